Context: an optimization exercise on an open-source flow, tuned for small area. The choices shown serve that exercise and are no tape-out recipe.
RTL that was checked went through simulation tests only; none was proved equivalent to the original.
Order is by start time. A run may have started before the one above it ended, and the first run may already hold edits.
Not every run is shown, and edits may drop behaviour that the tests do not exercise.
The RTL of run 13 was laid out without a check of its function.
The clock port is modelled as an ideal driver; clocking choices that lean on that would not hold on a real chip.
No activity file was given, so power comes from the tool's default toggle rates.

===== flow/run.sh =====
#!/bin/bash
# synth_recipe.tcl (not shown) runs the flow's synth.tcl, then flattens the netlist and writes it again
# the make line also repeats each setting of config.mk as NAME=value (left out here)
make -C /OpenROAD-flow-scripts/flow DESIGN_CONFIG=/design/flow/config.mk WORK_HOME=/design/flow/orfs CLKGATE_MAP_FILE= SYNTH_SCRIPT=/design/flow/synth_recipe.tcl finish

===== flow/config.mk =====
export PLATFORM = sky130hd
export DESIGN_NAME = osj_lpe
export DESIGN_NICKNAME = osj_lpe
export VERILOG_FILES = /design/flow/design.v
export SDC_FILE = /design/flow/constraint.sdc
export NUM_CORES = 4
export LEC_CHECK = 0
export CAP_MARGIN = 20
export CORE_MARGIN = 2
export CORE_UTILIZATION = 40
export SLEW_MARGIN = 20

===== flow/constraint.sdc =====
create_clock -name core_clock -period 12.0 [get_ports {clk_i}]
set_input_delay 2.4000 -clock core_clock [delete_from_list [all_inputs] [get_ports {clk_i}]]
set_output_delay 2.4000 -clock core_clock [all_outputs]
set_load 0.01 [all_outputs]

===== flow/design.v =====
module osj_lpe #(
    parameter integer DEBOUNCE_CYCLES = 200,
    parameter [7:0]   KA_PREAMBLE     = 8'hE0,
    parameter integer T_W             = 32,
    parameter integer KA_W            = 16,
    parameter integer LEN_W           = 8
) (
    input  wire              clk_i,
    input  wire              rst_i,
    input  wire              op_valid_i,
    input  wire [3:0]        op_i,
    output wire              ready_o,
    input  wire [4:0]        arg_keys_i,
    input  wire [9:0]        arg_x_i,
    input  wire [9:0]        arg_y_i,
    input  wire [4:0]        btn_raw_i,
    input  wire [9:0]        axis_x_i,
    input  wire [9:0]        axis_y_i,
    input  wire [LEN_W-1:0]  rx_len_i,
    input  wire [55:0]       rx_frame_i,
    input  wire [T_W-1:0]    now_i,
    input  wire [9:0]        cfg_thr_x_i,
    input  wire [9:0]        cfg_thr_y_i,
    input  wire [KA_W-1:0]   cfg_ka_interval_i,
    input  wire [T_W-1:0]    cfg_timeout_i,
    output wire [55:0]       tx_frame_o,
    output wire              tx_valid_o,
    output wire [4:0]        sampled_keys_o,
    output wire [4:0]        cur_keys_o,
    output wire [9:0]        cur_x_o,
    output wire [9:0]        cur_y_o,
    output wire              changed_o,
    output wire [7:0]        cks_o,
    output wire [2:0]        dec_code_o,
    output wire [7:0]        dec_keys_o,
    output wire [15:0]       dec_x_o,
    output wire [15:0]       dec_y_o,
    output wire              illegal_o,
    output wire              alive_o,
    output wire              alive_r_o,
    output wire              seen_o,
    output wire              expired_o,
    output wire [T_W-1:0]    last_seen_o
);
    localparam integer DBN_W = (DEBOUNCE_CYCLES < 2) ? 1 : $clog2(DEBOUNCE_CYCLES + 1);
    localparam [3:0] OP_NOP       = 4'h0;
    localparam [3:0] OP_SAMPLE    = 4'h1;
    localparam [3:0] OP_HAS_CHG   = 4'h2;
    localparam [3:0] OP_ENC_ST    = 4'h3;
    localparam [3:0] OP_ENC_KA    = 4'h4;
    localparam [3:0] OP_DECODE    = 4'h5;
    localparam [3:0] OP_CHECKSUM  = 4'h6;
    localparam [3:0] OP_TX_TICK   = 4'h7;
    localparam [3:0] OP_IS_ALIVE  = 4'h8;
    localparam [1:0] SEQ_IDLE    = 2'd0;
    localparam [1:0] SEQ_SB_WAIT = 2'd1;
    localparam [1:0] SEQ_TT_WAIT = 2'd2;
    localparam [1:0] SEQ_TT_KA   = 2'd3;
    localparam [2:0] DEC_NONE     = 3'd0;
    localparam [2:0] DEC_STATUS   = 3'd1;
    localparam [2:0] DEC_KEEPALV  = 3'd2;
    localparam [2:0] DEC_LEN_ERR  = 3'd3;
    localparam [2:0] DEC_CKS_ERR  = 3'd4;
    localparam [2:0] DEC_UNKNOWN  = 3'd5;
    localparam [7:0] ST_PREAMBLE = 8'hAA;
    function [7:0] frame_byte(input [55:0] f, input integer k);
        frame_byte = f[55 - 8*k -: 8];
    endfunction
    function [55:0] enc_status(input [4:0] keys, input [9:0] x, input [9:0] y);
        reg [7:0] b0, b1, b2, b3, b4, b5;
        begin
            b0 = ST_PREAMBLE;
            b1 = {3'b000, keys};
            b2 = {6'b000000, x[9:8]};
            b3 = x[7:0];
            b4 = {6'b000000, y[9:8]};
            b5 = y[7:0];
            enc_status = {b0, b1, b2, b3, b4, b5, b0 ^ b1 ^ b2 ^ b3 ^ b4 ^ b5};
        end
    endfunction
    localparam [55:0] KA_FRAME = {KA_PREAMBLE, 8'hAA, 8'h55, 8'hAA, 8'h55, 8'hAA,
                                  KA_PREAMBLE ^ 8'hAA ^ 8'h55 ^ 8'hAA ^ 8'h55 ^ 8'hAA};
    reg [1:0]        seq;
    reg [4:0]        dbn_lvl;
    reg [4:0]        dbn_ph;
    reg [DBN_W-1:0]  dbn_cnt [0:4];
    reg [4:0]        sampled_keys;
    reg              cur_valid;
    reg [4:0]        cur_keys;
    reg [9:0]        cur_x;
    reg [9:0]        cur_y;
    reg              changed;
    reg [KA_W-1:0]   ka_cnt;
    reg [55:0]       frame_out;
    reg              tx_stb;
    reg              illegal_stb;
    reg [7:0]        cks_result;
    reg [2:0]        dec_code;
    reg [7:0]        dec_keys;
    reg [15:0]       dec_x;
    reg [15:0]       dec_y;
    reg              seen;
    reg [T_W-1:0]    last_seen;
    reg              expired;
    reg              alive_r;
    wire accept   = (seq == SEQ_IDLE) && op_valid_i;
    wire acc_samp = accept && (op_i == OP_SAMPLE);
    wire acc_hc   = accept && (op_i == OP_HAS_CHG);
    wire acc_tick = accept && (op_i == OP_TX_TICK);
    wire acc_dec  = accept && (op_i == OP_DECODE);
    wire       none_pressed = &btn_raw_i;
    reg  [4:0] dbn_second;
    reg  [4:0] dbn_busy;      
    reg  [4:0] dbn_keys;
    integer    i;
    always @(*) begin
        for (i = 0; i < 5; i = i + 1) begin
            dbn_second[i] = dbn_ph[i] && (dbn_cnt[i] == 1);
            dbn_busy[i]   = dbn_ph[i] && (dbn_cnt[i] > 1);
            dbn_keys[i]   = dbn_second[i] ? ~btn_raw_i[i] : ~dbn_lvl[i];
        end
    end
    wire dbn_wait = (seq == SEQ_SB_WAIT) || (seq == SEQ_TT_WAIT);
    wire dbn_done = dbn_wait && (dbn_busy == 5'b00000);
    wire tt_complete = (acc_tick && none_pressed) ||
                       ((seq == SEQ_TT_WAIT) && dbn_done);
    wire hc_run      = acc_hc || tt_complete;
    reg [4:0] hc_keys;
    always @(*) begin
        if (seq == SEQ_TT_WAIT)
            hc_keys = dbn_keys;
        else if (acc_hc)
            hc_keys = sampled_keys;
        else
            hc_keys = 5'b00000;
    end
    wire [9:0] diff_x = (axis_x_i >= cur_x) ? (axis_x_i - cur_x) : (cur_x - axis_x_i);
    wire [9:0] diff_y = (axis_y_i >= cur_y) ? (axis_y_i - cur_y) : (cur_y - axis_y_i);
    wire hc_ch = !cur_valid ||
                 (hc_keys != cur_keys) ||
                 (diff_x > cfg_thr_x_i) ||
                 (diff_y > cfg_thr_y_i);
    wire [KA_W-1:0] ka_iv   = (cfg_ka_interval_i == 0) ? {{(KA_W-1){1'b0}}, 1'b1} : cfg_ka_interval_i;
    wire [KA_W:0]   ka_next = {1'b0, ka_cnt} + 1'b1;
    wire            ka_due  = (ka_next >= {1'b0, ka_iv});
    wire [7:0] rx_b0 = frame_byte(rx_frame_i, 0);
    wire [7:0] rx_b1 = frame_byte(rx_frame_i, 1);
    wire [7:0] rx_b2 = frame_byte(rx_frame_i, 2);
    wire [7:0] rx_b3 = frame_byte(rx_frame_i, 3);
    wire [7:0] rx_b4 = frame_byte(rx_frame_i, 4);
    wire [7:0] rx_b5 = frame_byte(rx_frame_i, 5);
    wire [7:0] rx_b6 = frame_byte(rx_frame_i, 6);
    wire [7:0] rx_cks6 = rx_b0 ^ rx_b1 ^ rx_b2 ^ rx_b3 ^ rx_b4 ^ rx_b5;
    reg [2:0] dec_result;
    always @(*) begin
        if (rx_len_i != 7)
            dec_result = DEC_LEN_ERR;
        else if (rx_cks6 != rx_b6)
            dec_result = DEC_CKS_ERR;
        else if (rx_b0 == ST_PREAMBLE)
            dec_result = DEC_STATUS;
        else if (rx_b0 == KA_PREAMBLE)
            dec_result = DEC_KEEPALV;
        else
            dec_result = DEC_UNKNOWN;
    end
    wire dec_good = (dec_result == DEC_STATUS) || (dec_result == DEC_KEEPALV);
    wire refresh  = acc_dec && dec_good;
    reg [7:0] cks_slice;
    always @(*) begin
        cks_slice = 8'h00;
        for (i = 0; i < 7; i = i + 1)
            if (rx_len_i > i)
                cks_slice = cks_slice ^ frame_byte(rx_frame_i, i);
    end
    wire [T_W-1:0] delta      = now_i - last_seen;
    wire           in_time     = (delta <= cfg_timeout_i);
    wire           alive_cmp  = seen && !expired && in_time;
    always @(posedge clk_i) begin
        if (rst_i) begin
            seq          <= SEQ_IDLE;
            dbn_lvl      <= 5'b11111;
            dbn_ph       <= 5'b00000;
            for (i = 0; i < 5; i = i + 1)
                dbn_cnt[i] <= {DBN_W{1'b0}};
            sampled_keys <= 5'b00000;
            cur_valid    <= 1'b0;
            cur_keys     <= 5'b00000;
            cur_x        <= 10'd0;
            cur_y        <= 10'd0;
            changed      <= 1'b0;
            ka_cnt       <= {KA_W{1'b0}};
            frame_out    <= 56'd0;
            tx_stb       <= 1'b0;
            illegal_stb  <= 1'b0;
            cks_result   <= 8'h00;
            dec_code     <= DEC_NONE;
            dec_keys     <= 8'h00;
            dec_x        <= 16'h0000;
            dec_y        <= 16'h0000;
            seen         <= 1'b0;
            last_seen    <= {T_W{1'b0}};
            expired      <= 1'b0;
            alive_r      <= 1'b0;
        end else begin
            tx_stb      <= 1'b0;
            illegal_stb <= 1'b0;
            if (acc_samp || acc_tick) begin
                dbn_lvl <= btn_raw_i;
                for (i = 0; i < 5; i = i + 1) begin
                    dbn_ph[i]  <= ~btn_raw_i[i];
                    dbn_cnt[i] <= btn_raw_i[i] ? {DBN_W{1'b0}} : DEBOUNCE_CYCLES[DBN_W-1:0];
                end
                if (none_pressed)
                    sampled_keys <= 5'b00000;
                else
                    seq <= acc_samp ? SEQ_SB_WAIT : SEQ_TT_WAIT;
            end
            if (dbn_wait) begin
                for (i = 0; i < 5; i = i + 1) begin
                    if (dbn_second[i]) begin
                        dbn_lvl[i] <= btn_raw_i[i];
                        dbn_ph[i]  <= 1'b0;
                        dbn_cnt[i] <= {DBN_W{1'b0}};
                    end else if (dbn_ph[i]) begin
                        dbn_cnt[i] <= dbn_cnt[i] - 1'b1;
                    end
                end
                if (dbn_done) begin
                    sampled_keys <= dbn_keys;
                    if (seq == SEQ_SB_WAIT)
                        seq <= SEQ_IDLE;
                end
            end
            if (hc_run) begin
                changed <= hc_ch;
                if (hc_ch) begin
                    cur_keys  <= hc_keys;
                    cur_x     <= axis_x_i;
                    cur_y     <= axis_y_i;
                    cur_valid <= 1'b1;
                end
            end
            if (tt_complete) begin
                if (ka_due)
                    ka_cnt <= {KA_W{1'b0}};
                else
                    ka_cnt <= ka_next[KA_W-1:0];
                if (hc_ch) begin
                    frame_out <= enc_status(hc_keys, axis_x_i, axis_y_i);
                    tx_stb    <= 1'b1;
                    seq       <= ka_due ? SEQ_TT_KA : SEQ_IDLE;
                end else if (ka_due) begin
                    frame_out <= KA_FRAME;
                    tx_stb    <= 1'b1;
                    seq       <= SEQ_IDLE;
                end else begin
                    seq       <= SEQ_IDLE;
                end
            end
            if (seq == SEQ_TT_KA) begin
                frame_out <= KA_FRAME;
                tx_stb    <= 1'b1;
                seq       <= SEQ_IDLE;
            end
            if (accept) begin
                case (op_i)
                    OP_NOP, OP_SAMPLE, OP_HAS_CHG, OP_TX_TICK: ;
                    OP_ENC_ST: begin
                        frame_out <= enc_status(arg_keys_i, arg_x_i, arg_y_i);
                        tx_stb    <= 1'b1;
                    end
                    OP_ENC_KA: begin
                        frame_out <= KA_FRAME;
                        tx_stb    <= 1'b1;
                    end
                    OP_DECODE: begin
                        dec_code <= dec_result;
                        if (dec_result == DEC_STATUS) begin
                            dec_keys <= rx_b1;
                            dec_x    <= {rx_b2, rx_b3};
                            dec_y    <= {rx_b4, rx_b5};
                        end
                    end
                    OP_CHECKSUM: cks_result <= cks_slice;
                    OP_IS_ALIVE: alive_r    <= alive_cmp;
                    default:     illegal_stb <= 1'b1;
                endcase
            end
            if (refresh) begin
                seen      <= 1'b1;
                last_seen <= now_i;
                expired   <= 1'b0;
            end else if (seen && !expired && !in_time) begin
                expired   <= 1'b1;
            end
        end
    end
    assign ready_o        = (seq == SEQ_IDLE);
    assign tx_frame_o     = frame_out;
    assign tx_valid_o     = tx_stb;
    assign sampled_keys_o = sampled_keys;
    assign cur_keys_o     = cur_keys;
    assign cur_x_o        = cur_x;
    assign cur_y_o        = cur_y;
    assign changed_o      = changed;
    assign cks_o          = cks_result;
    assign dec_code_o     = dec_code;
    assign dec_keys_o     = dec_keys;
    assign dec_x_o        = dec_x;
    assign dec_y_o        = dec_y;
    assign illegal_o      = illegal_stb;
    assign alive_o        = alive_cmp;
    assign alive_r_o      = alive_r;
    assign seen_o         = seen;
    assign expired_o      = expired;
    assign last_seen_o    = last_seen;
endmodule

==> results of run 1 <==
## kinds of logic (layout without fill, tap and decap cells)
kind of cell    after synthesis  after routing  synth area share (%)
compound gates              495            495                  18.4
xor+xnor                    189            189                  9.71
fa+ha+maj                   157            157                  11.7
buf+inv                     276            653                  6.47
flops                       244            244                  28.6
mux                          82             82                  4.84
other cells                   0              3                     0
simple gates                726            726                  20.2
## per-layer routing
| layer | vias up | global-route usage [%] |
|---|---|---|
| li1 | 8224 | - |
| met1 | 7864 | 31.4 |
| met2 | 482 | 43.0 |
| met3 | 78 | 6.41 |
| met4 | 0 | 6.44 |
| met5 | - | 0 |
## power by group through the flow
stage	Sequential (mW)	Combinational, mW	Clock [mW]
floorplan	0.850	0.280	0
global placement	0.848	0.462	0
detailed placement	0.848	0.470	0
CTS	0.831	0.473	0.976
global route	0.832	0.518	1.00
finish	0.831	0.472	0.949
## flip-flops by register name, summed over array words and instances (netlist names), 2 cells and up
| signal | flops |
|---|---|
| cks_result | 8 |
| cur_keys | 5 |
| cur_x | 10 |
| cur_y | 10 |
| dbn_cnt | 40 |
| dbn_lvl | 5 |
| dbn_ph | 5 |
| dec_code | 3 |
| dec_keys | 8 |
| dec_x | 16 |
| dec_y | 16 |
| frame_out | 56 |
| ka_cnt | 16 |
| last_seen | 32 |
| sampled_keys | 5 |
| seq | 2 |
## final timing paths
kind / startpoint / to / slack [ns] / cells past startpoint
max reg2reg: cur_y[0] / frame_out[30] / 5.62 / 23
min: frame_out[55] / frame_out[55] / 0.45 / 2
max: now_i[0] / alive_o / 1.58 / 22
min reg2reg: frame_out[55] / frame_out[55] / 0.45 / 2
## cells in the mapped netlist, types with 11 or more instances
library cell / count
sky130_fd_sc_hd__dfxtp_1: 244
sky130_fd_sc_hd__nand2b_1: 21
sky130_fd_sc_hd__xnor2_1: 147
sky130_fd_sc_hd__nor3b_1: 17
sky130_fd_sc_hd__a221oi_1: 12
sky130_fd_sc_hd__o21ai_0: 99
sky130_fd_sc_hd__nor2b_1: 24
sky130_fd_sc_hd__o21bai_1: 15
sky130_fd_sc_hd__nor4_1: 24
sky130_fd_sc_hd__a21oi_1: 195
sky130_fd_sc_hd__nand4_1: 29
sky130_fd_sc_hd__xor2_1: 42
sky130_fd_sc_hd__ha_1: 152
sky130_fd_sc_hd__o211ai_1: 11
sky130_fd_sc_hd__inv_1: 189
sky130_fd_sc_hd__and3_1: 15
sky130_fd_sc_hd__nand3_1: 44
sky130_fd_sc_hd__a21o_1: 39
sky130_fd_sc_hd__a211oi_1: 15
sky130_fd_sc_hd__clkbuf_1: 63
sky130_fd_sc_hd__or3_1: 14
sky130_fd_sc_hd__nor3_1: 63
sky130_fd_sc_hd__nand2_1: 191
sky130_fd_sc_hd__o21a_1: 11
sky130_fd_sc_hd__and2_1: 21
sky130_fd_sc_hd__nor2_1: 234
sky130_fd_sc_hd__mux2i_1: 78
sky130_fd_sc_hd__a222oi_1: 13
sky130_fd_sc_hd__a31oi_1: 13
## final cells by class
class | count | area, um^2 | share of cell area [%]
tap | 539 | 674 | 3.00
multi-input combinational | 1649 | 11100 | 49.4
clock buffer | 44 | 865 | 3.85
antenna | 3 | 7.51 | 0.0334
clock inverter | 10 | 153 | 0.679
sequential | 244 | 4880 | 21.7
timing repair buffer | 410 | 4070 | 18.1
inverter | 189 | 709 | 3.16
## worst min-delay path: stages, from the launching register on
cell and delay [ns]:
sky130_fd_sc_hd__dfxtp_1 0.31, sky130_fd_sc_hd__inv_1 0.05, sky130_fd_sc_hd__a21oi_1 0.05
==> flow_summary.json, run 1 <==
{
  "cellLeakagePower_nw": 9.00,
  "worst_setup_path_end_kind": "primary output",
  "cts_resized": 0,
  "global_route.overflow_total": 0,
  "placedCellCount": 3031,
  "grt_pass1_wl_um": 89000,
  "dieWidth_um": 210,
  "yosys.area.top_type": "sky130_fd_sc_hd__dfxtp_1",
  "status": "no timing/DRC/antenna violations",
  "port_buffer_cells": 397,
  "final_layout_size_suffix_gt1_share_pct": 3.85,
  "count_of_buffers_added_by_post_cts_timing_repair_for_setup": 0,
  "tritoncts": "done",
  "globalplace.congestion": 0.928,
  "sw_frac_of_total_pct": 27.5,
  "power.density_cell_area_nw_per_um2": 100,
  "num-fill-cells": 4022,
  "initial_utilization_pct": 40.6,
  "global_routing_usage_summed_across_all_routing_layers_pct": 25.1,
  "clock_power_share_pct": 42.1,
  "min_period_over_period_pct": 86.8,
  "actual_slew_at_the_worst_max_slew_pin_ns": 1.13,
  "setup_repair_after_global_routing_missed_its_margin": "false",
  "vdd_drop_max_uv": 96.7,
  "dpl_worst_slack_ns": 1.70,
  "critical_path_class": "in -> out",
  "met2RoutedLength_um": 26700,
  "post-route-drc-count": 0,
  "synth_largest_type_area_fraction_pct": 28.6,
  "design.die.area_um2": 44300,
  "io_pins": 398,
  "layout.cells.most_common": "sky130_fd_sc_hd__clkdlybuf4s50_1",
  "path_clk_slew_ns": 0.06,
  "yosys_register_bits": 244,
  "grt_start_max_net_pins": 96,
  "cpLargestDelayFamily": "compound AO/OA/AOI/OAI gates",
  "timing.slew.headroom_pct": 24.0,
  "fin_total_pwr_mw": 2.25,
  "total_switching_power_mw": 0.620,
  "fin_area_um2": 22500,
  "setup_viol": 0,
  "placement_rows": 75,
  "finalSetupTns_ns": 0,
  "cts_bufs_inserted": 30,
  "syn-mean-instance-area_um2": 7.86,
  "layout.nets": 2902,
  "mappedNetlistArea_um2": 17100,
  "cp.required_ns": 9.60,
  "hold_viol": 0,
  "post_drt_via_cell_ratio": 5.39,
  "highest-signal-layer": "met4",
  "p_comb_share_pct": 21.0,
  "m1WireLength_um": 25200,
  "vias": 16600,
  "routed-wl-met3_um": 4230,
  "crit_path_top_delay_cell": "sky130_fd_sc_hd__a221oi_1",
  "worst-path-buf-inv": 4,
  "crit_fanout": 4,
  "critical_path.startpoint_type": "input pin",
  "cts_max_path_buffers": 3,
  "async_reset_ff_share_pct": 0,
  "max_stage_delay_ns": 0.56,
  "timing.critical_path.cells": "clkdlybuf4s50_1, inv_1, ha_1, fa_1, nor2b_1, o31a_1, o2111a_1, o41ai_1, buf_4, o21ai_0, a221oi_1, o21ai_0, a21oi_1, xnor2_1, ha_1, and3_1, nand4_1, or3_1, nor4_1, a41oi_1, nor3_1, clkdlybuf4s50_1",
  "drt_wl_total_um": 57500,
  "synth_edf_count": 0,
  "utilization_after_layout_pct": 53.5,
  "flip_flop_cell_with_the_highest_count_after_synthesis": "sky130_fd_sc_hd__dfxtp_1",
  "detailedRoute.firstPassIterationCount": 7,
  "syn_inst": 2169,
  "maxSlewViolCount": 0,
  "area_delta_synth_final_pct": 31.8,
  "holdBufCountCts": 0,
  "detail_route.iter0.violations": 1026,
  "fmaxAchievable_ghz": 0.0960,
  "clock_tree.htree_level_count": 1,
  "final.min_clock_period_ns": 10.42,
  "grt_antenna_before_repair": 3,
  "power.share.sequential_pct": 36.9,
  "finish.cell_count_without_fillers": 3088,
  "ys_top_cells_by_area": "sky130_fd_sc_hd__dfxtp_1, sky130_fd_sc_hd__ha_1, sky130_fd_sc_hd__xnor2_1, sky130_fd_sc_hd__a21oi_1, sky130_fd_sc_hd__nor2_1",
  "cell_int_power_mw": 1.63,
  "clk_skew_ns": 0.0315,
  "cts-root-buf": "sky130_fd_sc_hd__clkbuf_16",
  "cts.sinks": 244,
  "drv_cap": 0,
  "worst_skew_pair.late_latency_ns": 0.59,
  "final_cell_mix": "sky130_fd_sc_hd__clkdlybuf4s50_1, sky130_fd_sc_hd__dfxtp_1, sky130_fd_sc_hd__nor2_1, sky130_fd_sc_hd__a21oi_1, sky130_fd_sc_hd__nand2_1",
  "hpwlAfterDp_um": 44800,
  "coreArea_um2": 42000,
  "synth.yosys.warnings": 2,
  "synthDistinctLibCells": 83,
  "routed_wire_length_per_instance_um": 18.6,
  "seq_area_frac_synth_pct": 28.6,
  "hold_path_class": "reg -> reg",
  "setup_ws_ns": 1.58,
  "ant_nets": 0,
  "detailed_place.area_um2": 21400,
  "smallest_hold_slack_ns": 0.447,
  "die_height_um": 210,
  "worstPathArrival_ns": 8.02,
  "grt_pass1_vias": 16100
}
==> inputs of run 2 (changes only) <==
==> flow/design.v (replaced) <==
module osj_lpe (
    input  wire              clk_i,
    input  wire              rst_i,
    input  wire              op_valid_i,
    input  wire [3:0]        op_i,
    output wire              ready_o,
    input  wire [4:0]        arg_keys_i,
    input  wire [9:0]        arg_x_i,
    input  wire [9:0]        arg_y_i,
    input  wire [4:0]        btn_raw_i,
    input  wire [9:0]        axis_x_i,
    input  wire [9:0]        axis_y_i,
    input  wire [7:0]        rx_len_i,
    input  wire [55:0]       rx_frame_i,
    input  wire [31:0]       now_i,
    input  wire [9:0]        cfg_thr_x_i,
    input  wire [9:0]        cfg_thr_y_i,
    input  wire [15:0]       cfg_ka_interval_i,
    input  wire [31:0]       cfg_timeout_i,
    output wire [55:0]       tx_frame_o,
    output wire              tx_valid_o,
    output wire [4:0]        sampled_keys_o,
    output wire [4:0]        cur_keys_o,
    output wire [9:0]        cur_x_o,
    output wire [9:0]        cur_y_o,
    output wire              changed_o,
    output wire [7:0]        cks_o,
    output wire [2:0]        dec_code_o,
    output wire [7:0]        dec_keys_o,
    output wire [15:0]       dec_x_o,
    output wire [15:0]       dec_y_o,
    output wire              illegal_o,
    output wire              alive_o,
    output wire              alive_r_o,
    output wire              seen_o,
    output wire              expired_o,
    output wire [31:0]       last_seen_o
);
    reg              seq_w;         
    reg              seq_t;         
    reg  [4:0]       dbn_msk;       
    reg  [7:0]       dbn_lfsr;      
    reg  [4:0]       sampled_keys;
    reg              cur_valid;
    reg  [4:0]       cur_keys;
    reg  [9:0]       cur_x;
    reg  [9:0]       cur_y;
    reg              changed;
    reg  [15:0]      ka_cnt;
    reg              fr_s;          
    reg              fr_k;          
    reg  [4:0]       fr_keys;
    reg  [9:0]       fr_x;
    reg  [9:0]       fr_y;
    reg              tx_stb;
    reg              illegal_stb;
    reg  [7:0]       cks_result;
    reg  [2:0]       dec_code;
    reg  [7:0]       dec_keys;
    reg  [15:0]      dec_x;
    reg  [15:0]      dec_y;
    reg              seen;
    reg  [31:0]      last_seen;
    reg              expired;
    reg              alive_r;
    wire seq_idle = !seq_w && !seq_t;
    wire seq_ka   = !seq_w &&  seq_t;
    wire accept   = seq_idle && op_valid_i;
    wire acc_samp = accept && (op_i == 4'h1);
    wire acc_hc   = accept && (op_i == 4'h2);
    wire acc_est  = accept && (op_i == 4'h3);
    wire acc_eka  = accept && (op_i == 4'h4);
    wire acc_dec  = accept && (op_i == 4'h5);
    wire acc_cks  = accept && (op_i == 4'h6);
    wire acc_tick = accept && (op_i == 4'h7);
    wire acc_alv  = accept && (op_i == 4'h8);
    wire acc_ill  = accept && op_i[3] && (op_i[2:0] != 3'b000);
    wire start    = acc_samp || acc_tick;
    localparam [7:0] DBN_INIT = 8'h01;
    localparam [7:0] DBN_LAST = 8'h0E;
    wire       none_pressed = &btn_raw_i;
    wire [7:0] lfsr_next = {dbn_lfsr[6:0], dbn_lfsr[7] ^ dbn_lfsr[5] ^ dbn_lfsr[4] ^ dbn_lfsr[3]};
    wire       dbn_done  = seq_w && (dbn_lfsr == DBN_LAST);
    wire [4:0] dbn_keys  = dbn_msk & ~btn_raw_i;
    wire tt_complete = (acc_tick && none_pressed) || (seq_w && seq_t && dbn_done);
    wire hc_run      = acc_hc || tt_complete;
    wire [4:0] hc_keys = (seq_w && seq_t) ? dbn_keys :
                         acc_hc           ? sampled_keys : 5'b00000;
    wire ch_x, ch_y;
    osj_absgt u_gx (.a(axis_x_i), .b(cur_x), .t(cfg_thr_x_i), .gt(ch_x));
    osj_absgt u_gy (.a(axis_y_i), .b(cur_y), .t(cfg_thr_y_i), .gt(ch_y));
    wire hc_ch = !cur_valid || (hc_keys != cur_keys) || ch_x || ch_y;
    wire [15:0] ka_inc;
    wire [16:0] ka_c;
    assign ka_c[0] = 1'b1;
    genvar g;
    generate
        for (g = 0; g < 16; g = g + 1) begin : g_ka
            assign ka_inc[g]  = ka_cnt[g] ^ ka_c[g];
            assign ka_c[g+1]  = ka_cnt[g] & ka_c[g];
        end
    endgenerate
    wire ka_ge;
    osj_ge16 u_kage (.a(ka_inc), .b(cfg_ka_interval_i), .ge(ka_ge));
    wire ka_due = ka_ge || ka_c[16];
    wire [7:0] rx_b0 = rx_frame_i[55:48];
    wire [7:0] rx_b1 = rx_frame_i[47:40];
    wire [7:0] rx_b2 = rx_frame_i[39:32];
    wire [7:0] rx_b3 = rx_frame_i[31:24];
    wire [7:0] rx_b4 = rx_frame_i[23:16];
    wire [7:0] rx_b5 = rx_frame_i[15:8];
    wire [7:0] rx_b6 = rx_frame_i[7:0];
    wire len_hi = |rx_len_i[7:3];
    wire [6:0] m;
    assign m[0] = len_hi | (rx_len_i[2:0] != 3'd0);
    assign m[1] = len_hi | (rx_len_i[2:0] >  3'd1);
    assign m[2] = len_hi | (rx_len_i[2:0] >  3'd2);
    assign m[3] = len_hi | rx_len_i[2];
    assign m[4] = len_hi | (rx_len_i[2:0] >  3'd4);
    assign m[5] = len_hi | (rx_len_i[2:0] >  3'd5);
    assign m[6] = len_hi | (rx_len_i[2:0] == 3'd7);
    wire [7:0] cks_slice = ({8{m[0]}} & rx_b0) ^ ({8{m[1]}} & rx_b1) ^
                           ({8{m[2]}} & rx_b2) ^ ({8{m[3]}} & rx_b3) ^
                           ({8{m[4]}} & rx_b4) ^ ({8{m[5]}} & rx_b5) ^
                           ({8{m[6]}} & rx_b6);
    wire len7   = (rx_len_i == 8'd7);
    wire cks_ok = (cks_slice == 8'h00);
    wire is_st  = (rx_b0 == 8'hAA);
    wire is_ka  = (rx_b0 == 8'hE0);
    wire [2:0] dec_result = !len7   ? 3'd3 :
                            !cks_ok ? 3'd4 :
                            is_st   ? 3'd1 :
                            is_ka   ? 3'd2 : 3'd5;
    wire dec_st  = len7 && cks_ok && is_st;
    wire refresh = acc_dec && len7 && cks_ok && (is_st || is_ka);
    wire [31:0] delta     = now_i - last_seen;
    wire        in_time   = (delta <= cfg_timeout_i);
    wire        alive_cmp = seen && !expired && in_time;
    wire fr_load_st = acc_est || (tt_complete && hc_ch);
    wire fr_load_ka = acc_eka || seq_ka || (tt_complete && !hc_ch && ka_due);
    always @(posedge clk_i) begin
        if (start)
            dbn_msk <= ~btn_raw_i;
        dbn_lfsr <= start ? DBN_INIT : lfsr_next;
    end
    always @(posedge clk_i) begin
        if (rst_i) begin
            seq_w        <= 1'b0;
            seq_t        <= 1'b0;
            sampled_keys <= 5'b00000;
            cur_valid    <= 1'b0;
            cur_keys     <= 5'b00000;
            cur_x        <= 10'd0;
            cur_y        <= 10'd0;
            changed      <= 1'b0;
            ka_cnt       <= 16'd0;
            fr_s         <= 1'b0;
            fr_k         <= 1'b0;
            fr_keys      <= 5'd0;
            fr_x         <= 10'd0;
            fr_y         <= 10'd0;
            tx_stb       <= 1'b0;
            illegal_stb  <= 1'b0;
            cks_result   <= 8'h00;
            dec_code     <= 3'd0;
            dec_keys     <= 8'h00;
            dec_x        <= 16'h0000;
            dec_y        <= 16'h0000;
            seen         <= 1'b0;
            last_seen    <= 32'd0;
            expired      <= 1'b0;
            alive_r      <= 1'b0;
        end else begin
            tx_stb      <= fr_load_st || fr_load_ka;
            illegal_stb <= acc_ill;
            if (start && !none_pressed) begin
                seq_w <= 1'b1;
                seq_t <= acc_tick;
            end else if (dbn_done && !seq_t) begin
                seq_w <= 1'b0;
            end else if (tt_complete) begin
                seq_w <= 1'b0;
                seq_t <= hc_ch && ka_due;
            end else if (seq_ka) begin
                seq_t <= 1'b0;
            end
            if (start && none_pressed)
                sampled_keys <= 5'b00000;
            else if (dbn_done)
                sampled_keys <= dbn_keys;
            if (hc_run) begin
                changed <= hc_ch;
                if (hc_ch) begin
                    cur_keys  <= hc_keys;
                    cur_x     <= axis_x_i;
                    cur_y     <= axis_y_i;
                    cur_valid <= 1'b1;
                end
            end
            if (tt_complete)
                ka_cnt <= ka_due ? 16'd0 : ka_inc;
            if (fr_load_st) begin
                fr_s    <= 1'b1;
                fr_k    <= 1'b0;
                fr_keys <= acc_est ? arg_keys_i : hc_keys;
                fr_x    <= acc_est ? arg_x_i    : axis_x_i;
                fr_y    <= acc_est ? arg_y_i    : axis_y_i;
            end else if (fr_load_ka) begin
                fr_s    <= 1'b0;
                fr_k    <= 1'b1;
                fr_keys <= 5'b01010;
                fr_x    <= 10'b01_1010_1010;
                fr_y    <= 10'b01_1010_1010;
            end
            if (acc_dec) begin
                dec_code <= dec_result;
                if (dec_st) begin
                    dec_keys <= rx_b1;
                    dec_x    <= {rx_b2, rx_b3};
                    dec_y    <= {rx_b4, rx_b5};
                end
            end
            if (acc_cks)
                cks_result <= cks_slice;
            if (acc_alv)
                alive_r <= alive_cmp;
            if (refresh) begin
                seen      <= 1'b1;
                last_seen <= now_i;
                expired   <= 1'b0;
            end else if (seen && !expired && !in_time) begin
                expired   <= 1'b1;
            end
        end
    end
    wire fr_nz = fr_s | fr_k;
    wire [7:0] fr_b2 = {1'b0, fr_k, 1'b0, fr_k, 1'b0, fr_k, fr_x[9:8]};
    wire [7:0] fr_b4 = {1'b0, fr_k, 1'b0, fr_k, 1'b0, fr_k, fr_y[9:8]};
    wire [7:0] fr_cks = {fr_s, fr_k, fr_s, 1'b0, fr_s, 1'b0, fr_s, 1'b0} ^
                        {3'b000, fr_keys} ^ {6'd0, fr_x[9:8]} ^ fr_x[7:0] ^
                        {6'd0, fr_y[9:8]} ^ fr_y[7:0];
    assign tx_frame_o = {fr_nz, fr_k, fr_nz, 1'b0, fr_s, 1'b0, fr_s, 1'b0,
                         fr_k, 1'b0, fr_k, fr_keys,
                         fr_b2, fr_x[7:0], fr_b4, fr_y[7:0], fr_cks};
    assign ready_o        = seq_idle;
    assign tx_valid_o     = tx_stb;
    assign sampled_keys_o = sampled_keys;
    assign cur_keys_o     = cur_keys;
    assign cur_x_o        = cur_x;
    assign cur_y_o        = cur_y;
    assign changed_o      = changed;
    assign cks_o          = cks_result;
    assign dec_code_o     = dec_code;
    assign dec_keys_o     = dec_keys;
    assign dec_x_o        = dec_x;
    assign dec_y_o        = dec_y;
    assign illegal_o      = illegal_stb;
    assign alive_o        = alive_cmp;
    assign alive_r_o      = alive_r;
    assign seen_o         = seen;
    assign expired_o      = expired;
    assign last_seen_o    = last_seen;
endmodule
module osj_absgt (
    input  wire [9:0] a,
    input  wire [9:0] b,
    input  wire [9:0] t,
    output wire       gt
);
    wire [10:0] c;
    wire [9:0]  d;
    assign c[0] = 1'b1;
    genvar g;
    generate
        for (g = 0; g < 10; g = g + 1) begin : g_sub
            assign d[g]   = a[g] ^ ~b[g] ^ c[g];
            assign c[g+1] = (a[g] & ~b[g]) | (a[g] & c[g]) | (~b[g] & c[g]);
        end
    endgenerate
    wire s = ~c[10];
    wire [9:0] e = d ^ {10{s}};
    wire [10:0] k;
    assign k[0] = s;
    generate
        for (g = 0; g < 10; g = g + 1) begin : g_cmp
            assign k[g+1] = (e[g] & ~t[g]) | (e[g] & k[g]) | (~t[g] & k[g]);
        end
    endgenerate
    assign gt = k[10];
endmodule
module osj_ge16 (
    input  wire [15:0] a,
    input  wire [15:0] b,
    output wire        ge
);
    wire [16:0] k;
    assign k[0] = 1'b1;
    genvar g;
    generate
        for (g = 0; g < 16; g = g + 1) begin : g_cmp
            assign k[g+1] = (a[g] & ~b[g]) | (a[g] & k[g]) | (~b[g] & k[g]);
        end
    endgenerate
    assign ge = k[16];
endmodule
==> run 2 against run 1 <==
Via count decreased by 32%. Sequential share of layout area decreased by 0.095 points. Non-clock buffer count decreased by 14. Critical endpoint unchanged. Largest cell class unchanged.
==> flow_summary.json, run 2 <==
{
  "maxSlewViolCount": 0,
  "global_routing_usage_summed_across_all_routing_layers_pct": 24.8,
  "cts_bufs_inserted": 17,
  "syn-mean-instance-area_um2": 8.63,
  "hold_viol": 0,
  "placement_rows": 63,
  "timing.slew.headroom_pct": 31.2,
  "area_delta_synth_final_pct": 37.8,
  "worst_skew_pair.late_latency_ns": 0.44,
  "crit-reg2reg-launch": "cur_x[0]",
  "crit_path_start": "now_i[0]",
  "yosys.area.top_type": "sky130_fd_sc_hd__dfxtp_1",
  "synth_edf_count": 5,
  "regToRegEndpoint": "cur_keys[1]",
  "final_cell_mix": "sky130_fd_sc_hd__clkdlybuf4s50_1, sky130_fd_sc_hd__nor2_1, sky130_fd_sc_hd__dfxtp_1, sky130_fd_sc_hd__inv_1, sky130_fd_sc_hd__mux2i_1",
  "smallest_hold_slack_ns": 0.453,
  "flip_flop_cell_with_the_highest_count_after_synthesis": "sky130_fd_sc_hd__dfxtp_1",
  "coreArea_um2": 29700,
  "status": "no timing/DRC/antenna violations",
  "global_route.overflow_total": 0,
  "port_buffer_cells": 387,
  "actual_slew_at_the_worst_max_slew_pin_ns": 1.02,
  "drt_wl_total_um": 40500,
  "utilization_after_layout_pct": 56.2,
  "fmaxAchievable_ghz": 0.0992,
  "hpwlAfterDp_um": 32400,
  "grt_pass1_vias": 10700,
  "vdd_drop_max_uv": 103,
  "min_period_over_period_pct": 84.0,
  "dieWidth_um": 178,
  "largest_reg_flops": 32,
  "synthDistinctLibCells": 75,
  "drv_cap": 0,
  "cell_int_power_mw": 1.13,
  "synth.yosys.warnings": 1,
  "crit_fanout": 3,
  "globalplace.congestion": 0.893,
  "cts.sinks": 178,
  "largest-register": "last_seen",
  "timing.critical_path.cells": "clkdlybuf4s50_1, inv_1, ha_1, inv_1, fa_1, a211oi_1, o21ai_0, a21boi_0, a22oi_1, a31oi_1, inv_1, a31o_2, a21oi_1, xnor2_1, ha_1, and4_1, nand4_1, nor3_1, o21a_1, a31oi_1, o211ai_1, o21a_1, nor3b_1, clkdlybuf4s50_1",
  "routed_wire_length_per_instance_um": 18.8,
  "clock_tree.htree_level_count": 4,
  "setup.reg_to_reg.worst_slack_ns": 5.01,
  "cts-root-buf": "sky130_fd_sc_hd__clkbuf_16",
  "path_clk_slew_ns": 0.07,
  "max_stage_delay_ns": 0.59,
  "setup_ws_ns": 1.92,
  "design.die.area_um2": 31700,
  "seq_area_frac_synth_pct": 29.8,
  "post_drt_via_cell_ratio": 5.23,
  "cp.required_ns": 9.60,
  "count_of_buffers_added_by_post_cts_timing_repair_for_setup": 0,
  "cts_max_path_buffers": 2,
  "io_pins": 398,
  "clock_power_share_pct": 36.5,
  "detail_route.iter0.violations": 586,
  "tritoncts": "done",
  "dpl_worst_slack_ns": 1.90,
  "post-route-drc-count": 0,
  "cellLeakagePower_nw": 6.64,
  "vias": 11300,
  "synthMostInstantiatedCell": "sky130_fd_sc_hd__nor2_1",
  "p_comb_share_pct": 23.2,
  "clk_skew_ns": 0.0111,
  "critical_path.startpoint_type": "input pin",
  "cpLargestDelayFamily": "compound AO/OA/AOI/OAI gates",
  "critPathMostFrequentCell": "sky130_fd_sc_hd__inv_1",
  "grt_start_max_net_pins": 63,
  "power.density_cell_area_nw_per_um2": 93.7,
  "layout.cells.most_common": "sky130_fd_sc_hd__clkdlybuf4s50_1",
  "final_layout_size_suffix_gt1_share_pct": 4.48,
  "ys_top_cells_by_area": "sky130_fd_sc_hd__dfxtp_1, sky130_fd_sc_hd__ha_1, sky130_fd_sc_hd__mux2i_1, sky130_fd_sc_hd__nor2_1, sky130_fd_sc_hd__xnor2_1",
  "worst-path-buf-inv": 5,
  "timing.hold.worst.start": "changed",
  "holdBufCountCts": 0,
  "worst_hold_path_cell_count": 2,
  "detailedRoute.firstPassIterationCount": 5,
  "layout.nets": 2069,
  "crit_path_top_delay_cell": "sky130_fd_sc_hd__clkdlybuf4s50_1",
  "finalSetupTns_ns": 0,
  "setup_viol": 0,
  "syn_inst": 1404,
  "die_height_um": 178,
  "synth_largest_type_area_fraction_pct": 28.6,
  "power.share.sequential_pct": 40.3,
  "hold_path_class": "reg -> reg",
  "min_to": "changed",
  "yosys-top-cells-count": "sky130_fd_sc_hd__nor2_1, sky130_fd_sc_hd__dfxtp_1, sky130_fd_sc_hd__inv_1, sky130_fd_sc_hd__mux2i_1, sky130_fd_sc_hd__ha_1",
  "grt_pass1_wl_um": 60600,
  "grt_antenna_before_repair": 6,
  "worst_setup_path_end_kind": "primary output",
  "cts_resized": 0,
  "mappedNetlistArea_um2": 12100,
  "setup_repair_after_global_routing_missed_its_margin": "false",
  "async_reset_ff_share_pct": 0,
  "worstRegToRegCells": 20,
  "yosys_register_bits": 178,
  "critical_path_class": "in -> out",
  "final.min_clock_period_ns": 10.08,
  "worstPathArrival_ns": 7.68,
  "total_switching_power_mw": 0.439,
  "initial_utilization_pct": 40.8,
  "ant_nets": 0,
  "sw_frac_of_total_pct": 28.1
}
run 2: cell count changes after synthesis, moves of 43 or more:
cell / previous run / this run
sky130_fd_sc_hd__inv_1: 189 / 135
sky130_fd_sc_hd__nand2_1: 191 / 63
sky130_fd_sc_hd__nor3_1: 63 / 20
sky130_fd_sc_hd__a21oi_1: 195 / 73
sky130_fd_sc_hd__dfxtp_1: 244 / 173
sky130_fd_sc_hd__xnor2_1: 147 / 61
sky130_fd_sc_hd__ha_1: 152 / 80
sky130_fd_sc_hd__o21ai_0: 99 / 45
run 2: final cells by class:
type,count,area [um^2]
flip-flops and latches,178,3610
clock buffers,22,495
fillers,2791,13000
well taps,390,488
repair buffers,396,3940
diodes,3,7.51
multi-input cells,1021,7550
inverters,135,507
clock inverters,10,100
run 2: worst register-to-register path, delay by kind of cell, from the launching register on:
kind                       cells  cell delay (ns)
AOI/OAI and AO/OA              6             2.01
DFF                            1             0.35
muxes                          1             0.27
and+or+nand+nor                1             0.06
adders and majority gates     10             3.88
buffers and inverters          2             0.28
run 2: power groups by stage:
stage	clock network (mW)	logic (mW)	registers [mW]
after floorplan	0	0.205	0.640
after global placement	0	0.360	0.643
after detailed placement	0	0.362	0.644
after CTS	0.583	0.365	0.630
after global routing	0.606	0.398	0.632
final	0.571	0.363	0.630
run 2: cell families (layout without fill, tap and decap cells):
group / count (synthesis) / count (layout) / share of synthesized area (%)
xor+xnor: 92 / 92 / 7.60
flops: 178 / 178 / 29.8
compound gates: 309 / 309 / 18.0
fa+ha+maj: 104 / 104 / 11.8
simple gates: 407 / 407 / 16.3
buf+inv: 214 / 563 / 8.25
other cells: 1 / 13 / 0.0309
mux: 99 / 99 / 8.18
run 2: worst max path at each step:
stage / end / slack, ns / cells after the start
6_report: alive_o / 1.92 / 24
5_1_grt: alive_o / 1.53 / 24
4_1_cts: alive_o / 1.87 / 24
3_5_place_dp: alive_o / 1.90 / 24
3_3_place_gp: alive_o / 1.98 / 24
2_1_floorplan: alive_o / 3.53 / 22
run 2: routing by layer:
metal | global-route usage [%] | routed length, um | vias up
li1 | - | - | 5564
met3 | 6.93 | 3220 | 52
met4 | 7.65 | 882 | 4
met2 | 41.7 | 18900 | 400
met5 | 0 | 26 | -
met1 | 30.8 | 17500 | 5249
run 2: stage by stage:
stage | total power [mW] | std cells | cell area [um^2]
after detailed placement | 1.01 | 2120 | 16100
after global routing | 1.64 | 2154 | 16700
final | 1.56 | 2155 | 16700
after CTS | 1.58 | 2152 | 16700
after global placement | 1.00 | 2120 | 16100
after floorplan | 0.845 | 1413 | 12200
==> inputs of run 3 (changes only) <==
==> flow/flow/run.sh (new file) <==
#!/bin/bash
set -euo pipefail
export BUFFER_PORTS_ARGS="-buffer_cell sky130_fd_sc_hd__buf_1"
export CTS_ARGS="-sink_clustering_enable -repair_clock_nets -dont_use_dummy_load -buf_list {sky130_fd_sc_hd__clkbuf_8}"
bash standard.sh finish > standard_flow.log 2>&1
==> flow/standard.sh (new file) <==
#!/bin/bash
# synth_recipe.tcl (not shown) runs the flow's synth.tcl, then flattens the netlist and writes it again
# the make line also repeats each setting of config.mk as NAME=value (left out here)
make -C /OpenROAD-flow-scripts/flow DESIGN_CONFIG=/design/flow/config.mk WORK_HOME=/design/flow/orfs CLKGATE_MAP_FILE= SYNTH_SCRIPT=/design/flow/synth_recipe.tcl "${@:-finish}"
removed: flow/run.sh
==> run 3 against run 2 <==
Global-route usage is 1.8 points lower. Still clean. Sequential power hardly changed. Cell count is 0.60% lower. Critical endpoint unchanged. Register-to-register slack worse by 0.25 ns. Non-clock buffer count is 1 lower. Synthesized area stayed put. Worst setup slack better by 0.77 ns.
==> flow_summary.json, run 3 <==
{
  "status": "no timing/DRC/antenna violations",
  "yosys.area.top_type": "sky130_fd_sc_hd__dfxtp_1",
  "layout.nets": 2068,
  "synth_edf_count": 5,
  "flip_flop_cell_with_the_highest_count_after_synthesis": "sky130_fd_sc_hd__dfxtp_1",
  "drv_cap": 0,
  "fmaxAchievable_ghz": 0.107,
  "path_clk_slew_ns": 0.09,
  "cts_bufs_inserted": 17,
  "io_pins": 398,
  "regToRegEndpoint": "cur_y[8]",
  "actual_slew_at_the_worst_max_slew_pin_ns": 0.990,
  "cts_resized": 0,
  "setup_repair_after_global_routing_missed_its_margin": "false",
  "tritoncts": "done",
  "grt_antenna_before_repair": 7,
  "min_to": "dbn_lfsr[3]",
  "setup.reg_to_reg.worst_slack_ns": 4.76,
  "timing.hold.worst.start": "dbn_lfsr[2]",
  "worst_skew_pair.late_latency_ns": 0.49,
  "yosys-top-cells-count": "sky130_fd_sc_hd__nor2_1, sky130_fd_sc_hd__dfxtp_1, sky130_fd_sc_hd__inv_1, sky130_fd_sc_hd__mux2i_1, sky130_fd_sc_hd__ha_1",
  "min_period_over_period_pct": 77.6,
  "initial_utilization_pct": 40.8,
  "drt_wl_total_um": 37300,
  "maxSlewViolCount": 0,
  "design.die.area_um2": 31700,
  "worst_setup_path_end_kind": "primary output",
  "globalplace.congestion": 0.905,
  "placedCellCount": 2119,
  "final.min_clock_period_ns": 9.31,
  "synth.yosys.warnings": 1,
  "hpwlAfterDp_um": 29900,
  "detail_route.iter0.violations": 616,
  "critical_path.startpoint_type": "input pin",
  "setup_viol": 0,
  "clock_tree.htree_level_count": 4,
  "die_height_um": 178,
  "finalSetupTns_ns": 0,
  "fin_total_pwr_mw": 1.26,
  "worstPathArrival_ns": 6.91,
  "async_reset_ff_share_pct": 0,
  "dieWidth_um": 178,
  "grt_start_max_net_pins": 82,
  "crit-reg2reg-launch": "cur_x[0]",
  "ant_nets": 0,
  "largest-register": "last_seen",
  "syn-mean-instance-area_um2": 8.63,
  "smallest_hold_slack_ns": 0.457,
  "power.density_cell_area_nw_per_um2": 90.5,
  "vias": 11200,
  "mappedNetlistArea_um2": 12100,
  "layout.cells.most_common": "sky130_fd_sc_hd__buf_1",
  "grt_pass1_wl_um": 56800,
  "grt_pass1_vias": 10700,
  "clk_skew_ns": 0.0415,
  "yosys_register_bits": 178,
  "seq_area_frac_synth_pct": 29.8,
  "synthMostInstantiatedCell": "sky130_fd_sc_hd__nor2_1",
  "syn_inst": 1404,
  "synth_largest_type_area_fraction_pct": 28.6,
  "worstRegToRegCells": 19,
  "utilization_after_layout_pct": 46.8,
  "critical_path_class": "in -> out",
  "largest_reg_flops": 32,
  "cts-root-buf": "sky130_fd_sc_hd__clkbuf_8",
  "finish.cell_count_without_fillers": 2142,
  "crit_fanout": 3,
  "cellLeakagePower_nw": 5.51,
  "detailedRoute.firstPassIterationCount": 5,
  "area_delta_synth_final_pct": 14.9,
  "vdd_drop_max_uv": 50.7,
  "synthDistinctLibCells": 75,
  "hold_viol": 0,
  "cts.sinks": 178,
  "post-route-drc-count": 0,
  "timing.slew.headroom_pct": 33.5,
  "cts_max_path_buffers": 2,
  "port_buffer_cells": 387,
  "final_cell_mix": "sky130_fd_sc_hd__buf_1, sky130_fd_sc_hd__nor2_1, sky130_fd_sc_hd__dfxtp_1, sky130_fd_sc_hd__inv_1, sky130_fd_sc_hd__mux2i_1",
  "ys_top_cells_by_area": "sky130_fd_sc_hd__dfxtp_1, sky130_fd_sc_hd__ha_1, sky130_fd_sc_hd__mux2i_1, sky130_fd_sc_hd__nor2_1, sky130_fd_sc_hd__xnor2_1",
  "placement_rows": 63,
  "final_layout_size_suffix_gt1_share_pct": 3.67,
  "num-fill-cells": 3026,
  "cp.required_ns": 9.60,
  "count_of_buffers_added_by_post_cts_timing_repair_for_setup": 0,
  "holdBufCountCts": 0,
  "worst_hold_path_cell_count": 1,
  "coreArea_um2": 29700,
  "hold_path_class": "reg -> reg",
  "post_drt_via_cell_ratio": 5.23,
  "routed_wire_length_per_instance_um": 17.4,
  "global_route.overflow_total": 0,
  "global_routing_usage_summed_across_all_routing_layers_pct": 23.0
}
## run 3: cell counts after synthesis
No cell type changed its count.
## run 3: worst max-delay path by stage
stage,startpoint,slack (ns),cells past startpoint,end
final,now_i[0],2.69,24,alive_o
after detailed placement,axis_x_i[0],2.61,21,cur_y[2]
after global routing,now_i[0],2.28,24,alive_o
after CTS,now_i[0],2.71,24,alive_o
after floorplan,now_i[0],3.53,22,alive_o
after global placement,axis_x_i[0],2.83,21,cur_y[4]
## run 3: metal layers
layer,track usage [%],vias up,routed length [um]
li1,-,5548,-
met1,27.6,5233,16200
met2,39.3,372,17400
met3,5.88,58,2580
met4,8.81,2,1160
met5,0,-,11
## run 3: layout make-up
class,count,area [um^2],share of cell area [%]
Multi-Input combinational cell,1021,7550,54.2
Antenna cell,6,15.0,0.108
Tap cell,390,488,3.50
Timing Repair Buffer,395,1520,10.9
Sequential cell,178,3610,26.0
Clock buffer,17,234,1.68
Inverter,135,507,3.64
## run 3: cell families after synthesis
group | synth area share [%]
buf+inv | 8.25
other cells | 0.0309
flops | 29.8
simple gates | 16.3
fa+ha+maj | 11.8
mux | 8.18
xor+xnor | 7.60
compound gates | 18.0
## run 3: power breakdown
part | switching [mW] | internal [mW] | leakage [nW]
Sequential | 0.0161 | 0.614 | 1.44
Clock | 0.203 | 0.126 | 0.122
Combinational | 0.169 | 0.132 | 3.94
## run 3: critical path, stage by stage
cell and delay, ns:
sky130_fd_sc_hd__buf_1 0.08, sky130_fd_sc_hd__inv_1 0.05, sky130_fd_sc_hd__ha_1 0.16, sky130_fd_sc_hd__inv_1 0.06, sky130_fd_sc_hd__fa_1 0.43, sky130_fd_sc_hd__a211oi_1 0.28, sky130_fd_sc_hd__o21ai_0 0.14, sky130_fd_sc_hd__a21boi_0 0.27
sky130_fd_sc_hd__a22oi_1 0.20, sky130_fd_sc_hd__a31oi_1 0.37, sky130_fd_sc_hd__inv_1 0.11, sky130_fd_sc_hd__a31o_2 0.26, sky130_fd_sc_hd__a21oi_1 0.18, sky130_fd_sc_hd__xnor2_1 0.14, sky130_fd_sc_hd__ha_1 0.24, sky130_fd_sc_hd__and4_1 0.20
sky130_fd_sc_hd__nand4_1 0.14, sky130_fd_sc_hd__nor3_1 0.09, sky130_fd_sc_hd__o21a_1 0.13, sky130_fd_sc_hd__a31oi_1 0.19, sky130_fd_sc_hd__o211ai_1 0.13, sky130_fd_sc_hd__o21a_1 0.24, sky130_fd_sc_hd__nor3b_1 0.23, sky130_fd_sc_hd__buf_1 0.18
## run 3: stage by stage
stage                     instance area [um^2]  worst slack [ns]
final                                    13900              2.69
after global routing                     13900              2.28
after CTS                                13900              2.71
after detailed placement                 13700              2.61
after global placement                   13700              2.83
after floorplan                          12200              3.53
==> inputs of run 4 (changes only) <==
==> flow/design.v (replaced) <==
module osj_lpe (
    input  wire              clk_i,
    input  wire              rst_i,
    input  wire              op_valid_i,
    input  wire [3:0]        op_i,
    output wire              ready_o,
    input  wire [4:0]        arg_keys_i,
    input  wire [9:0]        arg_x_i,
    input  wire [9:0]        arg_y_i,
    input  wire [4:0]        btn_raw_i,
    input  wire [9:0]        axis_x_i,
    input  wire [9:0]        axis_y_i,
    input  wire [7:0]        rx_len_i,
    input  wire [55:0]       rx_frame_i,
    input  wire [31:0]       now_i,
    input  wire [9:0]        cfg_thr_x_i,
    input  wire [9:0]        cfg_thr_y_i,
    input  wire [15:0]       cfg_ka_interval_i,
    input  wire [31:0]       cfg_timeout_i,
    output wire [55:0]       tx_frame_o,
    output wire              tx_valid_o,
    output wire [4:0]        sampled_keys_o,
    output wire [4:0]        cur_keys_o,
    output wire [9:0]        cur_x_o,
    output wire [9:0]        cur_y_o,
    output wire              changed_o,
    output wire [7:0]        cks_o,
    output wire [2:0]        dec_code_o,
    output wire [7:0]        dec_keys_o,
    output wire [15:0]       dec_x_o,
    output wire [15:0]       dec_y_o,
    output wire              illegal_o,
    output wire              alive_o,
    output wire              alive_r_o,
    output wire              seen_o,
    output wire              expired_o,
    output wire [31:0]       last_seen_o
);
    reg              seq_w;         
    reg              seq_t;         
    reg  [4:0]       dbn_first;     
    reg  [7:0]       dbn_lfsr;      
    reg  [4:0]       sampled_keys;
    reg              cur_valid;
    reg  [4:0]       cur_keys;
    reg  [9:0]       cur_x;
    reg  [9:0]       cur_y;
    reg              changed;
    reg  [15:0]      ka_cnt1;       
    reg              fr_s;          
    reg              fr_k;          
    reg  [4:0]       fr_keys;
    reg  [9:0]       fr_x;
    reg  [9:0]       fr_y;
    reg              tx_stb;
    reg              illegal_stb;
    reg  [7:0]       cks_result;
    reg  [2:0]       dec_code;
    reg  [7:0]       dec_keys;
    reg  [15:0]      dec_x;
    reg  [15:0]      dec_y;
    reg              seen;
    reg  [31:0]      last_seen;
    reg              expired;
    reg              alive_r;
    wire nrst     = !rst_i;
    wire seq_idle = !seq_w && !seq_t;
    wire seq_ka   = !seq_w &&  seq_t;
    wire accept   = seq_idle && op_valid_i;
    wire acc_samp = accept && (op_i == 4'h1);
    wire acc_hc   = accept && (op_i == 4'h2);
    wire acc_est  = accept && (op_i == 4'h3);
    wire acc_eka  = accept && (op_i == 4'h4);
    wire acc_dec  = accept && (op_i == 4'h5);
    wire acc_cks  = accept && (op_i == 4'h6);
    wire acc_tick = accept && (op_i == 4'h7);
    wire acc_alv  = accept && (op_i == 4'h8);
    wire acc_ill  = accept && op_i[3] && (op_i[2:0] != 3'b000);
    wire start    = acc_samp || acc_tick;
    localparam [7:0] DBN_INIT = 8'h01;
    localparam [7:0] DBN_LAST = 8'h0E;
    wire       none_pressed = &btn_raw_i;
    wire [7:0] lfsr_next = {dbn_lfsr[6:0], dbn_lfsr[7] ^ dbn_lfsr[5] ^ dbn_lfsr[4] ^ dbn_lfsr[3]};
    wire       dbn_done  = seq_w && (dbn_lfsr == DBN_LAST);
    wire [4:0] dbn_keys  = ~(dbn_first | btn_raw_i);
    wire tt_complete = (acc_tick && none_pressed) || (seq_w && seq_t && dbn_done);
    wire hc_run      = acc_hc || tt_complete;
    wire [4:0] hc_keys = (seq_w && seq_t) ? dbn_keys :
                         acc_hc           ? sampled_keys : 5'b00000;
    wire ch_x, ch_y;
    osj_absgt u_gx (.a(axis_x_i), .b(cur_x), .t(cfg_thr_x_i), .gt(ch_x));
    osj_absgt u_gy (.a(axis_y_i), .b(cur_y), .t(cfg_thr_y_i), .gt(ch_y));
    wire hc_ch = !cur_valid || (hc_keys != cur_keys) || ch_x || ch_y;
    wire        ka_due;
    wire [15:0] ka_inc;
    osj_kaunit u_ka (.q(ka_cnt1), .iv(cfg_ka_interval_i), .due(ka_due), .inc(ka_inc));
    wire [7:0] rx_b0 = rx_frame_i[55:48];
    wire len_hi = |rx_len_i[7:3];
    wire [6:0] m;
    assign m[0] = len_hi | (rx_len_i[2:0] != 3'd0);
    assign m[1] = len_hi | (rx_len_i[2:0] >  3'd1);
    assign m[2] = len_hi | (rx_len_i[2:0] >  3'd2);
    assign m[3] = len_hi | rx_len_i[2];
    assign m[4] = len_hi | (rx_len_i[2:0] >  3'd4);
    assign m[5] = len_hi | (rx_len_i[2:0] >  3'd5);
    assign m[6] = len_hi | (rx_len_i[2:0] == 3'd7);
    wire [7:0] cks_slice;
    osj_cksum u_cks (.f(rx_frame_i), .m(m), .x(cks_slice));
    wire len7   = (rx_len_i == 8'd7);
    wire cks_ok = (cks_slice == 8'h00);
    wire is_st  = (rx_b0 == 8'hAA);
    wire is_ka  = (rx_b0 == 8'hE0);
    wire [2:0] dec_result = !len7   ? 3'd3 :
                            !cks_ok ? 3'd4 :
                            is_st   ? 3'd1 :
                            is_ka   ? 3'd2 : 3'd5;
    wire dec_st  = len7 && cks_ok && is_st;
    wire refresh = acc_dec && len7 && cks_ok && (is_st || is_ka);
    wire in_time;
    osj_live u_live (.now(now_i), .ls(last_seen), .t(cfg_timeout_i), .in_time(in_time));
    wire alive_cmp = seen && !expired && in_time;
    wire cur_upd  = hc_run && hc_ch;
    wire ld_cur   = nrst && cur_upd;
    wire hd_cur   = nrst && !cur_upd;
    wire fr_ld_a  = acc_est;                       
    wire fr_ld_x  = tt_complete && hc_ch;          
    wire fr_ld_k  = acc_eka || seq_ka || (tt_complete && !hc_ch && ka_due);
    wire ld_fra   = nrst && fr_ld_a;
    wire ld_frx   = nrst && fr_ld_x;
    wire ld_frk   = nrst && fr_ld_k;
    wire hd_fr    = nrst && !(fr_ld_a || fr_ld_x || fr_ld_k);
    wire dec_upd  = acc_dec && dec_st;
    wire ld_dec   = nrst && dec_upd;
    wire hd_dec   = nrst && !dec_upd;
    wire ld_cks   = nrst && acc_cks;
    wire hd_cks   = nrst && !acc_cks;
    wire ld_ls    = nrst && refresh;
    wire hd_ls    = nrst && !refresh;
    wire ld_ka    = nrst && tt_complete && !ka_due;
    wire hd_ka    = nrst && !tt_complete;
    wire sk_zero  = start && none_pressed;
    wire ld_sk    = nrst && dbn_done;
    wire hd_sk    = nrst && !dbn_done && !sk_zero;
    wire [4:0]  cur_keys_d, sk_d;
    wire [9:0]  cur_x_d, cur_y_d;
    wire [15:0] dec_x_d, dec_y_d, ka_d;
    wire [7:0]  dec_keys_d, cks_d;
    wire [31:0] ls_d;
    wire [4:0]  first_d;
    osj_ldv #(5)  l_ck (.ld(ld_cur), .n(hc_keys),  .hd(hd_cur), .q(cur_keys), .d(cur_keys_d));
    osj_ldv #(10) l_cx (.ld(ld_cur), .n(axis_x_i), .hd(hd_cur), .q(cur_x),    .d(cur_x_d));
    osj_ldv #(10) l_cy (.ld(ld_cur), .n(axis_y_i), .hd(hd_cur), .q(cur_y),    .d(cur_y_d));
    osj_ldv #(8)  l_dk (.ld(ld_dec), .n(rx_frame_i[47:40]), .hd(hd_dec), .q(dec_keys), .d(dec_keys_d));
    osj_ldv #(16) l_dx (.ld(ld_dec), .n(rx_frame_i[39:24]), .hd(hd_dec), .q(dec_x),    .d(dec_x_d));
    osj_ldv #(16) l_dy (.ld(ld_dec), .n(rx_frame_i[23:8]),  .hd(hd_dec), .q(dec_y),    .d(dec_y_d));
    osj_ldv #(8)  l_cs (.ld(ld_cks), .n(cks_slice), .hd(hd_cks), .q(cks_result), .d(cks_d));
    osj_ldv #(32) l_ls (.ld(ld_ls),  .n(now_i),     .hd(hd_ls),  .q(last_seen),  .d(ls_d));
    osj_ldv #(15) l_ka (.ld(ld_ka),  .n(ka_inc[15:1]), .hd(hd_ka), .q(ka_cnt1[15:1]), .d(ka_d[15:1]));
    osj_ldv #(5)  l_sk (.ld(ld_sk),  .n(dbn_keys),  .hd(hd_sk),  .q(sampled_keys), .d(sk_d));
    osj_ldv #(5)  l_fb (.ld(start),  .n(btn_raw_i), .hd(!start), .q(dbn_first),    .d(first_d));
    assign ka_d[0] = rst_i || (tt_complete && ka_due) || (ld_ka && ka_inc[0]) || (hd_ka && ka_cnt1[0]);
    localparam [24:0] KA_FIELDS = {5'b01010, 10'b01_1010_1010, 10'b01_1010_1010};
    wire [24:0] fr_q  = {fr_keys, fr_x, fr_y};
    wire [24:0] fr_na = {arg_keys_i, arg_x_i, arg_y_i};
    wire [24:0] fr_nx = {hc_keys, axis_x_i, axis_y_i};
    wire [24:0] fr_d;
    wire        nld_frk = !ld_frk;
    genvar g;
    generate
        for (g = 0; g < 25; g = g + 1) begin : g_fr
            wire y;
            osj_g_a222oi u_m (.a1(ld_fra), .a2(fr_na[g]), .b1(ld_frx), .b2(fr_nx[g]),
                              .c1(hd_fr), .c2(fr_q[g]), .y(y));
            if (KA_FIELDS[g]) begin : g_one
                osj_g_nand2 u_o (.a(y), .b(nld_frk), .y(fr_d[g]));
            end else begin : g_zero
                assign fr_d[g] = !y;
            end
        end
    endgenerate
    always @(posedge clk_i) begin
        dbn_first <= first_d;
        dbn_lfsr  <= start ? DBN_INIT : lfsr_next;
    end
    always @(posedge clk_i) begin
        cur_keys     <= cur_keys_d;
        cur_x        <= cur_x_d;
        cur_y        <= cur_y_d;
        dec_keys     <= dec_keys_d;
        dec_x        <= dec_x_d;
        dec_y        <= dec_y_d;
        cks_result   <= cks_d;
        last_seen    <= ls_d;
        ka_cnt1      <= ka_d;
        sampled_keys <= sk_d;
        {fr_keys, fr_x, fr_y} <= fr_d;
    end
    always @(posedge clk_i) begin
        if (rst_i) begin
            seq_w        <= 1'b0;
            seq_t        <= 1'b0;
            cur_valid    <= 1'b0;
            changed      <= 1'b0;
            fr_s         <= 1'b0;
            fr_k         <= 1'b0;
            tx_stb       <= 1'b0;
            illegal_stb  <= 1'b0;
            dec_code     <= 3'd0;
            seen         <= 1'b0;
            expired      <= 1'b0;
            alive_r      <= 1'b0;
        end else begin
            tx_stb      <= fr_ld_a || fr_ld_x || fr_ld_k;
            illegal_stb <= acc_ill;
            if (start && !none_pressed) begin
                seq_w <= 1'b1;
                seq_t <= acc_tick;
            end else if (dbn_done && !seq_t) begin
                seq_w <= 1'b0;
            end else if (tt_complete) begin
                seq_w <= 1'b0;
                seq_t <= hc_ch && ka_due;
            end else if (seq_ka) begin
                seq_t <= 1'b0;
            end
            if (hc_run)
                changed <= hc_ch;
            if (cur_upd)
                cur_valid <= 1'b1;
            if (fr_ld_a || fr_ld_x) begin
                fr_s <= 1'b1;
                fr_k <= 1'b0;
            end else if (fr_ld_k) begin
                fr_s <= 1'b0;
                fr_k <= 1'b1;
            end
            if (acc_dec)
                dec_code <= dec_result;
            if (acc_alv)
                alive_r <= alive_cmp;
            if (refresh) begin
                seen    <= 1'b1;
                expired <= 1'b0;
            end else if (seen && !expired && !in_time) begin
                expired <= 1'b1;
            end
        end
    end
    wire fr_nz = fr_s | fr_k;
    wire [7:0] fr_cks;
    osj_frcks u_fc (.s(fr_s), .k(fr_k), .keys(fr_keys), .x(fr_x), .y(fr_y), .c(fr_cks));
    assign tx_frame_o = {fr_nz, fr_k, fr_nz, 1'b0, fr_s, 1'b0, fr_s, 1'b0,
                         fr_k, 1'b0, fr_k, fr_keys,
                         1'b0, fr_k, 1'b0, fr_k, 1'b0, fr_k, fr_x[9:8], fr_x[7:0],
                         1'b0, fr_k, 1'b0, fr_k, 1'b0, fr_k, fr_y[9:8], fr_y[7:0],
                         fr_cks};
    assign ready_o        = seq_idle;
    assign tx_valid_o     = tx_stb;
    assign sampled_keys_o = sampled_keys;
    assign cur_keys_o     = cur_keys;
    assign cur_x_o        = cur_x;
    assign cur_y_o        = cur_y;
    assign changed_o      = changed;
    assign cks_o          = cks_result;
    assign dec_code_o     = dec_code;
    assign dec_keys_o     = dec_keys;
    assign dec_x_o        = dec_x;
    assign dec_y_o        = dec_y;
    assign illegal_o      = illegal_stb;
    assign alive_o        = alive_cmp;
    assign alive_r_o      = alive_r;
    assign seen_o         = seen;
    assign expired_o      = expired;
    assign last_seen_o    = last_seen;
endmodule
module osj_ldv #(parameter integer W = 1) (
    input  wire         ld,
    input  wire [W-1:0] n,
    input  wire         hd,
    input  wire [W-1:0] q,
    output wire [W-1:0] d
);
    genvar g;
    generate
        for (g = 0; g < W; g = g + 1) begin : g_b
            osj_g_a22o u (.a1(ld), .a2(n[g]), .b1(hd), .b2(q[g]), .x(d[g]));
        end
    endgenerate
endmodule
module osj_absgt (
    input  wire [9:0] a,
    input  wire [9:0] b,
    input  wire [9:0] t,
    output wire       gt
);
    wire [9:0] nb = ~b;
    wire [9:0] nt = ~t;
    wire [10:0] c;
    wire [9:0]  d;
    assign d[0] = a[0] ^ b[0];
    assign c[1] = a[0] | nb[0];
    wire [10:0] ka, kb;            
    assign ka[1] = d[0] & nt[0];
    assign kb[1] = d[0] & t[0];
    genvar g;
    generate
        for (g = 1; g < 10; g = g + 1) begin : g_b
            osj_g_fa  u_s (.a(a[g]), .b(nb[g]), .c(c[g]), .s(d[g]), .co(c[g+1]));
            osj_g_maj u_a (.a(d[g]), .b(nt[g]), .c(ka[g]), .y(ka[g+1]));
            osj_g_maj u_b (.a(d[g]), .b(t[g]),  .c(kb[g]), .y(kb[g+1]));
        end
    endgenerate
    assign gt = c[10] ? ka[10] : !kb[10];
endmodule
module osj_kaunit (
    input  wire [15:0] q,
    input  wire [15:0] iv,
    output wire        due,
    output wire [15:0] inc
);
    wire [15:0] niv = ~iv;
    wire [16:0] k;                 
    assign k[1] = q[0] | niv[0];
    wire [16:0] c;
    assign inc[0] = !q[0];
    assign c[1]   = q[0];
    genvar g;
    generate
        for (g = 1; g < 16; g = g + 1) begin : g_b
            osj_g_maj u_k (.a(q[g]), .b(niv[g]), .c(k[g]), .y(k[g+1]));
            if (g < 15) begin : g_h
                osj_g_ha u_h (.a(q[g]), .b(c[g]), .s(inc[g]), .co(c[g+1]));
            end else begin : g_t
                assign inc[g] = q[g] ^ c[g];
            end
        end
    endgenerate
    assign due = k[16];
endmodule
module osj_cksum (
    input  wire [55:0] f,
    input  wire [6:0]  m,
    output wire [7:0]  x
);
    genvar g, j;
    generate
        for (g = 0; g < 8; g = g + 1) begin : g_b
            wire [6:0] n;
            for (j = 0; j < 7; j = j + 1) begin : g_t
                osj_g_nand2 u_n (.a(f[55 - 8*j - 7 + g]), .b(m[j]), .y(n[j]));
            end
            wire x01, x23, x45, x03, x46;
            osj_g_xor2  u_a (.a(n[0]), .b(n[1]), .y(x01));
            osj_g_xor2  u_b (.a(n[2]), .b(n[3]), .y(x23));
            osj_g_xor2  u_c (.a(n[4]), .b(n[5]), .y(x45));
            osj_g_xor2  u_d (.a(x01),  .b(x23),  .y(x03));
            osj_g_xor2  u_e (.a(x45),  .b(n[6]), .y(x46));
            osj_g_xnor2 u_f (.a(x03),  .b(x46),  .y(x[g]));
        end
    endgenerate
endmodule
module osj_frcks (
    input  wire       s,
    input  wire       k,
    input  wire [4:0] keys,
    input  wire [9:0] x,
    input  wire [9:0] y,
    output wire [7:0] c
);
    wire [7:0] xy;
    genvar g;
    generate
        for (g = 0; g < 8; g = g + 1) begin : g_xy
            osj_g_xor2 u (.a(x[g]), .b(y[g]), .y(xy[g]));
        end
    endgenerate
    wire h8, h9, a0, a1, a2, a3, a4, b1, b3;
    osj_g_xor2 u_h8 (.a(x[8]),  .b(y[8]),  .y(h8));
    osj_g_xor2 u_h9 (.a(x[9]),  .b(y[9]),  .y(h9));
    osj_g_xor2 u_a0 (.a(xy[0]), .b(keys[0]), .y(a0));
    osj_g_xor2 u_c0 (.a(a0),    .b(h8),    .y(c[0]));
    osj_g_xor2 u_a1 (.a(xy[1]), .b(keys[1]), .y(a1));
    osj_g_xor2 u_b1 (.a(h9),    .b(s),     .y(b1));
    osj_g_xor2 u_c1 (.a(a1),    .b(b1),    .y(c[1]));
    osj_g_xor2 u_c2 (.a(xy[2]), .b(keys[2]), .y(c[2]));
    osj_g_xor2 u_a3 (.a(xy[3]), .b(keys[3]), .y(a3));
    osj_g_xor2 u_c3 (.a(a3),    .b(s),     .y(c[3]));
    osj_g_xor2 u_c4 (.a(xy[4]), .b(keys[4]), .y(c[4]));
    osj_g_xor2 u_c5 (.a(xy[5]), .b(s),     .y(c[5]));
    osj_g_xor2 u_c6 (.a(xy[6]), .b(k),     .y(c[6]));
    osj_g_xor2 u_c7 (.a(xy[7]), .b(s),     .y(c[7]));
endmodule
module osj_live (
    input  wire [31:0] now,
    input  wire [31:0] ls,
    input  wire [31:0] t,
    output wire        in_time
);
    wire [31:0] nn = ~now;
    wire [31:0] s;
    wire [32:0] cv;
    assign cv[0] = 1'b1;
    genvar g;
    generate
        for (g = 0; g < 32; g = g + 1) begin : g_csa
            osj_g_fa u (.a(t[g]), .b(ls[g]), .c(nn[g]), .s(s[g]), .co(cv[g+1]));
        end
    endgenerate
    wire co;
    osj_cy32 u_co (.a(s), .b(cv[31:0]), .c1(s[0]), .co(co));
    wire w;
    osj_cy32 u_w (.a(nn), .b(ls), .c1(nn[0] & ls[0]), .co(w));
    assign in_time = w ? (cv[32] & co) : (cv[32] | co);
endmodule
module osj_cy32 (
    input  wire [31:0] a,
    input  wire [31:0] b,
    input  wire        c1,
    output wire        co
);
    wire [32:0] k;
    wire [3:0]  bg, bp;
    genvar i, j;
    generate
        for (i = 0; i < 4; i = i + 1) begin : g_blk
            wire [8:0] r;
            if (i == 0) begin : g_c0
                assign r[1] = c1;
            end else begin : g_c
                assign r[1] = a[8*i] & b[8*i];
            end
            for (j = 1; j < 8; j = j + 1) begin : g_r
                osj_g_maj u (.a(a[8*i+j]), .b(b[8*i+j]), .c(r[j]), .y(r[j+1]));
            end
            assign bg[i] = r[8];
            if (i > 0) begin : g_p
                assign bp[i] = &(a[8*i+7:8*i] | b[8*i+7:8*i]);
            end else begin : g_p0
                assign bp[i] = 1'b0;
            end
        end
    endgenerate
    wire cb1 = bg[0];
    wire c2 = bg[1] | (bp[1] & cb1);
    wire c3 = bg[2] | (bp[2] & c2);
    assign co = bg[3] | (bp[3] & c3);
endmodule
module osj_g_a22o (input wire a1, input wire a2, input wire b1, input wire b2, output wire x);
    assign x = (a1 & a2) | (b1 & b2);
endmodule
module osj_g_a222oi (input wire a1, input wire a2, input wire b1, input wire b2,
                     input wire c1, input wire c2, output wire y);
    assign y = !((a1 & a2) | (b1 & b2) | (c1 & c2));
endmodule
module osj_g_fa (input wire a, input wire b, input wire c, output wire s, output wire co);
    assign s  = a ^ b ^ c;
    assign co = (a & b) | (a & c) | (b & c);
endmodule
module osj_g_ha (input wire a, input wire b, output wire s, output wire co);
    assign s  = a ^ b;
    assign co = a & b;
endmodule
module osj_g_maj (input wire a, input wire b, input wire c, output wire y);
    assign y = (a & b) | (a & c) | (b & c);
endmodule
module osj_g_nand2 (input wire a, input wire b, output wire y);
    assign y = !(a & b);
endmodule
module osj_g_xor2 (input wire a, input wire b, output wire y);
    assign y = a ^ b;
endmodule
module osj_g_xnor2 (input wire a, input wire b, output wire y);
    assign y = !(a ^ b);
endmodule
--- a/flow/flow/run.sh
+++ b/flow/flow/run.sh
@@ -1,2 +1,6 @@
 #!/bin/bash
+# Own layout flow: the standard ORFS flow (standard synthesis unchanged),
+# with smaller cells for the port buffers and the clock tree:
+# every input and output port still gets its own buffer, a buf_1, and CTS
+# builds the tree from clkbuf_8 cells without dummy loads.
 set -euo pipefail
--- a/flow/config.mk
+++ b/flow/config.mk
@@ -11 +11,3 @@
 export SLEW_MARGIN = 20
+export SYNTH_HIERARCHICAL = 1
+export SYNTH_MINIMUM_KEEP_SIZE = 0
==> run 4 against run 3 <==
First-iteration DRC count is 7.5% lower. Routed wire length down 15%. Highest routed layer is now met4. Non-clock buffer count up 1. Sequential power about the same. Global-route usage is 0.22 points higher. Clock skew shrank 0.0011 ns. Synthesized cell count down 28%. Power down 5.7%. Final area down 12%. Clock power is 3% lower. Cell count fell by 19%.
==> flow_summary.json, run 4 <==
{
  "drv_cap": 0,
  "post_drt_via_cell_ratio": 5.22,
  "placedCellCount": 1718,
  "layout.nets": 1694,
  "actual_slew_at_the_worst_max_slew_pin_ns": 1.02,
  "grt_pass1_vias": 8965,
  "cts_resized": 0,
  "grt_pass1_wl_um": 48500,
  "grt_start_max_net_pins": 41,
  "maxSlewViolCount": 0,
  "crit_path_top_delay_cell": "sky130_fd_sc_hd__fa_1",
  "cts.sinks": 178,
  "dieWidth_um": 164,
  "timing.slew.headroom_pct": 31.8,
  "io_pins": 398,
  "placement_rows": 58,
  "finish.cell_count_without_fillers": 1736,
  "initial_utilization_pct": 40.8,
  "finalSetupTns_ns": 0,
  "detail_route.iter0.violations": 570,
  "design.die.area_um2": 27000,
  "die_height_um": 164,
  "clock_tree.htree_level_count": 4,
  "status": "no timing/DRC/antenna violations",
  "syn-mean-instance-area_um2": 10.1,
  "holdBufCountCts": 0,
  "syn_inst": 1015,
  "setup_repair_after_global_routing_missed_its_margin": "false",
  "hpwlAfterDp_um": 25500,
  "hold_viol": 0,
  "fmaxAchievable_ghz": 0.114,
  "crit_fanout": 3,
  "cts_bufs_inserted": 17,
  "path_clk_slew_ns": 0.07,
  "cts_max_path_buffers": 2,
  "ant_nets": 0,
  "layout.cells.most_common": "sky130_fd_sc_hd__buf_1",
  "fin_area_um2": 12300,
  "critical_path.startpoint_type": "input pin",
  "vdd_drop_max_uv": 58.6,
  "vias": 9069,
  "coreArea_um2": 25200,
  "max_stage_delay_ns": 0.45,
  "post-route-drc-count": 0,
  "global_routing_usage_summed_across_all_routing_layers_pct": 23.2,
  "hold_path_class": "reg -> reg",
  "worstPathArrival_ns": 6.39,
  "drt_wl_total_um": 31800,
  "cp.required_ns": 9.60,
  "grt_antenna_before_repair": 1,
  "final_layout_size_suffix_gt1_share_pct": 11.2,
  "min_period_over_period_pct": 73.3,
  "mappedNetlistArea_um2": 10300,
  "clk_skew_ns": 0.0404,
  "worst_skew_pair.late_latency_ns": 0.46,
  "global_route.overflow_total": 0,
  "area_delta_synth_final_pct": 19.5,
  "detailedRoute.firstPassIterationCount": 7,
  "final_cell_mix": "sky130_fd_sc_hd__buf_1, sky130_fd_sc_hd__dfxtp_1, sky130_fd_sc_hd__a22o_1, sky130_fd_sc_hd__inv_1, sky130_fd_sc_hd__maj3_2",
  "globalplace.congestion": 0.870,
  "cts-root-buf": "sky130_fd_sc_hd__clkbuf_8",
  "routed_wire_length_per_instance_um": 18.3,
  "largest_reg_flops": 32,
  "power.density_cell_area_nw_per_um2": 96.7,
  "tritoncts": "done",
  "setup_viol": 0,
  "port_buffer_cells": 387,
  "timing.critical_path.cells": "buf_1, inv_1, fa_1, and2_1, maj3_2, maj3_2, maj3_2, maj3_2, maj3_2, maj3_2, maj3_2, a211oi_1, a211oi_2, maj3_2, inv_1, nor3_1, buf_1",
  "critical_path_class": "in -> out",
  "cellLeakagePower_nw": 5.20,
  "detailed_place.area_um2": 12100,
  "largest-register": "last_seen",
  "final.min_clock_period_ns": 8.79,
  "worst_setup_path_end_kind": "primary output",
  "synth.yosys.warnings": 7,
  "count_of_buffers_added_by_post_cts_timing_repair_for_setup": 0,
  "critPathMostFrequentCell": "sky130_fd_sc_hd__maj3_2"
}
==> run 4: metal layers <==
metal,track usage (%),vias up,wire length [um]
li1,-,4386,-
met1,27.6,4301,13000
met2,40.0,340,15500
met3,6.34,42,2410
met4,8.41,0,900
met5,0,-,0
==> run 4: path summary, 6_finish.rpt <==
check / cells past startpoint / endpoint / startpoint / slack, ns
hold / removal: 1 / dbn_lfsr[7] / dbn_lfsr[6] / 0.46
setup / recovery: 17 / alive_o / now_i[16] / 3.21
setup reg to reg: 21 / fr_x[8] / cur_y[0] / 5.43
hold reg to reg: 1 / dbn_lfsr[7] / dbn_lfsr[6] / 0.46
==> run 4: cell type report <==
| type | count | area (um^2) |
|---|---|---|
| timing repair buffer | 396 | 1520 |
| clock buffer | 17 | 234 |
| multi-input combinational | 700 | 6130 |
| fill | 2484 | 12900 |
| inverter | 114 | 428 |
| sequential | 178 | 3560 |
| antenna | 1 | 2.50 |
| tap | 330 | 413 |
==> run 4: per-stage QoR <==
stage                     utilization [%]  hold slack [ns]  power [mW]  setup slack, ns
after global placement               47.8            0.430       0.876             3.20
after detailed placement             47.9            0.448       0.881             3.25
after CTS                            48.8            0.465        1.21             3.22
after floorplan                         -            0.421       0.799             3.04
final                                48.8            0.459        1.19             3.21
after global routing                 48.8            0.482        1.26             3.00
==> run 4: worst max-delay path: cells and delay by family <==
family / cells / cell delay (ns)
adder cells (fa/ha/maj): 9 / 2.98
buffers and inverters: 4 / 0.41
AO/OA/AOI/OAI: 2 / 0.34
AND/OR/NAND/NOR: 2 / 0.26
==> run 4: power breakdown <==
part	internal, mW	switching, mW
combinational	0.108	0.130
clock	0.126	0.195
sequential	0.613	0.0169
total	0.847	0.341
==> inputs of run 5 (changes only) <==
==> flow/flow/run.sh (replaced) <==
#!/bin/bash
# Own layout flow: the standard ORFS flow (standard synthesis unchanged),
# with smaller cells for the port buffers and the clock tree, and
# combinational cells set to their smallest drive before placement:
# - every input and output port still gets its own buffer, a buf_1;
# - CTS builds the tree from clkbuf_8 cells without dummy loads;
# - flow/downsize.tcl runs at the start of global placement; the flow's
#   repair steps size cells up again where needed.
set -euo pipefail
here="$(pwd)"
export BUFFER_PORTS_ARGS="-buffer_cell sky130_fd_sc_hd__buf_1"
export CTS_ARGS="-sink_clustering_enable -repair_clock_nets -dont_use_dummy_load -buf_list {sky130_fd_sc_hd__clkbuf_8}"
export PRE_GLOBAL_PLACE_TCL="$here/flow/downsize.tcl"
bash standard.sh finish > standard_flow.log 2>&1
==> flow/flow/downsize.tcl (new file) <==
# Before global placement: set every combinational cell to the smallest drive
# strength of its function (e.g. maj3_2 -> maj3_1). The placement-time
# repair_design and the later repair_timing steps size up again where slew,
# capacitance or timing need it. Flip-flops, tie cells and tap cells are
# left alone.
set db [ord::get_db]
set block [ord::get_db_block]
set dont_use {}
if {[info exists ::env(DONT_USE_CELLS)]} { set dont_use $::env(DONT_USE_CELLS) }
set n 0
foreach inst [$block getInsts] {
  set m [$inst getMaster]
  set name [$m getName]
  if {![regexp {^(sky130_fd_sc_hd__[a-z0-9]+)_([0-9]+)$} $name -> base drive]} { continue }
  if {[regexp {df|dl|conb|tap|fill|decap|diode|clkbuf|clkinv|sdl|ebuf} $base]} { continue }
  foreach d {0 1 2} {
    if {$d >= $drive} { break }
    set cand "${base}_$d"
    set skip 0
    foreach p $dont_use { if {[string match $p $cand]} { set skip 1 } }
    if {$skip} { continue }
    set nm [$db findMaster $cand]
    if {$nm ne "NULL" && $nm ne ""} {
      $inst swapMaster $nm
      incr n
      break
    }
  }
}
puts "downsize.tcl: $n cells set to a smaller drive strength"
==> run 5 against run 4 <==
Still clean. Final area shrank 1.7%. Via count stayed put. Worst setup slack got worse by 0.40 ns. Routed wire length down 0.22%. Critical path depth stayed put. Non-clock buffer count unchanged. Clock-buffer cell count is the same.
==> flow_summary.json, run 5 <==
{
  "hold_path_class": "reg -> reg",
  "final.min_clock_period_ns": 9.20,
  "global_route.overflow_total": 0,
  "setup_repair_after_global_routing_missed_its_margin": "false",
  "final_cell_mix": "sky130_fd_sc_hd__buf_1, sky130_fd_sc_hd__dfxtp_1, sky130_fd_sc_hd__a22o_1, sky130_fd_sc_hd__inv_1, sky130_fd_sc_hd__maj3_1",
  "finalSetupTns_ns": 0,
  "initial_utilization_pct": 40.8,
  "layout.cells.most_common": "sky130_fd_sc_hd__buf_1",
  "syn_inst": 1015,
  "io_pins": 398,
  "clock_power_share_pct": 27.6,
  "layout.nets": 1694,
  "status": "no timing/DRC/antenna violations",
  "largest-register": "last_seen",
  "worstPathArrival_ns": 6.80,
  "cts_max_path_buffers": 2,
  "die_height_um": 164,
  "final_layout_size_suffix_gt1_share_pct": 2.35,
  "seq_area_um2": 3560,
  "p_comb_share_pct": 19.1,
  "grt_antenna_before_repair": 2,
  "setup_viol": 0,
  "vias": 9069,
  "count_of_buffers_added_by_post_cts_timing_repair_for_setup": 0,
  "drt_wl_total_um": 31700,
  "globalplace.congestion": 0.855,
  "area_taken_by_multi_input_logic_gates_um2": 5930,
  "critical_path.startpoint_type": "input pin",
  "worst_skew_pair.late_latency_ns": 0.47,
  "drv_cap": 0,
  "design.die.area_um2": 27000,
  "routed_wire_length_per_instance_um": 18.3,
  "total_switching_power_mw": 0.343,
  "global_routing_usage_summed_across_all_routing_layers_pct": 23.0,
  "power.share.sequential_pct": 53.3,
  "cp.required_ns": 9.60,
  "detail_route.iter0.violations": 551,
  "cts-root-buf": "sky130_fd_sc_hd__clkbuf_8",
  "path_clk_slew_ns": 0.11,
  "utilization_after_layout_pct": 48.0,
  "syn-mean-instance-area_um2": 10.1,
  "mappedNetlistArea_um2": 10300,
  "post-route-drc-count": 0,
  "detailed_place.area_um2": 11800,
  "synth.yosys.warnings": 7,
  "hold_viol": 0,
  "tritoncts": "done",
  "fin_area_um2": 12100,
  "cts.sinks": 178,
  "dieWidth_um": 164,
  "area_delta_synth_final_pct": 17.5,
  "cts_bufs_inserted": 17,
  "num-fill-cells": 2559,
  "sw_frac_of_total_pct": 29.0,
  "fmaxAchievable_ghz": 0.109,
  "vdd_drop_max_uv": 56.3,
  "timing.slew.headroom_pct": 28.1,
  "min_period_over_period_pct": 76.6,
  "post_drt_via_cell_ratio": 5.22,
  "placement_rows": 58,
  "grt_start_max_net_pins": 41,
  "grt_pass1_vias": 8917,
  "largest_reg_flops": 32,
  "coreArea_um2": 25200,
  "cellLeakagePower_nw": 5.01,
  "crit_fanout": 3,
  "clk_skew_ns": 0.0564,
  "port_buffer_cells": 387,
  "ant_nets": 0,
  "worst_setup_path_end_kind": "primary output",
  "hpwlAfterDp_um": 25300,
  "maxSlewViolCount": 0,
  "grt_pass1_wl_um": 48200,
  "fin_total_pwr_mw": 1.18,
  "detailedRoute.firstPassIterationCount": 6,
  "cell_int_power_mw": 0.839,
  "cts_resized": 0,
  "clock_tree.htree_level_count": 4,
  "holdBufCountCts": 0,
  "actual_slew_at_the_worst_max_slew_pin_ns": 1.08,
  "critical_path_class": "in -> out",
  "power.density_cell_area_nw_per_um2": 97.8
}
## run 5: metrics by stage
stage	setup WS [ns]	cells	hold slack, ns
after floorplan	3.04	1024	0.421
after global placement	2.49	1718	0.430
after detailed placement	2.37	1718	0.439
after CTS	2.82	1735	0.413
after global routing	2.59	1735	0.437
final	2.80	1736	0.410
## run 5: layout make-up
| type | count | area share, % |
|---|---|---|
| inverter | 114 | 3.54 |
| clock buffer | 17 | 1.94 |
| antenna | 1 | 0.0207 |
| tap | 330 | 3.42 |
| multi-input combinational | 700 | 49.0 |
| timing repair buffer | 396 | 12.6 |
| sequential | 178 | 29.5 |
## run 5: power by group through the flow
stage | logic (mW) | registers (mW) | clock network, mW
floorplan | 0.158 | 0.641 | 0
global placement | 0.221 | 0.643 | 0
detailed placement | 0.224 | 0.643 | 0
CTS | 0.226 | 0.630 | 0.341
global route | 0.251 | 0.634 | 0.360
finish | 0.226 | 0.630 | 0.326
## run 5: final timing paths
| check | startpoint | to | slack (ns) | cells past startpoint |
|---|---|---|---|---|
| setup / recovery | now_i[24] | alive_o | 2.80 | 17 |
| hold / removal | dbn_lfsr[6] | dbn_lfsr[7] | 0.41 | 1 |
| setup reg to reg | ka_cnt1[0] | fr_x[8] | 4.60 | 20 |
| hold reg to reg | dbn_lfsr[6] | dbn_lfsr[7] | 0.41 | 1 |
## run 5: critical path: stages
cell and delay, ns:
sky130_fd_sc_hd__buf_1 0.10, sky130_fd_sc_hd__inv_1 0.08, sky130_fd_sc_hd__fa_1 0.45, sky130_fd_sc_hd__and2_0 0.18
sky130_fd_sc_hd__maj3_1 0.36, sky130_fd_sc_hd__maj3_1 0.37, sky130_fd_sc_hd__maj3_1 0.37, sky130_fd_sc_hd__maj3_1 0.37
sky130_fd_sc_hd__maj3_1 0.37, sky130_fd_sc_hd__maj3_1 0.36, sky130_fd_sc_hd__maj3_1 0.42, sky130_fd_sc_hd__a211oi_1 0.20
sky130_fd_sc_hd__a211oi_1 0.10, sky130_fd_sc_hd__maj3_1 0.37, sky130_fd_sc_hd__inv_1 0.08, sky130_fd_sc_hd__nor3_1 0.06
sky130_fd_sc_hd__buf_1 0.15
## run 5: metal layers
metal / GRT usage, % / routed length, um / vias to the layer above
met5: 0 / 0 / -
met4: 7.38 / 760 / 0
met3: 5.53 / 2330 / 44
met2: 40.0 / 15600 / 335
met1: 28.0 / 13100 / 4299
li1: - / - / 4391
==> inputs of run 6 (changes only) <==
--- a/flow/flow/run.sh
+++ b/flow/flow/run.sh
@@ -11,3 +11,3 @@
 export BUFFER_PORTS_ARGS="-buffer_cell sky130_fd_sc_hd__buf_1"
-export CTS_ARGS="-sink_clustering_enable -repair_clock_nets -dont_use_dummy_load -buf_list {sky130_fd_sc_hd__clkbuf_8}"
+export CTS_ARGS="-sink_clustering_enable -repair_clock_nets -dont_use_dummy_load -sink_clustering_size 10 -sink_clustering_max_diameter 60 -buf_list {sky130_fd_sc_hd__clkbuf_8}"
 export PRE_GLOBAL_PLACE_TCL="$here/flow/downsize.tcl"
==> run 6 against run 5 <==
Die area did not move. Critical path depth unchanged. Critical path type unchanged. Clock-buffer cell count unchanged. Synthesized cell count is the same. Utilization is the same. Highest routed layer unchanged. Register-to-register slack about the same. Sequential share of layout area unchanged. Sequential cell count unchanged.
==> flow_summary.json, run 6 <==
{
  "dieWidth_um": 164,
  "actual_slew_at_the_worst_max_slew_pin_ns": 1.08,
  "min_period_over_period_pct": 76.6,
  "finalSetupTns_ns": 0,
  "drt_wl_total_um": 31700,
  "layout.cells.most_common": "sky130_fd_sc_hd__buf_1",
  "power.share.sequential_pct": 53.3,
  "cts_bufs_inserted": 17,
  "die_height_um": 164,
  "design.die.area_um2": 27000,
  "coreArea_um2": 25200,
  "largest-register": "last_seen",
  "timing.slew.headroom_pct": 28.1,
  "clock_power_share_pct": 27.6,
  "worstRegToRegCells": 20,
  "final_cell_mix": "sky130_fd_sc_hd__buf_1, sky130_fd_sc_hd__dfxtp_1, sky130_fd_sc_hd__a22o_1, sky130_fd_sc_hd__inv_1, sky130_fd_sc_hd__maj3_1",
  "routed_wire_length_per_instance_um": 18.3,
  "critical_path_class": "in -> out",
  "crit_fanout": 3,
  "tritoncts": "done",
  "area_taken_by_multi_input_logic_gates_um2": 5930,
  "fmaxAchievable_ghz": 0.109,
  "cts.sinks": 178,
  "placement_rows": 58,
  "detailedRoute.firstPassIterationCount": 6,
  "sw_frac_of_total_pct": 29.0,
  "post-route-drc-count": 0,
  "path_clk_slew_ns": 0.11,
  "layout.nets": 1694,
  "maxSlewViolCount": 0,
  "cell_int_power_mw": 0.839,
  "p_comb_share_pct": 19.1,
  "port_buffer_cells": 387,
  "total_switching_power_mw": 0.343,
  "holdBufCountCts": 0,
  "cts_resized": 0,
  "syn_inst": 1015,
  "grt_antenna_before_repair": 2,
  "initial_utilization_pct": 40.8,
  "area_delta_synth_final_pct": 17.5,
  "largest_reg_flops": 32,
  "worst_hold_path_cell_count": 1,
  "vias": 9069,
  "cellLeakagePower_nw": 5.01,
  "setup_repair_after_global_routing_missed_its_margin": "false",
  "syn-mean-instance-area_um2": 10.1,
  "io_pins": 398,
  "vdd_drop_max_uv": 56.3,
  "detail_route.iter0.violations": 551,
  "setup_viol": 0,
  "worst_skew_pair.late_latency_ns": 0.47,
  "fin_total_pwr_mw": 1.18,
  "cts-root-buf": "sky130_fd_sc_hd__clkbuf_8",
  "critical_path.startpoint_type": "input pin",
  "grt_pass1_vias": 8917,
  "seq_area_um2": 3560,
  "hold_viol": 0,
  "clock_tree.htree_level_count": 4,
  "globalplace.congestion": 0.855,
  "power.density_cell_area_nw_per_um2": 97.8,
  "worstPathArrival_ns": 6.80,
  "worst_setup_path_end_kind": "primary output",
  "grt_start_max_net_pins": 41,
  "hold_path_class": "reg -> reg",
  "post_drt_via_cell_ratio": 5.22,
  "count_of_buffers_added_by_post_cts_timing_repair_for_setup": 0,
  "status": "no timing/DRC/antenna violations",
  "dpl_worst_slack_ns": 2.37,
  "global_route.overflow_total": 0,
  "global_routing_usage_summed_across_all_routing_layers_pct": 23.0,
  "final_layout_size_suffix_gt1_share_pct": 2.35,
  "setup_ws_ns": 2.80,
  "final.min_clock_period_ns": 9.20,
  "ant_nets": 0,
  "drv_cap": 0,
  "hpwlAfterDp_um": 25300,
  "clk_skew_ns": 0.0564,
  "cts_max_path_buffers": 2,
  "grt_pass1_wl_um": 48200,
  "utilization_after_layout_pct": 48.0,
  "num-fill-cells": 2559,
  "cp.required_ns": 9.60,
  "synth.yosys.warnings": 7,
  "mappedNetlistArea_um2": 10300
}
==> run 6: power groups by stage <==
| stage | Sequential [mW] | Combinational (mW) | Clock [mW] |
|---|---|---|---|
| final | 0.630 | 0.226 | 0.326 |
| after global routing | 0.634 | 0.251 | 0.360 |
| after CTS | 0.630 | 0.226 | 0.341 |
| after detailed placement | 0.643 | 0.224 | 0 |
| after global placement | 0.643 | 0.221 | 0 |
| after floorplan | 0.641 | 0.158 | 0 |
==> run 6: final timing paths <==
kind          startpoint          end  slack [ns]
max reg2reg   ka_cnt1[0]      fr_x[8]        4.60
min reg2reg  dbn_lfsr[6]  dbn_lfsr[7]        0.41
max            now_i[24]      alive_o        2.80
min          dbn_lfsr[6]  dbn_lfsr[7]        0.41
==> run 6: area by class of cell <==
type / instances / area share (%)
flip-flops and latches: 178 / 29.5
well taps: 330 / 3.42
diodes: 1 / 0.0207
multi-input cells: 700 / 49.0
clock buffers: 17 / 1.94
inverters: 114 / 3.54
repair buffers: 396 / 12.6
==> run 6: worst max-delay path, cell delays in order <==
cell and delay, ns:
sky130_fd_sc_hd__buf_1 0.10, sky130_fd_sc_hd__inv_1 0.08, sky130_fd_sc_hd__fa_1 0.45, sky130_fd_sc_hd__and2_0 0.18
sky130_fd_sc_hd__maj3_1 0.36, sky130_fd_sc_hd__maj3_1 0.37, sky130_fd_sc_hd__maj3_1 0.37, sky130_fd_sc_hd__maj3_1 0.37
sky130_fd_sc_hd__maj3_1 0.37, sky130_fd_sc_hd__maj3_1 0.36, sky130_fd_sc_hd__maj3_1 0.42, sky130_fd_sc_hd__a211oi_1 0.20
sky130_fd_sc_hd__a211oi_1 0.10, sky130_fd_sc_hd__maj3_1 0.37, sky130_fd_sc_hd__inv_1 0.08, sky130_fd_sc_hd__nor3_1 0.06
sky130_fd_sc_hd__buf_1 0.15
==> run 6: layer usage <==
layer	vias up	routed length, um	global-route usage, %
li1	4391	-	-
met1	4299	13100	28.0
met2	335	15600	40.0
met3	44	2330	5.53
met4	0	760	7.38
met5	-	0	0
==> run 6: through the flow <==
step | hold WS, ns | instances | area (um^2)
global route | 0.437 | 1735 | 12100
floorplan | 0.421 | 1024 | 10300
detailed placement | 0.439 | 1718 | 11800
CTS | 0.413 | 1735 | 12100
finish | 0.410 | 1736 | 12100
global placement | 0.430 | 1718 | 11800
==> inputs of run 7 (changes only) <==
--- a/flow/flow/run.sh
+++ b/flow/flow/run.sh
@@ -11,3 +11,3 @@
 export BUFFER_PORTS_ARGS="-buffer_cell sky130_fd_sc_hd__buf_1"
-export CTS_ARGS="-sink_clustering_enable -repair_clock_nets -dont_use_dummy_load -sink_clustering_size 10 -sink_clustering_max_diameter 60 -buf_list {sky130_fd_sc_hd__clkbuf_8}"
+export CTS_ARGS="-sink_clustering_enable -repair_clock_nets -dont_use_dummy_load -root_buf sky130_fd_sc_hd__clkbuf_16 -buf_list {sky130_fd_sc_hd__clkbuf_8}"
 export PRE_GLOBAL_PLACE_TCL="$here/flow/downsize.tcl"
==> run 7 against run 6 <==
Sequential cell count is the same. Register-to-register slack is essentially flat. Maximum frequency is the same. Worst setup slack is the same. Non-clock buffer count is the same. Critical path depth is the same. Clock skew is essentially flat. Largest power group unchanged. Via count is essentially flat. Still clean. Largest cell class unchanged. Power grew 0.75%.
==> flow_summary.json, run 7 <==
{
  "die_height_um": 164,
  "utilization_after_layout_pct": 48.0,
  "setup_ws_ns": 2.80,
  "layout.nets": 1694,
  "drt_wl_total_um": 31700,
  "port_buffer_cells": 387,
  "crit_path_top_delay_cell": "sky130_fd_sc_hd__fa_1",
  "finalSetupTns_ns": 0,
  "mappedNetlistArea_um2": 10300,
  "critical_path.startpoint_type": "input pin",
  "cpLargestDelayFamily": "adder cells",
  "finish.cell_count_without_fillers": 1736,
  "critical_path_class": "in -> out",
  "drv_cap": 0,
  "globalplace.congestion": 0.855,
  "worstRegToRegCells": 20,
  "ant_nets": 0,
  "smallest_hold_slack_ns": 0.410,
  "syn-mean-instance-area_um2": 10.1,
  "final_layout_size_suffix_gt1_share_pct": 2.35,
  "area_delta_synth_final_pct": 17.6,
  "cts_max_path_buffers": 2,
  "hold_path_class": "reg -> reg",
  "vdd_drop_max_uv": 56.5,
  "vias": 9071,
  "count_of_buffers_added_by_post_cts_timing_repair_for_setup": 0,
  "timing.critical_path.cells": "buf_1, inv_1, fa_1, and2_0, maj3_1, maj3_1, maj3_1, maj3_1, maj3_1, maj3_1, maj3_1, a211oi_1, a211oi_1, maj3_1, inv_1, nor3_1, buf_1",
  "cts_resized": 0,
  "routed_wire_length_per_instance_um": 18.3,
  "largest_reg_flops": 32,
  "grt_antenna_before_repair": 2,
  "design.die.area_um2": 27000,
  "min_period_over_period_pct": 76.6,
  "cts_bufs_inserted": 17,
  "dieWidth_um": 164,
  "worst_setup_path_end_kind": "primary output",
  "placement_rows": 58,
  "crit_fanout": 3,
  "clock_tree.htree_level_count": 4,
  "worst_hold_path_cell_count": 1,
  "global_route.overflow_total": 0,
  "detailed_place.area_um2": 11800,
  "holdBufCountCts": 0,
  "hpwlAfterDp_um": 25300,
  "global_routing_usage_summed_across_all_routing_layers_pct": 23.0,
  "timing.slew.headroom_pct": 28.1,
  "critPathMostFrequentCell": "sky130_fd_sc_hd__maj3_1",
  "cp.required_ns": 9.60,
  "detail_route.iter0.violations": 551,
  "detailedRoute.firstPassIterationCount": 6,
  "cellLeakagePower_nw": 5.02,
  "hold_viol": 0,
  "clk_skew_ns": 0.0561,
  "power.density_cell_area_nw_per_um2": 98.4,
  "initial_utilization_pct": 40.8,
  "area_taken_by_multi_input_logic_gates_um2": 5930,
  "tritoncts": "done",
  "path_clk_slew_ns": 0.11,
  "grt_start_max_net_pins": 41,
  "fin_area_um2": 12100,
  "largest-register": "last_seen",
  "synth.yosys.warnings": 7,
  "post-route-drc-count": 0,
  "status": "no timing/DRC/antenna violations",
  "worstPathArrival_ns": 6.80,
  "final.min_clock_period_ns": 9.20,
  "worst_skew_pair.late_latency_ns": 0.40,
  "maxSlewViolCount": 0,
  "layout.cells.most_common": "sky130_fd_sc_hd__buf_1",
  "syn_inst": 1015,
  "final_cell_mix": "sky130_fd_sc_hd__buf_1, sky130_fd_sc_hd__dfxtp_1, sky130_fd_sc_hd__a22o_1, sky130_fd_sc_hd__inv_1, sky130_fd_sc_hd__maj3_1",
  "actual_slew_at_the_worst_max_slew_pin_ns": 1.08,
  "grt_pass1_wl_um": 48200,
  "post_drt_via_cell_ratio": 5.23,
  "fin_total_pwr_mw": 1.19,
  "worst-path-buf-inv": 4,
  "num-fill-cells": 2559,
  "path_depth": 17,
  "io_pins": 398,
  "cts-root-buf": "sky130_fd_sc_hd__clkbuf_16",
  "placedCellCount": 1718,
  "fmaxAchievable_ghz": 0.109,
  "max_stage_delay_ns": 0.45,
  "dpl_worst_slack_ns": 2.37,
  "coreArea_um2": 25200,
  "setup_viol": 0,
  "seq_area_um2": 3560,
  "grt_pass1_vias": 8917,
  "setup_repair_after_global_routing_missed_its_margin": "false",
  "cts.sinks": 178
}
## run 7: metal layers
layer  GRT usage [%]  part of all wire (%)
met1            28.0                    41
met2            40.0                    49
met5               0                     0
met4            7.38                   2.4
met3            5.53                   7.4
## run 7: power breakdown
part	switching [mW]	leakage, nW	internal (mW)
Combinational	0.126	3.45	0.0994
Clock	0.200	0.127	0.135
Sequential	0.0168	1.44	0.613
## run 7: layout make-up
type                            instances  area share [%]
Multi-Input combinational cell        700            49.0
Sequential cell                       178            29.5
Timing Repair Buffer                  396            12.6
Inverter                              114            3.54
Tap cell                              330            3.41
Clock buffer                           17            2.03
Antenna cell                            1          0.0207
## run 7: final timing paths
path	from	to	slack, ns
worst max-delay path	now_i[24]	alive_o	2.80
worst min-delay path	dbn_lfsr[6]	dbn_lfsr[7]	0.41
worst max register to register	ka_cnt1[0]	fr_x[8]	4.60
worst min register to register	dbn_lfsr[6]	dbn_lfsr[7]	0.41
==> inputs of run 8 (changes only) <==
--- a/flow/design.v
+++ b/flow/design.v
@@ -87,4 +87,3 @@
     wire hc_run      = acc_hc || tt_complete;
-    wire [4:0] hc_keys = (seq_w && seq_t) ? dbn_keys :
-                         acc_hc           ? sampled_keys : 5'b00000;
+    wire [4:0] hc_keys = acc_hc ? sampled_keys : dbn_keys;
     wire ch_x, ch_y;
@@ -398,50 +397,75 @@
 );
+    localparam integer K = 10;
     wire [31:0] nn = ~now;
-    wire [31:0] s;
-    wire [32:0] cv;
-    assign cv[0] = 1'b1;
-    genvar g;
+    wire [K:0]   m, g;
+    wire [K-1:0] nd;
+    assign nd[0] = nn[0] ^ ls[0];
+    assign m[1]  = nn[0] & ls[0];
+    assign g[1]  = t[0] | nd[0];
+    genvar i;
+    generate
+        for (i = 1; i < K; i = i + 1) begin : g_lo
+            osj_g_fa  u_s (.a(nn[i]), .b(ls[i]), .c(m[i]), .s(nd[i]), .co(m[i+1]));
+            osj_g_maj u_c (.a(t[i]), .b(nd[i]), .c(g[i]), .y(g[i+1]));
+        end
+    endgenerate
+    wire [31:K]  s;
+    wire [32:K+1] cv;
     generate
-        for (g = 0; g < 32; g = g + 1) begin : g_csa
-            osj_g_fa u (.a(t[g]), .b(ls[g]), .c(nn[g]), .s(s[g]), .co(cv[g+1]));
+        for (i = K; i < 32; i = i + 1) begin : g_csa
+            osj_g_fa u (.a(t[i]), .b(ls[i]), .c(nn[i]), .s(s[i]), .co(cv[i+1]));
         end
     endgenerate
-    wire co;
-    osj_cy32 u_co (.a(s), .b(cv[31:0]), .c1(s[0]), .co(co));
-    wire w;
-    osj_cy32 u_w (.a(nn), .b(ls), .c1(nn[0] & ls[0]), .co(w));
+    wire ck;
+    osj_g_maj u_ck (.a(s[K]), .b(g[K]), .c(m[K]), .y(ck));
+    wire co, w;
+    osj_cy21 u_co (.a(s[31:K+1]), .b(cv[31:K+1]), .cin(ck), .co(co));
+    osj_cy22 u_w  (.a(nn[31:K]), .b(ls[31:K]), .cin(m[K]), .co(w));
     assign in_time = w ? (cv[32] & co) : (cv[32] | co);
 endmodule
-module osj_cy32 (
-    input  wire [31:0] a,
-    input  wire [31:0] b,
-    input  wire        c1,
+module osj_cy21 (
+    input  wire [20:0] a,
+    input  wire [20:0] b,
+    input  wire        cin,
     output wire        co
 );
-    wire [32:0] k;
-    wire [3:0]  bg, bp;
+    wire [11:0] r0;
+    wire [10:0] r1;
+    assign r0[1] = a[0] & b[0];
+    assign r1[1] = a[11] & b[11];
+    genvar j;
+    generate
+        for (j = 1; j < 11; j = j + 1) begin : g_r0
+            osj_g_maj u (.a(a[j]), .b(b[j]), .c(r0[j]), .y(r0[j+1]));
+        end
+        for (j = 1; j < 10; j = j + 1) begin : g_r1
+            osj_g_maj u (.a(a[11+j]), .b(b[11+j]), .c(r1[j]), .y(r1[j+1]));
+        end
+    endgenerate
+    wire p0 = &(a[10:0] | b[10:0]);
+    wire p1 = &(a[20:11] | b[20:11]);
+    wire c1 = r0[11] | (p0 & cin);
+    assign co = r1[10] | (p1 & c1);
+endmodule
+module osj_cy22 (
+    input  wire [21:0] a,
+    input  wire [21:0] b,
+    input  wire        cin,
+    output wire        co
+);
+    wire [1:0] bg, bp;
     genvar i, j;
     generate
-        for (i = 0; i < 4; i = i + 1) begin : g_blk
-            wire [8:0] r;
-            if (i == 0) begin : g_c0
-                assign r[1] = c1;
-            end else begin : g_c
-                assign r[1] = a[8*i] & b[8*i];
-            end
-            for (j = 1; j < 8; j = j + 1) begin : g_r
-                osj_g_maj u (.a(a[8*i+j]), .b(b[8*i+j]), .c(r[j]), .y(r[j+1]));
-            end
-            assign bg[i] = r[8];
-            if (i > 0) begin : g_p
-                assign bp[i] = &(a[8*i+7:8*i] | b[8*i+7:8*i]);
-            end else begin : g_p0
-                assign bp[i] = 1'b0;
+        for (i = 0; i < 2; i = i + 1) begin : g_blk
+            wire [11:0] r;
+            assign r[1] = a[11*i] & b[11*i];
+            for (j = 1; j < 11; j = j + 1) begin : g_r
+                osj_g_maj u (.a(a[11*i+j]), .b(b[11*i+j]), .c(r[j]), .y(r[j+1]));
             end
+            assign bg[i] = r[11];
+            assign bp[i] = &(a[11*i+10:11*i] | b[11*i+10:11*i]);
         end
     endgenerate
-    wire cb1 = bg[0];
-    wire c2 = bg[1] | (bp[1] & cb1);
-    wire c3 = bg[2] | (bp[2] & c2);
-    assign co = bg[3] | (bp[3] & c3);
+    wire c1 = bg[0] | (bp[0] & cin);
+    assign co = bg[1] | (bp[1] & c1);
 endmodule
--- a/flow/flow/run.sh
+++ b/flow/flow/run.sh
@@ -7,3 +7,5 @@
 # - flow/downsize.tcl runs at the start of global placement; the flow's
-#   repair steps size cells up again where needed.
+#   repair steps size cells up again where needed;
+# - flow/clkfix.tcl runs at the end of CTS and gives the clock buffers with
+#   the most sinks a stronger cell.
 set -euo pipefail
@@ -11,4 +13,5 @@
 export BUFFER_PORTS_ARGS="-buffer_cell sky130_fd_sc_hd__buf_1"
-export CTS_ARGS="-sink_clustering_enable -repair_clock_nets -dont_use_dummy_load -root_buf sky130_fd_sc_hd__clkbuf_16 -buf_list {sky130_fd_sc_hd__clkbuf_8}"
+export CTS_ARGS="-sink_clustering_enable -repair_clock_nets -dont_use_dummy_load -buf_list {sky130_fd_sc_hd__clkbuf_8}"
 export PRE_GLOBAL_PLACE_TCL="$here/flow/downsize.tcl"
+export POST_CTS_TCL="$here/flow/clkfix.tcl"
 bash standard.sh finish > standard_flow.log 2>&1
==> flow/flow/clkfix.tcl (new file) <==
set db [ord::get_db]
set block [ord::get_db_block]
set big [$db findMaster sky130_fd_sc_hd__clkbuf_16]
set n 0
foreach inst [$block getInsts] {
  if {[[$inst getMaster] getName] ne "sky130_fd_sc_hd__clkbuf_8"} { continue }
  set out [$inst findITerm X]
  set net [$out getNet]
  if {$net eq "NULL" || $net eq ""} { continue }
  set sinks 0
  foreach it [$net getITerms] {
    if {[$it isInputSignal]} { incr sinks }
  }
  if {$sinks > 11} {
    $inst swapMaster $big
    incr n
  }
}
if {$n > 0} {
  detailed_placement
  estimate_parasitics -placement
}
puts "clkfix.tcl: $n clock buffers set to clkbuf_16"
==> run 8 against run 7 <==
Final area is 0.41% lower. Worst setup slack worse by 1.6 ns. Clock skew is 0.034 ns lower. Sequential share of layout area is 0.12 points higher. Utilization is 0.079 points higher. Sequential cell count stayed put. Power is 3.5% higher. Via count is 2.1% lower. Register-to-register slack better by 0.10 ns. Critical endpoint unchanged. Largest power group unchanged.
==> flow_summary.json, run 8 <==
{
  "status": "no timing/DRC/antenna violations",
  "global_route.overflow_total": 0,
  "smallest_hold_slack_ns": 0.448,
  "async_reset_ff_share_pct": 0,
  "dieWidth_um": 163,
  "detail_route.iter0.violations": 533,
  "utilization_after_layout_pct": 48.1,
  "crit-reg2reg-launch": "ka_cnt1[0]",
  "largest_reg_flops": 32,
  "grt_start_max_net_pins": 41,
  "syn-mean-instance-area_um2": 10.2,
  "flip_flop_cell_with_the_highest_count_after_synthesis": "sky130_fd_sc_hd__dfxtp_1",
  "setup_viol": 0,
  "layout.nets": 1674,
  "hpwlAfterDp_um": 24300,
  "timing.slew.headroom_pct": 33.0,
  "synthDistinctLibCells": 59,
  "detailedRoute.firstPassIterationCount": 5,
  "cp.required_ns": 9.60,
  "post_drt_via_cell_ratio": 5.18,
  "fin_total_pwr_mw": 1.23,
  "layout.cells.most_common": "sky130_fd_sc_hd__buf_1",
  "seq_area_frac_synth_pct": 35.2,
  "post-route-drc-count": 0,
  "synth.yosys.warnings": 7,
  "initial_utilization_pct": 40.4,
  "global_routing_usage_summed_across_all_routing_layers_pct": 22.5,
  "worst_setup_path_end_kind": "primary output",
  "ant_nets": 0,
  "worstPathArrival_ns": 8.35,
  "ys_top_cells_by_area": "sky130_fd_sc_hd__dfxtp_1, sky130_fd_sc_hd__a22o_1, sky130_fd_sc_hd__maj3_2, sky130_fd_sc_hd__fa_1, sky130_fd_sc_hd__xor2_1",
  "final_cell_mix": "sky130_fd_sc_hd__buf_1, sky130_fd_sc_hd__dfxtp_1, sky130_fd_sc_hd__a22o_1, sky130_fd_sc_hd__inv_1, sky130_fd_sc_hd__maj3_1",
  "power.density_cell_area_nw_per_um2": 102,
  "tritoncts": "done",
  "maxSlewViolCount": 0,
  "coreArea_um2": 25000,
  "syn_inst": 989,
  "synth_largest_type_area_fraction_pct": 35.2,
  "fin_area_um2": 12000,
  "num_antenna_cells": 0,
  "grt_antenna_before_repair": 0,
  "finalSetupTns_ns": 0,
  "yosys-top-cells-count": "sky130_fd_sc_hd__dfxtp_1, sky130_fd_sc_hd__a22o_1, sky130_fd_sc_hd__inv_1, sky130_fd_sc_hd__maj3_2, sky130_fd_sc_hd__nand2_1",
  "crit_fanout": 2,
  "drt_wl_total_um": 30900,
  "finish.cell_count_without_fillers": 1715,
  "synth_edf_count": 0,
  "yosys.area.top_type": "sky130_fd_sc_hd__dfxtp_1",
  "clk_skew_ns": 0.0219,
  "vdd_drop_max_uv": 54.7,
  "routed_wire_length_per_instance_um": 18.0,
  "crit_path_start": "now_i[0]",
  "port_buffer_cells": 387,
  "design.die.area_um2": 26600,
  "actual_slew_at_the_worst_max_slew_pin_ns": 1.00,
  "hold_path_class": "reg -> reg",
  "synthMostInstantiatedCell": "sky130_fd_sc_hd__dfxtp_1",
  "timing.hold.worst.start": "cur_valid",
  "mappedNetlistArea_um2": 10100,
  "cellLeakagePower_nw": 5.01,
  "final.min_clock_period_ns": 10.75,
  "placement_rows": 58,
  "min_period_over_period_pct": 89.6,
  "dpl_worst_slack_ns": 1.22,
  "setup_ws_ns": 1.25,
  "num-fill-cells": 2523,
  "setup_repair_after_global_routing_missed_its_margin": "false",
  "io_pins": 398,
  "final_layout_size_suffix_gt1_share_pct": 2.53,
  "largest-register": "last_seen",
  "die_height_um": 163,
  "path_clk_slew_ns": 0.06,
  "area_delta_synth_final_pct": 19.1,
  "vias": 8876,
  "hold_viol": 0,
  "placedCellCount": 1698,
  "grt_pass1_wl_um": 46600,
  "globalplace.congestion": 0.853,
  "critical_path.startpoint_type": "input pin",
  "critical_path_class": "in -> out",
  "cts.sinks": 178,
  "fmaxAchievable_ghz": 0.0930,
  "yosys_register_bits": 178,
  "drv_cap": 0,
  "grt_pass1_vias": 8625,
  "worst_skew_pair.late_latency_ns": 0.40,
  "detailed_place.area_um2": 11700
}
==> run 8: changes by cell type in the layout (fill, tap and decap cells not counted), sizes merged, moves of 4 or more <==
cell,previous run,this run
and2,17,12
inv,114,110
maj3,108,101
mux2,0,5
nand2,91,87
nand3,12,8
nor2b,6,2
nor3b,2,10
o21a,0,4
o22ai,24,20
o31ai,4,0
xnor2,10,14
==> run 8: cell families (layout without fill, tap and decap cells) <==
| family | Yosys count | count (layout) | synth area share, % |
|---|---|---|---|
| buf+inv | 138 | 525 | 6.06 |
| xor+xnor | 80 | 80 | 6.93 |
| compound gates | 222 | 222 | 18.1 |
| simple gates | 197 | 197 | 9.97 |
| flops | 178 | 178 | 35.2 |
| other cells | 1 | 10 | 0.0371 |
| mux | 6 | 6 | 0.655 |
| fa+ha+maj | 167 | 167 | 23.0 |
==> run 8: worst max-delay path, cell delays in order <==
cell and delay, ns:
sky130_fd_sc_hd__buf_1 0.09, sky130_fd_sc_hd__inv_1 0.05, sky130_fd_sc_hd__ha_1 0.20, sky130_fd_sc_hd__fa_1 0.39
sky130_fd_sc_hd__fa_1 0.40, sky130_fd_sc_hd__fa_1 0.39, sky130_fd_sc_hd__fa_1 0.39, sky130_fd_sc_hd__fa_1 0.39
sky130_fd_sc_hd__fa_1 0.39, sky130_fd_sc_hd__fa_1 0.39, sky130_fd_sc_hd__fa_1 0.39, sky130_fd_sc_hd__fa_1 0.50
sky130_fd_sc_hd__maj3_1 0.18, sky130_fd_sc_hd__maj3_1 0.17, sky130_fd_sc_hd__o21ai_0 0.10, sky130_fd_sc_hd__nor4_1 0.28
sky130_fd_sc_hd__a21oi_1 0.13, sky130_fd_sc_hd__o41ai_1 0.26, sky130_fd_sc_hd__maj3_1 0.27, sky130_fd_sc_hd__nand2_1 0.07
sky130_fd_sc_hd__nor2_1 0.30, sky130_fd_sc_hd__buf_1 0.20
==> run 8: path summary, 6_finish.rpt <==
kind | to | slack (ns) | depth (start not counted)
max reg2reg | ka_cnt1[9] | 4.70 | 18
max | alive_o | 1.25 | 22
min reg2reg | cur_valid | 0.45 | 2
min | cur_valid | 0.45 | 2
==> run 8: layout make-up <==
cell class	count	area (um^2)	share of cell area, %
flip-flops and latches	178	3560	29.6
well taps	330	413	3.43
repair buffers	398	1540	12.7
clock buffers	17	313	2.60
multi-input cells	682	5810	48.2
inverters	110	413	3.43
==> run 8: where the power goes <==
part           total, mW  internal, mW  switching [mW]
Sequential         0.629         0.612          0.0171
Combinational      0.218        0.0966           0.121
Clock              0.385         0.177           0.208
Total               1.23         0.886           0.346
==> run 8: metal layers <==
metal / vias up / share of wire (%) / GRT usage [%]
met3: 28 / 7.5 / 5.99
met2: 342 / 49 / 39.4
li1: 4311 / - / -
met1: 4195 / 42 / 27.7
met4: 0 / 1.5 / 5.31
met5: - / 0 / 0
==> run 8: Yosys stat by module (local to each module, per instance), excerpt <==
| module | area, um^2 | copies in the design | cells inside | flops+latches |
|---|---|---|---|---|
| osj_cy21 | 123 | 1 | 19 | 0 |
| osj_g_ha | 12.5 | 14 | 1 | 0 |
| osj_live | 154 | 1 | 36 | 0 |
| osj_cy22 | 124 | 1 | 22 | 0 |
| osj_g_nand2 | 3.75 | 68 | 1 | 0 |
| osj_lpe | 4880 | 1 | 388 | 178 |
| osj_g_fa | 20.0 | 49 | 1 | 0 |
| osj_g_maj | 11.3 | 100 | 1 | 0 |
| osj_g_xor2 | 8.76 | 62 | 1 | 0 |
==> inputs of run 9 (changes only) <==
--- a/flow/flow/clkfix.tcl
+++ b/flow/flow/clkfix.tcl
@@ -13,3 +13,3 @@
   }
-  if {$sinks > 11} {
+  if {$sinks > 13} {
     $inst swapMaster $big
==> run 9 against run 8 <==
Still clean. Synthesized area unchanged. Routed wire length grew 0.10%. Sequential cell count unchanged. Final area shrank 0.28%. Power decreased by 1.9%. Critical path depth stayed put. Cell count unchanged. Combinational power about the same. Worst hold slack got worse by 0.0027 ns. Sequential power barely moved. Via count is 0.27% lower. Clock skew grew 0.0035 ns. Critical path type unchanged. Critical endpoint unchanged. Largest power group unchanged. Highest routed layer unchanged.
==> flow_summary.json, run 9 <==
{
  "synthMostInstantiatedCell": "sky130_fd_sc_hd__dfxtp_1",
  "post-route-drc-count": 0,
  "power.density_cell_area_nw_per_um2": 101,
  "final_cell_mix": "sky130_fd_sc_hd__buf_1, sky130_fd_sc_hd__dfxtp_1, sky130_fd_sc_hd__a22o_1, sky130_fd_sc_hd__inv_1, sky130_fd_sc_hd__maj3_1",
  "tritoncts": "done",
  "yosys-top-cells-count": "sky130_fd_sc_hd__dfxtp_1, sky130_fd_sc_hd__a22o_1, sky130_fd_sc_hd__inv_1, sky130_fd_sc_hd__maj3_2, sky130_fd_sc_hd__nand2_1",
  "synth.yosys.warnings": 7,
  "global_route.overflow_total": 0,
  "sw_frac_of_total_pct": 28.4,
  "worst_skew_pair.late_latency_ns": 0.39,
  "highest-signal-layer": "met4",
  "min_period_over_period_pct": 89.6,
  "cp.required_ns": 9.60,
  "crit-reg2reg-launch": "ka_cnt1[0]",
  "power.share.sequential_pct": 52.1,
  "design.die.area_um2": 26600,
  "regToRegEndpoint": "ka_cnt1[1]",
  "layout.cells.most_common": "sky130_fd_sc_hd__buf_1",
  "num-fill-cells": 2524,
  "final.min_clock_period_ns": 10.75,
  "ant_nets": 0,
  "dieWidth_um": 163,
  "placement_rows": 58,
  "vdd_drop_max_uv": 52.1,
  "setup_repair_after_global_routing_missed_its_margin": "false",
  "met2RoutedLength_um": 15200,
  "async_reset_ff_share_pct": 0,
  "coreArea_um2": 25000,
  "timing.slew.headroom_pct": 33.7,
  "hpwlAfterDp_um": 24300,
  "largest_reg_flops": 32,
  "routed_wire_length_per_instance_um": 18.0,
  "global_routing_usage_summed_across_all_routing_layers_pct": 22.5,
  "routed-wl-met3_um": 2250,
  "layout.nets": 1674,
  "setup_viol": 0,
  "mappedNetlistArea_um2": 10100,
  "final_layout_size_suffix_gt1_share_pct": 2.53,
  "seq_area_um2": 3560,
  "utilization_after_layout_pct": 48.0,
  "worst_setup_path_end_kind": "primary output",
  "grt_start_max_net_pins": 41,
  "actual_slew_at_the_worst_max_slew_pin_ns": 0.991,
  "clock_power_share_pct": 29.9,
  "timing.critical_path.cells": "buf_1, inv_1, ha_1, fa_1, fa_1, fa_1, fa_1, fa_1, fa_1, fa_1, fa_1, fa_1, maj3_1, maj3_1, o21ai_0, nor4_1, a21oi_1, o41ai_1, maj3_1, nand2_1, nor2_1, buf_1",
  "max_stage_delay_ns": 0.50,
  "total_switching_power_mw": 0.344,
  "area_delta_synth_final_pct": 18.8,
  "drv_cap": 0,
  "area_taken_by_multi_input_logic_gates_um2": 5810,
  "io_pins": 398,
  "status": "no timing/DRC/antenna violations",
  "synth_largest_type_area_fraction_pct": 35.2,
  "globalplace.congestion": 0.853,
  "ys_top_cells_by_area": "sky130_fd_sc_hd__dfxtp_1, sky130_fd_sc_hd__a22o_1, sky130_fd_sc_hd__maj3_2, sky130_fd_sc_hd__fa_1, sky130_fd_sc_hd__xor2_1",
  "cts.sinks": 178,
  "yosys.area.top_type": "sky130_fd_sc_hd__dfxtp_1",
  "critPathMostFrequentCell": "sky130_fd_sc_hd__fa_1",
  "hold_path_class": "reg -> reg",
  "initial_utilization_pct": 40.4,
  "hold_viol": 0,
  "p_comb_share_pct": 18.0,
  "cellLeakagePower_nw": 4.99,
  "num_antenna_cells": 0,
  "worstRegToRegCells": 18,
  "maxSlewViolCount": 0,
  "setup.reg_to_reg.worst_slack_ns": 4.73,
  "m1WireLength_um": 13000,
  "clk_skew_ns": 0.0255,
  "detail_route.iter0.violations": 543,
  "critical_path_class": "in -> out",
  "drt_wl_total_um": 30900,
  "grt_antenna_before_repair": 0,
  "crit_path_start": "now_i[0]",
  "largest-register": "last_seen",
  "critical_path.startpoint_type": "input pin",
  "synthDistinctLibCells": 59,
  "syn_inst": 989,
  "cell_int_power_mw": 0.864,
  "seq_area_frac_synth_pct": 35.2,
  "grt_pass1_vias": 8625,
  "crit_end": "alive_o",
  "fmaxAchievable_ghz": 0.0931,
  "flip_flop_cell_with_the_highest_count_after_synthesis": "sky130_fd_sc_hd__dfxtp_1",
  "crit_fanout": 2,
  "grt_pass1_wl_um": 46600,
  "die_height_um": 163,
  "worstPathArrival_ns": 8.35,
  "crit_path_top_delay_cell": "sky130_fd_sc_hd__fa_1",
  "path_clk_slew_ns": 0.06,
  "port_buffer_cells": 387,
  "post_drt_via_cell_ratio": 5.16,
  "finalSetupTns_ns": 0,
  "detailedRoute.firstPassIterationCount": 7,
  "vias": 8852,
  "syn-mean-instance-area_um2": 10.2,
  "yosys_register_bits": 178,
  "synth_edf_count": 0
}
[run 9: cell counts after synthesis]
Identical to the previous run, type by type.
[run 9: layout make-up]
cell class / instances / area share [%]
repair buffers: 398 / 12.8
well taps: 330 / 3.44
multi-input cells: 682 / 48.4
inverters: 110 / 3.44
flip-flops and latches: 178 / 29.7
clock buffers: 17 / 2.32
[run 9: worst min path at each step]
stage                         start   endpoint  slack [ns]  cells past startpoint
after floorplan           cur_valid  cur_valid        0.42                      2
after global placement    cur_valid  cur_valid        0.43                      2
after detailed placement  cur_valid  cur_valid        0.44                      2
after global routing      cur_valid  cur_valid        0.47                      2
final                     cur_valid  cur_valid        0.45                      2
[run 9: through the flow]
stage / power, mW / setup slack, ns / hold WS, ns / std cells / cell area, um^2
final: 1.21 / 1.25 / 0.445 / 1715 / 12000
after global routing: 1.27 / 0.845 / 0.475 / 1715 / 12000
after detailed placement: 0.859 / 1.22 / 0.441 / 1698 / 11700
after global placement: 0.857 / 1.33 / 0.433 / 1698 / 11700
after floorplan: 0.795 / 2.05 / 0.421 / 998 / 10200
[run 9: logic make-up after synthesis]
kind of cell	count (synthesis)	share of synthesized area, %
adders and majority gates	167	23.0
muxes	6	0.655
other	1	0.0371
DFF	178	35.2
xor gates and xnor gates	80	6.93
and+or+nand+nor	197	9.97
buffers and inverters	138	6.06
AOI/OAI and AO/OA	222	18.1
[run 9: metal layers]
layer	vias up	GRT usage, %
met5	-	0
met4	0	5.31
met3	31	5.99
met2	323	39.4
met1	4186	27.6
li1	4312	-
[run 9: per-module statistics from Yosys, one instance, submodules excluded, excerpt]
module / cells / copies in the design
osj_cy22: 22 / 1
osj_g_xor2: 1 / 62
osj_g_a22o: 1 / 130
osj_g_nand2: 1 / 68
osj_live: 36 / 1
osj_absgt: 25 / 2
osj_kaunit: 18 / 1
osj_g_xnor2: 1 / 8
osj_g_a222oi: 1 / 25
osj_g_fa: 1 / 49
osj_g_ha: 1 / 14
osj_cy21: 19 / 1
[run 9: power groups by stage]
stage                     Combinational [mW]  Clock (mW)  Sequential, mW
after floorplan                        0.155           0           0.640
after global placement                 0.215           0           0.642
after detailed placement               0.217           0           0.642
after global routing                   0.242       0.398           0.632
final                                  0.218       0.361           0.629
[run 9: critical path: cells and delay by family]
kind	cells	cell delay, ns
adder cells (fa/ha/maj)	13	4.45
AO/OA/AOI/OAI	3	0.48
buffers and inverters	3	0.34
AND/OR/NAND/NOR	3	0.65
==> inputs of run 10 (changes only) <==
--- a/flow/flow/run.sh
+++ b/flow/flow/run.sh
@@ -13,5 +13,5 @@
 export BUFFER_PORTS_ARGS="-buffer_cell sky130_fd_sc_hd__buf_1"
-export CTS_ARGS="-sink_clustering_enable -repair_clock_nets -dont_use_dummy_load -buf_list {sky130_fd_sc_hd__clkbuf_8}"
+export CTS_ARGS="-sink_clustering_enable -repair_clock_nets -dont_use_dummy_load -sink_clustering_size 30 -sink_clustering_max_diameter 150 -buf_list {sky130_fd_sc_hd__clkbuf_8 sky130_fd_sc_hd__clkbuf_16}"
 export PRE_GLOBAL_PLACE_TCL="$here/flow/downsize.tcl"
-export POST_CTS_TCL="$here/flow/clkfix.tcl"
+
 bash standard.sh finish > standard_flow.log 2>&1
==> run 10 against run 9 <==
Routed wire length about the same. Sequential cell count unchanged. Via count increased by 0.26%. First-iteration DRC count rose by 7.2%. Die area is the same. Non-clock buffer count unchanged. Critical endpoint unchanged. Highest routed layer unchanged.
==> flow_summary.json, run 10 <==
{
  "routed_wire_length_per_instance_um": 18.0,
  "busiest_layer_in_global_routing": "met2",
  "syn-mean-instance-area_um2": 10.2,
  "final_layout_size_suffix_gt1_share_pct": 2.53,
  "mappedNetlistArea_um2": 10100,
  "grt.met3_usage_pct": 5.61,
  "clock_tree.htree_level_count": 4,
  "design.die.area_um2": 26600,
  "cellLeakagePower_nw": 5.06,
  "synth.yosys.warnings": 7,
  "critical_path.startpoint_type": "input pin",
  "dpl_worst_slack_ns": 1.22,
  "worst_skew_pair.late_latency_ns": 0.43,
  "cts_max_path_buffers": 2,
  "min_period_over_period_pct": 89.6,
  "post-route-drc-count": 0,
  "grt_pass1_wl_um": 46600,
  "timing.hold.worst.start": "cur_valid",
  "setup_ws_ns": 1.24,
  "actual_slew_at_the_worst_max_slew_pin_ns": 0.998,
  "grt_antenna_before_repair": 0,
  "vdd_drop_max_uv": 85.0,
  "global_route.overflow_total": 0,
  "globalplace.congestion": 0.853,
  "ys_top_cells_by_area": "sky130_fd_sc_hd__dfxtp_1, sky130_fd_sc_hd__a22o_1, sky130_fd_sc_hd__maj3_2, sky130_fd_sc_hd__fa_1, sky130_fd_sc_hd__xor2_1",
  "synth_largest_type_area_fraction_pct": 35.2,
  "finalSetupTns_ns": 0,
  "drt_wl_total_um": 30900,
  "syn_inst": 989,
  "io_pins": 398,
  "layout.cells.most_common": "sky130_fd_sc_hd__buf_1",
  "post_drt_via_cell_ratio": 5.17,
  "largest_reg_flops": 32,
  "seq_area_frac_synth_pct": 35.2,
  "port_buffer_cells": 387,
  "global_route.usage.met1_pct": 27.9,
  "detailedRoute.firstPassIterationCount": 5,
  "die_height_um": 163,
  "global_routing_usage_summed_across_all_routing_layers_pct": 22.5,
  "drv_cap": 0,
  "largest-register": "last_seen",
  "area_taken_by_multi_input_logic_gates_um2": 5810,
  "cts-root-buf": "sky130_fd_sc_hd__clkbuf_16",
  "cp.required_ns": 9.60,
  "status": "no timing/DRC/antenna violations",
  "worstPathArrival_ns": 8.36,
  "worst_hold_path_cell_count": 2,
  "initial_utilization_pct": 40.4,
  "crit-reg2reg-launch": "ka_cnt1[0]",
  "layout.nets": 1674,
  "yosys_register_bits": 178,
  "hold_path_class": "reg -> reg",
  "num_antenna_cells": 0,
  "fmaxAchievable_ghz": 0.0930,
  "crit_path_start": "now_i[0]",
  "grt_start_max_net_pins": 41,
  "hpwlAfterDp_um": 24300,
  "clk_skew_ns": 0.0256,
  "yosys-top-cells-count": "sky130_fd_sc_hd__dfxtp_1, sky130_fd_sc_hd__a22o_1, sky130_fd_sc_hd__inv_1, sky130_fd_sc_hd__maj3_2, sky130_fd_sc_hd__nand2_1",
  "hold_viol": 0,
  "seq_area_um2": 3560,
  "flip_flop_cell_with_the_highest_count_after_synthesis": "sky130_fd_sc_hd__dfxtp_1",
  "grt_pass1_vias": 8597,
  "vias": 8875,
  "cts_bufs_inserted": 17,
  "async_reset_ff_share_pct": 0,
  "synth_edf_count": 0,
  "dieWidth_um": 163,
  "holdBufCountCts": 0,
  "critical_path_class": "in -> out",
  "num-fill-cells": 2507,
  "power.density_cell_area_nw_per_um2": 108,
  "worstRegToRegCells": 18,
  "fin_total_pwr_mw": 1.32,
  "area_delta_synth_final_pct": 20.2,
  "placement_rows": 58,
  "crit_fanout": 2,
  "coreArea_um2": 25000,
  "count_of_buffers_added_by_post_cts_timing_repair_for_setup": 0,
  "global_route_met2_usage_pct": 39.3,
  "yosys.area.top_type": "sky130_fd_sc_hd__dfxtp_1",
  "final_cell_mix": "sky130_fd_sc_hd__buf_1, sky130_fd_sc_hd__dfxtp_1, sky130_fd_sc_hd__a22o_1, sky130_fd_sc_hd__inv_1, sky130_fd_sc_hd__maj3_1",
  "cts.sinks": 178,
  "timing.slew.headroom_pct": 33.2,
  "final.min_clock_period_ns": 10.76,
  "setup_repair_after_global_routing_missed_its_margin": "false",
  "utilization_after_layout_pct": 48.6,
  "cts_resized": 0,
  "synthMostInstantiatedCell": "sky130_fd_sc_hd__dfxtp_1",
  "ant_nets": 0,
  "detail_route.iter0.violations": 582,
  "maxSlewViolCount": 0,
  "synthDistinctLibCells": 59,
  "path_clk_slew_ns": 0.05,
  "setup_viol": 0,
  "tritoncts": "done",
  "worst_setup_path_end_kind": "primary output"
}
run 10: area by class of cell:
| cell class | instances | share of cell area (%) |
|---|---|---|
| Multi-Input combinational cell | 682 | 47.8 |
| Tap cell | 330 | 3.40 |
| Timing Repair Buffer | 398 | 12.6 |
| Clock buffer | 17 | 3.50 |
| Inverter | 110 | 3.40 |
| Sequential cell | 178 | 29.3 |
run 10: kinds of logic after synthesis:
family,synth area share [%]
muxes,0.655
buffers and inverters,6.06
xor gates and xnor gates,6.93
and+or+nand+nor,9.97
adders and majority gates,23.0
AOI/OAI and AO/OA,18.1
DFF,35.2
other,0.0371
run 10: metal layers:
layer	wire length (um)	vias to the layer above
met2	15100	341
met3	2340	28
met4	484	0
met1	13000	4190
met5	0	-
li1	-	4316
run 10: path summary, 6_finish.rpt:
check	end	slack, ns
max	alive_o	1.24
min	cur_valid	0.44
max reg2reg	ka_cnt1[9]	4.73
min reg2reg	cur_valid	0.44
run 10: Yosys stat by module, one instance, submodules excluded, excerpt:
module,copies in the design,cell area [um^2]
osj_cy21,1,123
osj_cy22,1,124
osj_g_a222oi,25,10.0
osj_g_a22o,130,8.76
osj_g_fa,49,20.0
osj_g_ha,14,12.5
osj_g_maj,100,11.3
osj_g_xnor2,8,8.76
osj_g_xor2,62,8.76
osj_kaunit,1,75.1
osj_live,1,154
run 10: per-stage QoR:
stage	area [um^2]	hold WS, ns	instances
global route	12200	0.472	1715
global placement	11700	0.433	1698
CTS	12200	0.449	1715
finish	12200	0.444	1715
floorplan	10200	0.421	998
detailed placement	11700	0.441	1698
run 10: power by group:
group	switching, mW	internal [mW]	leakage, nW	total [mW]
registers	0.0171	0.612	1.44	0.629
clock network	0.221	0.247	0.209	0.468
logic	0.121	0.0966	3.41	0.218
run 10: critical path, cell delays in order:
cell and delay [ns]:
sky130_fd_sc_hd__buf_1 0.09, sky130_fd_sc_hd__inv_1 0.05, sky130_fd_sc_hd__ha_1 0.20, sky130_fd_sc_hd__fa_1 0.39, sky130_fd_sc_hd__fa_1 0.40, sky130_fd_sc_hd__fa_1 0.39, sky130_fd_sc_hd__fa_1 0.39, sky130_fd_sc_hd__fa_1 0.39
sky130_fd_sc_hd__fa_1 0.39, sky130_fd_sc_hd__fa_1 0.39, sky130_fd_sc_hd__fa_1 0.39, sky130_fd_sc_hd__fa_1 0.50, sky130_fd_sc_hd__maj3_1 0.18, sky130_fd_sc_hd__maj3_1 0.17, sky130_fd_sc_hd__o21ai_0 0.10, sky130_fd_sc_hd__nor4_1 0.28
sky130_fd_sc_hd__a21oi_1 0.13, sky130_fd_sc_hd__o41ai_1 0.26, sky130_fd_sc_hd__maj3_1 0.28, sky130_fd_sc_hd__nand2_1 0.07, sky130_fd_sc_hd__nor2_1 0.30, sky130_fd_sc_hd__buf_1 0.20
==> inputs of run 11 (changes only) <==
--- a/flow/flow/run.sh
+++ b/flow/flow/run.sh
@@ -13,3 +13,3 @@
 export BUFFER_PORTS_ARGS="-buffer_cell sky130_fd_sc_hd__buf_1"
-export CTS_ARGS="-sink_clustering_enable -repair_clock_nets -dont_use_dummy_load -sink_clustering_size 30 -sink_clustering_max_diameter 150 -buf_list {sky130_fd_sc_hd__clkbuf_8 sky130_fd_sc_hd__clkbuf_16}"
+export CTS_ARGS="-sink_clustering_enable -repair_clock_nets -dont_use_dummy_load -sink_clustering_size 40 -sink_clustering_max_diameter 200 -buf_list {sky130_fd_sc_hd__clkbuf_16}"
 export PRE_GLOBAL_PLACE_TCL="$here/flow/downsize.tcl"
==> run 11 against run 10 <==
Still clean on timing, DRC and antenna. Utilization unchanged. Worst hold slack unchanged. Via count unchanged. Synthesized area unchanged. Sequential cell count unchanged. Synthesized cell count unchanged. Routed wire length unchanged. Sequential power about the same. Power unchanged. Critical path type unchanged.
==> flow_summary.json, run 11 <==
{
  "final_cell_mix": "sky130_fd_sc_hd__buf_1, sky130_fd_sc_hd__dfxtp_1, sky130_fd_sc_hd__a22o_1, sky130_fd_sc_hd__inv_1, sky130_fd_sc_hd__maj3_1",
  "synth.area.mux_share_pct": 0.655,
  "dieWidth_um": 163,
  "hpwlAfterDp_um": 24300,
  "area_delta_synth_final_pct": 20.2,
  "worst_setup_path_end_kind": "primary output",
  "finalSetupTns_ns": 0,
  "layout.cells.most_common": "sky130_fd_sc_hd__buf_1",
  "count_of_buffers_added_by_post_cts_timing_repair_for_setup": 0,
  "vias": 8875,
  "actual_slew_at_the_worst_max_slew_pin_ns": 0.998,
  "cts_max_path_buffers": 2,
  "io_pins": 398,
  "global_route.overflow_total": 0,
  "synth_compound_area_share_pct": 18.1,
  "utilization_after_layout_pct": 48.6,
  "global_routing_usage_summed_across_all_routing_layers_pct": 22.5,
  "fmaxAchievable_ghz": 0.0930,
  "largest_reg_flops": 32,
  "synthMostInstantiatedCell": "sky130_fd_sc_hd__dfxtp_1",
  "hold_viol": 0,
  "yosys_register_bits": 178,
  "final_layout_size_suffix_gt1_share_pct": 2.53,
  "worst_skew_pair.late_latency_ns": 0.43,
  "maxSlewViolCount": 0,
  "status": "no timing/DRC/antenna violations",
  "worst-path-buf-inv": 3,
  "design.die.area_um2": 26600,
  "critical_path_class": "in -> out",
  "synth_xor_xnor_area_share_pct": 6.93,
  "cts_bufs_inserted": 17,
  "post-route-drc-count": 0,
  "routed_wire_length_per_instance_um": 18.0,
  "coreArea_um2": 25000,
  "crit_path_top_delay_cell": "sky130_fd_sc_hd__fa_1",
  "syn_inst": 989,
  "globalplace.congestion": 0.853,
  "worstPathArrival_ns": 8.36,
  "power.density_cell_area_nw_per_um2": 108,
  "cp.required_ns": 9.60,
  "min_period_over_period_pct": 89.6,
  "drv_cap": 0,
  "cellLeakagePower_nw": 5.06,
  "path_clk_slew_ns": 0.05,
  "cts_resized": 0,
  "flip_flop_cell_with_the_highest_count_after_synthesis": "sky130_fd_sc_hd__dfxtp_1",
  "setup_viol": 0,
  "timing.critical_path.cells": "buf_1, inv_1, ha_1, fa_1, fa_1, fa_1, fa_1, fa_1, fa_1, fa_1, fa_1, fa_1, maj3_1, maj3_1, o21ai_0, nor4_1, a21oi_1, o41ai_1, maj3_1, nand2_1, nor2_1, buf_1",
  "placement_rows": 58,
  "grt_pass1_wl_um": 46600,
  "layout.nets": 1674,
  "timing.slew.headroom_pct": 33.2,
  "synth_adder_area_share_pct": 23.0,
  "crit_fanout": 2,
  "synth_comb_area_leader": "adder cells",
  "die_height_um": 163,
  "hold_path_class": "reg -> reg",
  "ys_top_cells_by_area": "sky130_fd_sc_hd__dfxtp_1, sky130_fd_sc_hd__a22o_1, sky130_fd_sc_hd__maj3_2, sky130_fd_sc_hd__fa_1, sky130_fd_sc_hd__xor2_1",
  "synth_edf_count": 0,
  "syn-mean-instance-area_um2": 10.2,
  "vdd_drop_max_uv": 85.0,
  "async_reset_ff_share_pct": 0,
  "seq_area_frac_synth_pct": 35.2,
  "cpLargestDelayFamily": "adder cells",
  "tritoncts": "done",
  "holdBufCountCts": 0,
  "yosys-top-cells-count": "sky130_fd_sc_hd__dfxtp_1, sky130_fd_sc_hd__a22o_1, sky130_fd_sc_hd__inv_1, sky130_fd_sc_hd__maj3_2, sky130_fd_sc_hd__nand2_1",
  "ant_nets": 0,
  "synth-simple-area-share_pct": 9.97,
  "drt_wl_total_um": 30900,
  "grt_start_max_net_pins": 41,
  "final.min_clock_period_ns": 10.76,
  "synth.yosys.warnings": 7,
  "max_stage_delay_ns": 0.50,
  "largest-register": "last_seen",
  "clk_skew_ns": 0.0256,
  "post_drt_via_cell_ratio": 5.17,
  "num_antenna_cells": 0,
  "grt_antenna_before_repair": 0,
  "cts-root-buf": "sky130_fd_sc_hd__clkbuf_16",
  "critical_path.startpoint_type": "input pin",
  "mappedNetlistArea_um2": 10100,
  "yosys.area.top_type": "sky130_fd_sc_hd__dfxtp_1",
  "synth_largest_type_area_fraction_pct": 35.2,
  "critPathMostFrequentCell": "sky130_fd_sc_hd__fa_1",
  "synthDistinctLibCells": 59,
  "initial_utilization_pct": 40.4,
  "detail_route.iter0.violations": 582,
  "detailedRoute.firstPassIterationCount": 5,
  "cts.sinks": 178,
  "setup_repair_after_global_routing_missed_its_margin": "false",
  "port_buffer_cells": 387,
  "clock_tree.htree_level_count": 4,
  "grt_pass1_vias": 8597
}
==> run 11: cell counts after synthesis <==
No cell type changed its count.
==> run 11: modules after synthesis (local to each module, per instance), excerpt <==
module | cell area, um^2 | cells | flip-flops and latches | copies in the design
osj_g_a222oi | 10.0 | 1 | 0 | 25
osj_lpe | 4880 | 388 | 178 | 1
osj_g_a22o | 8.76 | 1 | 0 | 130
osj_g_maj | 11.3 | 1 | 0 | 100
osj_g_fa | 20.0 | 1 | 0 | 49
osj_live | 154 | 36 | 0 | 1
osj_g_xnor2 | 8.76 | 1 | 0 | 8
osj_g_nand2 | 3.75 | 1 | 0 | 68
osj_absgt | 109 | 25 | 0 | 2
osj_kaunit | 75.1 | 18 | 0 | 1
osj_g_ha | 12.5 | 1 | 0 | 14
osj_cy22 | 124 | 22 | 0 | 1
osj_cy21 | 123 | 19 | 0 | 1
osj_g_xor2 | 8.76 | 1 | 0 | 62
==> run 11: per-stage QoR <==
step                instance area [um^2]  worst slack, ns  hold WS (ns)  instances  power [mW]
CTS                                12200             1.21         0.449       1715        1.33
detailed placement                 11700             1.22         0.441       1698       0.859
global route                       12200            0.845         0.472       1715        1.38
floorplan                          10200             2.05         0.421        998       0.795
finish                             12200             1.24         0.444       1715        1.32
global placement                   11700             1.33         0.433       1698       0.857
==> run 11: cells by family (layout without fill, tap and decap cells) <==
| group | after synthesis | count (layout) |
|---|---|---|
| AOI/OAI and AO/OA | 222 | 222 |
| buffers and inverters | 138 | 525 |
| other | 1 | 10 |
| xor gates and xnor gates | 80 | 80 |
| muxes | 6 | 6 |
| adders and majority gates | 167 | 167 |
| DFF | 178 | 178 |
| and+or+nand+nor | 197 | 197 |
==> run 11: final cells by class <==
class                   instances  area (um^2)
fillers                      2507        12900
multi-input cells             682         5810
flip-flops and latches        178         3560
repair buffers                398         1540
clock buffers                  17          425
inverters                     110          413
well taps                     330          413
==> run 11: worst paths after layout <==
path | from | endpoint | slack (ns) | cells past startpoint
worst max-delay path | now_i[0] | alive_o | 1.24 | 22
worst min-delay path | cur_valid | cur_valid | 0.44 | 2
worst max register to register | ka_cnt1[0] | ka_cnt1[9] | 4.73 | 18
worst min register to register | cur_valid | cur_valid | 0.44 | 2
==> run 11: layer usage <==
layer / GRT usage, % / part of all wire (%)
met1: 27.9 / 42
met2: 39.3 / 49
met3: 5.61 / 7.6
met4: 5.55 / 1.6
met5: 0 / 0
==> run 11: power breakdown <==
part | switching, mW | leakage [nW] | internal, mW | total (mW)
sequential | 0.0171 | 1.44 | 0.612 | 0.629
combinational | 0.121 | 3.41 | 0.0966 | 0.218
clock | 0.221 | 0.209 | 0.247 | 0.468
==> run 11: tightest hold or removal path, delay by kind of cell (launching register included) <==
family,cells,cell delay (ns)
buffers and inverters,1,0.05
AO/OA/AOI/OAI,1,0.05
flip-flops,1,0.30
==> inputs of run 12 (changes only) <==
--- a/flow/design.v
+++ b/flow/design.v
@@ -80,5 +80,5 @@
     localparam [7:0] DBN_INIT = 8'h01;
-    localparam [7:0] DBN_LAST = 8'h0E;
+    localparam [7:0] DBN_LAST = 8'h61;
     wire       none_pressed = &btn_raw_i;
-    wire [7:0] lfsr_next = {dbn_lfsr[6:0], dbn_lfsr[7] ^ dbn_lfsr[5] ^ dbn_lfsr[4] ^ dbn_lfsr[3]};
+    wire [7:0] lfsr_next = {dbn_lfsr[6:0], dbn_lfsr[7] ^ dbn_lfsr[2]};
     wire       dbn_done  = seq_w && (dbn_lfsr == DBN_LAST);
@@ -295,3 +295,2 @@
     wire [9:0] nb = ~b;
-    wire [9:0] nt = ~t;
     wire [10:0] c;
@@ -300,14 +299,18 @@
     assign c[1] = a[0] | nb[0];
-    wire [10:0] ka, kb;            
-    assign ka[1] = d[0] & nt[0];
-    assign kb[1] = d[0] & t[0];
     genvar g;
     generate
-        for (g = 1; g < 10; g = g + 1) begin : g_b
-            osj_g_fa  u_s (.a(a[g]), .b(nb[g]), .c(c[g]), .s(d[g]), .co(c[g+1]));
-            osj_g_maj u_a (.a(d[g]), .b(nt[g]), .c(ka[g]), .y(ka[g+1]));
-            osj_g_maj u_b (.a(d[g]), .b(t[g]),  .c(kb[g]), .y(kb[g+1]));
+        for (g = 1; g < 10; g = g + 1) begin : g_s
+            osj_g_fa u_s (.a(a[g]), .b(nb[g]), .c(c[g]), .s(d[g]), .co(c[g+1]));
         end
     endgenerate
-    assign gt = c[10] ? ka[10] : !kb[10];
+    wire [9:0]  ne;
+    wire [10:0] nk;
+    assign nk[0] = c[10];
+    generate
+        for (g = 0; g < 10; g = g + 1) begin : g_c
+            osj_g_xor2 u_x (.a(d[g]), .b(c[10]), .y(ne[g]));
+            osj_g_maj  u_k (.a(ne[g]), .b(t[g]), .c(nk[g]), .y(nk[g+1]));
+        end
+    endgenerate
+    assign gt = !nk[10];
 endmodule
--- a/flow/flow/run.sh
+++ b/flow/flow/run.sh
@@ -13,5 +13,5 @@
 export BUFFER_PORTS_ARGS="-buffer_cell sky130_fd_sc_hd__buf_1"
-export CTS_ARGS="-sink_clustering_enable -repair_clock_nets -dont_use_dummy_load -sink_clustering_size 40 -sink_clustering_max_diameter 200 -buf_list {sky130_fd_sc_hd__clkbuf_16}"
+export CTS_ARGS="-sink_clustering_enable -repair_clock_nets -dont_use_dummy_load -buf_list {sky130_fd_sc_hd__clkbuf_8}"
 export PRE_GLOBAL_PLACE_TCL="$here/flow/downsize.tcl"
-
+export POST_CTS_TCL="$here/flow/clkfix.tcl"
 bash standard.sh finish > standard_flow.log 2>&1
==> run 12 against run 11 <==
Global-route usage fell by 0.29 points. Final area fell by 2.4%. Register-to-register slack got worse by 2.5 ns. Maximum frequency fell by 6.8%. Clock-buffer cell count did not move. Synthesized area fell by 1.9%. Worst hold slack improved by 0.0029 ns. Routed wire length fell by 4.1%.
==> flow_summary.json, run 12 <==
{
  "synth_edf_count": 0,
  "syn-mean-instance-area_um2": 10.2,
  "cellLeakagePower_nw": 4.90,
  "ant_nets": 0,
  "crit_path_top_delay_cell": "sky130_fd_sc_hd__fa_1",
  "setup_ws_ns": 0.460,
  "critical_path_class": "in -> reg",
  "num_antenna_cells": 0,
  "fmaxAchievable_ghz": 0.0867,
  "cp.required_ns": 12.23,
  "critical_path.startpoint_type": "input pin",
  "globalplace.congestion": 0.914,
  "hpwlAfterDp_um": 23500,
  "min_period_over_period_pct": 96.2,
  "power.density_cell_area_nw_per_um2": 100,
  "worst_setup_path_end_kind": "flop",
  "clk_skew_ns": 0.0294,
  "die_height_um": 161,
  "timing.slew.headroom_pct": 27.1,
  "yosys-top-cells-count": "sky130_fd_sc_hd__dfxtp_1, sky130_fd_sc_hd__a22o_1, sky130_fd_sc_hd__inv_1, sky130_fd_sc_hd__nand2_1, sky130_fd_sc_hd__xor2_1",
  "yosys_register_bits": 178,
  "crit_fanout": 25,
  "ys_top_cells_by_area": "sky130_fd_sc_hd__dfxtp_1, sky130_fd_sc_hd__a22o_1, sky130_fd_sc_hd__fa_1, sky130_fd_sc_hd__maj3_2, sky130_fd_sc_hd__xor2_1",
  "finalSetupTns_ns": 0,
  "detail_route.iter0.violations": 589,
  "hold_path_class": "reg -> reg",
  "io_pins": 398,
  "drv_cap": 0,
  "hold_viol": 0,
  "post_drt_via_cell_ratio": 5.16,
  "grt_start_max_net_pins": 41,
  "grt_pass1_wl_um": 46000,
  "status": "no timing/DRC/antenna violations",
  "worstRegToRegCells": 33,
  "mappedNetlistArea_um2": 9920,
  "yosys.area.top_type": "sky130_fd_sc_hd__dfxtp_1",
  "crit_end": "fr_x[7]",
  "worst_hold_path_cell_count": 2,
  "synthMostInstantiatedCell": "sky130_fd_sc_hd__dfxtp_1",
  "fin_total_pwr_mw": 1.19,
  "design.die.area_um2": 26100,
  "post-route-drc-count": 0,
  "final.min_clock_period_ns": 11.54,
  "crit_path_start": "axis_y_i[0]",
  "num-fill-cells": 2479,
  "layout.nets": 1660,
  "largest-register": "last_seen",
  "max_stage_delay_ns": 0.41,
  "grt_antenna_before_repair": 1,
  "tritoncts": "done",
  "crit-reg2reg-launch": "cur_x[0]",
  "port_buffer_cells": 387,
  "drt_wl_total_um": 29700,
  "async_reset_ff_share_pct": 0,
  "final_cell_mix": "sky130_fd_sc_hd__buf_1, sky130_fd_sc_hd__dfxtp_1, sky130_fd_sc_hd__a22o_1, sky130_fd_sc_hd__inv_1, sky130_fd_sc_hd__nand2_1",
  "finish.cell_count_without_fillers": 1695,
  "dpl_worst_slack_ns": -0.0921,
  "maxSlewViolCount": 0,
  "worst_skew_pair.late_latency_ns": 0.38,
  "actual_slew_at_the_worst_max_slew_pin_ns": 1.09,
  "setup.reg_to_reg.worst_slack_ns": 2.28,
  "vias": 8743,
  "placement_rows": 57,
  "final_layout_size_suffix_gt1_share_pct": 2.99,
  "largest_reg_flops": 32,
  "syn_inst": 969,
  "global_route.overflow_total": 0,
  "cts.sinks": 178,
  "setup_viol": 0,
  "synthDistinctLibCells": 60,
  "placedCellCount": 1676,
  "detailedRoute.firstPassIterationCount": 5,
  "global_routing_usage_summed_across_all_routing_layers_pct": 22.2,
  "initial_utilization_pct": 40.8,
  "synth.yosys.warnings": 7,
  "dieWidth_um": 161,
  "coreArea_um2": 24300,
  "regToRegEndpoint": "fr_x[7]",
  "synth_largest_type_area_fraction_pct": 35.9,
  "area_delta_synth_final_pct": 19.7,
  "seq_area_frac_synth_pct": 35.9,
  "flip_flop_cell_with_the_highest_count_after_synthesis": "sky130_fd_sc_hd__dfxtp_1",
  "grt_pass1_vias": 8669,
  "layout.cells.most_common": "sky130_fd_sc_hd__buf_1",
  "critPathMostFrequentCell": "sky130_fd_sc_hd__maj3_1",
  "worstPathArrival_ns": 11.77,
  "setup_repair_after_global_routing_missed_its_margin": "false",
  "routed_wire_length_per_instance_um": 17.5,
  "vdd_drop_max_uv": 59.7,
  "path_clk_slew_ns": 0.06
}
[run 12: cell types whose count changed after synthesis, moves of 4 or more]
cell / change
sky130_fd_sc_hd__inv_1: -11
sky130_fd_sc_hd__nor3b_1: -7
sky130_fd_sc_hd__nor3_1: -4
sky130_fd_sc_hd__nor2b_1: +10
sky130_fd_sc_hd__nand3_1: +4
sky130_fd_sc_hd__and2_1: -5
sky130_fd_sc_hd__mux2_2: -5
sky130_fd_sc_hd__maj3_2: -16
sky130_fd_sc_hd__nand2_1: +9
sky130_fd_sc_hd__xor2_1: +20
[run 12: worst min-delay path by stage]
stage                start           to  slack (ns)
6_report         cur_valid    cur_valid        0.45
5_1_grt          cur_valid    cur_valid        0.47
3_5_place_dp     cur_valid    cur_valid        0.44
3_3_place_gp   dbn_lfsr[6]  dbn_lfsr[7]        0.44
2_1_floorplan    cur_valid    cur_valid        0.42
[run 12: critical path, delay by kind of cell]
kind | cells | cell delay, ns
AND/OR/NAND/NOR | 5 | 0.51
AO/OA/AOI/OAI | 3 | 0.61
buffers and inverters | 7 | 0.91
adder cells (fa/ha/maj) | 20 | 7.33
[run 12: through the flow]
stage          hold WS (ns)  instance area, um^2  utilization [%]
6_report              0.447                11900             48.8
5_1_grt               0.474                11900             48.8
3_5_place_dp          0.441                11600             47.6
3_3_place_gp          0.441                11600             47.6
2_1_floorplan         0.421                 9950                -
[run 12: cell type report]
class,count,area (um^2),share of cell area [%]
repair buffers,403,1570,13.2
multi-input cells,675,5690,47.9
well taps,324,405,3.41
inverters,98,368,3.10
flip-flops and latches,178,3560,30.0
clock buffers,17,279,2.35
[run 12: cell families (layout without fill, tap and decap cells)]
| kind of cell | after synthesis | count (layout) | share of synthesized area [%] |
|---|---|---|---|
| muxes | 1 | 1 | 0.101 |
| adders and majority gates | 151 | 151 | 21.7 |
| other | 1 | 10 | 0.0378 |
| DFF | 178 | 178 | 35.9 |
| and+or+nand+nor | 199 | 199 | 9.67 |
| xor gates and xnor gates | 97 | 97 | 8.56 |
| buffers and inverters | 125 | 518 | 5.61 |
| AOI/OAI and AO/OA | 217 | 217 | 18.4 |
[run 12: routing by layer]
metal / global-route usage [%] / up-vias / wire length [um]
li1: - / 4223 / -
met1: 27.4 / 4130 / 12400
met2: 38.0 / 344 / 14200
met3: 5.70 / 46 / 2160
met4: 7.18 / 0 / 826
met5: 0 / - / 0
[run 12: modules after synthesis, one instance, submodules excluded, excerpt]
module	cells	area, um^2	flops+latches	copies in the design
osj_g_ha	1	12.5	0	14
osj_lpe	386	4790	178	1
osj_kaunit	18	75.1	0	1
osj_g_xnor2	1	8.76	0	8
osj_cy22	22	124	0	1
osj_cy21	19	123	0	1
osj_g_xor2	1	8.76	0	82
osj_absgt	14	61.3	0	2
osj_live	36	154	0	1
osj_g_nand2	1	3.75	0	68
osj_g_a222oi	1	10.0	0	25
osj_g_maj	1	11.3	0	84
osj_g_fa	1	20.0	0	49
osj_g_a22o	1	8.76	0	130
[run 12: report_power, final]
group	switching [mW]	internal, mW	leakage [nW]
combinational	0.117	0.0926	3.32
sequential	0.0145	0.612	1.44
clock	0.199	0.156	0.143
total	0.330	0.861	4.90
==> inputs of run 13 (changes only) <==
--- a/flow/design.v
+++ b/flow/design.v
@@ -400,3 +400,3 @@
 );
-    localparam integer K = 10;
+    localparam integer K = 12;
     wire [31:0] nn = ~now;
@@ -424,51 +424,29 @@
     wire co, w;
-    osj_cy21 u_co (.a(s[31:K+1]), .b(cv[31:K+1]), .cin(ck), .co(co));
-    osj_cy22 u_w  (.a(nn[31:K]), .b(ls[31:K]), .cin(m[K]), .co(w));
+    osj_cyn #(.N(31-K), .L((32-K)/2)) u_co (.a(s[31:K+1]), .b(cv[31:K+1]), .cin(ck), .co(co));
+    osj_cyn #(.N(32-K), .L((32-K)/2)) u_w  (.a(nn[31:K]), .b(ls[31:K]), .cin(m[K]), .co(w));
     assign in_time = w ? (cv[32] & co) : (cv[32] | co);
 endmodule
-module osj_cy21 (
-    input  wire [20:0] a,
-    input  wire [20:0] b,
-    input  wire        cin,
-    output wire        co
+module osj_cyn #(parameter integer N = 20, parameter integer L = 10) (
+    input  wire [N-1:0] a,
+    input  wire [N-1:0] b,
+    input  wire         cin,
+    output wire         co
 );
-    wire [11:0] r0;
-    wire [10:0] r1;
+    wire [L:0]   r0;
+    wire [N-L:0] r1;
     assign r0[1] = a[0] & b[0];
-    assign r1[1] = a[11] & b[11];
+    assign r1[1] = a[L] & b[L];
     genvar j;
     generate
-        for (j = 1; j < 11; j = j + 1) begin : g_r0
+        for (j = 1; j < L; j = j + 1) begin : g_r0
             osj_g_maj u (.a(a[j]), .b(b[j]), .c(r0[j]), .y(r0[j+1]));
         end
-        for (j = 1; j < 10; j = j + 1) begin : g_r1
-            osj_g_maj u (.a(a[11+j]), .b(b[11+j]), .c(r1[j]), .y(r1[j+1]));
+        for (j = 1; j < N - L; j = j + 1) begin : g_r1
+            osj_g_maj u (.a(a[L+j]), .b(b[L+j]), .c(r1[j]), .y(r1[j+1]));
         end
     endgenerate
-    wire p0 = &(a[10:0] | b[10:0]);
-    wire p1 = &(a[20:11] | b[20:11]);
-    wire c1 = r0[11] | (p0 & cin);
-    assign co = r1[10] | (p1 & c1);
-endmodule
-module osj_cy22 (
-    input  wire [21:0] a,
-    input  wire [21:0] b,
-    input  wire        cin,
-    output wire        co
-);
-    wire [1:0] bg, bp;
-    genvar i, j;
-    generate
-        for (i = 0; i < 2; i = i + 1) begin : g_blk
-            wire [11:0] r;
-            assign r[1] = a[11*i] & b[11*i];
-            for (j = 1; j < 11; j = j + 1) begin : g_r
-                osj_g_maj u (.a(a[11*i+j]), .b(b[11*i+j]), .c(r[j]), .y(r[j+1]));
-            end
-            assign bg[i] = r[11];
-            assign bp[i] = &(a[11*i+10:11*i] | b[11*i+10:11*i]);
-        end
-    endgenerate
-    wire c1 = bg[0] | (bp[0] & cin);
-    assign co = bg[1] | (bp[1] & c1);
+    wire p0 = &(a[L-1:0] | b[L-1:0]);
+    wire p1 = &(a[N-1:L] | b[N-1:L]);
+    wire c1 = r0[L] | (p0 & cin);
+    assign co = r1[N-L] | (p1 & c1);
 endmodule
==> run 13 against run 12 <==
Utilization hardly changed. Worst hold slack worse by 0.0015 ns. Routed wire length is 3.3% lower. Clock skew is 0.0049 ns lower. Combinational power is 2% lower. Non-clock buffer count is 2 higher. Critical path depth stayed put. Critical path type unchanged. Critical endpoint is now fr_x[8]. Highest routed layer unchanged.
==> flow_summary.json, run 13 <==
{
  "status": "no timing/DRC/antenna violations",
  "synthDistinctLibCells": 60,
  "initial_utilization_pct": 40.6,
  "routed_wire_length_per_instance_um": 17.0,
  "synth_edf_count": 0,
  "grt_antenna_before_repair": 0,
  "synth.yosys.warnings": 7,
  "post-route-drc-count": 0,
  "hold_path_class": "reg -> reg",
  "dpl_worst_slack_ns": -0.231,
  "worst_setup_path_end_kind": "flop",
  "largest_reg_flops": 32,
  "fmaxAchievable_ghz": 0.0867,
  "crit_fanout": 25,
  "synthMostInstantiatedCell": "sky130_fd_sc_hd__dfxtp_1",
  "detailedRoute.firstPassIterationCount": 5,
  "setup_viol": 0,
  "io_pins": 398,
  "max_stage_delay_ns": 0.46,
  "critPathMostFrequentCell": "sky130_fd_sc_hd__maj3_1",
  "drt_wl_total_um": 28700,
  "final_cell_mix": "sky130_fd_sc_hd__buf_1, sky130_fd_sc_hd__dfxtp_1, sky130_fd_sc_hd__a22o_1, sky130_fd_sc_hd__inv_1, sky130_fd_sc_hd__nand2_1",
  "placement_rows": 57,
  "worstPathArrival_ns": 11.85,
  "path_clk_slew_ns": 0.09,
  "fin_total_pwr_mw": 1.18,
  "detail_route.iter0.violations": 544,
  "vdd_drop_max_uv": 71.5,
  "ys_top_cells_by_area": "sky130_fd_sc_hd__dfxtp_1, sky130_fd_sc_hd__a22o_1, sky130_fd_sc_hd__fa_1, sky130_fd_sc_hd__maj3_2, sky130_fd_sc_hd__xor2_1",
  "design.die.area_um2": 26000,
  "hold_viol": 0,
  "dieWidth_um": 161,
  "port_buffer_cells": 387,
  "mappedNetlistArea_um2": 9880,
  "power.density_cell_area_nw_per_um2": 99.8,
  "num-fill-cells": 2442,
  "vias": 8714,
  "hpwlAfterDp_um": 22800,
  "worst_skew_pair.late_latency_ns": 0.38,
  "largest-register": "last_seen",
  "seq_area_frac_synth_pct": 36.1,
  "global_routing_usage_summed_across_all_routing_layers_pct": 21.4,
  "clk_skew_ns": 0.0245,
  "grt_start_max_net_pins": 41,
  "yosys-top-cells-count": "sky130_fd_sc_hd__dfxtp_1, sky130_fd_sc_hd__a22o_1, sky130_fd_sc_hd__inv_1, sky130_fd_sc_hd__nand2_1, sky130_fd_sc_hd__xor2_1",
  "ant_nets": 0,
  "die_height_um": 161,
  "crit_path_top_delay_cell": "sky130_fd_sc_hd__fa_2",
  "area_delta_synth_final_pct": 20.1,
  "yosys.area.top_type": "sky130_fd_sc_hd__dfxtp_1",
  "actual_slew_at_the_worst_max_slew_pin_ns": 1.10,
  "synth_largest_type_area_fraction_pct": 36.1,
  "setup_repair_after_global_routing_missed_its_margin": "false",
  "area_taken_by_multi_input_logic_gates_um2": 5650,
  "final_layout_size_suffix_gt1_share_pct": 3.29,
  "syn-mean-instance-area_um2": 10.3,
  "grt_pass1_wl_um": 44100,
  "globalplace.congestion": 0.848,
  "worst_hold_path_cell_count": 2,
  "yosys_register_bits": 178,
  "worstRegToRegCells": 33,
  "critical_path.startpoint_type": "input pin",
  "layout.nets": 1656,
  "tritoncts": "done",
  "cellLeakagePower_nw": 4.90,
  "min_period_over_period_pct": 96.1,
  "post_drt_via_cell_ratio": 5.15,
  "detailed_place.area_um2": 11600,
  "setup_ws_ns": 0.472,
  "maxSlewViolCount": 0,
  "seq_area_um2": 3560,
  "cts.sinks": 178,
  "global_route.overflow_total": 0,
  "cp.required_ns": 12.32,
  "async_reset_ff_share_pct": 0,
  "utilization_after_layout_pct": 48.8,
  "critical_path_class": "in -> reg",
  "final.min_clock_period_ns": 11.53,
  "fin_area_um2": 11900,
  "layout.cells.most_common": "sky130_fd_sc_hd__buf_1",
  "timing.slew.headroom_pct": 26.3,
  "coreArea_um2": 24300,
  "flip_flop_cell_with_the_highest_count_after_synthesis": "sky130_fd_sc_hd__dfxtp_1",
  "syn_inst": 963,
  "drv_cap": 0,
  "grt_pass1_vias": 8389,
  "num_antenna_cells": 0
}
[run 13: changes by cell type after synthesis, sizes merged]
cell	delta
nor4	+1
o22ai	-4
o221ai	+1
nor2	-1
maj3	-2
nand3	-1
[run 13: cells by family (layout without fill, tap and decap cells)]
logic type,count (synthesis),count (layout),synth area share (%)
adder cells (fa/ha/maj),149,149,21.5
flip-flops,178,178,36.1
AND/OR/NAND/NOR,198,198,9.73
XOR/XNOR,97,97,8.59
AO/OA/AOI/OAI,214,214,18.3
other,1,10,0.0379
buffers and inverters,125,520,5.63
multiplexers,1,1,0.101
[run 13: critical path: cells and delay by family]
| family | cells | cell delay (ns) |
|---|---|---|
| xor gates and xnor gates | 1 | 0.19 |
| adders and majority gates | 20 | 7.39 |
| and+or+nand+nor | 4 | 0.62 |
| buffers and inverters | 6 | 0.67 |
| AOI/OAI and AO/OA | 4 | 0.56 |
[run 13: worst paths after layout]
kind	from	end	slack, ns
setup / recovery	axis_x_i[0]	fr_x[8]	0.47
hold / removal	cur_valid	cur_valid	0.45
setup reg to reg	cur_x[0]	fr_x[8]	2.28
hold reg to reg	cur_valid	cur_valid	0.45
[run 13: layout make-up]
cell class | instances | share of cell area, %
flip-flops and latches | 178 | 30.0
multi-input cells | 669 | 47.6
repair buffers | 405 | 13.5
well taps | 324 | 3.42
clock buffers | 17 | 2.35
inverters | 98 | 3.10
[run 13: Yosys stat by module, one instance, submodules excluded, excerpt]
module       flops+latches  times used
osj_absgt                0           2
osj_live                 0           1
osj_g_xnor2              0           8
osj_g_a22o               0         130
osj_kaunit               0           1
osj_lpe                178           1
osj_g_maj                0          82
osj_g_ha                 0          14
osj_g_xor2               0          82
osj_g_fa                 0          49
[run 13: metal layers]
metal | wire [um] | track usage, % | vias to the layer above
li1 | - | - | 4223
met1 | 12100 | 26.6 | 4112
met2 | 13700 | 36.2 | 328
met3 | 2030 | 4.88 | 51
met4 | 845 | 8.04 | 0
met5 | 0 | 0 | -
[run 13: per-stage QoR]
stage          setup TNS [ns]  hold WS (ns)  instances
6_report                    0         0.445       1691
5_1_grt                     0         0.462       1691
3_5_place_dp            -9.76         0.436       1672
3_3_place_gp                0         0.438       1672
2_1_floorplan               0         0.421        972
[run 13: where the power goes]
group	switching [mW]	total (mW)	internal, mW
Combinational	0.113	0.205	0.0918
Sequential	0.0145	0.627	0.612
Clock	0.196	0.352	0.156
Total	0.324	1.18	0.860

==> afterwards: timing with drivers on the ports <==
Ports are ideal in the flow. The routed layouts listed here were re-timed in OpenROAD.
Step 1, drivers: a clkbuf_16 drives clk_i and a buf_2 each remaining input, both assumed.
Step 2 times the ports against the registers' clock, not the clock port: input delays grow and output delays shrink by t, the midpoint of the rising clock arrivals with the driver on.
a / b / c = ideal / step 1 / step 2; a / b = the first two.
| run | t (ns) | setup slack, ns | hold slack, ns |
|---|---|---|---|
| run 1 | 0.629 | 1.581 / 1.558 / 1.558 | 0.447 / 0.447 / 0.447 |
| run 2 | 0.485 | 1.921 / 1.900 / 1.900 | 0.453 / 0.453 / 0.453 |
| run 3 | 0.512 | 2.693 / 2.673 / 2.607 | 0.457 / 0.457 / 0.457 |
| run 4 | 0.479 | 3.207 / 3.185 / 3.185 | 0.459 / 0.459 / 0.459 |
| run 5 | 0.483 | 2.805 / 2.762 / 2.566 | 0.410 / 0.410 / 0.410 |
| run 6 | 0.483 | 2.805 / 2.762 / 2.566 | 0.410 / 0.410 / 0.410 |
| run 7 | 0.420 | 2.805 / 2.762 / 2.566 | 0.410 / 0.410 / 0.410 |
| run 8 | 0.435 | 1.253 / 1.228 / 1.228 | 0.448 / 0.448 / 0.448 |
| run 9 | 0.425 | 1.254 / 1.229 / 1.229 | 0.445 / 0.445 / 0.445 |
| run 10 | 0.467 | 1.244 / 1.219 / 1.219 | 0.444 / 0.444 / 0.444 |
| run 11 | 0.467 | 1.244 / 1.219 / 1.219 | 0.444 / 0.444 / 0.444 |
| run 12 | 0.416 | 0.460 / 0.488 / 0.072 | 0.447 / 0.447 / 0.447 |
| run 13 | 0.413 | 0.472 / 0.494 / 0.081 | 0.445 / 0.445 / 0.445 |
After both steps setup and hold are still met in every run listed. The setup slack of run 13, which loses most, moves by +0.022 ns with the drivers and by -0.391 ns with both steps.
